From an optimization exercise on the open Yosys and OpenROAD flow, aimed at a short achievable clock period and few clock cycles; shortcuts taken in it are not production practice. RTL that was checked went through simulation tests only; none was proved equivalent to the original. Order is by start time. A run may have started before the one above it ended, and the first run may already hold edits. The series may have gaps, and a smaller design here may also do less where the tests do not look. No functional check of the RTL was part of runs 3 to 11, 14, 22 and 23. The clock cells of runs 19 and 21 to 25 come from the design's own scripts or RTL, not from TritonCTS. The clock input has no modelled driver; a real chip could not lean on it and would need a root buffer or a full tree. Power is estimated from default activity; no workload was simulated.

`design.v`:
```
module cs213_frame_dp (
    input              clk,
    input              rst,
    input              start,
    output             start_ready,
    input      [15:0]  cfg_key,
    input              cfg_enc,
    input              cfg_comp,
    input              cfg_cks,
    input      [15:0]  cfg_sum,
    input      [15:0]  cfg_stored,
    input      [19:0]  cfg_orig,
    input      [127:0] cfg_dict,
    input              in_valid,
    input      [7:0]   in_data,
    output             in_ready,
    output             out_valid,
    output     [7:0]   out_data,
    input              out_ready,
    output             done,
    output     [2:0]   err,
    output     [15:0]  checksum,
    output     [19:0]  out_count
);
    localparam [2:0] S_IDLE  = 3'd0,
                     S_DATA  = 3'd1,
                     S_RUN   = 3'd2,
                     S_FLUSH = 3'd3;
    localparam [2:0] E_OK        = 3'd0,
                     E_INTEGRITY = 3'd2,
                     E_SIZE      = 3'd3,
                     E_TRUNC     = 3'd6;
    localparam [7:0] SENTINEL = 8'h07;
    function [15:0] lfsr_step;
        input [15:0] s;
        begin
            lfsr_step = {s[0] ^ s[6] ^ s[9] ^ s[13], s[15:1]};
        end
    endfunction
    reg [2:0]   state;
    reg         enc, comp, cks;
    reg [15:0]  sum_exp;
    reg [19:0]  orig;
    reg [7:0]   dict [0:15];
    reg [15:0]  ks;           
    reg         phase;        
    reg [15:0]  remain;       
    reg         esc;          
    reg [3:0]   run_cnt;      
    reg [3:0]   run_idx;
    reg [15:0]  csum;
    reg [19:0]  ocnt;
    reg         obuf_v;
    reg [7:0]   obuf_d;
    reg         done_r;
    reg [2:0]   err_r;
    wire obuf_free = !obuf_v || out_ready;
    assign start_ready = (state == S_IDLE);
    assign in_ready    = (state == S_DATA) && (remain != 16'd0) && obuf_free;
    assign out_valid   = obuf_v;
    assign out_data    = obuf_d;
    assign done        = done_r;
    assign err         = err_r;
    assign checksum    = csum;
    assign out_count   = ocnt;
    wire       start_fire = start && start_ready;
    wire       in_fire    = in_valid && in_ready;
    wire [7:0] pad        = phase ? ks[15:8] : ks[7:0];
    wire [7:0] dbyte      = enc ? (in_data ^ pad) : in_data;
    reg        emit;
    reg [7:0]  emit_byte;
    reg        esc_next;
    reg        run_start;
    always @(*) begin
        emit      = 1'b0;
        emit_byte = dbyte;
        esc_next  = 1'b0;
        run_start = 1'b0;
        if (!comp) begin
            emit = 1'b1;
        end else if (!esc) begin
            if (dbyte == SENTINEL)
                esc_next = 1'b1;
            else
                emit = 1'b1;
        end else begin
            if (dbyte == 8'h00) begin
                emit      = 1'b1;
                emit_byte = SENTINEL;
            end else if (dbyte[7:4] != 4'd0) begin
                run_start = 1'b1;
            end
        end
    end
    integer i;
    always @(posedge clk) begin
        if (rst) begin
            state  <= S_IDLE;
            obuf_v <= 1'b0;
            done_r <= 1'b0;
        end else begin
            done_r <= 1'b0;
            if (out_ready)
                obuf_v <= 1'b0;
            case (state)
                S_IDLE: begin
                    if (start_fire) begin
                        enc     <= cfg_enc;
                        comp    <= cfg_comp;
                        cks     <= cfg_cks;
                        sum_exp <= cfg_sum;
                        orig    <= cfg_orig;
                        for (i = 0; i < 16; i = i + 1)
                            dict[i] <= cfg_dict[8*i +: 8];
                        ks      <= lfsr_step(cfg_key);
                        phase   <= 1'b0;
                        remain  <= cfg_stored;
                        esc     <= 1'b0;
                        csum    <= 16'd0;
                        ocnt    <= 20'd0;
                        state   <= S_DATA;
                    end
                end
                S_DATA: begin
                    if (remain == 16'd0) begin
                        state <= S_FLUSH;
                    end else if (in_fire) begin
                        csum   <= csum + {8'd0, in_data};
                        remain <= remain - 16'd1;
                        phase  <= !phase;
                        if (phase)
                            ks <= lfsr_step(ks);
                        esc <= esc_next;
                        if (emit) begin
                            obuf_v <= 1'b1;
                            obuf_d <= emit_byte;
                            ocnt   <= ocnt + 20'd1;
                        end
                        if (run_start) begin
                            run_cnt <= dbyte[7:4];
                            run_idx <= dbyte[3:0];
                            state   <= S_RUN;
                        end
                    end
                end
                S_RUN: begin
                    if (obuf_free) begin
                        obuf_v  <= 1'b1;
                        obuf_d  <= dict[run_idx];
                        ocnt    <= ocnt + 20'd1;
                        run_cnt <= run_cnt - 4'd1;
                        if (run_cnt == 4'd1)
                            state <= S_DATA;
                    end
                end
                S_FLUSH: begin
                    if (!obuf_v) begin
                        done_r <= 1'b1;
                        if (cks && csum != sum_exp)
                            err_r <= E_INTEGRITY;
                        else if (comp && esc)
                            err_r <= E_TRUNC;
                        else if (ocnt != orig)
                            err_r <= E_SIZE;
                        else
                            err_r <= E_OK;
                        state <= S_IDLE;
                    end
                end
                default: state <= S_IDLE;
            endcase
        end
    end
endmodule
```
`run.sh`:
```
#!/bin/bash
# synth_recipe.tcl (not shown) runs the flow's synth.tcl, then flattens the netlist and writes it again
# the make line also repeats each setting of config.mk as NAME=value (left out here)
make -C /OpenROAD-flow-scripts/flow DESIGN_CONFIG=/design/flow/config.mk WORK_HOME=/design/flow/orfs CLKGATE_MAP_FILE= SYNTH_SCRIPT=/design/flow/synth_recipe.tcl finish
```
`config.mk`:
```
export PLATFORM = sky130hd
export DESIGN_NAME = cs213_frame_dp
export DESIGN_NICKNAME = cs213_frame_dp
export VERILOG_FILES = /design/flow/design.v
export SDC_FILE = /design/flow/constraint.sdc
export NUM_CORES = 4
export LEC_CHECK = 0
export CAP_MARGIN = 20
export CORE_MARGIN = 2
export CORE_UTILIZATION = 40
export SLEW_MARGIN = 20
```
`constraint.sdc`:
```
create_clock -name core_clock -period 5.0 [get_ports {clk}]
set_input_delay 1.0000 -clock core_clock [delete_from_list [all_inputs] [get_ports {clk}]]
set_output_delay 1.0000 -clock core_clock [all_outputs]
set_load 0.01 [all_outputs]
```
==> impl_metrics.tcl, run 1 <==
set metrics [dict create \
    outcome "no timing/DRC/antenna violations" \
    grt_util_all_layers_pct 19.9 \
    final_cells 1536 \
    synth.net_count 1086 \
    comb_power_share_pct 25.5 \
    worst-endpoint-required_ns 4.00 \
    post_drt_via_cell_ratio 5.21 \
    netSwitchingPower_mw 2.08 \
    synth-async-reset-ratio_pct 0 \
    worstSkewPairLatency_ns 0.55 \
    pwr-share-clk_pct 27.6 \
    setup.worst_path.start_class "register" \
    syn_area_um2 11800 \
    placementRows 62 \
    synth-main-ff-cell "edfxtp_1" \
    detail_route.wirelength_mm 30.8 \
    hold_path_class "reg -> reg" \
    finalSetupViolations 0 \
    filler_cell_count 2437 \
    initial_antenna_violation_count 2 \
    worst_slew_margin_rel_pct 34.8 \
    cts_tree "done" \
    achievable_clock_frequency_mhz 259 \
    cp_slowest_stage_delay_ns 0.55 \
    total_placed_cells_including_tap_cells 1482 \
    core_area_um2 28900 \
    die_height_um 176 \
    synth_cell_type_count 67 \
    slowest_stage "o41ai_2" \
    mux_contribution_to_synthesized_area_pct 5.02 \
    synth_comb_area_leader "simple AND/OR/NAND/NOR gates" \
    cts_buffers 28 \
    synth_simple_gate_area_share_pct 10.4 \
    globalplace.congestion 0.802 \
    h-tree-depth 1 \
    max_slew.worst_pin.slew_ns 0.979 \
    share_of_synthesized_cell_area_in_full_adder_half_adder_and_majority_cells_pct 1.97 \
    layout.nets 1358 \
    power.static_leakage_nw 5.33 \
    grt_pass1_wl_mm 47.1 \
    register_bit_count_reported_by_yosys 260 \
    totalNegativeSetupSlack_ns 0 \
    synth-compound-area-share_pct 8.79 \
    synthXorXnorAreaFrac_pct 6.22 \
    power.sequential.fraction_pct 46.9 \
    antenna_violating_nets_post_route 0 \
    list_of_cells_traversed_by_the_critical_path "nor4_1 -> nand4b_1 -> o41ai_2 -> nor2_1 -> clkdlybuf4s50_1" \
    initial_cell_density_of_the_core_pct 40.9 \
    clkTransAtPathRegs_ns 0.06 \
    final_layout_size_suffix_gt1_share_pct 8.09 \
    timing.critical_path.fanout_max 5 \
    area_growth_pct 33.3 \
    grt_setup_unrepaired "false" \
    num_vias 8003 \
    synth_enable_flop_cells 256 \
    root_buffer "clkbuf_16" \
    crit_path_end_kind "primary output" \
    skew_ns 0.0235 \
    pre_repair_dr_iteration_count 5 \
    clock_sink_count 260 \
    ir_worst_vdd_mv 0.245 \
    design.portCount 263 \
    timing_worst_setup_path_type "reg -> out" \
    timing_hold_violations_final 0 \
    critical_path_buf_inv_count 1 \
    die_width_um 176 \
    clockBufferDepth 3 \
    portBuffers 262 \
    sequential_fraction_of_the_synthesis_area_pct 65.6 \
    initialDrtViolationCount 644 \
    fin_crit_sh_pct 77.2 \
    post_detailed_route_drc_marker_count 0 \
    synthesized_area_divided_by_synthesized_cell_count_um2 13.8 \
    place.detailed.hpwl_mm 22.5 \
    p_sw_share_pct 29.7 \
    internal_power_mw 4.93 \
    area_of_the_die_um2 31000 \
    holdBufCountCts 0 \
    critical_path_arrival_ns 2.86 \
    grt_remaining_overflow 0 \
    grt_pass1_vias 8236 \
    fin_crit_ns 3.86 \
    grt_max_degree 53 \
    post_cts_setup_bufs 0 \
    synth.yosys.warnings 2 \
    maxSlewViolCount 0 \
    routedWlPerCell_um 20.0 \
    postSynthCellCount 856 \
    timing.critical_path.max_delay_family "simple AND/OR/NAND/NOR gates" \
    power_per_cell_area_nw_per_um2 444 \
    cap_viol_max_count 0 \
    cts_resized 0 \
]
-- flip-flops by register name, indices dropped and copies added, names as in the netlist --
signal   flops
obuf_v       1
dict       128
cks          1
esc          1
err_r        3
ocnt        20
phase        1
obuf_d       8
remain      16
orig        20
comp         1
enc          1
run_idx      4
state        2
ks          16
run_cnt      4
sum_exp     16
done_r       1
csum        16
-- power by group through the flow --
stage	Combinational [mW]	Sequential (mW)	Clock, mW
floorplan	1.04	3.30	0
detailed placement	1.80	3.33	0
global route	1.98	3.34	2.08
global placement	1.78	3.33	0
finish	1.78	3.29	1.93
CTS	1.81	3.29	1.99
-- cells in the mapped netlist, types with 5 or more instances --
cell / number / area share, %
a211oi_1: 5 / 0.32
a21boi_0: 5 / 0.32
a21oi_1: 38 / 1.6
a221oi_1: 6 / 0.44
a22o_1: 7 / 0.52
a22oi_1: 11 / 0.70
and2_1: 20 / 1.1
and3_1: 11 / 0.58
buf_1: 7 / 0.22
clkbuf_1: 20 / 0.63
edfxtp_1: 256 / 65
ha_1: 17 / 1.8
inv_1: 19 / 0.60
mux2_2: 28 / 2.7
mux2i_1: 20 / 1.7
nand2_1: 58 / 1.8
nand2b_1: 7 / 0.37
nand3_1: 19 / 0.80
nand4_1: 13 / 0.69
nor2_1: 51 / 1.6
nor2b_1: 15 / 0.79
nor3_1: 16 / 0.68
nor4_1: 6 / 0.32
o21ai_0: 31 / 1.3
o221ai_1: 7 / 0.52
or3_1: 5 / 0.26
xnor2_1: 59 / 4.4
xor2_1: 25 / 1.9
-- worst reg2reg max path: stages, from the launching register on --
cell and delay (ns):
edfxtp_1 0.62, mux2_2 0.39, nand2_1 0.09, xor2_1 0.27, nand4_1 0.27, nor3_1 0.30
o21ai_1 0.18, a21oi_1 0.69
-- routing by layer --
metal	vias to the layer above	wire length, µm	GRT usage, %
li1	3813	-	-
met1	3929	14000	27.9
met2	227	14200	31.7
met3	34	1970	4.22
met4	0	568	4.86
met5	-	0	0
-- area by class of cell --
class | instances | area, µm² | area share, %
tap | 384 | 480 | 3.05
sequential | 260 | 7770 | 49.3
antenna | 2 | 5.00 | 0.0317
clock buffer | 35 | 727 | 4.61
inverter | 20 | 75.1 | 0.476
clock inverter | 17 | 118 | 0.746
multi-input combinational | 543 | 3850 | 24.4
timing repair buffer | 275 | 2750 | 17.4
-- worst paths after layout --
path	to	slack (ns)	from	cells past startpoint
hold / removal	done_r	0.55	obuf_v	1
hold reg to reg	done_r	0.55	obuf_v	1
setup / recovery	in_ready	1.14	remain[6]	5
setup reg to reg	obuf_d[3]	1.82	phase	7
-- through the flow --
stage | instance area, µm² | util (%) | hold slack (ns) | worst slack (ns) | total power, mW
2_1_floorplan | 11800 | - | 0.524 | 0.782 | 4.34
3_3_place_gp | 14900 | 51.6 | 0.540 | 1.41 | 5.11
3_5_place_dp | 14900 | 51.6 | 0.547 | 1.30 | 5.13
4_1_cts | 15800 | 54.5 | 0.555 | 1.11 | 7.08
5_1_grt | 15800 | 54.5 | 0.575 | 0.983 | 7.40
6_report | 15800 | 54.5 | 0.549 | 1.14 | 7.01
-- layout by cell type, fill, tap and decap left out, drive strengths merged, types with 4 or more instances in the layout --
cell type | Yosys | routed
a211oi | 5 | 5
a21boi | 5 | 5
a21oi | 38 | 38
a221o | 4 | 4
a221oi | 6 | 6
a22o | 7 | 7
a22oi | 11 | 11
a32o | 4 | 4
and2 | 20 | 20
and3 | 11 | 11
buf | 11 | 13
clkbuf | 22 | 35
clkdlybuf4s50 | 0 | 262
clkinv | 1 | 14
dfxtp | 4 | 4
edfxtp | 256 | 256
ha | 17 | 17
inv | 19 | 20
mux2 | 29 | 29
mux2i | 20 | 20
nand2 | 58 | 58
nand2b | 8 | 8
nand3 | 19 | 19
nand3b | 4 | 4
nand4 | 13 | 13
nor2 | 51 | 51
nor2b | 15 | 15
nor3 | 17 | 17
nor4 | 8 | 8
o21ai | 32 | 32
o221ai | 7 | 7
o22ai | 4 | 4
or3 | 5 | 5
xnor2 | 59 | 59
xor2 | 25 | 25
-- kinds of logic after synthesis --
logic type      after synthesis
flops                       260
xor+xnor                     84
simple gates                238
mux                          52
buf+inv                      53
compound gates              151
fa+ha+maj                    18
Testbench counts, summed over its fixed seeds: cycles 47,376.
==> run 2: changes to the inputs <==
==> design.v (replaced) <==
module cs213_frame_dp (
    input              clk,
    input              rst,
    input              start,
    output             start_ready,
    input      [15:0]  cfg_key,
    input              cfg_enc,
    input              cfg_comp,
    input              cfg_cks,
    input      [15:0]  cfg_sum,
    input      [15:0]  cfg_stored,
    input      [19:0]  cfg_orig,
    input      [127:0] cfg_dict,
    input              in_valid,
    input      [7:0]   in_data,
    output             in_ready,
    output             out_valid,
    output     [7:0]   out_data,
    input              out_ready,
    output             done,
    output     [2:0]   err,
    output     [15:0]  checksum,
    output     [19:0]  out_count
);
    localparam [2:0] E_OK        = 3'd0,
                     E_INTEGRITY = 3'd2,
                     E_SIZE      = 3'd3,
                     E_TRUNC     = 3'd6;
    localparam [7:0] SENTINEL = 8'h07;
    localparam FAW = 4;                  
    localparam FD  = 1 << FAW;           
    localparam RAW = 2;                  
    localparam RD  = 1 << RAW;           
    function [15:0] lfsr_step;
        input [15:0] s;
        begin
            lfsr_step = {s[0] ^ s[6] ^ s[9] ^ s[13], s[15:1]};
        end
    endfunction
    integer i;
    reg          start_ready_r;
    reg [15:0]   c_ks;
    reg          c_enc, c_comp, c_cks;
    reg [15:0]   c_sum;
    reg [15:0]   c_stored;
    reg [19:0]   c_orig;
    reg [127:0]  c_dict;
    always @(posedge clk) begin
        if (start_ready_r) begin
            c_ks     <= lfsr_step(cfg_key);
            c_enc    <= cfg_enc;
            c_comp   <= cfg_comp;
            c_cks    <= cfg_cks;
            c_sum    <= cfg_sum;
            c_stored <= cfg_stored;
            c_orig   <= cfg_orig;
            c_dict   <= cfg_dict;
        end
    end
    reg          a_act;        
    reg          a_fin;        
    reg [15:0]   a_rem;        
    reg          in_ready_r;
    reg          a_enc, a_comp, a_cks;
    reg [15:0]   a_sum;
    reg [19:0]   a_orig;
    reg [7:0]    a_dict [0:15];
    reg [15:0]   ks;           
    reg          phase;        
    reg          esc;          
    reg [15:0]   csum;
    reg [19:0]   ocnt;
    reg          b_v;
    reg          b_last;
    reg [7:0]    b_d;
    reg [12:0]   tf_mem [0:FD-1];    
    reg [FAW-1:0] tf_wp, tf_rp;
    reg [FAW:0]  tf_cnt;
    reg [38:0]   rf_mem [0:RD-1];    
    reg [RAW-1:0] rf_wp, rf_rp;
    reg [RAW:0]  rf_cnt;
    wire [7:0] pad = phase ? ks[15:8] : ks[7:0];
    wire [7:0] db  = a_enc ? (b_d ^ pad) : b_d;
    reg        tok_w;
    reg [7:0]  tok_byte;
    reg [3:0]  tok_cnt;
    reg        esc_next;
    always @(*) begin
        tok_w    = 1'b0;
        tok_byte = db;
        tok_cnt  = 4'd1;
        esc_next = 1'b0;
        if (!a_comp) begin
            tok_w = 1'b1;
        end else if (!esc) begin
            if (db == SENTINEL)
                esc_next = 1'b1;
            else
                tok_w = 1'b1;
        end else begin
            if (db == 8'h00) begin
                tok_w    = 1'b1;
                tok_byte = SENTINEL;
            end else if (db[7:4] != 4'd0) begin
                tok_w    = 1'b1;
                tok_byte = a_dict[db[3:0]];
                tok_cnt  = db[7:4];
            end
        end
    end
    wire [2:0] fin_err = (a_cks && csum != a_sum) ? E_INTEGRITY :
                         (a_comp && esc)          ? E_TRUNC :
                         (ocnt != a_orig)         ? E_SIZE : E_OK;
    wire tf_full  = (tf_cnt == FD);
    wire rf_full  = (rf_cnt == RD);
    wire fin_go   = a_fin && !tf_full && !rf_full;
    wire load_a   = !start_ready_r && (!a_act || fin_go);
    wire in_fire  = in_valid && in_ready_r;
    wire        tf_we    = (b_v && tok_w) || fin_go;
    wire [12:0] tf_wdata = fin_go ? 13'h1000 : {1'b0, tok_cnt, tok_byte};
    wire room = (tf_cnt <= FD - 4);
    reg          cur_v;
    reg          cur_eof;
    reg [3:0]    cur_cnt;
    reg [7:0]    cur_byte;
    reg          s_v;
    reg          s_eof;
    reg [7:0]    s_d;
    reg          o_v;
    reg          o_done;
    reg [7:0]    o_d;
    reg [2:0]    o_err;
    reg [15:0]   o_csum;
    reg [19:0]   o_cnt;
    wire tf_empty  = (tf_cnt == 0);
    wire prod_fire = cur_v && !s_v;
    wire cur_free  = !cur_v || (prod_fire && (cur_eof || cur_cnt == 4'd1));
    wire tf_re     = cur_free && !tf_empty;
    wire [12:0] tf_head = tf_mem[tf_rp];
    wire o_busy    = o_v && !out_ready;
    wire o_load_s  = !o_busy && s_v;
    wire o_load_c  = !o_busy && !s_v && cur_v;
    wire o_take_done = (o_load_s && s_eof) || (o_load_c && cur_eof);
    wire rf_re     = o_take_done;
    wire [38:0] rf_head = rf_mem[rf_rp];
    always @(posedge clk) begin
        if (rst) begin
            start_ready_r <= 1'b1;
            a_act      <= 1'b0;
            a_fin      <= 1'b0;
            in_ready_r <= 1'b0;
            b_v        <= 1'b0;
            tf_wp      <= 0;
            tf_rp      <= 0;
            tf_cnt     <= 0;
            rf_wp      <= 0;
            rf_rp      <= 0;
            rf_cnt     <= 0;
            cur_v      <= 1'b0;
            s_v        <= 1'b0;
            o_v        <= 1'b0;
            o_done     <= 1'b0;
        end else begin
            if (start_ready_r) begin
                if (start)
                    start_ready_r <= 1'b0;
            end else if (load_a) begin
                start_ready_r <= 1'b1;
            end
            b_v    <= in_fire;
            b_last <= (a_rem == 16'd1);
            if (load_a) begin
                a_act  <= 1'b1;
                a_fin  <= (c_stored == 16'd0);
                a_rem  <= c_stored;
                in_ready_r <= (c_stored != 16'd0) && room;
                a_enc  <= c_enc;
                a_comp <= c_comp;
                a_cks  <= c_cks;
                a_sum  <= c_sum;
                a_orig <= c_orig;
                for (i = 0; i < 16; i = i + 1)
                    a_dict[i] <= c_dict[8*i +: 8];
                ks     <= c_ks;
                phase  <= 1'b0;
                esc    <= 1'b0;
                csum   <= 16'd0;
                ocnt   <= 20'd0;
            end else begin
                if (fin_go) begin
                    a_act <= 1'b0;
                    a_fin <= 1'b0;
                end
                if (in_fire) begin
                    a_rem      <= a_rem - 16'd1;
                    in_ready_r <= (a_rem != 16'd1) && room;
                end else begin
                    in_ready_r <= a_act && (a_rem != 16'd0) && room;
                end
                if (b_v) begin
                    csum  <= csum + {8'd0, b_d};
                    phase <= !phase;
                    if (phase)
                        ks <= lfsr_step(ks);
                    esc <= esc_next;
                    if (tok_w)
                        ocnt <= ocnt + {16'd0, tok_cnt};
                    if (b_last)
                        a_fin <= 1'b1;
                end
            end
            if (tf_we)
                tf_wp <= tf_wp + 1'b1;
            if (tf_re)
                tf_rp <= tf_rp + 1'b1;
            tf_cnt <= tf_cnt + tf_we - tf_re;
            if (fin_go)
                rf_wp <= rf_wp + 1'b1;
            if (rf_re)
                rf_rp <= rf_rp + 1'b1;
            rf_cnt <= rf_cnt + fin_go - rf_re;
            if (cur_free) begin
                cur_v <= !tf_empty;
            end else if (prod_fire) begin
                cur_cnt <= cur_cnt - 4'd1;
            end
            if (!o_busy)
                s_v <= 1'b0;
            else if (prod_fire)
                s_v <= 1'b1;
            if (!o_busy) begin
                o_v    <= (s_v && !s_eof) || (!s_v && cur_v && !cur_eof);
                o_done <= o_take_done;
            end
        end
        b_d <= in_data;
        if (tf_we)
            tf_mem[tf_wp] <= tf_wdata;
        if (fin_go)
            rf_mem[rf_wp] <= {fin_err, csum, ocnt};
        if (cur_free)
            {cur_eof, cur_cnt, cur_byte} <= tf_head;
        if (o_busy && prod_fire) begin
            s_eof <= cur_eof;
            s_d   <= cur_byte;
        end
        if (o_load_s)
            o_d <= s_d;
        else if (o_load_c)
            o_d <= cur_byte;
        if (o_take_done)
            {o_err, o_csum, o_cnt} <= rf_head;
    end
    assign start_ready = start_ready_r;
    assign in_ready    = in_ready_r;
    assign out_valid   = o_v;
    assign out_data    = o_d;
    assign done        = o_done;
    assign err         = o_err;
    assign checksum    = o_csum;
    assign out_count   = o_cnt;
endmodule
==> run 2 against run 1 <==
  * Area after synthesis grew to 2.9 times the previous value
  * Die area grew to 2.9 times the previous value
  * Synthesized cell count grew 120%
  * Worst hold slack lost 0.14 ns
  * Clock power grew to 3.6 times the previous value
  * Non-clock buffer count grew 19
  * Critical path depth grew 13
  * Critical endpoint is now tf_cnt[4]
  * First-iteration DRC count grew 130%
  * Utilization shrank 5.9 points
  * Wire length grew to 2.5 times the previous value
==> impl_metrics.tcl, run 2 <==
set metrics [dict create \
    post_drt_via_cell_ratio 5.14 \
    rr_worst_depth 18 \
    die_height_um 299 \
    grt_max_degree 159 \
    h-tree-depth 3 \
    postSynthCellCount 1885 \
    post_cts_setup_bufs 0 \
    ir_worst_vdd_mv 0.265 \
    totalNegativeSetupSlack_ns 0 \
    synth-async-reset-ratio_pct 0 \
    clock_sink_count 911 \
    place.detailed.hpwl_mm 50.5 \
    power_per_cell_area_nw_per_um2 460 \
    die_width_um 299 \
    fin_crit_ns 4.25 \
    comb_power_share_pct 14.1 \
    max_slew.worst_pin.slew_ns 1.10 \
    synth_enable_flop_cells 870 \
    portBuffers 262 \
    synth-main-ff-cell "edfxtp_1" \
    yosysTopAreaCell "edfxtp_1" \
    p_sw_share_pct 24.3 \
    pre_repair_dr_iteration_count 5 \
    hold_path_class "reg -> reg" \
    globalplace.congestion 0.809 \
    worst_hold_slack_ns 0.411 \
    worst_slew_margin_rel_pct 26.6 \
    area_growth_pct 20.8 \
    design.portCount 263 \
    timing_hold_violations_final 0 \
    achievable_clock_frequency_mhz 236 \
    netSwitchingPower_mw 4.70 \
    timing_worst_setup_path_type "reg -> reg" \
    placementRows 108 \
    cts_resized 0 \
    total_power_mw 19.3 \
    power.static_leakage_nw 13.8 \
    synth.top_cells.by_area "edfxtp_1 75%, mux4_2 6.9%, dfxtp_1 2.4%" \
    crit_path_end_kind "register" \
    setup.worst_path.start_class "register" \
    area_of_the_die_um2 89200 \
    synth_cell_type_count 72 \
    grt_util_all_layers_pct 17.3 \
    synthesized_area_divided_by_synthesized_cell_count_um2 18.4 \
    skew_ns 0.0211 \
    layout.cells.most_common "edfxtp_1" \
    post_detailed_route_drc_marker_count 0 \
    syn_area_um2 34700 \
    largest_register_ffs 208 \
    largest-register "tf_mem" \
    routedWlPerCell_um 22.5 \
    sequential_fraction_of_the_synthesis_area_pct 77.6 \
    antenna_violating_nets_post_route 0 \
    num_vias 17600 \
    holdBufCountCts 0 \
    synth_top_area_share_pct 75.2 \
    grt_pass1_wl_mm 115 \
    initial_antenna_violation_count 2 \
    grt_remaining_overflow 0 \
    finalSetupViolations 0 \
    critical_path_arrival_ns 4.76 \
    internal_power_mw 14.6 \
    root_buffer "clkbuf_16" \
    outcome "no timing/DRC/antenna violations" \
    slowest_stage "edfxtp_1" \
    cp_slowest_stage_delay_ns 0.50 \
    ys_top_cells_by_count "870 x edfxtp_1, 132 x nand2_1, 107 x mux4_2" \
    worst-path-stages 18 \
    fin_crit_sh_pct 84.9 \
    synth.yosys.warnings 2 \
    cts_buffers 94 \
    cap_viol_max_count 0 \
    clkTransAtPathRegs_ns 0.06 \
    cpMostUsedCell "nor2_1" \
    initialDrtViolationCount 1470 \
    maxSlewViolCount 0 \
    grt_setup_unrepaired "false" \
    synth.net_count 2136 \
    worstSkewPairLatency_ns 0.65 \
    critical_path_buf_inv_count 4 \
    list_of_cells_traversed_by_the_critical_path "buf_4 -> mux2i_1 -> nor2_1 -> xnor2_1 -> nand4_1 -> a2111oi_4 -> buf_4 -> o21ai_4 -> inv_1 -> ha_1 -> inv_1 -> ha_1 -> fa_1 -> a21oi_1 -> nor2_1 -> nor2_1 -> xor2_1 -> nor2_1" \
    clockBufferDepth 3 \
    highest_count_cells_in_the_layout_ignoring_fill_and_taps "870 x edfxtp_1, 261 x clkdlybuf4s50_1, 132 x nand2_1" \
    top_regs "tf_mem (208), rf_mem (156)" \
    detail_route.wirelength_mm 77.1 \
    fin_util_pct 48.6 \
    final_layout_size_suffix_gt1_share_pct 14.4 \
    layout.nets 2449 \
    timing.critical_path.max_delay_family "adder cells" \
    pwr-share-clk_pct 36.0 \
    core_area_um2 86300 \
    grt_pass1_vias 18200 \
    worst-endpoint-required_ns 5.52 \
    min_delay_path_depth 0 \
    power.sequential.fraction_pct 49.9 \
    timing.critical_path.fanout_max 17 \
    initial_cell_density_of_the_core_pct 40.2 \
    register_bit_count_reported_by_yosys 911 \
    cts_tree "done" \
    synth_most_common_cell "edfxtp_1" \
]
==> run 2: cell types whose count changed in the layout (fill, tap and decap cells not counted), sizes merged, moves of 16 or more <==
cell	previous run	this run
ha	17	35
clkbuf	35	117
clkinv	14	35
dfxtp	4	41
buf	13	33
edfxtp	256	870
inv	20	38
nand2	58	134
mux4	3	107
o21ai	32	48
nand3	19	43
nor2	51	92
==> run 2: worst paths after layout <==
check / startpoint / end / slack [ns]
worst max register to register: phase / tf_cnt[4] / 0.75
worst max-delay path: phase / tf_cnt[4] / 0.75
worst min register to register: c_orig[10] / a_orig[10] / 0.41
worst min-delay path: c_orig[10] / a_orig[10] / 0.41
==> run 2: metrics by stage <==
stage | cells | setup slack (ns) | area [µm²]
finish | 3432 | 0.754 | 42000
global route | 3431 | 0.371 | 42000
CTS | 3429 | 0.810 | 41900
detailed placement | 3255 | 0.817 | 38800
global placement | 3255 | 0.883 | 38800
floorplan | 1885 | 0.218 | 34700
==> run 2: power groups by stage <==
stage                     sequential (mW)  combinational [mW]  clock [mW]
after global routing                 9.72                2.99        7.43
after global placement               9.87                2.62           0
after floorplan                      9.65                1.74           0
after CTS                            9.74                2.68        7.14
after detailed placement             9.89                2.67           0
final                                9.64                2.73        6.95
==> run 2: area by class of cell <==
type / count / area [µm²]
Tap cell: 1155 / 1450
Clock buffer: 117 / 2510
Inverter: 31 / 116
Antenna cell: 1 / 2.50
Sequential cell: 911 / 27000
Clock inverter: 57 / 581
Timing Repair Buffer: 294 / 2940
Multi-Input combinational cell: 866 / 7410
Fill cell: 7063 / 44400
==> run 2: routing by layer <==
layer / GRT usage, % / part of all wire, %
met5: 0 / 0
met4: 5.68 / 2.6
met3: 2.78 / 5.2
met2: 28.7 / 50
met1: 23.3 / 42
==> run 2: cell families (layout without fill, tap and decap cells) <==
group / Yosys count / count (layout) / synth area share (%)
compound gates: 174 / 174 / 3.44
simple gates: 413 / 413 / 5.69
buf+inv: 108 / 499 / 1.35
other cells: 0 / 1 / 0
xor+xnor: 100 / 100 / 2.52
fa+ha+maj: 39 / 39 / 1.49
mux: 140 / 140 / 7.94
flops: 911 / 911 / 77.6
Testbench counts for the RTL of run 2, summed over its fixed seeds: cycles 37,098.
==> run 3: changes to the inputs <==
==> design.v (replaced) <==
module cs213_frame_dp (
    input              clk,
    input              rst,
    input              start,
    output             start_ready,
    input      [15:0]  cfg_key,
    input              cfg_enc,
    input              cfg_comp,
    input              cfg_cks,
    input      [15:0]  cfg_sum,
    input      [15:0]  cfg_stored,
    input      [19:0]  cfg_orig,
    input      [127:0] cfg_dict,
    input              in_valid,
    input      [7:0]   in_data,
    output             in_ready,
    output             out_valid,
    output     [7:0]   out_data,
    input              out_ready,
    output             done,
    output     [2:0]   err,
    output     [15:0]  checksum,
    output     [19:0]  out_count
);
    localparam [2:0] E_OK        = 3'd0,
                     E_INTEGRITY = 3'd2,
                     E_SIZE      = 3'd3,
                     E_TRUNC     = 3'd6;
    localparam [7:0] SENTINEL = 8'h07;
    localparam FAW  = 4;                 
    localparam FD   = 1 << FAW;          
    localparam ROOM = FD - 6;            
    localparam RAW  = 2;                 
    localparam RD   = 1 << RAW;          
    function [15:0] lfsr_step;
        input [15:0] s;
        begin
            lfsr_step = {s[0] ^ s[6] ^ s[9] ^ s[13], s[15:1]};
        end
    endfunction
    integer i;
    reg          start_ready_r;
    reg [15:0]   c_ks;
    reg          c_comp, c_cks;
    reg [15:0]   c_sum;
    reg [15:0]   c_stored;
    reg          c_empty;
    reg [19:0]   c_orig;
    reg [127:0]  c_dict;
    always @(posedge clk) begin
        if (start_ready_r) begin
            c_ks     <= cfg_enc ? lfsr_step(cfg_key) : 16'd0;
            c_comp   <= cfg_comp;
            c_cks    <= cfg_cks;
            c_sum    <= cfg_sum;
            c_stored <= cfg_stored;
            c_empty  <= (cfg_stored == 16'd0);
            c_orig   <= cfg_orig;
            c_dict   <= cfg_dict;
        end
    end
    reg          a_act;        
    reg [15:0]   a_rem;        
    reg          in_ready_r;
    reg          a_comp, a_cks;
    reg [15:0]   a_sum;
    reg [19:0]   a_orig;
    reg [7:0]    a_dict [0:15];
    reg [15:0]   ks;           
    reg          phase;        
    reg          f0, f1, f2, f3;
    reg          f_sumbad, f_trunc, f_sizebad;
    reg          b_v;
    reg          b_last;
    reg [7:0]    b_d;
    reg          d_v;
    reg          d_last;
    reg [7:0]    d_db;
    reg          d_is07, d_is00, d_hinz;
    reg          t_v;
    reg          t_last;
    reg          t_eof;
    reg [7:0]    t_byte;
    reg [3:0]    t_cnt;
    reg          esc;          
    reg [7:0]    cs_lo, cs_hi;
    reg          cs_c;
    reg [7:0]    oc_lo;
    reg [11:0]   oc_hi;
    reg          oc_c;
    reg [12:0]   tf_mem [0:FD-1];    
    reg [FAW-1:0] tf_wp, tf_rp;
    reg [FAW:0]  tf_cnt;
    reg [38:0]   rf_mem [0:RD-1];    
    reg [RAW-1:0] rf_wp, rf_rp;
    reg [RAW:0]  rf_cnt;
    wire rf_full  = (rf_cnt == RD);
    wire fin_go   = f3 && !rf_full;
    wire load_a   = !start_ready_r && (!a_act || fin_go);
    wire in_fire  = in_valid && in_ready_r;
    wire room     = (tf_cnt <= ROOM);
    wire [7:0] pad = phase ? ks[15:8] : ks[7:0];
    wire [7:0] db  = b_d ^ pad;
    reg        tok_w;
    reg [7:0]  tok_byte;
    reg [3:0]  tok_cnt;
    reg        esc_next;
    always @(*) begin
        tok_w    = 1'b0;
        tok_byte = d_db;
        tok_cnt  = 4'd1;
        esc_next = 1'b0;
        if (!a_comp) begin
            tok_w = 1'b1;
        end else if (!esc) begin
            if (d_is07)
                esc_next = 1'b1;
            else
                tok_w = 1'b1;
        end else begin
            if (d_is00) begin
                tok_w    = 1'b1;
                tok_byte = SENTINEL;
            end else if (d_hinz) begin
                tok_w    = 1'b1;
                tok_byte = a_dict[d_db[3:0]];
                tok_cnt  = d_db[7:4];
            end
        end
    end
    reg          cur_v;
    reg          cur_eof;
    reg [3:0]    cur_cnt;
    reg [7:0]    cur_byte;
    reg          s_v;
    reg          s_eof;
    reg [7:0]    s_d;
    reg          o_v;
    reg          o_done;
    reg [7:0]    o_d;
    reg [38:0]   o_res;
    wire tf_empty  = (tf_cnt == 0);
    wire prod_fire = cur_v && !s_v;
    wire cur_free  = !cur_v || (prod_fire && (cur_eof || cur_cnt == 4'd1));
    wire tf_re     = cur_free && !tf_empty;
    wire [12:0] tf_head = tf_mem[tf_rp];
    wire o_busy    = (o_v && !out_ready) || (o_done && (s_v ? s_eof : cur_eof));
    wire o_load_s  = !o_busy && s_v;
    wire o_load_c  = !o_busy && !s_v && cur_v;
    always @(posedge clk) begin
        if (rst) begin
            start_ready_r <= 1'b1;
            a_act      <= 1'b0;
            in_ready_r <= 1'b0;
            f0         <= 1'b0;
            f1         <= 1'b0;
            f2         <= 1'b0;
            f3         <= 1'b0;
            b_v        <= 1'b0;
            d_v        <= 1'b0;
            t_v        <= 1'b0;
            d_last     <= 1'b0;
            t_last     <= 1'b0;
            tf_wp      <= 0;
            tf_rp      <= 0;
            tf_cnt     <= 0;
            rf_wp      <= 0;
            rf_rp      <= 0;
            rf_cnt     <= 0;
            cur_v      <= 1'b0;
            s_v        <= 1'b0;
            o_v        <= 1'b0;
            o_done     <= 1'b0;
        end else begin
            if (start_ready_r) begin
                if (start)
                    start_ready_r <= 1'b0;
            end else if (load_a) begin
                start_ready_r <= 1'b1;
            end
            b_v <= in_fire;
            d_v <= b_v;
            t_v <= (d_v && tok_w) || (f2 && !f3 && room);
            d_last <= b_v && b_last;
            t_last <= d_v && d_last;
            f1 <= (t_v || t_last) ? t_last : (f0 && !load_a);
            f0 <= load_a && c_empty;
            if (f1)
                f2 <= 1'b1;
            if (f2 && room)
                f3 <= 1'b1;
            if (fin_go) begin
                f2 <= 1'b0;
                f3 <= 1'b0;
            end
            if (load_a) begin
                a_act      <= 1'b1;
                a_rem      <= c_stored;
                in_ready_r <= !c_empty && room;
            end else begin
                if (fin_go)
                    a_act <= 1'b0;
                if (in_fire) begin
                    a_rem      <= a_rem - 16'd1;
                    in_ready_r <= (a_rem != 16'd1) && room;
                end else begin
                    in_ready_r <= a_act && (a_rem != 16'd0) && room;
                end
            end
            if (t_v)
                tf_wp <= tf_wp + 1'b1;
            if (tf_re)
                tf_rp <= tf_rp + 1'b1;
            tf_cnt <= tf_cnt + t_v - tf_re;
            if (fin_go)
                rf_wp <= rf_wp + 1'b1;
            if (o_done)
                rf_rp <= rf_rp + 1'b1;
            rf_cnt <= rf_cnt + fin_go - o_done;
            if (cur_free)
                cur_v <= !tf_empty;
            if (!o_busy)
                s_v <= 1'b0;
            else if (prod_fire)
                s_v <= 1'b1;
            if (!o_busy) begin
                o_v    <= s_v ? !s_eof : (cur_v && !cur_eof);
                o_done <= s_v ? s_eof : (cur_v && cur_eof);
            end else begin
                o_done <= 1'b0;
            end
        end
        if (load_a) begin
            a_comp <= c_comp;
            a_cks  <= c_cks;
            a_sum  <= c_sum;
            a_orig <= c_orig;
            for (i = 0; i < 16; i = i + 1)
                a_dict[i] <= c_dict[8*i +: 8];
            ks     <= c_ks;
            phase  <= 1'b0;
            esc    <= 1'b0;
            cs_lo  <= 8'd0;
            cs_hi  <= 8'd0;
            cs_c   <= 1'b0;
            oc_lo  <= 8'd0;
            oc_hi  <= 12'd0;
            oc_c   <= 1'b0;
        end else begin
            if (b_v) begin
                phase <= !phase;
                if (phase)
                    ks <= lfsr_step(ks);
                {cs_c, cs_lo} <= {1'b0, cs_lo} + {1'b0, b_d};
            end else begin
                cs_c <= 1'b0;
            end
            cs_hi <= cs_hi + {7'd0, cs_c};
            if (d_v)
                esc <= esc_next;
            if (t_v && !t_eof)
                {oc_c, oc_lo} <= {1'b0, oc_lo} + {5'd0, t_cnt};
            else
                oc_c <= 1'b0;
            oc_hi <= oc_hi + {11'd0, oc_c};
        end
        b_d    <= in_data;
        b_last <= (a_rem == 16'd1);
        d_db   <= db;
        d_is07 <= (db == SENTINEL);
        d_is00 <= (db == 8'h00);
        d_hinz <= (db[7:4] != 4'd0);
        t_eof  <= !d_v;
        t_byte <= tok_byte;
        t_cnt  <= d_v ? tok_cnt : 4'd0;
        f_sumbad  <= a_cks && ({cs_hi, cs_lo} != a_sum);
        f_trunc   <= a_comp && esc;
        f_sizebad <= ({oc_hi, oc_lo} != a_orig);
        if (t_v)
            tf_mem[tf_wp] <= {t_eof, t_cnt, t_byte};
        if (fin_go)
            rf_mem[rf_wp] <= {f_sumbad ? E_INTEGRITY : f_trunc ? E_TRUNC :
                              f_sizebad ? E_SIZE : E_OK,
                              cs_hi, cs_lo, oc_hi, oc_lo};
        if (cur_free)
            {cur_eof, cur_cnt, cur_byte} <= tf_head;
        else if (prod_fire)
            cur_cnt <= cur_cnt - 4'd1;
        if (o_busy && prod_fire) begin
            s_eof <= cur_eof;
            s_d   <= cur_byte;
        end
        if (o_load_s)
            o_d <= s_d;
        else if (o_load_c)
            o_d <= cur_byte;
        o_res <= rf_mem[rf_rp];
    end
    assign start_ready = start_ready_r;
    assign in_ready    = in_ready_r;
    assign out_valid   = o_v;
    assign out_data    = o_d;
    assign done        = o_done;
    assign err         = o_res[38:36];
    assign checksum    = o_res[35:20];
    assign out_count   = o_res[19:0];
endmodule
--- a/config.mk
+++ b/config.mk
@@ -6,6 +6,8 @@
 export NUM_CORES = 4
 export LEC_CHECK = 0
+export ABC_CLOCK_PERIOD_IN_PS = 2000
 export CAP_MARGIN = 20
 export CORE_MARGIN = 2
 export CORE_UTILIZATION = 40
+export SETUP_SLACK_MARGIN = 3.0
 export SLEW_MARGIN = 20
==> run 3 against run 2 <==
  * Still clean
  * Worst hold slack worse by 0.0032 ns
  * Critical path depth down 3
  * Maximum frequency up 70%
  * Sequential power up 2.2%
  * Clock-buffer cell count up 3
  * Cell area up 4.0%
  * Area after synthesis up 0.12%
  * First-iteration DRC count down 4.3%
  * Non-clock buffer count up 63
  * Sequential share of layout area down 2.4 points
  * Global-route usage down 0.22 points
  * Critical path type unchanged
==> impl_metrics.tcl, run 3 <==
set metrics [dict create \
    initial_antenna_violation_count 1 \
    worst_hold_slack_ns 0.407 \
    achievable_clock_frequency_mhz 400 \
    finalSetupViolations 0 \
    globalplace.congestion 0.806 \
    finalWorstSetupSlack_ns 2.50 \
    skew_ns 0.0496 \
    core_area_um2 86500 \
    die_width_um 299 \
    die_height_um 299 \
    grt_setup_unrepaired "true" \
    grt_remaining_overflow 0 \
    timing_hold_violations_final 0 \
    synthesized_area_divided_by_synthesized_cell_count_um2 18.0 \
    wl_met2_mm 39.7 \
    filler_cell_count 7081 \
    h-tree-depth 3 \
    setup.worst_path.start_class "register" \
    detailroute.wirelength.met3_mm 3.74 \
    post_route_met1_wirelength_mm 32.1 \
    final_layout_size_suffix_gt1_share_pct 24.0 \
    clock_sink_count 946 \
    timing.critical_path.max_delay_family "adder cells" \
    cts_buffers 97 \
    cp_slowest_stage_delay_ns 0.40 \
    routedWlPerCell_um 21.8 \
    min_delay_path_depth 0 \
    grt_util_all_layers_pct 17.0 \
    area_of_the_die_um2 89300 \
    postSynthCellCount 1930 \
    largest_register_ffs 208 \
    maxSlewViolCount 0 \
    synth_cell_type_count 71 \
    pre_repair_dr_iteration_count 5 \
    layout.nets 2573 \
    post_detailed_route_drc_marker_count 0 \
    detail_route.wirelength_mm 77.5 \
    post_drt_via_cell_ratio 5.04 \
    grt_max_degree 82 \
    placementRows 108 \
    grt_pass1_wl_mm 114 \
    highest_count_cells_in_the_layout_ignoring_fill_and_taps "791 x edfxtp_1, 209 x clkdlybuf4s50_1, 103 x mux4_2" \
    power_per_cell_area_nw_per_um2 473 \
    clkTransAtPathRegs_ns 0.06 \
    antenna_violating_nets_post_route 0 \
    critical_path_arrival_ns 3.01 \
    root_buffer "clkbuf_16" \
    worstSkewPairLatency_ns 0.68 \
    totalNegativeSetupSlack_ns 0 \
    synth.top_cells.by_area "edfxtp_1 68%, dfxtp_1 8.9%, mux4_2 6.7%" \
    holdBufCountCts 0 \
    place.detailed.hpwl_mm 46.9 \
    design.portCount 263 \
    cap_viol_max_count 0 \
    synth.yosys.warnings 2 \
    layout.cells.most_common "edfxtp_1" \
    power.static_leakage_nw 14.7 \
    yosysTopAreaCell "edfxtp_1" \
    top_regs "tf_mem (208), rf_mem (156)" \
    worst-path-stages 15 \
    fin_util_pct 50.5 \
    list_of_cells_traversed_by_the_critical_path "inv_2 -> ha_2 -> nor3b_2 -> o21ai_2 -> a21oi_2 -> ha_4 -> inv_4 -> ha_4 -> inv_2 -> fa_2 -> nor2_2 -> nor2_1 -> o21bai_1 -> xnor2_1 -> nor2_1" \
    crit_path_end_kind "register" \
    ant_cells 0 \
    register_bit_count_reported_by_yosys 946 \
    area_growth_pct 25.5 \
    ys_top_cells_by_count "791 x edfxtp_1, 155 x dfxtp_1, 104 x nand2_1" \
    dpl-instance-area_um2 38800 \
    synth_top_area_share_pct 68.3 \
    timing.critical_path.fanout_max 2 \
    critical_path_buf_inv_count 3 \
    synth.net_count 2186 \
    sequential_fraction_of_the_synthesis_area_pct 77.2 \
    num_vias 17900 \
    fin_crit_ns 2.50 \
    largest-register "tf_mem" \
    synth-main-ff-cell "edfxtp_1" \
    rr_worst_depth 15 \
    synth_most_common_cell "edfxtp_1" \
    timing_worst_setup_path_type "reg -> reg" \
    finish.instance_area_um2 43600 \
    synth_enable_flop_cells 791 \
    initial_cell_density_of_the_core_pct 40.2 \
    outcome "no timing/DRC/antenna violations" \
    fin_crit_sh_pct 50.0 \
    cts_tree "done" \
    initialDrtViolationCount 1407 \
    portBuffers 262 \
    worst_slew_margin_rel_pct 38.4 \
    worst-endpoint-required_ns 5.50 \
    grt_pass1_vias 18700 \
    placement.setup.worst_slack_ns 2.26 \
    highest-signal-layer "met5" \
    clockBufferDepth 3 \
    syn_area_um2 34800 \
    synth-async-reset-ratio_pct 0 \
    max_slew.worst_pin.slew_ns 0.924 \
    ir_worst_vdd_mv 0.288 \
    slowest_stage "edfxtp_1" \
    hold_path_class "reg -> reg" \
]
## run 3: path summary, 6_finish.rpt
kind | from | to | slack [ns]
setup / recovery | cur_cnt[1] | tf_cnt[4] | 2.50
hold / removal | c_dict[59] | a_dict[7][3] | 0.41
setup reg to reg | cur_cnt[1] | tf_cnt[4] | 2.50
hold reg to reg | c_dict[59] | a_dict[7][3] | 0.41
## run 3: worst register-to-register path: stages (launching register included)
cell,delay [ns]
edfxtp_1,0.40
inv_2,0.09
ha_2,0.15
nor3b_2,0.17
o21ai_2,0.09
a21oi_2,0.20
ha_4,0.23
inv_4,0.05
ha_4,0.13
inv_2,0.04
fa_2,0.35
nor2_2,0.09
nor2_1,0.04
o21bai_1,0.17
xnor2_1,0.14
nor2_1,0.05
## run 3: layout make-up
class | count | area, µm² | area share, %
repair buffers | 357 | 3770 | 8.64
well taps | 1155 | 1450 | 3.31
inverters | 44 | 209 | 0.479
flip-flops and latches | 946 | 27000 | 61.8
clock buffers | 120 | 2550 | 5.85
repair inverters | 2 | 17.5 | 0.0401
clock inverters | 63 | 808 | 1.85
multi-input cells | 869 | 7860 | 18.0
## run 3: what timing repair did
action | in CTS | in global routing
pin swaps | 18 | 21
setup buffers | 39 | 32
endpoints found under the hold margin | 0 | 0
setup endpoints to repair | 693 | 266
resized for setup | 347 | 79
cloned | 6 | 4
## run 3: logic make-up (layout without fill, tap and decap cells)
group | count (synthesis) | after routing | synth area share [%]
flops | 946 | 946 | 77.2
simple gates | 395 | 395 | 5.66
compound gates | 178 | 178 | 3.41
buf+inv | 115 | 586 | 1.34
fa+ha+maj | 44 | 44 | 1.67
xor+xnor | 97 | 97 | 2.44
mux | 155 | 155 | 8.25
## run 3: power by group
group	internal (mW)	leakage, nW	switching (mW)
Clock	4.31	1.59	3.09
Sequential	9.35	8.68	0.499
Combinational	1.80	4.46	1.57
Total	15.5	14.7	5.17
## run 3: metal layers
layer / up-vias / track usage [%]
li1: 8224 / -
met2: 502 / 29.7
met5: - / 0
met3: 114 / 2.99
met1: 9089 / 21.8
met4: 2 / 5.08
## run 3: metrics by stage
step	cells	power (mW)
2_1_floorplan	1930	11.6
3_3_place_gp	3292	12.6
3_5_place_dp	3292	12.7
4_1_cts	3520	20.5
5_1_grt	3556	21.5
6_report	3556	20.6
==> run 4: changes to the inputs <==
--- a/config.mk
+++ b/config.mk
@@ -6,8 +6,9 @@
 export NUM_CORES = 4
 export LEC_CHECK = 0
-export ABC_CLOCK_PERIOD_IN_PS = 2000
+export ABC_CLOCK_PERIOD_IN_PS = 1500
 export CAP_MARGIN = 20
 export CORE_MARGIN = 2
 export CORE_UTILIZATION = 40
-export SETUP_SLACK_MARGIN = 3.0
+export SETUP_SLACK_MARGIN = 3.2
 export SLEW_MARGIN = 20
+export TNS_END_PERCENT = 100
==> run 4 against run 3 <==
  * Power up 2.3%
  * Cell count up 2.2%
  * Cell area up 3.7%
  * Highest routed layer is now met4
  * Clock skew down 0.010 ns
  * Critical path type unchanged
  * Clock power about the same
  * Still clean
==> impl_metrics.tcl, run 4 <==
set metrics [dict create \
    slowest_stage "edfxtp_1" \
    highest_count_cells_in_the_layout_ignoring_fill_and_taps "791 x edfxtp_1, 209 x clkdlybuf4s50_1, 110 x clkbuf_16" \
    filler_cell_count 6921 \
    cap_viol_max_count 0 \
    total_power_mw 21.1 \
    initialDrtViolationCount 1501 \
    root_buffer "clkbuf_16" \
    core_area_um2 86500 \
    max_slew.worst_pin.slew_ns 1.15 \
    list_of_cells_traversed_by_the_critical_path "inv_2 -> ha_4 -> nor3b_4 -> o21ai_2 -> a21oi_2 -> ha_4 -> inv_2 -> ha_4 -> inv_2 -> fa_2 -> nor2_1 -> nor2_1 -> o21bai_1 -> xnor2_1 -> nor2_1" \
    top_regs "tf_mem (208), rf_mem (156)" \
    synth.net_count 2186 \
    achievable_clock_frequency_mhz 394 \
    synth_enable_flop_cells 791 \
    synth_cell_type_count 71 \
    holdBufCountCts 0 \
    cp_slowest_stage_delay_ns 0.40 \
    skew_ns 0.0395 \
    register_bit_count_reported_by_yosys 946 \
    synthesized_area_divided_by_synthesized_cell_count_um2 18.0 \
    maxSlewViolCount 0 \
    clock_sink_count 946 \
    finish.instance_area_um2 45200 \
    postSynthCellCount 1930 \
    grt_setup_unrepaired "true" \
    post_drt_via_cell_ratio 5.10 \
    syn_area_um2 34800 \
    h-tree-depth 3 \
    worst_slew_margin_rel_pct 23.0 \
    crit_path_end_kind "register" \
    synth-async-reset-ratio_pct 0 \
    grt_remaining_overflow 0 \
    grt_pass1_wl_mm 117 \
    cts_tree "done" \
    post_detailed_route_drc_marker_count 0 \
    worstSkewPairLatency_ns 0.67 \
    area_growth_pct 30.1 \
    fin_util_pct 52.3 \
    largest_register_ffs 208 \
    portBuffers 262 \
    layout.cells.most_common "edfxtp_1" \
    setup.worst_path.start_class "register" \
    num_vias 18500 \
    grt_pass1_vias 19000 \
    finalSetupViolations 0 \
    antenna_violating_nets_post_route 0 \
    totalNegativeSetupSlack_ns 0 \
    fin_crit_sh_pct 50.8 \
    largest-register "tf_mem" \
    critical_path_arrival_ns 3.06 \
    initial_cell_density_of_the_core_pct 40.2 \
    detail_route.wirelength_mm 81.9 \
    design.portCount 263 \
    outcome "no timing/DRC/antenna violations" \
    synth_most_common_cell "edfxtp_1" \
    cts_buffers 96 \
    globalplace.congestion 0.840 \
    grt_max_degree 163 \
    pre_repair_dr_iteration_count 5 \
    total_placed_cells_including_tap_cells 3293 \
    layout.nets 2650 \
    worst-endpoint-required_ns 5.52 \
    routedWlPerCell_um 22.5 \
    ir_worst_vdd_mv 0.316 \
    timing.critical_path.max_delay_family "adder cells" \
    place.detailed.hpwl_mm 47.9 \
    power_per_cell_area_nw_per_um2 466 \
    die_width_um 299 \
    die_height_um 299 \
    timing.critical_path.fanout_max 2 \
    timing_worst_setup_path_type "reg -> reg" \
    initial_antenna_violation_count 2 \
    timing_hold_violations_final 0 \
    area_of_the_die_um2 89300 \
    synth.top_cells.by_area "edfxtp_1 68%, dfxtp_1 8.9%, mux4_2 6.7%" \
    sequential_fraction_of_the_synthesis_area_pct 77.2 \
    synth_top_area_share_pct 68.3 \
    dpl-instance-area_um2 38900 \
    yosysTopAreaCell "edfxtp_1" \
    grt_util_all_layers_pct 17.5 \
    clockBufferDepth 3 \
    power.static_leakage_nw 15.5 \
    synth.yosys.warnings 2 \
    fin_crit_ns 2.54 \
    synth-main-ff-cell "edfxtp_1" \
    placementRows 108 \
    final_layout_size_suffix_gt1_share_pct 29.8 \
    final_cells 3634 \
    critical_path_buf_inv_count 3 \
    hold_path_class "reg -> reg" \
    clkTransAtPathRegs_ns 0.06 \
    ys_top_cells_by_count "791 x edfxtp_1, 155 x dfxtp_1, 104 x nand2_1" \
]
-- run 4: what timing repair did --
item / in CTS / in global routing
cloned: 14 / 23
endpoints found under the setup margin: 921 / 399
setup buffers: 78 / 43
gates resized for setup: 445 / 167
pin swaps: 41 / 63
-- run 4: worst paths after layout --
| path | start | endpoint | slack, ns | cells past startpoint |
|---|---|---|---|---|
| setup / recovery | cur_cnt[1] | tf_cnt[4] | 2.46 | 15 |
| setup reg to reg | cur_cnt[1] | tf_cnt[4] | 2.46 | 15 |
| hold reg to reg | c_dict[59] | a_dict[7][3] | 0.41 | 0 |
| hold / removal | c_dict[59] | a_dict[7][3] | 0.41 | 0 |
-- run 4: metal layers --
| metal | up-vias | routed length, µm | share of wire (%) | global-route usage, % |
|---|---|---|---|---|
| met3 | 132 | 4070 | 5.0 | 2.49 |
| met5 | - | 0 | 0 | 0 |
| li1 | 8416 | - | - | - |
| met4 | 0 | 2100 | 2.6 | 6.08 |
| met1 | 9409 | 32700 | 40 | 22.3 |
| met2 | 561 | 43000 | 53 | 30.8 |
-- run 4: through the flow --
stage | hold slack (ns) | setup WS, ns
after global routing | 0.421 | 2.33
after global placement | 0.401 | 1.87
after floorplan | 0.400 | 1.88
after CTS | 0.407 | 2.49
after detailed placement | 0.405 | 1.74
final | 0.413 | 2.46
-- run 4: worst reg2reg max path, delay by kind of cell (launching register included) --
| kind | cells | cell delay, ns |
|---|---|---|
| buffers and inverters | 3 | 0.20 |
| AOI/OAI and AO/OA | 3 | 0.50 |
| xor gates and xnor gates | 1 | 0.13 |
| and+or+nand+nor | 4 | 0.37 |
| adders and majority gates | 4 | 0.82 |
| DFF | 1 | 0.40 |
-- run 4: cells by family (layout without fill, tap and decap cells) --
group	after synthesis	after routing	synth area share, %
DFF	946	946	77.2
and+or+nand+nor	395	399	5.66
AOI/OAI and AO/OA	178	178	3.41
muxes	155	155	8.25
buffers and inverters	115	658	1.34
xor gates and xnor gates	97	97	2.44
adders and majority gates	44	44	1.67
other	0	2	0
-- run 4: final cells by class --
type	instances	area [µm²]	share of cell area [%]
antenna	2	5.00	0.0111
timing repair inverter	6	103	0.227
tap	1155	1450	3.19
timing repair buffer	427	4750	10.5
clock buffer	117	2520	5.57
multi-input combinational	873	8420	18.6
sequential	946	27000	59.6
inverter	44	218	0.481
clock inverter	64	793	1.75
-- run 4: report_power, final --
part / internal, mW / switching [mW] / leakage (nW)
Sequential: 9.35 / 0.506 / 8.69
Combinational: 2.06 / 1.75 / 5.19
Clock: 4.37 / 3.07 / 1.59
==> run 5: changes to the inputs <==
--- a/design.v
+++ b/design.v
@@ -31,5 +31,5 @@
     localparam FD   = 1 << FAW;          
     localparam ROOM = FD - 6;            
-    localparam RAW  = 2;                 
+    localparam RAW  = 1;                 
     localparam RD   = 1 << RAW;          
     function [15:0] lfsr_step;
@@ -41,23 +41,4 @@
     integer i;
     reg          start_ready_r;
-    reg [15:0]   c_ks;
-    reg          c_comp, c_cks;
-    reg [15:0]   c_sum;
-    reg [15:0]   c_stored;
-    reg          c_empty;
-    reg [19:0]   c_orig;
-    reg [127:0]  c_dict;
-    always @(posedge clk) begin
-        if (start_ready_r) begin
-            c_ks     <= cfg_enc ? lfsr_step(cfg_key) : 16'd0;
-            c_comp   <= cfg_comp;
-            c_cks    <= cfg_cks;
-            c_sum    <= cfg_sum;
-            c_stored <= cfg_stored;
-            c_empty  <= (cfg_stored == 16'd0);
-            c_orig   <= cfg_orig;
-            c_dict   <= cfg_dict;
-        end
-    end
     reg          a_act;        
     reg [15:0]   a_rem;        
@@ -69,4 +50,5 @@
     reg [15:0]   ks;           
     reg          phase;        
+    reg [7:0]    pad;          
     reg          f0, f1, f2, f3;
     reg          f_sumbad, f_trunc, f_sizebad;
@@ -77,8 +59,10 @@
     reg          d_last;
     reg [7:0]    d_db;
-    reg          d_is07, d_is00, d_hinz;
+    reg          d_is07, d_is00, d_hinz, d_hi1;
+    reg [7:0]    d_dict;
     reg          t_v;
     reg          t_last;
     reg          t_eof;
+    reg          t_one;        
     reg [7:0]    t_byte;
     reg [3:0]    t_cnt;
@@ -89,18 +73,21 @@
     reg [11:0]   oc_hi;
     reg          oc_c;
-    reg [12:0]   tf_mem [0:FD-1];    
+    reg [13:0]   tf_mem [0:FD-1];    
     reg [FAW-1:0] tf_wp, tf_rp;
     reg [FAW:0]  tf_cnt;
+    reg          tf_empty;
+    reg          room;               
     reg [38:0]   rf_mem [0:RD-1];    
     reg [RAW-1:0] rf_wp, rf_rp;
     reg [RAW:0]  rf_cnt;
-    wire rf_full  = (rf_cnt == RD);
+    reg          rf_full;
+    wire accept   = start && start_ready_r;
     wire fin_go   = f3 && !rf_full;
-    wire load_a   = !start_ready_r && (!a_act || fin_go);
     wire in_fire  = in_valid && in_ready_r;
-    wire room     = (tf_cnt <= ROOM);
-    wire [7:0] pad = phase ? ks[15:8] : ks[7:0];
-    wire [7:0] db  = b_d ^ pad;
+    wire [15:0] cfg_ks = cfg_enc ? lfsr_step(cfg_key) : 16'd0;
+    wire [15:0] ks_next = lfsr_step(ks);
+    wire [7:0] db = b_d ^ pad;
     reg        tok_w;
+    reg        tok_one;
     reg [7:0]  tok_byte;
     reg [3:0]  tok_cnt;
@@ -108,4 +95,5 @@
     always @(*) begin
         tok_w    = 1'b0;
+        tok_one  = 1'b1;
         tok_byte = d_db;
         tok_cnt  = 4'd1;
@@ -124,5 +112,6 @@
             end else if (d_hinz) begin
                 tok_w    = 1'b1;
-                tok_byte = a_dict[d_db[3:0]];
+                tok_one  = d_hi1;
+                tok_byte = d_dict;
                 tok_cnt  = d_db[7:4];
             end
@@ -131,4 +120,5 @@
     reg          cur_v;
     reg          cur_eof;
+    reg          cur_last;     
     reg [3:0]    cur_cnt;
     reg [7:0]    cur_byte;
@@ -140,9 +130,8 @@
     reg [7:0]    o_d;
     reg [38:0]   o_res;
-    wire tf_empty  = (tf_cnt == 0);
     wire prod_fire = cur_v && !s_v;
-    wire cur_free  = !cur_v || (prod_fire && (cur_eof || cur_cnt == 4'd1));
+    wire cur_free  = !cur_v || (!s_v && cur_last);
     wire tf_re     = cur_free && !tf_empty;
-    wire [12:0] tf_head = tf_mem[tf_rp];
+    wire [13:0] tf_head = tf_mem[tf_rp];
     wire o_busy    = (o_v && !out_ready) || (o_done && (s_v ? s_eof : cur_eof));
     wire o_load_s  = !o_busy && s_v;
@@ -165,7 +154,10 @@
             tf_rp      <= 0;
             tf_cnt     <= 0;
+            tf_empty   <= 1'b1;
+            room       <= 1'b1;
             rf_wp      <= 0;
             rf_rp      <= 0;
             rf_cnt     <= 0;
+            rf_full    <= 1'b0;
             cur_v      <= 1'b0;
             s_v        <= 1'b0;
@@ -173,17 +165,18 @@
             o_done     <= 1'b0;
         end else begin
-            if (start_ready_r) begin
-                if (start)
-                    start_ready_r <= 1'b0;
-            end else if (load_a) begin
+            if (accept) begin
+                start_ready_r <= 1'b0;
+                a_act         <= 1'b1;
+            end else if (fin_go) begin
                 start_ready_r <= 1'b1;
+                a_act         <= 1'b0;
             end
-            b_v <= in_fire;
-            d_v <= b_v;
-            t_v <= (d_v && tok_w) || (f2 && !f3 && room);
+            b_v    <= in_fire;
+            d_v    <= b_v;
+            t_v    <= (d_v && tok_w) || (f2 && !f3 && room);
             d_last <= b_v && b_last;
             t_last <= d_v && d_last;
-            f1 <= (t_v || t_last) ? t_last : (f0 && !load_a);
-            f0 <= load_a && c_empty;
+            f0 <= accept && (cfg_stored == 16'd0);
+            f1 <= t_last || f0;
             if (f1)
                 f2 <= 1'b1;
@@ -194,28 +187,34 @@
                 f3 <= 1'b0;
             end
-            if (load_a) begin
-                a_act      <= 1'b1;
-                a_rem      <= c_stored;
-                in_ready_r <= !c_empty && room;
-            end else begin
-                if (fin_go)
-                    a_act <= 1'b0;
-                if (in_fire) begin
-                    a_rem      <= a_rem - 16'd1;
-                    in_ready_r <= (a_rem != 16'd1) && room;
-                end else begin
-                    in_ready_r <= a_act && (a_rem != 16'd0) && room;
-                end
-            end
+            if (accept)
+                in_ready_r <= (cfg_stored != 16'd0) && room;
+            else if (in_fire)
+                in_ready_r <= (a_rem != 16'd1) && room;
+            else
+                in_ready_r <= a_act && (a_rem != 16'd0) && room;
             if (t_v)
                 tf_wp <= tf_wp + 1'b1;
             if (tf_re)
                 tf_rp <= tf_rp + 1'b1;
-            tf_cnt <= tf_cnt + t_v - tf_re;
+            if (t_v && !tf_re) begin
+                tf_cnt   <= tf_cnt + 1'b1;
+                tf_empty <= 1'b0;
+                room     <= (tf_cnt <= ROOM - 1);
+            end else if (!t_v && tf_re) begin
+                tf_cnt   <= tf_cnt - 1'b1;
+                tf_empty <= (tf_cnt == 1);
+                room     <= (tf_cnt <= ROOM + 1);
+            end
             if (fin_go)
                 rf_wp <= rf_wp + 1'b1;
             if (o_done)
                 rf_rp <= rf_rp + 1'b1;
-            rf_cnt <= rf_cnt + fin_go - o_done;
+            if (fin_go && !o_done) begin
+                rf_cnt  <= rf_cnt + 1'b1;
+                rf_full <= (rf_cnt == RD - 1);
+            end else if (!fin_go && o_done) begin
+                rf_cnt  <= rf_cnt - 1'b1;
+                rf_full <= 1'b0;
+            end
             if (cur_free)
                 cur_v <= !tf_empty;
@@ -231,12 +230,14 @@
             end
         end
-        if (load_a) begin
-            a_comp <= c_comp;
-            a_cks  <= c_cks;
-            a_sum  <= c_sum;
-            a_orig <= c_orig;
+        if (start_ready_r) begin
+            a_rem  <= cfg_stored;
+            a_comp <= cfg_comp;
+            a_cks  <= cfg_cks;
+            a_sum  <= cfg_sum;
+            a_orig <= cfg_orig;
             for (i = 0; i < 16; i = i + 1)
-                a_dict[i] <= c_dict[8*i +: 8];
-            ks     <= c_ks;
+                a_dict[i] <= cfg_dict[8*i +: 8];
+            ks     <= cfg_ks;
+            pad    <= cfg_ks[7:0];
             phase  <= 1'b0;
             esc    <= 1'b0;
@@ -248,8 +249,14 @@
             oc_c   <= 1'b0;
         end else begin
+            if (in_fire)
+                a_rem <= a_rem - 16'd1;
             if (b_v) begin
                 phase <= !phase;
-                if (phase)
-                    ks <= lfsr_step(ks);
+                if (phase) begin
+                    ks  <= ks_next;
+                    pad <= ks_next[7:0];
+                end else begin
+                    pad <= ks[15:8];
+                end
                 {cs_c, cs_lo} <= {1'b0, cs_lo} + {1'b0, b_d};
             end else begin
@@ -271,5 +278,8 @@
         d_is00 <= (db == 8'h00);
         d_hinz <= (db[7:4] != 4'd0);
+        d_hi1  <= (db[7:4] == 4'd1);
+        d_dict <= a_dict[db[3:0]];
         t_eof  <= !d_v;
+        t_one  <= !d_v || tok_one;
         t_byte <= tok_byte;
         t_cnt  <= d_v ? tok_cnt : 4'd0;
@@ -278,13 +288,15 @@
         f_sizebad <= ({oc_hi, oc_lo} != a_orig);
         if (t_v)
-            tf_mem[tf_wp] <= {t_eof, t_cnt, t_byte};
+            tf_mem[tf_wp] <= {t_eof, t_one, t_cnt, t_byte};
         if (fin_go)
             rf_mem[rf_wp] <= {f_sumbad ? E_INTEGRITY : f_trunc ? E_TRUNC :
                               f_sizebad ? E_SIZE : E_OK,
                               cs_hi, cs_lo, oc_hi, oc_lo};
-        if (cur_free)
-            {cur_eof, cur_cnt, cur_byte} <= tf_head;
-        else if (prod_fire)
-            cur_cnt <= cur_cnt - 4'd1;
+        if (cur_free) begin
+            {cur_eof, cur_last, cur_cnt, cur_byte} <= tf_head;
+        end else if (prod_fire) begin
+            cur_cnt  <= cur_cnt - 4'd1;
+            cur_last <= (cur_cnt == 4'd2);
+        end
         if (o_busy && prod_fire) begin
             s_eof <= cur_eof;
--- a/config.mk
+++ b/config.mk
@@ -6,9 +6,10 @@
 export NUM_CORES = 4
 export LEC_CHECK = 0
-export ABC_CLOCK_PERIOD_IN_PS = 1500
+export ABC_CLOCK_PERIOD_IN_PS = 2000
 export CAP_MARGIN = 20
 export CORE_MARGIN = 2
-export CORE_UTILIZATION = 40
-export SETUP_SLACK_MARGIN = 3.2
+export CORE_UTILIZATION = 60
+export CTS_CLUSTER_DIAMETER = 150
+export CTS_CLUSTER_SIZE = 30
+export SETUP_SLACK_MARGIN = 3.0
 export SLEW_MARGIN = 20
-export TNS_END_PERCENT = 100
==> run 5 against run 4 <==
  * Largest power group unchanged
  * Cell area down 29%
  * Synthesized cell count down 15%
  * Die area down 48%
  * Still clean
  * Cell count down 29%
  * Non-clock buffer count down 87
  * Via count down 20%
  * First-iteration DRC count down 2.2%
  * Sequential power down about 30%
==> impl_metrics.tcl, run 5 <==
set metrics [dict create \
    largest-register "tf_mem" \
    area_of_the_die_um2 46400 \
    synth_top_area_share_pct 60.4 \
    total_power_mw 11.1 \
    list_of_cells_traversed_by_the_critical_path "buf_2" \
    r2r_setup_slack_ns 2.93 \
    postSynthCellCount 1642 \
    post_detailed_route_drc_marker_count 0 \
    clock_sink_count 704 \
    post_drt_via_cell_ratio 5.76 \
    achievable_clock_frequency_mhz 462 \
    portBuffers 262 \
    timing.critical_path.max_delay_family "flip-flops" \
    register_bit_count_reported_by_yosys 704 \
    grt_max_degree 101 \
    routedWlPerCell_um 22.3 \
    holdBufCountCts 0 \
    ir_worst_vdd_mv 0.313 \
    synth_cell_type_count 78 \
    worst-endpoint-required_ns 4.00 \
    top_regs "tf_mem (224), a_dict (128), rf_mem (78)" \
    skew_ns 0.0239 \
    maxSlewViolCount 0 \
    clockBufferDepth 3 \
    fin_crit_ns 2.16 \
    footprint_of_the_multi_input_gates_um2 7250 \
    grt_remaining_overflow 0 \
    critical_path_arrival_ns 1.16 \
    grt_pass1_vias 14700 \
    finalSetupViolations 0 \
    power_per_cell_area_nw_per_um2 347 \
    internal_power_mw 8.48 \
    syn_area_um2 26800 \
    synth_most_common_cell "edfxtp_1" \
    synthesized_area_divided_by_synthesized_cell_count_um2 16.3 \
    antenna_violating_nets_post_route 0 \
    synth.net_count 1887 \
    initialDrtViolationCount 1468 \
    synth.top_cells.by_area "edfxtp_1 60%, dfxtp_1 12%, mux4_2 6.0%" \
    ys_top_cells_by_count "539 x edfxtp_1, 165 x dfxtp_1, 97 x nor2_1" \
    critical_path_buf_inv_count 1 \
    final_layout_size_suffix_gt1_share_pct 20.7 \
    hold_path_class "reg -> reg" \
    initial_cell_density_of_the_core_pct 60.7 \
    die_height_um 215 \
    cts_tree "done" \
    layout.cells.most_common "edfxtp_1" \
    timing.critical_path.fanout_max 1 \
    seq_area_um2 19600 \
    p_sw_share_pct 23.6 \
    ant_cells 0 \
    largest_register_ffs 224 \
    highest_count_cells_in_the_layout_ignoring_fill_and_taps "539 x edfxtp_1, 207 x clkdlybuf4s50_1, 123 x dfxtp_1" \
    worst_slew_margin_rel_pct 36.9 \
    root_buffer "clkbuf_16" \
    initial_antenna_violation_count 1 \
    placementRows 77 \
    cp_slowest_stage_delay_ns 0.42 \
    grt_setup_unrepaired "true" \
    grt_util_all_layers_pct 24.3 \
    synth-async-reset-ratio_pct 0 \
    detail_route.wirelength_mm 57.1 \
    die_width_um 215 \
    h-tree-depth 1 \
    num_vias 14800 \
    cts_buffers 27 \
    pwr-share-clk_pct 24.3 \
    netSwitchingPower_mw 2.62 \
    pre_repair_dr_iteration_count 5 \
    yosysTopAreaCell "edfxtp_1" \
    clkTransAtPathRegs_ns 0.11 \
    synth-main-ff-cell "edfxtp_1" \
    timing_hold_violations_final 0 \
    crit_path_end_kind "primary output" \
    outcome "no timing/DRC/antenna violations" \
    core_area_um2 44100 \
    totalNegativeSetupSlack_ns 0 \
    cap_viol_max_count 0 \
    fin_crit_sh_pct 43.3 \
    max_slew.worst_pin.slew_ns 0.945 \
    timing_worst_setup_path_type "reg -> out" \
    synth_enable_flop_cells 539 \
    worstSkewPairLatency_ns 0.60 \
    design.portCount 263 \
    power.static_leakage_nw 11.0 \
    area_growth_pct 19.5 \
    comb_power_share_pct 13.7 \
    slowest_stage "edfxtp_1" \
    place.detailed.hpwl_mm 36.0 \
    layout.nets 2198 \
    setup.worst_path.start_class "register" \
    globalplace.congestion 0.845 \
    sequential_fraction_of_the_synthesis_area_pct 72.7 \
    synth.yosys.warnings 2 \
    power.sequential.fraction_pct 62.0 \
    grt_pass1_wl_mm 85.8 \
    filler_cell_count 2817 \
]
## run 5: path summary, 6_finish.rpt
kind                                    end     start  depth (start not counted)
worst max register to register   cur_cnt[1]  register                          6
worst max-delay path            out_data[7]    o_d[7]                          1
worst min register to register        t_one     d_hi1                          1
worst min-delay path                  t_one     d_hi1                          1
## run 5: per-layer routing
metal  share of wire [%]  GRT usage (%)  vias to the layer above
met3                 6.2           2.92                       68
met2                  50           40.7                      530
met1                  42           34.7                     7317
met4                 2.2           5.38                        2
li1                    -              -                     6847
met5               0.023              0                        -
## run 5: timing repair
item	4_1_cts	5_1_grt
resized for setup	309	86
setup buffers	39	22
setup endpoints to repair	378	211
pin swaps	11	27
gates cloned	7	6
## run 5: power groups by stage
stage                     combinational, mW  sequential, mW  clock, mW
after floorplan                       0.759            6.95          0
after global placement                 1.09            7.04          0
after detailed placement               1.11            7.05          0
after CTS                              1.35            6.88       2.76
after global routing                   1.62            6.92       2.93
final                                  1.52            6.89       2.70
## run 5: area by class of cell
cell class                      instances  share of cell area [%]
Sequential cell                       704                    61.1
Multi-Input combinational cell        836                    22.6
Timing Repair Buffer                  340                    10.9
Clock buffer                           48                    2.36
Tap cell                              592                    2.31
Inverter                               44                   0.617
Clock inverter                          1                  0.0508
## run 5: logic make-up (layout without fill, tap and decap cells)
kind of cell    Yosys count  count (layout)  share of synthesized area (%)
xor+xnor                105             107                           3.63
simple gates            336             339                           6.21
buf+inv                 107             433                           1.81
mux                     147             147                           9.04
flops                   704             704                           72.7
compound gates          210             210                           4.99
fa+ha+maj                33              33                           1.60
## run 5: metrics by stage
step	cells	hold WS, ns	instance area (µm²)	setup slack, ns	util [%]
after global placement	2442	0.405	30000	2.28	68.1
after detailed placement	2442	0.413	30000	2.20	68.1
after global routing	2565	0.462	32000	2.78	72.6
final	2565	0.433	32000	2.84	72.6
after CTS	2537	0.438	31400	2.77	71.2
after floorplan	1642	0.391	26900	2.47	-
==> run 6: changes to the inputs <==
--- a/config.mk
+++ b/config.mk
@@ -9,7 +9,5 @@
 export CAP_MARGIN = 20
 export CORE_MARGIN = 2
-export CORE_UTILIZATION = 60
-export CTS_CLUSTER_DIAMETER = 150
-export CTS_CLUSTER_SIZE = 30
+export CORE_UTILIZATION = 40
 export SETUP_SLACK_MARGIN = 3.0
 export SLEW_MARGIN = 20
==> run 6 against run 5 <==
  * Area after synthesis is the same
  * Register-to-register slack about the same
  * Highest routed layer is now met4
  * Synthesized cell count stayed put
  * Cell count grew 14%
  * First-iteration DRC count decreased by 21%
  * Global-route usage fell by 6.1 points
  * Wire length is 12% higher
==> impl_metrics.tcl, run 6 <==
set metrics [dict create \
    grt_setup_unrepaired "true" \
    achievable_clock_frequency_mhz 467 \
    outcome "no timing/DRC/antenna violations" \
    fin_crit_ns 2.14 \
    largest_register_ffs 224 \
    synth_most_common_cell "edfxtp_1" \
    sequential_fraction_of_the_synthesis_area_pct 72.7 \
    synthesized_area_divided_by_synthesized_cell_count_um2 16.3 \
    area_of_the_die_um2 69100 \
    clock_sink_count 704 \
    finish.instance_area_um2 34300 \
    fin_crit_sh_pct 42.8 \
    holdBufCountCts 0 \
    h-tree-depth 3 \
    register_bit_count_reported_by_yosys 704 \
    synth.net_count 1887 \
    die_width_um 263 \
    critical_path_buf_inv_count 1 \
    worstSkewPairLatency_ns 0.61 \
    synth.top_cells.by_area "edfxtp_1 60%, dfxtp_1 12%, mux4_2 6.0%" \
    area_growth_pct 27.9 \
    grt_remaining_overflow 0 \
    routedWlPerCell_um 21.7 \
    grt_max_degree 103 \
    list_of_cells_traversed_by_the_critical_path "buf_2" \
    antenna_violating_nets_post_route 0 \
    core_area_um2 66100 \
    post_drt_via_cell_ratio 5.15 \
    die_height_um 263 \
    max_slew.worst_pin.slew_ns 0.913 \
    cp_slowest_stage_delay_ns 0.38 \
    place.detailed.hpwl_mm 39.1 \
    num_vias 15100 \
    ir_worst_vdd_mv 0.254 \
    final_layout_size_suffix_gt1_share_pct 24.8 \
    grt_pass1_wl_mm 94.8 \
    final_cells 2936 \
    power_per_cell_area_nw_per_um2 406 \
    initialDrtViolationCount 1157 \
    timing.critical_path.fanout_max 1 \
    postSynthCellCount 1642 \
    synth.yosys.warnings 2 \
    initial_cell_density_of_the_core_pct 40.5 \
    maxSlewViolCount 0 \
    finalSetupViolations 0 \
    critical_path_arrival_ns 1.14 \
    layout.cells.most_common "edfxtp_1" \
    globalplace.congestion 0.819 \
    design.portCount 263 \
    post_detailed_route_drc_marker_count 0 \
    grt_use_met2_pct 31.3 \
    initial_antenna_violation_count 9 \
    detail_route.wirelength_mm 63.7 \
    grt_util_all_layers_pct 18.2 \
    layout.nets 2249 \
    synth-async-reset-ratio_pct 0 \
    setup.worst_path.start_class "register" \
    hold_path_class "reg -> reg" \
    worst_slew_margin_rel_pct 39.1 \
    slowest_stage "edfxtp_1" \
    grt_pass1_vias 15600 \
    yosysTopAreaCell "edfxtp_1" \
    totalNegativeSetupSlack_ns 0 \
    grt-busiest-layer "met2" \
    cts_tree "done" \
    synth-main-ff-cell "edfxtp_1" \
    largest-register "tf_mem" \
    worst-endpoint-required_ns 4.00 \
    crit_path_end_kind "primary output" \
    synth_top_area_share_pct 60.4 \
    synth_cell_type_count 78 \
    portBuffers 262 \
    grt_use_met3_pct 3.05 \
    clockBufferDepth 3 \
    groute.layer.met1.usage_pct 23.0 \
    worst_hold_slack_ns 0.442 \
    top_regs "tf_mem (224), a_dict (128), rf_mem (78)" \
    synth_enable_flop_cells 539 \
    timing_worst_setup_path_type "reg -> out" \
    root_buffer "clkbuf_16" \
    timing_hold_violations_final 0 \
    cts_buffers 75 \
    total_placed_cells_including_tap_cells 2715 \
    pre_repair_dr_iteration_count 5 \
    cap_viol_max_count 0 \
    placementRows 94 \
    timing.critical_path.max_delay_family "flip-flops" \
    clkTransAtPathRegs_ns 0.06 \
    dpl-instance-area_um2 30400 \
    syn_area_um2 26800 \
    power.static_leakage_nw 11.9 \
    ys_top_cells_by_count "539 x edfxtp_1, 165 x dfxtp_1, 97 x nor2_1" \
    skew_ns 0.0234 \
    highest_count_cells_in_the_layout_ignoring_fill_and_taps "539 x edfxtp_1, 206 x clkdlybuf4s50_1, 117 x dfxtp_1" \
]
[run 6: cell count changes in the layout (fill, tap and decap cells not counted), moves of 5 or more]
cell and change:
clkinv_2 +15, diode_2 +9, dfxtp_1 -6, o21ai_1 -5, buf_2 -6, clkbuf_1 -9, buf_12 +6, clkinv_1 +11
clkbuf_8 +5, clkbuf_16 +51, bufinv_16 +6, buf_6 +8
[run 6: final cells by class]
type	instances	area, µm²
diodes	9	22.5
fillers	5342	31800
clock buffers	96	2090
multi-input cells	833	7250
flip-flops and latches	704	19600
repair buffers	346	3720
inverters	44	195
well taps	864	1080
clock inverters	40	357
[run 6: where the power goes]
group | switching [mW] | internal (mW) | leakage (nW)
Clock | 2.22 | 3.26 | 1.20
Combinational | 0.723 | 0.820 | 4.25
Sequential | 0.252 | 6.65 | 6.42
[run 6: worst paths after layout]
path / startpoint / to / slack, ns / cells after the start
worst max-delay path: o_d[5] / out_data[5] / 2.86 / 1
worst min-delay path: f0 / f1 / 0.44 / 2
worst max register to register: register / cur_byte[0] / 2.93 / 5
worst min register to register: f0 / f1 / 0.44 / 2
[run 6: routing by layer]
layer | part of all wire, % | wire length [µm]
met3 | 5.2 | 3290
met1 | 41 | 26000
met2 | 51 | 32700
met5 | 0 | 0
met4 | 2.6 | 1640
[run 6: tightest hold or removal path, delay by kind of cell (launching register included)]
kind	cells	cell delay, ns
flops	1	0.31
simple gates	2	0.10
[run 6: what timing repair did]
action | 4_1_cts | 5_1_grt
setup endpoints to repair | 483 | 217
pin swaps | 9 | 31
gates cloned | 9 | 3
resized for setup | 323 | 95
hold endpoints to repair | 0 | 0
setup buffers | 32 | 32
[run 6: metrics by stage]
| step | power (mW) | setup WS [ns] | util (%) |
|---|---|---|---|
| 2_1_floorplan | 7.71 | 2.47 | - |
| 3_3_place_gp | 8.17 | 2.10 | 46.0 |
| 3_5_place_dp | 8.19 | 2.11 | 46.0 |
| 4_1_cts | 13.9 | 2.74 | 50.8 |
| 5_1_grt | 14.5 | 2.80 | 51.9 |
| 6_report | 13.9 | 2.86 | 51.9 |
[run 6: cells by family after synthesis]
kind of cell	share of synthesized area (%)
buffers and inverters	1.81
DFF	72.7
AOI/OAI and AO/OA	4.99
and+or+nand+nor	6.21
muxes	9.04
adders and majority gates	1.60
xor gates and xnor gates	3.63
==> run 7: changes to the inputs <==
==> design.v (replaced) <==
module cs213_frame_dp (
    input              clk,
    input              rst,
    input              start,
    output             start_ready,
    input      [15:0]  cfg_key,
    input              cfg_enc,
    input              cfg_comp,
    input              cfg_cks,
    input      [15:0]  cfg_sum,
    input      [15:0]  cfg_stored,
    input      [19:0]  cfg_orig,
    input      [127:0] cfg_dict,
    input              in_valid,
    input      [7:0]   in_data,
    output             in_ready,
    output             out_valid,
    output     [7:0]   out_data,
    input              out_ready,
    output             done,
    output     [2:0]   err,
    output     [15:0]  checksum,
    output     [19:0]  out_count
);
    localparam [2:0] E_OK        = 3'd0,
                     E_INTEGRITY = 3'd2,
                     E_SIZE      = 3'd3,
                     E_TRUNC     = 3'd6;
    localparam [7:0] SENTINEL = 8'h07;
    localparam FAW  = 3;                 
    localparam FD   = 1 << FAW;          
    localparam ROOM = FD - 3;            
    function [15:0] lfsr_step;
        input [15:0] s;
        begin
            lfsr_step = {s[0] ^ s[6] ^ s[9] ^ s[13], s[15:1]};
        end
    endfunction
    integer i;
    reg          start_ready_r;
    reg          a_act;        
    reg [15:0]   a_rem;        
    reg          in_ready_r;
    reg          a_comp, a_cks;
    reg [15:0]   a_sum;
    reg [19:0]   a_orig;
    reg [7:0]    a_dict [0:15];
    reg [15:0]   ks;           
    reg          phase;        
    reg          f0, f1, f2, f3;
    reg          f_sumbad, f_trunc, f_sizebad;
    reg          d_v;
    reg          d_last;
    reg [7:0]    d_db;
    reg          d_is07, d_is00, d_hinz;
    reg [7:0]    d_dict;
    reg          esc;          
    reg [7:0]    cs_lo, cs_hi;
    reg          cs_c;
    reg [7:0]    oc_lo;
    reg [11:0]   oc_hi;
    reg          oc_c;
    reg [11:0]   tf_mem [0:FD-1];
    reg [FAW-1:0] tf_wp, tf_rp;
    reg [FAW:0]  tf_cnt;
    reg          tf_empty;
    reg          tf_full;
    reg          room;               
    reg          r_full;
    reg [2:0]    r_err;
    reg [15:0]   r_csum;
    reg [19:0]   r_cnt;
    wire accept   = start && start_ready_r;
    wire in_fire  = in_valid && in_ready_r;
    wire [15:0] cfg_ks  = cfg_enc ? lfsr_step(cfg_key) : 16'd0;
    wire [15:0] ks_next = lfsr_step(ks);
    wire [7:0] db = in_data ^ (phase ? ks[15:8] : ks[7:0]);
    reg        tok_w;
    reg [7:0]  tok_byte;
    reg [3:0]  tok_cnt;
    reg        esc_next;
    always @(*) begin
        tok_w    = 1'b0;
        tok_byte = d_db;
        tok_cnt  = 4'd1;
        esc_next = 1'b0;
        if (!a_comp) begin
            tok_w = 1'b1;
        end else if (!esc) begin
            if (d_is07)
                esc_next = 1'b1;
            else
                tok_w = 1'b1;
        end else begin
            if (d_is00) begin
                tok_w    = 1'b1;
                tok_byte = SENTINEL;
            end else if (d_hinz) begin
                tok_w    = 1'b1;
                tok_byte = d_dict;
                tok_cnt  = d_db[7:4];
            end
        end
    end
    reg          cur_v;
    reg          cur_eof;
    reg          cur_last;     
    reg [3:0]    cur_cnt;
    reg [7:0]    cur_byte;
    reg          s_v;
    reg          s_eof;
    reg [7:0]    s_d;
    reg          o_v;
    reg          o_done;
    reg [7:0]    o_d;
    wire fin_go    = f3 && !tf_full && (!r_full || o_done);
    wire tf_we     = (d_v && tok_w) || fin_go;
    wire [11:0] tf_wd = fin_go ? 12'd0 : {tok_cnt, tok_byte};
    wire prod_fire = cur_v && !s_v;
    wire cur_free  = !cur_v || (!s_v && cur_last);
    wire tf_re     = cur_free && !tf_empty;
    wire [11:0] tf_head = tf_mem[tf_rp];
    wire o_busy    = o_v && !out_ready;
    wire o_load_s  = !o_busy && s_v;
    wire o_load_c  = !o_busy && !s_v && cur_v;
    always @(posedge clk) begin
        if (rst) begin
            start_ready_r <= 1'b1;
            a_act      <= 1'b0;
            in_ready_r <= 1'b0;
            f0         <= 1'b0;
            f1         <= 1'b0;
            f2         <= 1'b0;
            f3         <= 1'b0;
            d_v        <= 1'b0;
            d_last     <= 1'b0;
            tf_wp      <= 0;
            tf_rp      <= 0;
            tf_cnt     <= 0;
            tf_empty   <= 1'b1;
            tf_full    <= 1'b0;
            room       <= 1'b1;
            r_full     <= 1'b0;
            cur_v      <= 1'b0;
            s_v        <= 1'b0;
            o_v        <= 1'b0;
            o_done     <= 1'b0;
        end else begin
            if (accept) begin
                start_ready_r <= 1'b0;
                a_act         <= 1'b1;
            end else if (fin_go) begin
                start_ready_r <= 1'b1;
                a_act         <= 1'b0;
            end
            d_v    <= in_fire;
            d_last <= in_fire && (a_rem == 16'd1);
            f0 <= accept && (cfg_stored == 16'd0);
            f1 <= (d_v && d_last) || f0;
            f2 <= f1;
            if (f2)
                f3 <= 1'b1;
            else if (fin_go)
                f3 <= 1'b0;
            if (accept)
                in_ready_r <= (cfg_stored != 16'd0) && room;
            else if (in_fire)
                in_ready_r <= (a_rem != 16'd1) && room;
            else
                in_ready_r <= a_act && (a_rem != 16'd0) && room;
            if (tf_we)
                tf_wp <= tf_wp + 1'b1;
            if (tf_re)
                tf_rp <= tf_rp + 1'b1;
            if (tf_we && !tf_re) begin
                tf_cnt   <= tf_cnt + 1'b1;
                tf_empty <= 1'b0;
                tf_full  <= (tf_cnt == FD - 1);
                room     <= (tf_cnt <= ROOM - 1);
            end else if (!tf_we && tf_re) begin
                tf_cnt   <= tf_cnt - 1'b1;
                tf_empty <= (tf_cnt == 1);
                tf_full  <= 1'b0;
                room     <= (tf_cnt <= ROOM + 1);
            end
            if (fin_go)
                r_full <= 1'b1;
            else if (o_done)
                r_full <= 1'b0;
            if (cur_free)
                cur_v <= !tf_empty;
            if (!o_busy)
                s_v <= 1'b0;
            else if (prod_fire)
                s_v <= 1'b1;
            if (!o_busy) begin
                o_v    <= s_v ? !s_eof : (cur_v && !cur_eof);
                o_done <= s_v ? s_eof : (cur_v && cur_eof);
            end else begin
                o_done <= 1'b0;
            end
        end
        if (start_ready_r) begin
            a_rem  <= cfg_stored;
            a_comp <= cfg_comp;
            a_cks  <= cfg_cks;
            a_sum  <= cfg_sum;
            a_orig <= cfg_orig;
            for (i = 0; i < 16; i = i + 1)
                a_dict[i] <= cfg_dict[8*i +: 8];
            ks     <= cfg_ks;
            phase  <= 1'b0;
            esc    <= 1'b0;
            cs_lo  <= 8'd0;
            cs_hi  <= 8'd0;
            cs_c   <= 1'b0;
            oc_lo  <= 8'd0;
            oc_hi  <= 12'd0;
            oc_c   <= 1'b0;
        end else begin
            if (in_fire) begin
                a_rem <= a_rem - 16'd1;
                phase <= !phase;
                if (phase)
                    ks <= ks_next;
                {cs_c, cs_lo} <= {1'b0, cs_lo} + {1'b0, in_data};
            end else begin
                cs_c <= 1'b0;
            end
            cs_hi <= cs_hi + {7'd0, cs_c};
            if (d_v) begin
                esc <= esc_next;
                {oc_c, oc_lo} <= {1'b0, oc_lo} + {4'd0, tok_w ? tok_cnt : 4'd0};
            end else begin
                oc_c <= 1'b0;
            end
            oc_hi <= oc_hi + {11'd0, oc_c};
        end
        d_db   <= db;
        d_is07 <= (db == SENTINEL);
        d_is00 <= (db == 8'h00);
        d_hinz <= (db[7:4] != 4'd0);
        d_dict <= a_dict[db[3:0]];
        f_sumbad  <= a_cks && ({cs_hi, cs_lo} != a_sum);
        f_trunc   <= a_comp && esc;
        f_sizebad <= ({oc_hi, oc_lo} != a_orig);
        if (tf_we)
            tf_mem[tf_wp] <= tf_wd;
        if (cur_free) begin
            {cur_cnt, cur_byte} <= tf_head;
            cur_eof  <= (tf_head[11:8] == 4'd0);
            cur_last <= (tf_head[11:9] == 3'd0);
        end else if (prod_fire) begin
            cur_cnt  <= cur_cnt - 4'd1;
            cur_last <= (cur_cnt == 4'd2);
        end
        if (o_busy && prod_fire) begin
            s_eof <= cur_eof;
            s_d   <= cur_byte;
        end
        if (o_load_s)
            o_d <= s_d;
        else if (o_load_c)
            o_d <= cur_byte;
        if (fin_go) begin
            r_err  <= f_sumbad ? E_INTEGRITY : f_trunc ? E_TRUNC :
                      f_sizebad ? E_SIZE : E_OK;
            r_csum <= {cs_hi, cs_lo};
            r_cnt  <= {oc_hi, oc_lo};
        end
    end
    assign start_ready = start_ready_r;
    assign in_ready    = in_ready_r;
    assign out_valid   = o_v;
    assign out_data    = o_d;
    assign done        = o_done;
    assign err         = r_err;
    assign checksum    = r_csum;
    assign out_count   = r_cnt;
endmodule
--- a/config.mk
+++ b/config.mk
@@ -6,8 +6,10 @@
 export NUM_CORES = 4
 export LEC_CHECK = 0
-export ABC_CLOCK_PERIOD_IN_PS = 2000
+export ABC_CLOCK_PERIOD_IN_PS = 1800
 export CAP_MARGIN = 20
 export CORE_MARGIN = 2
 export CORE_UTILIZATION = 40
-export SETUP_SLACK_MARGIN = 3.0
+export CTS_CLUSTER_DIAMETER = 200
+export CTS_CLUSTER_SIZE = 30
+export SETUP_SLACK_MARGIN = 3.2
 export SLEW_MARGIN = 20
==> run 7 against run 6 <==
  * Still clean
  * Area after synthesis shrank 31%
  * Wire length is 25% lower
  * Power shrank 40%
  * Worst hold slack improved by 0.0090 ns
  * Register-to-register slack worse by 0.41 ns
  * Critical endpoint is now d_dict[1]
==> impl_metrics.tcl, run 7 <==
set metrics [dict create \
    layout.nets 1905 \
    fin_util_pct 54.8 \
    fin_crit_sh_pct 49.6 \
    worst-endpoint-required_ns 5.49 \
    h-tree-depth 1 \
    timing.critical_path.fanout_max 5 \
    root_buffer "clkbuf_16" \
    grt_max_degree 84 \
    max_slew.worst_pin.slew_ns 0.791 \
    synth.top_cells.by_area "edfxtp_1 59%, dfxtp_1 10%, mux4_2 3.2%" \
    power.static_leakage_nw 8.87 \
    timing_hold_violations_final 0 \
    antenna_violating_nets_post_route 0 \
    fin_crit_ns 2.48 \
    synth_most_common_cell "edfxtp_1" \
    num_vias 11700 \
    crit_path_end_kind "register" \
    grt_setup_unrepaired "true" \
    initial_antenna_violation_count 1 \
    grt_remaining_overflow 0 \
    placementRows 78 \
    grt_util_all_layers_pct 19.9 \
    setup.worst_path.start_class "register" \
    largest-register "a_dict" \
    achievable_clock_frequency_mhz 403 \
    synth_enable_flop_cells 364 \
    post_detailed_route_drc_marker_count 0 \
    power_per_cell_area_nw_per_um2 334 \
    outcome "no timing/DRC/antenna violations" \
    globalplace.congestion 0.901 \
    synthesized_area_divided_by_synthesized_cell_count_um2 14.5 \
    skew_ns 0.0587 \
    worst_hold_slack_ns 0.451 \
    postSynthCellCount 1272 \
    worstSkewPairLatency_ns 0.58 \
    hold_path_class "reg -> reg" \
    die_height_um 219 \
    clkTransAtPathRegs_ns 0.12 \
    maxSlewViolCount 0 \
    slowest_stage "a222oi_1" \
    largest_register_ffs 128 \
    highest_count_cells_in_the_layout_ignoring_fill_and_taps "364 x edfxtp_1, 200 x clkdlybuf4s50_1, 83 x nand2_1" \
    area_of_the_die_um2 47800 \
    cts_tree "done" \
    synth_cell_type_count 74 \
    synth-async-reset-ratio_pct 0 \
    synth-main-ff-cell "edfxtp_1" \
    timing.critical_path.max_delay_family "compound AO/OA/AOI/OAI gates" \
    ir_worst_vdd_mv 0.236 \
    initial_cell_density_of_the_core_pct 40.5 \
    layout.cells.most_common "edfxtp_1" \
    grt_pass1_vias 11900 \
    critical_path_arrival_ns 2.97 \
    pre_repair_dr_iteration_count 6 \
    sequential_fraction_of_the_synthesis_area_pct 69.3 \
    clock_sink_count 456 \
    core_area_um2 45500 \
    design.portCount 263 \
    list_of_cells_traversed_by_the_critical_path "mux2i_4 -> buf_12 -> xor2_4 -> mux2i_1 -> o22ai_1 -> a222oi_1 -> nor3b_2 -> nor2_1" \
    clockBufferDepth 3 \
    grt_pass1_wl_mm 71.6 \
    place.detailed.hpwl_mm 31.2 \
    top_regs "a_dict (128), tf_mem (96)" \
    post_drt_via_cell_ratio 5.14 \
    finalSetupViolations 0 \
    syn_area_um2 18400 \
    initialDrtViolationCount 1043 \
    die_width_um 219 \
    timing_worst_setup_path_type "reg -> reg" \
    portBuffers 262 \
    area_growth_pct 35.3 \
    routedWlPerCell_um 21.0 \
    synth_top_area_share_pct 59.3 \
    worst_slew_margin_rel_pct 47.2 \
    register_bit_count_reported_by_yosys 456 \
    detail_route.wirelength_mm 47.9 \
    holdBufCountCts 0 \
    cts_buffers 19 \
    synth.yosys.warnings 2 \
    cap_viol_max_count 0 \
    final_layout_size_suffix_gt1_share_pct 27.3 \
    cp_slowest_stage_delay_ns 0.52 \
    synth.net_count 1513 \
    totalNegativeSetupSlack_ns 0 \
    ys_top_cells_by_count "364 x edfxtp_1, 95 x nand2_1, 92 x dfxtp_1" \
    critical_path_buf_inv_count 1 \
    yosysTopAreaCell "edfxtp_1" \
]
[run 7: changes by cell type after synthesis, sizes merged, moves of 6 or more]
cell / change
mux4: -45
nor2: -6
dfxtp: -73
mux2: -28
nand2: +14
nand2b: +10
o21ai: -15
edfxtp: -175
a21oi: +15
a221oi: -8
buf: -9
inv: -6
and2: -18
[run 7: power by group]
part           leakage [nW]  switching (mW)  total (mW)  internal (mW)
registers              4.30           0.197        4.65           4.46
clock network         0.265            1.15        1.89          0.746
logic                  4.30           0.863        1.78          0.918
[run 7: area by class of cell]
cell class              count  area [µm²]
clock buffers              32         524
diodes                      1        2.50
repair inverters            3        38.8
fillers                  3747       20500
inverters                  39         220
clock inverters             2        38.8
multi-input cells         732        6350
well taps                 600         751
flip-flops and latches    456       12800
repair buffers            413        4200
[run 7: per-layer routing]
metal  track usage (%)  routed length (µm)  up-vias
li1                  -                   -     5510
met1              26.9               20600     5726
met2              33.7               23400      397
met3              3.20                2560       73
met4              5.00                1380        0
met5                 0                   0        -
[run 7: what timing repair did]
action	in CTS	in global routing
pin swaps	61	61
resized for setup	393	84
setup buffers	97	38
cloned	13	2
endpoints found under the setup margin	336	331
hold endpoints to repair	0	0
[run 7: path summary, 6_finish.rpt]
check / from / to / slack, ns / cells past startpoint
worst max-delay path: phase / d_dict[1] / 2.52 / 8
worst min-delay path: f2 / f3 / 0.45 / 2
worst max register to register: phase / d_dict[1] / 2.52 / 8
worst min register to register: f2 / f3 / 0.45 / 2
[run 7: worst register-to-register path: stages, from the launching register on]
cell and delay, ns:
dfxtp_4 0.44, mux2i_4 0.32, buf_12 0.15, xor2_4 0.26
mux2i_1 0.27, o22ai_1 0.11, a222oi_1 0.52, nor3b_2 0.28
nor2_1 0.05
[run 7: cells by family after synthesis]
family                     share of synthesized area (%)
DFF                                                 69.3
and+or+nand+nor                                     8.97
AOI/OAI and AO/OA                                   6.25
xor gates and xnor gates                            4.96
buffers and inverters                               2.14
muxes                                               6.35
adders and majority gates                           2.05
[run 7: metrics by stage]
stage	power [mW]	area (µm²)	std cells	setup slack (ns)
5_1_grt	8.65	24900	2277	2.44
3_5_place_dp	6.03	22100	2092	1.11
3_3_place_gp	6.02	22100	2092	1.06
4_1_cts	8.23	24200	2236	2.51
6_report	8.33	24900	2278	2.52
2_1_floorplan	5.55	19000	1272	2.47
==> run 8: changes to the inputs <==
--- a/design.v
+++ b/design.v
@@ -28,5 +28,5 @@
                      E_TRUNC     = 3'd6;
     localparam [7:0] SENTINEL = 8'h07;
-    localparam FAW  = 3;                 
+    localparam FAW  = 4;                 
     localparam FD   = 1 << FAW;          
     localparam ROOM = FD - 3;            
==> run 8 against run 7 <==
  * Clock skew down 0.026 ns
  * First-iteration DRC count up 2.7%
  * Via count up 14%
  * Sequential power up 21%
  * Worst setup slack better by 0.20 ns
  * Wire length up 15%
  * Non-clock buffer count up 1
  * Critical path type unchanged
  * Largest cell class unchanged
==> impl_metrics.tcl, run 8 <==
set metrics [dict create \
    outcome "no timing/DRC/antenna violations" \
    synth_most_common_cell "edfxtp_1" \
    detail_route.wirelength_mm 55.0 \
    share_of_synthesized_cell_area_in_full_adder_half_adder_and_majority_cells_pct 1.97 \
    holdBufCountCts 0 \
    synth-main-ff-cell "edfxtp_1" \
    netSwitchingPower_mw 2.61 \
    highest_count_cells_in_the_layout_ignoring_fill_and_taps "460 x edfxtp_1, 203 x clkdlybuf4s50_1, 85 x dfxtp_1" \
    initial_antenna_violation_count 0 \
    die_width_um 240 \
    synth.yosys.warnings 2 \
    portBuffers 262 \
    internal_power_mw 7.48 \
    critical_path.reg2reg.startpoint "phase" \
    sequential_fraction_of_the_synthesis_area_pct 70.5 \
    top_regs "tf_mem (192), a_dict (128)" \
    die_height_um 240 \
    worst-endpoint-required_ns 5.48 \
    grt_pass1_vias 13700 \
    fin_crit_ns 2.28 \
    totalNegativeSetupSlack_ns 0 \
    cts_buffers 22 \
    clockBufferDepth 3 \
    p_sw_share_pct 25.9 \
    synth_simple_gate_area_share_pct 7.54 \
    power.static_leakage_nw 10.1 \
    ys_top_cells_by_count "460 x edfxtp_1, 113 x nor2_1, 96 x dfxtp_1, 96 x nand2_1" \
    total_power_mw 10.1 \
    synth_enable_flop_cells 460 \
    largest-register "tf_mem" \
    area_of_the_die_um2 57700 \
    fin_crit_sh_pct 45.6 \
    area_growth_pct 31.9 \
    core_area_um2 55100 \
    postSynthCellCount 1459 \
    power_per_cell_area_nw_per_um2 343 \
    placementRows 86 \
    worst_setup_path_startpoint "phase" \
    critical_path_arrival_ns 2.76 \
    worst_hold_slack_ns 0.451 \
    timing.critical_path.fanout_max 5 \
    setup.worst_path.start_class "register" \
    max_slew.worst_pin.slew_ns 0.807 \
    root_buffer "clkbuf_16" \
    post_detailed_route_drc_marker_count 0 \
    largest_register_ffs 192 \
    hold_path_class "reg -> reg" \
    synth_top_area_share_pct 61.9 \
    synth-async-reset-ratio_pct 0 \
    initial_cell_density_of_the_core_pct 40.5 \
    synthXorXnorAreaFrac_pct 4.05 \
    antenna_violating_nets_post_route 0 \
    grt_pass1_wl_mm 82.4 \
    yosysTopAreaCell "edfxtp_1" \
    cap_viol_max_count 0 \
    h-tree-depth 1 \
    ir_worst_vdd_mv 0.219 \
    synth_comb_area_leader "multiplexers" \
    clock_sink_count 556 \
    globalplace.congestion 0.845 \
    register_bit_count_reported_by_yosys 556 \
    synth.top_cells.by_area "edfxtp_1 62%, dfxtp_1 8.6%, mux4_2 5.8%" \
    power.sequential.fraction_pct 55.9 \
    clkTransAtPathRegs_ns 0.12 \
    dpl-instance-area_um2 26100 \
    mux_contribution_to_synthesized_area_pct 8.17 \
    num_vias 13300 \
    timing_worst_setup_path_type "reg -> reg" \
    crit_path_end_kind "register" \
    initialDrtViolationCount 1071 \
    routedWlPerCell_um 21.1 \
    grt_remaining_overflow 0 \
    synth-compound-area-share_pct 5.73 \
    synth.net_count 1705 \
    comb_power_share_pct 21.8 \
    grt_max_degree 73 \
    place.detailed.hpwl_mm 35.0 \
    post_drt_via_cell_ratio 5.12 \
    grt_util_all_layers_pct 18.9 \
    pre_repair_dr_iteration_count 5 \
    achievable_clock_frequency_mhz 439 \
    maxSlewViolCount 0 \
    finish.instance_area_um2 29400 \
    layout.nets 2087 \
    timing.hold.worst.start "f2" \
    finalSetupViolations 0 \
    final_layout_size_suffix_gt1_share_pct 26.7 \
    synth_cell_type_count 73 \
    worstSkewPairLatency_ns 0.58 \
    worst_slew_margin_rel_pct 46.1 \
    timing_hold_violations_final 0 \
    synthesized_area_divided_by_synthesized_cell_count_um2 15.3 \
    ant_cells 0 \
    pwr-share-clk_pct 22.2 \
    grt_setup_unrepaired "true" \
    layout.cells.most_common "edfxtp_1" \
    design.portCount 263 \
    cts_tree "done" \
    syn_area_um2 22300 \
    skew_ns 0.0323 \
]
## run 8: layout make-up
cell class	instances	area, µm²
fillers	4523	25700
flip-flops and latches	556	15800
multi-input cells	804	7330
repair buffers	414	4540
well taps	748	936
clock buffers	39	636
inverters	43	218
clock inverters	1	16.3
## run 8: metrics by stage
step                      utilization (%)  instances  setup WS, ns
final                                53.4       2605          2.72
after global routing                 53.4       2605          2.58
after CTS                            52.3       2571          2.74
after detailed placement             47.3       2420          1.22
after global placement               47.3       2420          1.34
after floorplan                         -       1459          2.47
## run 8: repair_timing
item	CTS	global route
gates cloned	14	3
setup buffers	97	31
pin swaps	80	58
resized for setup	444	60
hold endpoints to repair	0	0
endpoints found under the setup margin	611	416
## run 8: power groups by stage
stage	Combinational [mW]	Sequential, mW	Clock [mW]
floorplan	1.10	5.69	0
global placement	1.44	5.82	0
detailed placement	1.47	5.82	0
CTS	2.07	5.64	2.31
global route	2.37	5.67	2.47
finish	2.20	5.64	2.24
## run 8: cell families (layout without fill, tap and decap cells)
| logic type | after synthesis | count (layout) |
|---|---|---|
| multiplexers | 106 | 106 |
| flip-flops | 556 | 556 |
| adder cells (fa/ha/maj) | 34 | 34 |
| XOR/XNOR | 99 | 100 |
| buffers and inverters | 102 | 497 |
| AND/OR/NAND/NOR | 355 | 355 |
| AO/OA/AOI/OAI | 207 | 209 |
## run 8: worst paths after layout
check / end / slack (ns) / cells after the start
setup / recovery: d_dict[0] / 2.72 / 11
hold / removal: f3 / 0.45 / 2
setup reg to reg: d_dict[0] / 2.72 / 11
hold reg to reg: f3 / 0.45 / 2
## run 8: per-layer routing
layer  wire, µm  GRT usage, %  part of all wire (%)
met5          0             0                     0
met4       1080          3.76                   2.0
met3       2430          2.01                   4.4
met2      27900          33.1                    51
met1      23500          25.5                    43
## run 8: critical path, stage by stage, from the launching register on
cell     delay (ns)
dfxtp_4        0.46
mux2i_4        0.28
buf_12         0.13
xor2_4         0.07
buf_12         0.15
buf_6          0.11
buf_6          0.12
nor2_1         0.23
a22oi_1        0.15
o22ai_1        0.17
a22oi_1        0.09
a21oi_1        0.21
==> run 9: changes to the inputs <==
--- a/design.v
+++ b/design.v
@@ -28,5 +28,5 @@
                      E_TRUNC     = 3'd6;
     localparam [7:0] SENTINEL = 8'h07;
-    localparam FAW  = 4;                 
+    localparam FAW  = 3;                 
     localparam FD   = 1 << FAW;          
     localparam ROOM = FD - 3;            
--- a/config.mk
+++ b/config.mk
@@ -10,6 +10,6 @@
 export CORE_MARGIN = 2
 export CORE_UTILIZATION = 40
-export CTS_CLUSTER_DIAMETER = 200
-export CTS_CLUSTER_SIZE = 30
+export CTS_CLUSTER_DIAMETER = 100
+export CTS_CLUSTER_SIZE = 32
 export SETUP_SLACK_MARGIN = 3.2
 export SLEW_MARGIN = 20
==> run 9 against run 8 <==
  * Maximum frequency fell by 8.5%
  * Global-route usage rose by 0.96 points
  * First-iteration DRC count fell by 2.9%
  * Sequential share of layout area fell by 2.1 points
  * Worst setup slack got worse by 0.21 ns
  * Critical path type unchanged
  * Critical endpoint is now d_dict[2]
==> impl_metrics.tcl, run 9 <==
set metrics [dict create \
    grt_setup_unrepaired "true" \
    top_regs "a_dict (128), tf_mem (96)" \
    synth_enable_flop_cells 364 \
    internal_power_mw 6.08 \
    detail_route.wirelength_mm 48.3 \
    pre_repair_dr_iteration_count 9 \
    synth.net_count 1513 \
    max_slew.worst_pin.slew_ns 1.07 \
    antenna_violating_nets_post_route 0 \
    synth_cell_type_count 74 \
    timing_hold_violations_final 0 \
    netSwitchingPower_mw 2.16 \
    post_detailed_route_drc_marker_count 0 \
    grt_pass1_vias 11800 \
    finalWorstSetupSlack_ns 2.51 \
    clkTransAtPathRegs_ns 0.12 \
    worstSkewPairLatency_ns 0.55 \
    maxSlewViolCount 0 \
    crit_path_end_kind "register" \
    fin_crit_sh_pct 49.8 \
    highest_count_cells_in_the_layout_ignoring_fill_and_taps "364 x edfxtp_1, 198 x clkdlybuf4s50_1, 82 x nand2_1" \
    critical_path_arrival_ns 2.94 \
    h-tree-depth 1 \
    initial_cell_density_of_the_core_pct 40.5 \
    area_growth_pct 34.9 \
    register_bit_count_reported_by_yosys 456 \
    yosysTopAreaCell "edfxtp_1" \
    place.detailed.hpwl_mm 31.2 \
    syn_area_um2 18400 \
    fin_crit_ns 2.49 \
    initialDrtViolationCount 1040 \
    die_height_um 219 \
    worst-endpoint-required_ns 5.45 \
    cap_viol_max_count 0 \
    achievable_clock_frequency_mhz 402 \
    synth-async-reset-ratio_pct 0 \
    cts_buffers 18 \
    comb_power_share_pct 20.7 \
    grt_pass1_wl_mm 71.3 \
    totalNegativeSetupSlack_ns 0 \
    hold_path_class "reg -> reg" \
    finalSetupViolations 0 \
    worst_hold_slack_ns 0.453 \
    ys_top_cells_by_count "364 x edfxtp_1, 95 x nand2_1, 92 x dfxtp_1" \
    outcome "no timing/DRC/antenna violations" \
    core_area_um2 45500 \
    routedWlPerCell_um 21.3 \
    timing_worst_setup_path_type "reg -> reg" \
    power.sequential.fraction_pct 56.5 \
    power_per_cell_area_nw_per_um2 332 \
    cts_tree "done" \
    num_vias 11800 \
    synth.yosys.warnings 2 \
    die_width_um 219 \
    sequential_fraction_of_the_synthesis_area_pct 69.3 \
    placement.setup.worst_slack_ns 1.11 \
    area_of_the_die_um2 47800 \
    p_sw_share_pct 26.2 \
    worst_slew_margin_rel_pct 28.9 \
    synthesized_area_divided_by_synthesized_cell_count_um2 14.5 \
    ir_worst_vdd_mv 0.216 \
    ant_cells 0 \
    grt_util_all_layers_pct 19.8 \
    pwr-share-clk_pct 22.8 \
    placementRows 78 \
    design.portCount 263 \
    power.static_leakage_nw 8.89 \
    synth_most_common_cell "edfxtp_1" \
    synth.top_cells.by_area "edfxtp_1 59%, dfxtp_1 10%, mux4_2 3.2%" \
    grt_remaining_overflow 0 \
    skew_ns 0.0205 \
    synth_top_area_share_pct 59.3 \
    holdBufCountCts 0 \
    post_drt_via_cell_ratio 5.17 \
    setup.worst_path.start_class "register" \
    largest-register "a_dict" \
    clockBufferDepth 3 \
    postSynthCellCount 1272 \
    root_buffer "clkbuf_16" \
    layout.cells.most_common "edfxtp_1" \
    portBuffers 262 \
    final_layout_size_suffix_gt1_share_pct 27.2 \
    fin_util_pct 54.7 \
    initial_antenna_violation_count 1 \
    largest_register_ffs 128 \
    timing.critical_path.fanout_max 5 \
    layout.nets 1903 \
    synth-main-ff-cell "edfxtp_1" \
    globalplace.congestion 0.901 \
    clock_sink_count 456 \
    grt_max_degree 84 \
]
==> run 9: changes by cell type in the layout (fill, tap and decap cells not counted), moves of 10 or more <==
cell,before,now
buf_12,40,19
buf_4,58,73
buf_6,40,50
edfxtp_1,460,364
mux4_2,57,26
nor2_1,82,70
==> run 9: final cells by class <==
type | instances | area (µm²)
fill | 3739 | 20600
clock inverter | 3 | 27.5
tap | 600 | 751
timing repair inverter | 5 | 72.6
inverter | 39 | 223
multi-input combinational | 732 | 6320
timing repair buffer | 410 | 4140
sequential | 456 | 12800
clock buffer | 29 | 534
==> run 9: cells by family (layout without fill, tap and decap cells) <==
group | count (synthesis) | after routing | share of synthesized area (%)
buffers and inverters | 88 | 486 | 2.14
and+or+nand+nor | 339 | 340 | 8.97
muxes | 77 | 77 | 6.35
DFF | 456 | 456 | 69.3
adders and majority gates | 29 | 29 | 2.05
AOI/OAI and AO/OA | 186 | 187 | 6.25
xor gates and xnor gates | 97 | 99 | 4.96
==> run 9: per-stage QoR <==
stage	std cells	power, mW	instance area (µm²)
global placement	2092	6.02	22100
finish	2274	8.25	24900
global route	2274	8.55	24900
detailed placement	2092	6.03	22100
floorplan	1272	5.55	19000
CTS	2238	8.20	24200
==> run 9: path summary, 6_finish.rpt <==
check | from | end | slack, ns | depth (start not counted)
max | phase | d_dict[2] | 2.51 | 8
min | f1 | f2 | 0.45 | 1
max reg2reg | phase | d_dict[2] | 2.51 | 8
min reg2reg | f1 | f2 | 0.45 | 1
==> run 9: power by group through the flow <==
stage	clock [mW]	sequential [mW]	combinational, mW
floorplan	0	4.69	0.864
global placement	0	4.77	1.26
detailed placement	0	4.77	1.27
CTS	1.94	4.66	1.61
global route	2.03	4.69	1.83
finish	1.88	4.66	1.71
==> run 9: worst max-delay path, stage by stage (launching register included) <==
cell and delay (ns):
dfxtp_4 0.44, mux2i_4 0.32, buf_12 0.14, xor2_4 0.27
mux2i_1 0.25, o22ai_1 0.11, a222oi_1 0.52, nor3b_2 0.28
nor2_1 0.06
==> run 9: routing by layer <==
metal	routed length, µm	vias to the layer above	GRT usage [%]
met5	10	-	0
met2	23700	419	33.5
met1	20600	5761	26.9
met4	1500	2	5.70
li1	-	5486	-
met3	2490	85	2.59
==> run 9: timing repair <==
item	in CTS	in global routing
setup endpoints to repair	320	362
gates cloned	14	3
resized for setup	385	102
pin swaps	65	55
setup buffers	100	33
==> run 10: changes to the inputs <==
--- a/config.mk
+++ b/config.mk
@@ -9,7 +9,7 @@
 export CAP_MARGIN = 20
 export CORE_MARGIN = 2
-export CORE_UTILIZATION = 40
-export CTS_CLUSTER_DIAMETER = 100
-export CTS_CLUSTER_SIZE = 32
+export CORE_UTILIZATION = 55
+export CTS_CLUSTER_DIAMETER = 80
+export CTS_CLUSTER_SIZE = 35
 export SETUP_SLACK_MARGIN = 3.2
 export SLEW_MARGIN = 20
==> run 10 against run 9 <==
  * Critical endpoint is now d_dict[4]
  * Maximum frequency is 5.9% higher
  * Flip-flop and latch count unchanged
  * Global-route usage rose by 4.9 points
==> impl_metrics.tcl, run 10 <==
set metrics [dict create \
    largest_register_ffs 128 \
    grt_max_degree 77 \
    cts_buffers 20 \
    worst-endpoint-required_ns 5.43 \
    setup.worst_path.start_class "register" \
    globalplace.congestion 0.846 \
    fin_crit_sh_pct 47.0 \
    routedWlPerCell_um 21.2 \
    area_growth_pct 32.0 \
    total_power_mw 8.34 \
    hold_path_class "reg -> reg" \
    worstSkewPairLatency_ns 0.57 \
    grt_setup_unrepaired "true" \
    synth.top_cells.by_area "edfxtp_1 59%, dfxtp_1 10%, mux4_2 3.2%" \
    place.detailed.hpwl_mm 28.7 \
    layout.cells.most_common "edfxtp_1" \
    synth_top_area_share_pct 59.3 \
    post_detailed_route_drc_marker_count 0 \
    grt_remaining_overflow 0 \
    detail_route.wirelength_mm 44.3 \
    critical_path.reg2reg.startpoint "phase" \
    synthesized_area_divided_by_synthesized_cell_count_um2 14.5 \
    placementRows 67 \
    register_bit_count_reported_by_yosys 456 \
    sequential_fraction_of_the_synthesis_area_pct 69.3 \
    synth.yosys.warnings 2 \
    yosysTopAreaCell "edfxtp_1" \
    top_regs "a_dict (128), tf_mem (96)" \
    rr_worst_depth 10 \
    achievable_clock_frequency_mhz 425 \
    power.static_leakage_nw 8.69 \
    grt_util_all_layers_pct 24.8 \
    final_cells 2094 \
    synth.net_count 1513 \
    root_buffer "clkbuf_16" \
    num_vias 11700 \
    total_placed_cells_including_tap_cells 1941 \
    ir_worst_vdd_mv 0.299 \
    h-tree-depth 1 \
    initial_cell_density_of_the_core_pct 55.4 \
    synth-main-ff-cell "edfxtp_1" \
    totalNegativeSetupSlack_ns 0 \
    max_slew.worst_pin.slew_ns 1.06 \
    fin_crit_ns 2.35 \
    timing.critical_path.fanout_max 6 \
    timing_worst_setup_path_type "reg -> reg" \
    die_height_um 187 \
    core_area_um2 33300 \
    clockBufferDepth 3 \
    grt_pass1_vias 11700 \
    cts_tree "done" \
    pre_repair_dr_iteration_count 7 \
    grt_pass1_wl_mm 66.6 \
    area_of_the_die_um2 35000 \
    skew_ns 0.0303 \
    initialDrtViolationCount 946 \
    highest_count_cells_in_the_layout_ignoring_fill_and_taps "364 x edfxtp_1, 203 x clkdlybuf4s50_1, 86 x nand2_1" \
    synth_cell_type_count 74 \
    timing.hold.worst.start "f2" \
    die_width_um 187 \
    clkTransAtPathRegs_ns 0.12 \
    antenna_violating_nets_post_route 0 \
    maxSlewViolCount 0 \
    worst_slew_margin_rel_pct 29.5 \
    crit_path_end_kind "register" \
    synth_most_common_cell "edfxtp_1" \
    initial_antenna_violation_count 2 \
    post_drt_via_cell_ratio 5.60 \
    critical_path_arrival_ns 2.78 \
    finalSetupViolations 0 \
    min_delay_path_depth 2 \
    layout.nets 1872 \
    clock_sink_count 456 \
    portBuffers 262 \
    ys_top_cells_by_count "364 x edfxtp_1, 95 x nand2_1, 92 x dfxtp_1" \
    filler_cell_count 2173 \
    final_layout_size_suffix_gt1_share_pct 25.7 \
    synth-async-reset-ratio_pct 0 \
    power_per_cell_area_nw_per_um2 343 \
    largest-register "a_dict" \
    worst_setup_path_startpoint "phase" \
    outcome "no timing/DRC/antenna violations" \
    timing_hold_violations_final 0 \
    postSynthCellCount 1272 \
    synth_enable_flop_cells 364 \
    design.portCount 263 \
    cap_viol_max_count 0 \
    syn_area_um2 18400 \
]
run 10: cell type report:
| type | instances | area [µm²] | area share, % |
|---|---|---|---|
| Antenna cell | 1 | 2.50 | 0.0103 |
| Clock buffer | 25 | 529 | 2.17 |
| Clock inverter | 11 | 188 | 0.771 |
| Inverter | 39 | 218 | 0.895 |
| Multi-Input combinational cell | 731 | 6230 | 25.6 |
| Sequential cell | 456 | 12800 | 52.6 |
| Tap cell | 448 | 561 | 2.30 |
| Timing Repair Buffer | 381 | 3760 | 15.4 |
| Timing Repair inverter | 2 | 32.5 | 0.134 |
run 10: layer usage:
layer	vias to the layer above	wire length [µm]	global-route usage, %
met1	5784	18000	32.7
li1	5443	-	-
met2	432	22300	42.6
met5	-	13	0
met3	67	2870	4.63
met4	2	1120	6.20
run 10: logic make-up after synthesis:
logic type / count (synthesis) / share of synthesized area, %
AOI/OAI and AO/OA: 186 / 6.25
xor gates and xnor gates: 97 / 4.96
adders and majority gates: 29 / 2.05
buffers and inverters: 88 / 2.14
DFF: 456 / 69.3
muxes: 77 / 6.35
and+or+nand+nor: 339 / 8.97
run 10: worst max-delay path: stages (launching register included):
cell and delay, ns:
dfxtp_4 0.46, buf_6 0.14, mux2i_4 0.29, xnor2_4 0.21
buf_6 0.17, buf_6 0.11, mux2_4 0.30, a221oi_2 0.22
nor3_1 0.07, o22ai_1 0.18, nand2_1 0.07
run 10: path summary, 6_finish.rpt:
path / slack (ns) / end
max: 2.65 / d_dict[4]
min: 0.45 / f3
max reg2reg: 2.65 / d_dict[4]
min reg2reg: 0.45 / f3
run 10: metrics by stage:
stage	utilization (%)	area, µm²	setup WS (ns)	hold WS [ns]
finish	73.1	24300	2.65	0.448
global route	73.1	24300	2.58	0.477
CTS	71.6	23800	2.68	0.452
detailed placement	65.7	21900	1.28	0.424
global placement	65.7	21900	1.26	0.422
floorplan	-	19000	2.47	0.406
run 10: timing repair:
item                                   4_1_cts  5_1_grt
cloned                                       7        4
hold buffers                                 0        0
endpoints found under the hold margin        0        0
setup endpoints to repair                  450      252
setup buffers                               84       21
resized for setup                          370       65
pin swaps                                   65       51
run 10: power breakdown:
group          total, mW  internal [mW]  switching [mW]  leakage (nW)
Sequential          4.67           4.46           0.209          4.30
Clock               2.09          0.841            1.25         0.341
Combinational       1.58          0.805           0.780          4.05
==> run 11: changes to the inputs <==
--- a/design.v
+++ b/design.v
@@ -28,5 +28,5 @@
                      E_TRUNC     = 3'd6;
     localparam [7:0] SENTINEL = 8'h07;
-    localparam FAW  = 3;                 
+    localparam FAW  = 4;                 
     localparam FD   = 1 << FAW;          
     localparam ROOM = FD - 3;            
@@ -48,4 +48,5 @@
     reg [15:0]   ks;           
     reg          phase;        
+    reg [7:0]    pad;          
     reg          f0, f1, f2, f3;
     reg          f_sumbad, f_trunc, f_sizebad;
@@ -58,6 +59,6 @@
     reg [7:0]    cs_lo, cs_hi;
     reg          cs_c;
-    reg [7:0]    oc_lo;
-    reg [11:0]   oc_hi;
+    reg [3:0]    oc_lo;
+    reg [15:0]   oc_hi;
     reg          oc_c;
     reg [11:0]   tf_mem [0:FD-1];
@@ -71,9 +72,12 @@
     reg [15:0]   r_csum;
     reg [19:0]   r_cnt;
+    reg [2:0]    q_err;
+    reg [15:0]   q_csum;
+    reg [19:0]   q_cnt;
     wire accept   = start && start_ready_r;
     wire in_fire  = in_valid && in_ready_r;
     wire [15:0] cfg_ks  = cfg_enc ? lfsr_step(cfg_key) : 16'd0;
     wire [15:0] ks_next = lfsr_step(ks);
-    wire [7:0] db = in_data ^ (phase ? ks[15:8] : ks[7:0]);
+    wire [7:0] db = in_data ^ pad;
     reg        tok_w;
     reg [7:0]  tok_byte;
@@ -108,20 +112,16 @@
     reg [3:0]    cur_cnt;
     reg [7:0]    cur_byte;
-    reg          s_v;
-    reg          s_eof;
-    reg [7:0]    s_d;
     reg          o_v;
     reg          o_done;
     reg [7:0]    o_d;
+    reg [7:0]    o_h;          
     wire fin_go    = f3 && !tf_full && (!r_full || o_done);
     wire tf_we     = (d_v && tok_w) || fin_go;
     wire [11:0] tf_wd = fin_go ? 12'd0 : {tok_cnt, tok_byte};
-    wire prod_fire = cur_v && !s_v;
-    wire cur_free  = !cur_v || (!s_v && cur_last);
+    wire o_busy    = o_v && !out_ready;
+    wire prod_fire = cur_v && !o_busy;
+    wire cur_free  = !cur_v || (!o_busy && cur_last);
     wire tf_re     = cur_free && !tf_empty;
     wire [11:0] tf_head = tf_mem[tf_rp];
-    wire o_busy    = o_v && !out_ready;
-    wire o_load_s  = !o_busy && s_v;
-    wire o_load_c  = !o_busy && !s_v && cur_v;
     always @(posedge clk) begin
         if (rst) begin
@@ -143,15 +143,12 @@
             r_full     <= 1'b0;
             cur_v      <= 1'b0;
-            s_v        <= 1'b0;
             o_v        <= 1'b0;
             o_done     <= 1'b0;
         end else begin
-            if (accept) begin
-                start_ready_r <= 1'b0;
-                a_act         <= 1'b1;
-            end else if (fin_go) begin
-                start_ready_r <= 1'b1;
-                a_act         <= 1'b0;
-            end
+            start_ready_r <= (start_ready_r && !start) || fin_go;
+            if (accept)
+                a_act <= 1'b1;
+            else if (fin_go)
+                a_act <= 1'b0;
             d_v    <= in_fire;
             d_last <= in_fire && (a_rem == 16'd1);
@@ -190,14 +187,6 @@
             if (cur_free)
                 cur_v <= !tf_empty;
-            if (!o_busy)
-                s_v <= 1'b0;
-            else if (prod_fire)
-                s_v <= 1'b1;
-            if (!o_busy) begin
-                o_v    <= s_v ? !s_eof : (cur_v && !cur_eof);
-                o_done <= s_v ? s_eof : (cur_v && cur_eof);
-            end else begin
-                o_done <= 1'b0;
-            end
+            o_v    <= o_busy || (cur_v && !cur_eof);
+            o_done <= prod_fire && cur_eof;
         end
         if (start_ready_r) begin
@@ -210,4 +199,5 @@
                 a_dict[i] <= cfg_dict[8*i +: 8];
             ks     <= cfg_ks;
+            pad    <= cfg_ks[7:0];
             phase  <= 1'b0;
             esc    <= 1'b0;
@@ -215,6 +205,6 @@
             cs_hi  <= 8'd0;
             cs_c   <= 1'b0;
-            oc_lo  <= 8'd0;
-            oc_hi  <= 12'd0;
+            oc_lo  <= 4'd0;
+            oc_hi  <= 16'd0;
             oc_c   <= 1'b0;
         end else begin
@@ -222,6 +212,10 @@
                 a_rem <= a_rem - 16'd1;
                 phase <= !phase;
-                if (phase)
-                    ks <= ks_next;
+                if (phase) begin
+                    ks  <= ks_next;
+                    pad <= ks_next[7:0];
+                end else begin
+                    pad <= ks[15:8];
+                end
                 {cs_c, cs_lo} <= {1'b0, cs_lo} + {1'b0, in_data};
             end else begin
@@ -231,9 +225,9 @@
             if (d_v) begin
                 esc <= esc_next;
-                {oc_c, oc_lo} <= {1'b0, oc_lo} + {4'd0, tok_w ? tok_cnt : 4'd0};
+                {oc_c, oc_lo} <= {1'b0, oc_lo} + {1'b0, tok_w ? tok_cnt : 4'd0};
             end else begin
                 oc_c <= 1'b0;
             end
-            oc_hi <= oc_hi + {11'd0, oc_c};
+            oc_hi <= oc_hi + {15'd0, oc_c};
         end
         d_db   <= db;
@@ -255,12 +249,7 @@
             cur_last <= (cur_cnt == 4'd2);
         end
-        if (o_busy && prod_fire) begin
-            s_eof <= cur_eof;
-            s_d   <= cur_byte;
-        end
-        if (o_load_s)
-            o_d <= s_d;
-        else if (o_load_c)
-            o_d <= cur_byte;
+        o_d <= o_busy ? o_h : cur_byte;
+        if (prod_fire)
+            o_h <= cur_byte;
         if (fin_go) begin
             r_err  <= f_sumbad ? E_INTEGRITY : f_trunc ? E_TRUNC :
@@ -269,4 +258,7 @@
             r_cnt  <= {oc_hi, oc_lo};
         end
+        q_err  <= r_err;
+        q_csum <= r_csum;
+        q_cnt  <= r_cnt;
     end
     assign start_ready = start_ready_r;
@@ -275,6 +267,6 @@
     assign out_data    = o_d;
     assign done        = o_done;
-    assign err         = r_err;
-    assign checksum    = r_csum;
-    assign out_count   = r_cnt;
+    assign err         = q_err;
+    assign checksum    = q_csum;
+    assign out_count   = q_cnt;
 endmodule
--- a/config.mk
+++ b/config.mk
@@ -9,7 +9,5 @@
 export CAP_MARGIN = 20
 export CORE_MARGIN = 2
-export CORE_UTILIZATION = 55
-export CTS_CLUSTER_DIAMETER = 80
-export CTS_CLUSTER_SIZE = 35
+export CORE_UTILIZATION = 40
 export SETUP_SLACK_MARGIN = 3.2
 export SLEW_MARGIN = 20
==> run 11 against run 10 <==
  * Register-to-register slack is essentially flat
  * Sequential power is 29% higher
  * Worst hold slack worse by 0.11 ns
  * Area after synthesis increased by 25%
  * Combinational power grew 34%
  * Power grew 51%
  * Via count is 24% higher
  * Non-clock buffer count grew 40
  * Worst setup slack improved by 0.0081 ns
  * Clock-buffer cell count rose by 55
  * Wire length grew 36%
==> impl_metrics.tcl, run 11 <==
set metrics [dict create \
    outcome "no timing/DRC/antenna violations" \
    critical_path_arrival_ns 2.85 \
    critical_path.reg2reg.startpoint "pad[1]" \
    post_drt_via_cell_ratio 5.25 \
    cp_slowest_stage_delay_ns 0.55 \
    power_per_cell_area_nw_per_um2 399 \
    die_height_um 244 \
    timing_hold_violations_final 0 \
    pre_repair_dr_iteration_count 6 \
    grt_setup_unrepaired "true" \
    timing.hold.worst.start "r_csum[10]" \
    crit-reg2reg-capture "d_dict[6]" \
    die_width_um 244 \
    achievable_clock_frequency_mhz 427 \
    area_of_the_die_um2 59700 \
    r2r_setup_slack_ns 2.66 \
    h-tree-depth 2 \
    sequential_fraction_of_the_synthesis_area_pct 71.9 \
    detail_route.wirelength_mm 60.4 \
    critical_path_buf_inv_count 4 \
    antenna_violating_nets_post_route 0 \
    holdBufCountCts 0 \
    slowest_stage "edfxtp_1" \
    layout.nets 2199 \
    clkTransAtPathRegs_ns 0.06 \
    crit_path_end_kind "register" \
    globalplace.congestion 0.866 \
    cap_viol_max_count 0 \
    placementRows 88 \
    timing_worst_setup_path_type "reg -> reg" \
    grt_pass1_wl_mm 89.5 \
    num_vias 14500 \
    place.detailed.hpwl_mm 37.1 \
    initial_antenna_violation_count 5 \
    ant_cells 0 \
    grt_util_all_layers_pct 19.9 \
    max_slew.worst_pin.slew_ns 0.600 \
    synth_most_common_cell "edfxtp_1" \
    grt_pass1_vias 14800 \
    highest_count_cells_in_the_layout_ignoring_fill_and_taps "459 x edfxtp_1, 200 x clkdlybuf4s50_1, 100 x dfxtp_1" \
    totalNegativeSetupSlack_ns 0 \
    root_buffer "clkbuf_16" \
    worstSkewPairLatency_ns 0.62 \
    post_detailed_route_drc_marker_count 0 \
    cts_buffers 59 \
    timing.critical_path.max_delay_family "buffers and inverters" \
    ir_worst_vdd_mv 0.286 \
    synth.net_count 1768 \
    largest_register_ffs 192 \
    fin_crit_ns 2.34 \
    finalSetupViolations 0 \
    synth.yosys.warnings 2 \
    final_cells 2769 \
    fin_crit_sh_pct 46.9 \
    rr_worst_depth 9 \
    clock_sink_count 601 \
    syn_area_um2 23100 \
    dpl-instance-area_um2 27000 \
    worst-endpoint-required_ns 5.51 \
    top_regs "tf_mem (192), a_dict (128)" \
    setup.worst_path.start_class "register" \
    maxSlewViolCount 0 \
    clockBufferDepth 3 \
    power.static_leakage_nw 11.0 \
    synth.top_cells.by_area "edfxtp_1 60%, dfxtp_1 12%, mux4_2 5.7%" \
    initialDrtViolationCount 1446 \
    finish.instance_area_um2 31600 \
    routedWlPerCell_um 21.8 \
    initial_cell_density_of_the_core_pct 40.3 \
    ys_top_cells_by_count "459 x edfxtp_1, 142 x dfxtp_1, 111 x nand2_1" \
    layout.cells.most_common "edfxtp_1" \
    final_layout_size_suffix_gt1_share_pct 29.2 \
    synthesized_area_divided_by_synthesized_cell_count_um2 15.2 \
    core_area_um2 57400 \
    yosysTopAreaCell "edfxtp_1" \
    min_delay_path_depth 0 \
    synth_top_area_share_pct 59.6 \
    design.portCount 263 \
    worst_setup_path_startpoint "pad[1]" \
    filler_cell_count 4530 \
    grt_max_degree 81 \
    list_of_cells_traversed_by_the_critical_path "xnor2_4 -> buf_12 -> clkinvlp_4 -> buf_8 -> buf_6 -> nand3_1 -> a211oi_1 -> or4_1 -> o22a_1" \
    postSynthCellCount 1522 \
    synth_enable_flop_cells 459 \
    hold_path_class "reg -> reg" \
    portBuffers 262 \
    timing.critical_path.fanout_max 6 \
    register_bit_count_reported_by_yosys 601 \
    skew_ns 0.0171 \
    total_placed_cells_including_tap_cells 2496 \
    worst_slew_margin_rel_pct 59.9 \
    largest-register "tf_mem" \
    min_delay_worst_endpoint "q_csum[10]" \
    area_growth_pct 36.6 \
    synth-async-reset-ratio_pct 0 \
    synth_cell_type_count 63 \
    synth-main-ff-cell "edfxtp_1" \
    grt_remaining_overflow 0 \
    cts_tree "done" \
]
==> run 11: cell types whose count changed after synthesis, moves of 13 or more <==
cell,delta
mux2_2,-18
dfxtp_1,+50
mux4_2,+33
clkbuf_1,+13
edfxtp_1,+95
nand3_1,+21
nand2_1,+16
==> run 11: final cells by class <==
cell class | instances | area (µm²) | share of cell area, %
repair inverters | 7 | 52.6 | 0.166
inverters | 43 | 199 | 0.630
flip-flops and latches | 601 | 16700 | 52.8
clock buffers | 80 | 1660 | 5.25
repair buffers | 421 | 4560 | 14.4
clock inverters | 32 | 320 | 1.01
multi-input cells | 820 | 7150 | 22.6
well taps | 765 | 957 | 3.03
==> run 11: timing repair <==
| item | in CTS | in global routing |
|---|---|---|
| setup endpoints to repair | 780 | 470 |
| hold endpoints to repair | 0 | 0 |
| setup buffers | 114 | 23 |
| gates cloned | 19 | 5 |
| pin swaps | 60 | 37 |
| resized for setup | 431 | 91 |
==> run 11: cells by family (layout without fill, tap and decap cells) <==
kind of cell             count (synthesis)  count (layout)  share of synthesized area (%)
AO/OA/AOI/OAI                          207             211                           5.70
flip-flops                             601             601                           71.9
XOR/XNOR                                99              99                           3.78
AND/OR/NAND/NOR                        387             390                           7.90
adder cells (fa/ha/maj)                 34              34                           1.90
multiplexers                            86              86                           6.94
buffers and inverters                  108             583                           1.86
==> run 11: worst max path at each step <==
stage,slack [ns],cells past startpoint,endpoint
after floorplan,2.35,4,ks[0]
after global placement,1.20,9,d_dict[5]
after detailed placement,1.10,8,d_dict[4]
after CTS,2.72,8,d_dict[5]
after global routing,2.63,9,d_dict[6]
final,2.66,9,d_dict[6]
==> run 11: power by group <==
group          internal (mW)  leakage (nW)  total (mW)  switching [mW]
Clock                   2.59         0.951        4.48            1.89
Combinational           1.12          4.52        2.11           0.986
Sequential              5.78          5.52        6.02           0.236
Total                   9.50          11.0        12.6            3.11
==> run 11: worst reg2reg max path: stages, from the launching register on <==
cell and delay (ns):
edfxtp_1 0.55, xnor2_4 0.27, buf_12 0.14, clkinvlp_4 0.17, buf_8 0.19, buf_6 0.12
nand3_1 0.09, a211oi_1 0.07, or4_1 0.47, o22a_1 0.18
==> run 11: metal layers <==
layer | up-vias | track usage [%] | wire, µm
met4 | 8 | 7.19 | 2400
met1 | 7139 | 24.7 | 24000
li1 | 6638 | - | -
met5 | - | 0 | 60
met2 | 581 | 34.8 | 30500
met3 | 166 | 3.73 | 3420
==> run 11: per-stage QoR <==
stage | util (%) | hold slack, ns | total power, mW | setup slack, ns
6_report | 55.1 | 0.340 | 12.6 | 2.66
3_3_place_gp | 47.0 | 0.326 | 7.56 | 1.20
3_5_place_dp | 47.0 | 0.327 | 7.59 | 1.10
4_1_cts | 53.9 | 0.332 | 12.5 | 2.72
5_1_grt | 55.1 | 0.343 | 13.1 | 2.63
2_1_floorplan | - | 0.323 | 7.01 | 2.35
==> run 12: changes to the inputs <==
--- a/design.v
+++ b/design.v
@@ -54,6 +54,6 @@
     reg          d_last;
     reg [7:0]    d_db;
-    reg          d_is07, d_is00, d_hinz;
-    reg [7:0]    d_dict;
+    reg          d_is07, d_is00, d_hinz, d_hi1;
+    reg [15:0]   d_sel;        
     reg          esc;          
     reg [7:0]    cs_lo, cs_hi;
@@ -62,10 +62,10 @@
     reg [15:0]   oc_hi;
     reg          oc_c;
-    reg [11:0]   tf_mem [0:FD-1];
-    reg [FAW-1:0] tf_wp, tf_rp;
-    reg [FAW:0]  tf_cnt;
-    reg          tf_empty;
-    reg          tf_full;
-    reg          room;               
+    reg [13:0]   tf_mem [0:FD-1];
+    reg [FD-1:0] tf_wp, tf_rp;
+    reg [FD-1:0] tf_occ;
+    wire         tf_empty = !tf_occ[0];
+    wire         tf_full  = tf_occ[FD-1];
+    wire         room     = !tf_occ[ROOM];
     reg          r_full;
     reg [2:0]    r_err;
@@ -75,10 +75,17 @@
     reg [15:0]   q_csum;
     reg [19:0]   q_cnt;
-    wire accept   = start && start_ready_r;
+    wire accept   = start && !a_act;
     wire in_fire  = in_valid && in_ready_r;
     wire [15:0] cfg_ks  = cfg_enc ? lfsr_step(cfg_key) : 16'd0;
     wire [15:0] ks_next = lfsr_step(ks);
     wire [7:0] db = in_data ^ pad;
+    reg [7:0]  d_dict;
+    always @(*) begin
+        d_dict = 8'd0;
+        for (i = 0; i < 16; i = i + 1)
+            d_dict = d_dict | (a_dict[i] & {8{d_sel[i]}});
+    end
     reg        tok_w;
+    reg        tok_one;
     reg [7:0]  tok_byte;
     reg [3:0]  tok_cnt;
@@ -86,4 +93,5 @@
     always @(*) begin
         tok_w    = 1'b0;
+        tok_one  = 1'b1;
         tok_byte = d_db;
         tok_cnt  = 4'd1;
@@ -102,4 +110,5 @@
             end else if (d_hinz) begin
                 tok_w    = 1'b1;
+                tok_one  = d_hi1;
                 tok_byte = d_dict;
                 tok_cnt  = d_db[7:4];
@@ -118,10 +127,15 @@
     wire fin_go    = f3 && !tf_full && (!r_full || o_done);
     wire tf_we     = (d_v && tok_w) || fin_go;
-    wire [11:0] tf_wd = fin_go ? 12'd0 : {tok_cnt, tok_byte};
+    wire [13:0] tf_wd = fin_go ? 14'h3000 : {1'b0, tok_one, tok_cnt, tok_byte};
     wire o_busy    = o_v && !out_ready;
     wire prod_fire = cur_v && !o_busy;
     wire cur_free  = !cur_v || (!o_busy && cur_last);
     wire tf_re     = cur_free && !tf_empty;
-    wire [11:0] tf_head = tf_mem[tf_rp];
+    reg  [13:0] tf_head;
+    always @(*) begin
+        tf_head = 14'd0;
+        for (i = 0; i < FD; i = i + 1)
+            tf_head = tf_head | (tf_mem[i] & {14{tf_rp[i]}});
+    end
     always @(posedge clk) begin
         if (rst) begin
@@ -135,10 +149,7 @@
             d_v        <= 1'b0;
             d_last     <= 1'b0;
-            tf_wp      <= 0;
-            tf_rp      <= 0;
-            tf_cnt     <= 0;
-            tf_empty   <= 1'b1;
-            tf_full    <= 1'b0;
-            room       <= 1'b1;
+            tf_wp      <= 1;
+            tf_rp      <= 1;
+            tf_occ     <= 0;
             r_full     <= 1'b0;
             cur_v      <= 1'b0;
@@ -147,8 +158,5 @@
         end else begin
             start_ready_r <= (start_ready_r && !start) || fin_go;
-            if (accept)
-                a_act <= 1'b1;
-            else if (fin_go)
-                a_act <= 1'b0;
+            a_act         <= (a_act || start) && !fin_go;
             d_v    <= in_fire;
             d_last <= in_fire && (a_rem == 16'd1);
@@ -167,18 +175,11 @@
                 in_ready_r <= a_act && (a_rem != 16'd0) && room;
             if (tf_we)
-                tf_wp <= tf_wp + 1'b1;
+                tf_wp <= {tf_wp[FD-2:0], tf_wp[FD-1]};
             if (tf_re)
-                tf_rp <= tf_rp + 1'b1;
-            if (tf_we && !tf_re) begin
-                tf_cnt   <= tf_cnt + 1'b1;
-                tf_empty <= 1'b0;
-                tf_full  <= (tf_cnt == FD - 1);
-                room     <= (tf_cnt <= ROOM - 1);
-            end else if (!tf_we && tf_re) begin
-                tf_cnt   <= tf_cnt - 1'b1;
-                tf_empty <= (tf_cnt == 1);
-                tf_full  <= 1'b0;
-                room     <= (tf_cnt <= ROOM + 1);
-            end
+                tf_rp <= {tf_rp[FD-2:0], tf_rp[FD-1]};
+            if (tf_we && !tf_re)
+                tf_occ <= {tf_occ[FD-2:0], 1'b1};
+            else if (!tf_we && tf_re)
+                tf_occ <= {1'b0, tf_occ[FD-1:1]};
             if (fin_go)
                 r_full <= 1'b1;
@@ -190,5 +191,5 @@
             o_done <= prod_fire && cur_eof;
         end
-        if (start_ready_r) begin
+        if (!a_act) begin
             a_rem  <= cfg_stored;
             a_comp <= cfg_comp;
@@ -235,15 +236,15 @@
         d_is00 <= (db == 8'h00);
         d_hinz <= (db[7:4] != 4'd0);
-        d_dict <= a_dict[db[3:0]];
+        d_hi1  <= (db[7:4] == 4'd1);
+        for (i = 0; i < 16; i = i + 1)
+            d_sel[i] <= (db[3:0] == i);
         f_sumbad  <= a_cks && ({cs_hi, cs_lo} != a_sum);
         f_trunc   <= a_comp && esc;
         f_sizebad <= ({oc_hi, oc_lo} != a_orig);
-        if (tf_we)
-            tf_mem[tf_wp] <= tf_wd;
-        if (cur_free) begin
-            {cur_cnt, cur_byte} <= tf_head;
-            cur_eof  <= (tf_head[11:8] == 4'd0);
-            cur_last <= (tf_head[11:9] == 3'd0);
-        end else if (prod_fire) begin
+        for (i = 0; i < FD; i = i + 1)
+            if (tf_we && tf_wp[i])
+                tf_mem[i] <= tf_wd;
+        if (cur_free)
+            {cur_eof, cur_last, cur_cnt, cur_byte} <= tf_head; else if (prod_fire) begin
             cur_cnt  <= cur_cnt - 4'd1;
             cur_last <= (cur_cnt == 4'd2);
--- a/config.mk
+++ b/config.mk
@@ -6,8 +6,8 @@
 export NUM_CORES = 4
 export LEC_CHECK = 0
-export ABC_CLOCK_PERIOD_IN_PS = 1800
+export ABC_CLOCK_PERIOD_IN_PS = 1300
 export CAP_MARGIN = 20
 export CORE_MARGIN = 2
 export CORE_UTILIZATION = 40
-export SETUP_SLACK_MARGIN = 3.2
+export SETUP_SLACK_MARGIN = 3.3
 export SLEW_MARGIN = 20
==> run 12 against run 11 <==
  * Area after synthesis grew 6.0%
  * Flip-flop and latch count is 69 higher
  * Non-clock buffer count rose by 3
  * Sequential share of layout area rose by 2.9 points
  * Clock-buffer cell count rose by 18
  * Cell count increased by 4.4%
  * Cell area increased by 4.9%
  * Still clean
  * Synthesized cell count is 8.3% higher
  * Largest cell class unchanged
  * Maximum frequency is 11% higher
  * Worst setup slack improved by 0.23 ns
  * Combinational power is 37% lower
  * Critical path type unchanged
  * Critical path depth is 3 higher
==> impl_metrics.tcl, run 12 <==
set metrics [dict create \
    post_drt_via_cell_ratio 5.35 \
    root_buffer "clkbuf_16" \
    routedWlPerCell_um 22.4 \
    placementRows 90 \
    place.detailed.hpwl_mm 38.6 \
    worst-endpoint-required_ns 5.30 \
    power_per_cell_area_nw_per_um2 386 \
    footprint_of_the_multi_input_gates_um2 6730 \
    achievable_clock_frequency_mhz 473 \
    cap_viol_max_count 0 \
    ant_cells 0 \
    grt_remaining_overflow 0 \
    worst_slew_margin_rel_pct 56.2 \
    globalplace.congestion 0.815 \
    detail_route.wirelength_mm 64.7 \
    initialDrtViolationCount 1208 \
    area_growth_pct 35.3 \
    layout.cells.most_common "edfxtp_1" \
    clkTransAtPathRegs_ns 0.06 \
    grt_pass1_vias 15700 \
    worstSkewPairLatency_ns 0.61 \
    synth-main-ff-cell "edfxtp_1" \
    timing.critical_path.fanout_max 8 \
    critical_path_arrival_ns 2.42 \
    hold_path_class "reg -> reg" \
    power.static_leakage_nw 11.6 \
    pre_repair_dr_iteration_count 5 \
    design.portCount 263 \
    timing_worst_setup_path_type "reg -> reg" \
    final_cells 2892 \
    clockBufferDepth 3 \
    largest-register "tf_mem" \
    cp_slowest_stage_delay_ns 0.36 \
    largest_register_ffs 224 \
    totalNegativeSetupSlack_ns 0 \
    cts_tree "done" \
    fin_crit_sh_pct 42.3 \
    synth_top_area_share_pct 60.2 \
    synth_most_common_cell "edfxtp_1" \
    cts_buffers 71 \
    max_slew.worst_pin.slew_ns 0.657 \
    final_layout_size_suffix_gt1_share_pct 26.2 \
    maxSlewViolCount 0 \
    h-tree-depth 3 \
    synth-async-reset-ratio_pct 0 \
    portBuffers 262 \
    layout.nets 2291 \
    filler_cell_count 4732 \
    timing_hold_violations_final 0 \
    core_area_um2 60500 \
    antenna_violating_nets_post_route 0 \
    grt_pass1_wl_mm 96.1 \
    finalSetupViolations 0 \
    total_placed_cells_including_tap_cells 2608 \
    cpMostUsedCell "buf_12" \
    num_vias 15500 \
    list_of_cells_traversed_by_the_critical_path "buf_12 -> nand2b_4 -> nand2b_4 -> inv_16 -> a21oi_4 -> buf_6 -> buf_6 -> buf_6 -> buf_12 -> buf_12 -> nor2b_4 -> buf_12" \
    sequential_fraction_of_the_synthesis_area_pct 74.8 \
    grt_max_degree 109 \
    seq_area_um2 18500 \
    yosysTopAreaCell "edfxtp_1" \
    postSynthCellCount 1648 \
    crit_path_end_kind "register" \
    outcome "no timing/DRC/antenna violations" \
    grt_setup_unrepaired "true" \
    post_detailed_route_drc_marker_count 0 \
    top_regs "tf_mem (224), a_dict (128)" \
    ir_worst_vdd_mv 0.259 \
    die_width_um 252 \
    initial_cell_density_of_the_core_pct 40.5 \
    skew_ns 0.0226 \
    synth_cell_type_count 59 \
    syn_area_um2 24500 \
    die_height_um 252 \
    synth_enable_flop_cells 491 \
    slowest_stage "dfxtp_4" \
    synth.top_cells.by_area "edfxtp_1 60%, dfxtp_1 15%, a22o_1 2.4%" \
    clock_sink_count 670 \
    synth.yosys.warnings 3 \
    grt_util_all_layers_pct 20.2 \
    synthesized_area_divided_by_synthesized_cell_count_um2 14.9 \
    register_bit_count_reported_by_yosys 670 \
    area_of_the_die_um2 63300 \
    initial_antenna_violation_count 0 \
    setup.worst_path.start_class "register" \
    highest_count_cells_in_the_layout_ignoring_fill_and_taps "491 x edfxtp_1, 197 x clkdlybuf4s50_1, 123 x nor2_1" \
    ys_top_cells_by_count "491 x edfxtp_1, 179 x dfxtp_1, 132 x nor2_1" \
    fin_crit_ns 2.11 \
    synth.net_count 1883 \
]
run 12: cell count changes after synthesis, sizes merged, moves of 18 or more:
cell / delta
a221oi: +52
clkbuf: +36
inv: -19
mux4: -59
nor2: +33
o21ai: -37
nand2: -27
edfxtp: +32
nand3: -29
a22oi: +33
a22o: +66
dfxtp: +37
mux2i: +18
a21oi: +30
run 12: per-stage QoR:
step	util (%)	instance area [µm²]	power [mW]	hold slack (ns)	setup slack, ns
after floorplan	-	25100	7.06	0.323	2.48
after global placement	46.7	28200	7.50	0.325	1.29
after detailed placement	46.7	28200	7.52	0.327	1.19
after CTS	53.8	32500	12.8	0.337	2.90
after global routing	54.8	33100	13.2	0.351	2.84
final	54.8	33100	12.8	0.339	2.89
run 12: cells by family after synthesis:
| logic type | share of synthesized area, % |
|---|---|
| fa+ha+maj | 1.24 |
| buf+inv | 1.82 |
| xor+xnor | 3.04 |
| simple gates | 7.41 |
| mux | 2.09 |
| flops | 74.8 |
| compound gates | 9.61 |
run 12: final timing paths:
check	cells after the start	slack, ns	from	end
worst min-delay path	0	0.34	r_err[2]	q_err[2]
worst min register to register	0	0.34	r_err[2]	q_err[2]
worst max-delay path	12	2.89	o_done	tf_mem[13][4]
worst max register to register	12	2.89	o_done	tf_mem[13][4]
run 12: worst max-delay path: cells and delay by family, from the launching register on:
family	cells	cell delay (ns)
flops	1	0.36
simple gates	3	0.41
compound gates	1	0.05
buf+inv	8	0.98
run 12: metal layers:
metal / global-route usage (%) / up-vias / share of wire, %
li1: - / 7098 / -
met1: 26.2 / 7808 / 41
met2: 35.0 / 482 / 51
met3: 3.30 / 84 / 5.5
met4: 5.95 / 0 / 2.0
met5: 0 / - / 0
run 12: area by class of cell:
cell class	instances	share of cell area (%)
repair inverters	2	0.0528
multi-input cells	863	20.3
flip-flops and latches	670	55.8
inverters	24	0.411
well taps	782	2.95
clock buffers	98	5.95
repair buffers	424	13.9
clock inverters	29	0.638
run 12: power breakdown:
group          switching (mW)  leakage, nW  internal (mW)
sequential              0.193         6.19           6.29
combinational           0.647         4.37          0.677
clock                    2.11         1.07           2.87
total                    2.95         11.6           9.84
run 12: what timing repair did:
action                                 CTS  global route
setup buffers                          118            25
setup endpoints to repair              762           541
hold buffers                             0             0
resized for setup                      474           101
pin swaps                               59            44
endpoints found under the hold margin    0             0
cloned                                  13             1
Testbench counts for the RTL of run 12, summed over its fixed seeds: cycles 37,093.
==> run 13: changes to the inputs <==
--- a/config.mk
+++ b/config.mk
@@ -6,8 +6,8 @@
 export NUM_CORES = 4
 export LEC_CHECK = 0
-export ABC_CLOCK_PERIOD_IN_PS = 1300
+export ABC_CLOCK_PERIOD_IN_PS = 1800
 export CAP_MARGIN = 20
 export CORE_MARGIN = 2
 export CORE_UTILIZATION = 40
-export SETUP_SLACK_MARGIN = 3.3
+export SETUP_SLACK_MARGIN = 3.2
 export SLEW_MARGIN = 20
==> run 13 against run 12 <==
  * Wire length decreased by 1.3%
  * Clock-buffer cell count decreased by 11
  * Power up 2.4%
  * Utilization decreased by 0.59 points
  * Area after synthesis is the same
  * Largest power group unchanged
  * Sequential share of layout area is 0.49 points higher
  * Sequential power barely moved
==> impl_metrics.tcl, run 13 <==
set metrics [dict create \
    cts_buffers 71 \
    synth_most_common_cell "edfxtp_1" \
    grt_pass1_wl_mm 94.4 \
    design.portCount 263 \
    totalNegativeSetupSlack_ns 0 \
    cp_slowest_stage_delay_ns 0.36 \
    grt_remaining_overflow 0 \
    die_height_um 252 \
    clkTransAtPathRegs_ns 0.06 \
    worst_hold_slack_ns 0.340 \
    maxSlewViolCount 0 \
    worstSkewPairLatency_ns 0.61 \
    sequential_fraction_of_the_synthesis_area_pct 74.8 \
    post_detailed_route_drc_marker_count 0 \
    dpl-instance-area_um2 28200 \
    grt_setup_unrepaired "true" \
    rr_worst_depth 12 \
    worst-path-stages 1 \
    yosysTopAreaCell "edfxtp_1" \
    grt_max_degree 88 \
    grt_util_all_layers_pct 20.0 \
    hold_path_class "reg -> reg" \
    fin_crit_ns 2.08 \
    synth_top_area_share_pct 60.2 \
    routedWlPerCell_um 22.4 \
    worst_setup_path_startpoint "in_ready_r" \
    endpoint "in_ready" \
    critical_path_buf_inv_count 1 \
    max_slew.worst_pin.slew_ns 0.963 \
    worst-endpoint-required_ns 4.00 \
    globalplace.congestion 0.794 \
    crit_path_end_kind "primary output" \
    placementRows 90 \
    ys_top_cells_by_count "491 x edfxtp_1, 179 x dfxtp_1, 132 x nor2_1" \
    synth-async-reset-ratio_pct 0 \
    initial_antenna_violation_count 2 \
    cap_viol_max_count 0 \
    synth.yosys.warnings 3 \
    critical_path.reg2reg.startpoint "o_done" \
    synthesized_area_divided_by_synthesized_cell_count_um2 14.9 \
    achievable_clock_frequency_mhz 481 \
    finish.instance_area_um2 32800 \
    largest_register_ffs 224 \
    timing_hold_violations_final 0 \
    skew_ns 0.0196 \
    grt_pass1_vias 15400 \
    place.detailed.hpwl_mm 38.5 \
    postSynthCellCount 1648 \
    initial_cell_density_of_the_core_pct 40.5 \
    post_drt_via_cell_ratio 5.33 \
    top_regs "tf_mem (224), a_dict (128)" \
    ant_cells 0 \
    layout.cells.most_common "edfxtp_1" \
    fin_crit_sh_pct 41.6 \
    num_vias 15200 \
    ir_worst_vdd_mv 0.330 \
    list_of_cells_traversed_by_the_critical_path "buf_6" \
    synth.net_count 1883 \
    crit-reg2reg-capture "tf_mem[14][2]" \
    total_power_mw 13.1 \
    syn_area_um2 24500 \
    area_growth_pct 33.8 \
    finalSetupViolations 0 \
    layout.nets 2251 \
    worst_slew_margin_rel_pct 35.8 \
    timing_worst_setup_path_type "reg -> out" \
    slowest_stage "dfxtp_4" \
    area_of_the_die_um2 63300 \
    clock_sink_count 670 \
    power.static_leakage_nw 11.4 \
    timing.critical_path.max_delay_family "flip-flops" \
    timing.critical_path.fanout_max 2 \
    portBuffers 262 \
    pre_repair_dr_iteration_count 5 \
    synth_enable_flop_cells 491 \
    cts_tree "done" \
    die_width_um 252 \
    synth.top_cells.by_area "edfxtp_1 60%, dfxtp_1 15%, a22o_1 2.4%" \
    register_bit_count_reported_by_yosys 670 \
    outcome "no timing/DRC/antenna violations" \
    clockBufferDepth 3 \
    highest_count_cells_in_the_layout_ignoring_fill_and_taps "491 x edfxtp_1, 200 x clkdlybuf4s50_1, 125 x nor2_1" \
    final_layout_size_suffix_gt1_share_pct 23.8 \
    largest-register "tf_mem" \
    root_buffer "clkbuf_16" \
    power_per_cell_area_nw_per_um2 400 \
    critical_path_arrival_ns 1.08 \
    setup.worst_path.start_class "register" \
    h-tree-depth 3 \
    initialDrtViolationCount 1043 \
    r2r_setup_slack_ns 2.92 \
    fin_util_pct 54.2 \
    antenna_violating_nets_post_route 0 \
    synth_cell_type_count 59 \
    core_area_um2 60500 \
    synth-main-ff-cell "edfxtp_1" \
    detail_route.wirelength_mm 63.9 \
]
-- run 13: stage by stage --
step / instances / worst slack [ns]
2_1_floorplan: 1648 / 2.48
3_3_place_gp: 2606 / 1.28
3_5_place_dp: 2606 / 1.19
4_1_cts: 2842 / 2.88
5_1_grt: 2856 / 2.86
6_report: 2856 / 2.92
-- run 13: worst min-delay path by stage --
stage / depth (start not counted) / end / start / slack (ns)
final: 0 / q_cnt[3] / r_cnt[3] / 0.34
after global routing: 0 / q_cnt[9] / r_cnt[9] / 0.35
after CTS: 0 / q_cnt[3] / r_cnt[3] / 0.34
after detailed placement: 0 / q_cnt[3] / r_cnt[3] / 0.33
after global placement: 0 / q_err[1] / r_err[1] / 0.33
after floorplan: 0 / q_cnt[0] / r_cnt[0] / 0.32
-- run 13: cell families (layout without fill, tap and decap cells) --
| family | after synthesis | in the layout | synth area share (%) |
|---|---|---|---|
| DFF | 670 | 670 | 74.8 |
| buffers and inverters | 116 | 542 | 1.82 |
| muxes | 50 | 50 | 2.09 |
| adders and majority gates | 23 | 23 | 1.24 |
| xor gates and xnor gates | 85 | 85 | 3.04 |
| AOI/OAI and AO/OA | 327 | 327 | 9.61 |
| and+or+nand+nor | 377 | 377 | 7.41 |
-- run 13: area by class of cell --
cell class | count | area (µm²)
clock buffer | 87 | 1900
inverter | 24 | 126
clock inverter | 44 | 492
timing repair buffer | 385 | 4280
timing repair inverter | 2 | 17.5
tap | 782 | 978
fill | 4761 | 27700
multi-input combinational | 862 | 6550
sequential | 670 | 18400
-- run 13: repair_timing --
item | in CTS | in global routing
setup buffers | 91 | 14
setup endpoints to repair | 769 | 596
pin swaps | 36 | 41
resized for setup | 420 | 94
gates cloned | 14 | 0
hold buffers | 0 | 0
-- run 13: per-layer routing --
metal / wire length, µm / track usage (%) / vias up
met3: 4460 / 3.77 / 96
met4: 1400 / 6.77 / 4
met2: 32200 / 34.1 / 544
met5: 23 / 0 / -
li1: - / - / 7019
met1: 25800 / 25.7 / 7562
-- run 13: power by group --
group | total, mW | switching, mW | internal (mW)
combinational | 1.23 | 0.604 | 0.629
clock | 5.37 | 2.18 | 3.19
sequential | 6.49 | 0.199 | 6.29
==> run 14: changes to the inputs <==
--- a/design.v
+++ b/design.v
@@ -30,5 +30,5 @@
     localparam FAW  = 4;                 
     localparam FD   = 1 << FAW;          
-    localparam ROOM = FD - 3;            
+    localparam ROOM = FD - 4;            
     function [15:0] lfsr_step;
         input [15:0] s;
@@ -53,7 +53,11 @@
     reg          d_v;
     reg          d_last;
-    reg [7:0]    d_db;
-    reg          d_is07, d_is00, d_hinz, d_hi1;
+    reg          d_tokw;       
+    reg          d_run;        
+    reg          d_one;        
+    reg [3:0]    d_cnt;
+    reg [7:0]    d_lit;        
     reg [15:0]   d_sel;        
+    reg          d_escn;       
     reg          esc;          
     reg [7:0]    cs_lo, cs_hi;
@@ -66,5 +70,4 @@
     reg [FD-1:0] tf_occ;
     wire         tf_empty = !tf_occ[0];
-    wire         tf_full  = tf_occ[FD-1];
     wire         room     = !tf_occ[ROOM];
     reg          r_full;
@@ -79,5 +82,10 @@
     wire [15:0] cfg_ks  = cfg_enc ? lfsr_step(cfg_key) : 16'd0;
     wire [15:0] ks_next = lfsr_step(ks);
-    wire [7:0] db = in_data ^ pad;
+    wire [7:0] db   = in_data ^ pad;
+    wire       e    = d_v ? d_escn : esc;
+    wire       is07 = (db == SENTINEL);
+    wire       is00 = (db == 8'h00);
+    wire       hinz = (db[7:4] != 4'd0);
+    wire       run  = a_comp && e && !is00 && hinz;
     reg [7:0]  d_dict;
     always @(*) begin
@@ -86,34 +94,5 @@
             d_dict = d_dict | (a_dict[i] & {8{d_sel[i]}});
     end
-    reg        tok_w;
-    reg        tok_one;
-    reg [7:0]  tok_byte;
-    reg [3:0]  tok_cnt;
-    reg        esc_next;
-    always @(*) begin
-        tok_w    = 1'b0;
-        tok_one  = 1'b1;
-        tok_byte = d_db;
-        tok_cnt  = 4'd1;
-        esc_next = 1'b0;
-        if (!a_comp) begin
-            tok_w = 1'b1;
-        end else if (!esc) begin
-            if (d_is07)
-                esc_next = 1'b1;
-            else
-                tok_w = 1'b1;
-        end else begin
-            if (d_is00) begin
-                tok_w    = 1'b1;
-                tok_byte = SENTINEL;
-            end else if (d_hinz) begin
-                tok_w    = 1'b1;
-                tok_one  = d_hi1;
-                tok_byte = d_dict;
-                tok_cnt  = d_db[7:4];
-            end
-        end
-    end
+    wire       tok_w = d_v && d_tokw;
     reg          cur_v;
     reg          cur_eof;
@@ -125,7 +104,8 @@
     reg [7:0]    o_d;
     reg [7:0]    o_h;          
-    wire fin_go    = f3 && !tf_full && (!r_full || o_done);
-    wire tf_we     = (d_v && tok_w) || fin_go;
-    wire [13:0] tf_wd = fin_go ? 14'h3000 : {1'b0, tok_one, tok_cnt, tok_byte};
+    wire fin_go    = f3 && !tf_occ[FD-2] && (!r_full || o_done);
+    wire tf_we     = tok_w || fin_go;
+    wire [13:0] tf_wd = fin_go ? 14'h3000 :
+                        {1'b0, d_one, d_cnt, d_run ? d_dict : d_lit};
     wire o_busy    = o_v && !out_ready;
     wire prod_fire = cur_v && !o_busy;
@@ -224,17 +204,17 @@
             end
             cs_hi <= cs_hi + {7'd0, cs_c};
-            if (d_v) begin
-                esc <= esc_next;
-                {oc_c, oc_lo} <= {1'b0, oc_lo} + {1'b0, tok_w ? tok_cnt : 4'd0};
-            end else begin
+            esc <= e;
+            if (tok_w)
+                {oc_c, oc_lo} <= {1'b0, oc_lo} + {1'b0, d_cnt};
+            else
                 oc_c <= 1'b0;
-            end
             oc_hi <= oc_hi + {15'd0, oc_c};
         end
-        d_db   <= db;
-        d_is07 <= (db == SENTINEL);
-        d_is00 <= (db == 8'h00);
-        d_hinz <= (db[7:4] != 4'd0);
-        d_hi1  <= (db[7:4] == 4'd1);
+        d_tokw <= !a_comp || (e ? (is00 || hinz) : !is07);
+        d_run  <= run;
+        d_one  <= !run || (db[7:4] == 4'd1);
+        d_cnt  <= run ? db[7:4] : 4'd1;
+        d_lit  <= (a_comp && e && is00) ? SENTINEL : db;
+        d_escn <= a_comp && !e && is07;
         for (i = 0; i < 16; i = i + 1)
             d_sel[i] <= (db[3:0] == i);
@@ -243,5 +223,5 @@
         f_sizebad <= ({oc_hi, oc_lo} != a_orig);
         for (i = 0; i < FD; i = i + 1)
-            if (tf_we && tf_wp[i])
+            if (tf_wp[i])
                 tf_mem[i] <= tf_wd;
         if (cur_free)
==> run 14 against run 13 <==
  * Area after synthesis is 0.50% higher
  * Largest power group unchanged
  * Flip-flop and latch count is 4 higher
  * Critical endpoint is now done
  * First-iteration DRC count is 21% higher
  * Clock power hardly changed
==> impl_metrics.tcl, run 14 <==
set metrics [dict create \
    total_power_mw 13.0 \
    placementRows 90 \
    synth_enable_flop_cells 491 \
    post_detailed_route_drc_marker_count 0 \
    detail_route.wirelength_mm 63.8 \
    worstSkewPairLatency_ns 0.62 \
    final_cells 2839 \
    hold_path_class "reg -> reg" \
    outcome "no timing/DRC/antenna violations" \
    grt_pass1_vias 15400 \
    synthesized_area_divided_by_synthesized_cell_count_um2 14.6 \
    synth.net_count 1922 \
    crit_path_end_kind "primary output" \
    placement.setup.worst_slack_ns 1.52 \
    largest_register_ffs 224 \
    worst_slew_margin_rel_pct 20.8 \
    worst-endpoint-required_ns 4.00 \
    top_regs "tf_mem (224), a_dict (128)" \
    fin_crit_sh_pct 42.3 \
    total_placed_cells_including_tap_cells 2644 \
    skew_ns 0.0217 \
    clock_sink_count 674 \
    finish.instance_area_um2 31700 \
    initial_antenna_violation_count 9 \
    cap_viol_max_count 0 \
    die_height_um 252 \
    timing_worst_setup_path_type "reg -> out" \
    antenna_violating_nets_post_route 0 \
    dpl-instance-area_um2 28200 \
    final_layout_size_suffix_gt1_share_pct 19.6 \
    critical_path_arrival_ns 1.12 \
    highest_count_cells_in_the_layout_ignoring_fill_and_taps "491 x edfxtp_1, 187 x clkdlybuf4s50_1, 113 x dfxtp_1" \
    register_bit_count_reported_by_yosys 674 \
    layout.nets 2227 \
    synth-async-reset-ratio_pct 0 \
    clockBufferDepth 3 \
    finalSetupViolations 0 \
    clkTransAtPathRegs_ns 0.06 \
    timing_hold_violations_final 0 \
    area_growth_pct 28.7 \
    initialDrtViolationCount 1262 \
    globalplace.congestion 0.765 \
    synth-main-ff-cell "edfxtp_1" \
    pre_repair_dr_iteration_count 6 \
    design.portCount 263 \
    area_of_the_die_um2 63600 \
    root_buffer "clkbuf_16" \
    max_slew.worst_pin.slew_ns 1.19 \
    power_per_cell_area_nw_per_um2 410 \
    grt_util_all_layers_pct 19.7 \
    ir_worst_vdd_mv 0.252 \
    timing.critical_path.max_delay_family "flip-flops" \
    wl_met2_mm 32.1 \
    place.detailed.hpwl_mm 39.3 \
    detailroute.wirelength.met3_mm 4.25 \
    finalWorstSetupSlack_ns 2.88 \
    totalNegativeSetupSlack_ns 0 \
    routedWlPerCell_um 22.5 \
    synth_top_area_share_pct 59.9 \
    grt_pass1_wl_mm 93.5 \
    fin_util_pct 52.3 \
    grt_remaining_overflow 0 \
    cts_tree "done" \
    synth_most_common_cell "edfxtp_1" \
    post_drt_via_cell_ratio 5.44 \
    critical_path_buf_inv_count 1 \
    h-tree-depth 3 \
    fin_crit_ns 2.12 \
    synth_cell_type_count 61 \
    synth.yosys.warnings 3 \
    num_vias 15400 \
    post_route_met1_wirelength_mm 25.8 \
    setup.worst_path.start_class "register" \
    slowest_stage "dfxtp_4" \
    cp_slowest_stage_delay_ns 0.39 \
    initial_cell_density_of_the_core_pct 40.6 \
    sequential_fraction_of_the_synthesis_area_pct 74.8 \
    core_area_um2 60600 \
    maxSlewViolCount 0 \
    timing.critical_path.fanout_max 3 \
    worst_hold_slack_ns 0.336 \
    grt_setup_unrepaired "true" \
    postSynthCellCount 1687 \
    largest-register "tf_mem" \
    layout.cells.most_common "edfxtp_1" \
    syn_area_um2 24600 \
    die_width_um 252 \
    power.static_leakage_nw 10.8 \
    yosysTopAreaCell "edfxtp_1" \
    highest-signal-layer "met5" \
    cts_buffers 72 \
    portBuffers 262 \
    synth.top_cells.by_area "edfxtp_1 60%, dfxtp_1 15%, a22o_1 2.0%" \
    grt_max_degree 76 \
    achievable_clock_frequency_mhz 472 \
    ys_top_cells_by_count "491 x edfxtp_1, 183 x dfxtp_1, 112 x nor2_1" \
    list_of_cells_traversed_by_the_critical_path "buf_6" \
]
==> run 14: logic make-up (layout without fill, tap and decap cells) <==
logic type / count (synthesis) / count (layout) / synth area share [%]
buf+inv: 119 / 483 / 1.88
simple gates: 405 / 406 / 7.99
other cells: 0 / 5 / 0
xor+xnor: 84 / 84 / 2.99
mux: 26 / 26 / 1.06
fa+ha+maj: 23 / 23 / 1.23
compound gates: 356 / 356 / 10.1
flops: 674 / 674 / 74.8
==> run 14: path summary, 6_finish.rpt <==
path         cells after the start  slack, ns       from        end
max                              1       2.88     o_done       done
max reg2reg                     12       3.20        o_v  tf_occ[2]
min reg2reg                      0       0.34  r_cnt[17]  q_cnt[17]
min                              0       0.34  r_cnt[17]  q_cnt[17]
==> run 14: layout make-up <==
| cell class | instances | area (µm²) |
|---|---|---|
| Clock inverter | 36 | 392 |
| Tap cell | 782 | 978 |
| Sequential cell | 674 | 18500 |
| Fill cell | 5059 | 28900 |
| Multi-Input combinational cell | 895 | 6410 |
| Antenna cell | 5 | 12.5 |
| Timing Repair inverter | 2 | 17.5 |
| Clock buffer | 98 | 2020 |
| Timing Repair Buffer | 326 | 3230 |
| Inverter | 21 | 115 |
==> run 14: metal layers <==
| metal | GRT usage [%] | vias up |
|---|---|---|
| met1 | 25.2 | 7727 |
| li1 | - | 7070 |
| met2 | 33.5 | 530 |
| met5 | 0 | - |
| met4 | 6.93 | 8 |
| met3 | 3.90 | 114 |
==> run 14: timing repair <==
item / in CTS / in global routing
resized for setup: 392 / 63
setup buffers: 20 / 31
pin swaps: 12 / 23
setup endpoints to repair: 545 / 258
cloned: 4 / 1
hold buffers: 0 / 0
==> run 14: report_power, final <==
part	total, mW	switching [mW]	internal, mW
clock network	5.39	2.20	3.18
logic	1.06	0.545	0.516
registers	6.55	0.216	6.33
total	13.0	2.96	10.0
==> run 15: changes to the inputs <==
--- a/design.v
+++ b/design.v
@@ -42,4 +42,5 @@
     reg [15:0]   a_rem;        
     reg          in_ready_r;
+    reg          in_nready;    
     reg          a_comp, a_cks;
     reg [15:0]   a_sum;
@@ -79,7 +80,10 @@
     reg [19:0]   q_cnt;
     wire accept   = start && !a_act;
-    wire in_fire  = in_valid && in_ready_r;
+    wire in_fire  = in_valid && !in_nready;
     wire [15:0] cfg_ks  = cfg_enc ? lfsr_step(cfg_key) : 16'd0;
     wire [15:0] ks_next = lfsr_step(ks);
+    wire in_ready_next = accept  ? (cfg_stored != 16'd0) && room :
+                         in_fire ? (a_rem != 16'd1) && room :
+                                   a_act && (a_rem != 16'd0) && room;
     wire [7:0] db   = in_data ^ pad;
     wire       e    = d_v ? d_escn : esc;
@@ -102,11 +106,13 @@
     reg          o_v;
     reg          o_done;
+    reg          o_nv;
+    reg          o_ndone;
     reg [7:0]    o_d;
     reg [7:0]    o_h;          
-    wire fin_go    = f3 && !tf_occ[FD-2] && (!r_full || o_done);
+    wire fin_go    = f3 && !tf_occ[FD-2] && (!r_full || !o_ndone);
     wire tf_we     = tok_w || fin_go;
     wire [13:0] tf_wd = fin_go ? 14'h3000 :
                         {1'b0, d_one, d_cnt, d_run ? d_dict : d_lit};
-    wire o_busy    = o_v && !out_ready;
+    wire o_busy    = !o_nv && !out_ready;
     wire prod_fire = cur_v && !o_busy;
     wire cur_free  = !cur_v || (!o_busy && cur_last);
@@ -123,4 +129,5 @@
             a_act      <= 1'b0;
             in_ready_r <= 1'b0;
+            in_nready  <= 1'b1;
             f0         <= 1'b0;
             f1         <= 1'b0;
@@ -136,4 +143,6 @@
             o_v        <= 1'b0;
             o_done     <= 1'b0;
+            o_nv       <= 1'b1;
+            o_ndone    <= 1'b1;
         end else begin
             start_ready_r <= (start_ready_r && !start) || fin_go;
@@ -148,10 +157,6 @@
             else if (fin_go)
                 f3 <= 1'b0;
-            if (accept)
-                in_ready_r <= (cfg_stored != 16'd0) && room;
-            else if (in_fire)
-                in_ready_r <= (a_rem != 16'd1) && room;
-            else
-                in_ready_r <= a_act && (a_rem != 16'd0) && room;
+            in_ready_r <= in_ready_next;
+            in_nready  <= !in_ready_next;
             if (tf_we)
                 tf_wp <= {tf_wp[FD-2:0], tf_wp[FD-1]};
@@ -164,10 +169,12 @@
             if (fin_go)
                 r_full <= 1'b1;
-            else if (o_done)
+            else if (!o_ndone)
                 r_full <= 1'b0;
             if (cur_free)
                 cur_v <= !tf_empty;
-            o_v    <= o_busy || (cur_v && !cur_eof);
-            o_done <= prod_fire && cur_eof;
+            o_v     <= o_busy || (cur_v && !cur_eof);
+            o_done  <= prod_fire && cur_eof;
+            o_nv    <= !(o_busy || (cur_v && !cur_eof));
+            o_ndone <= !(prod_fire && cur_eof);
         end
         if (!a_act) begin
==> run 15 against run 14 <==
  * Still clean
  * Worst setup slack better by 0.025 ns
  * Clock-buffer cell count up 10
  * Power down 3.5%
  * Via count down 3.4%
  * Combinational power down 17%
  * Clock power down 4.1%
  * Register-to-register slack better by 0.05 ns
  * Largest power group unchanged
==> impl_metrics.tcl, run 15 <==
set metrics [dict create \
    clkTransAtPathRegs_ns 0.06 \
    post_route_met1_wirelength_mm 26.0 \
    area_of_the_die_um2 63700 \
    highest-signal-layer "met5" \
    comb_power_share_pct 7.1 \
    mux_contribution_to_synthesized_area_pct 2.72 \
    die_height_um 252 \
    slowest_stage "dfxtp_4" \
    routedWlPerCell_um 22.5 \
    internal_power_mw 9.74 \
    globalplace.congestion 0.816 \
    syn_area_um2 24700 \
    synth_enable_flop_cells 491 \
    initialDrtViolationCount 1229 \
    cp_slowest_stage_delay_ns 0.36 \
    largest_register_ffs 224 \
    dpl-instance-area_um2 28200 \
    grt_pass1_wl_mm 90.9 \
    setup.worst_path.start_class "register" \
    wl_met2_mm 30.4 \
    total_placed_cells_including_tap_cells 2612 \
    clock_sink_count 677 \
    detail_route.wirelength_mm 62.5 \
    layout.cells.most_common "edfxtp_1" \
    timing_worst_setup_path_type "reg -> out" \
    area_growth_pct 27.3 \
    core_area_um2 61400 \
    highest_count_cells_in_the_layout_ignoring_fill_and_taps "491 x edfxtp_1, 198 x clkdlybuf4s50_1, 138 x nor2_1" \
    worst-path-stages 1 \
    p_sw_share_pct 22.3 \
    totalNegativeSetupSlack_ns 0 \
    cts_buffers 71 \
    die_width_um 252 \
    critical_path_arrival_ns 1.09 \
    postSynthCellCount 1642 \
    final_cells 2781 \
    finalWorstSetupSlack_ns 2.91 \
    timing.critical_path.fanout_max 1 \
    power_per_cell_area_nw_per_um2 399 \
    placement.setup.worst_slack_ns 1.80 \
    portBuffers 262 \
    crit_path_end_kind "primary output" \
    worst_setup_path_startpoint "q_csum[12]" \
    initial_cell_density_of_the_core_pct 40.2 \
    finalSetupViolations 0 \
    h-tree-depth 3 \
    timing_hold_violations_final 0 \
    detailroute.wirelength.met3_mm 4.70 \
    seq_area_um2 18600 \
    worst_slew_margin_rel_pct 24.0 \
    root_buffer "clkbuf_16" \
    yosysTopAreaCell "edfxtp_1" \
    pwr-share-clk_pct 41.2 \
    power.static_leakage_nw 10.7 \
    r2r_setup_slack_ns 3.25 \
    num_vias 14900 \
    synth.net_count 1877 \
    netSwitchingPower_mw 2.80 \
    synth-async-reset-ratio_pct 0 \
    sequential_fraction_of_the_synthesis_area_pct 74.8 \
    fin_crit_sh_pct 41.8 \
    top_regs "tf_mem (224), a_dict (128)" \
    grt_setup_unrepaired "true" \
    critical_path_buf_inv_count 1 \
    ir_worst_vdd_mv 0.219 \
    power.sequential.fraction_pct 51.7 \
    largest-register "tf_mem" \
    critical_path.reg2reg.startpoint "tf_rp[3]" \
    footprint_of_the_multi_input_gates_um2 6320 \
    layout.nets 2162 \
    hold_path_class "reg -> reg" \
    register_bit_count_reported_by_yosys 677 \
    synth_simple_gate_area_share_pct 7.13 \
    crit-reg2reg-capture "cur_cnt[1]" \
    ys_top_cells_by_count "491 x edfxtp_1, 186 x dfxtp_1, 146 x nor2_1" \
    worstSkewPairLatency_ns 0.61 \
    worst_hold_slack_ns 0.334 \
    post_drt_via_cell_ratio 5.37 \
    share_of_synthesized_cell_area_in_full_adder_half_adder_and_majority_cells_pct 1.23 \
    final_layout_size_suffix_gt1_share_pct 18.8 \
    placementRows 91 \
    achievable_clock_frequency_mhz 478 \
    timing.critical_path.max_delay_family "flip-flops" \
    cts_tree "done" \
    timing.hold.worst.start "r_csum[12]" \
    synth_most_common_cell "edfxtp_1" \
    synth.top_cells.by_area "edfxtp_1 60%, dfxtp_1 15%, mux2i_1 2.3%" \
    max_slew.worst_pin.slew_ns 1.14 \
    list_of_cells_traversed_by_the_critical_path "buf_6" \
    post_detailed_route_drc_marker_count 0 \
    pre_repair_dr_iteration_count 7 \
    antenna_violating_nets_post_route 0 \
    synth_comb_area_leader "compound AO/OA/AOI/OAI gates" \
    synthesized_area_divided_by_synthesized_cell_count_um2 15.0 \
    synth-main-ff-cell "edfxtp_1" \
    synth_top_area_share_pct 59.8 \
    grt_remaining_overflow 0 \
    place.detailed.hpwl_mm 38.7 \
    rr_worst_depth 4 \
    fin_crit_ns 2.09 \
    filler_cell_count 5077 \
    maxSlewViolCount 0 \
    design.portCount 263 \
    cap_viol_max_count 0 \
    clockBufferDepth 3 \
    endpoint "checksum[12]" \
    synth-compound-area-share_pct 9.31 \
    initial_antenna_violation_count 8 \
    finish.instance_area_um2 31400 \
    grt_max_degree 62 \
    outcome "no timing/DRC/antenna violations" \
    grt_pass1_vias 14800 \
    worst-endpoint-required_ns 4.00 \
    synth_cell_type_count 61 \
    synthXorXnorAreaFrac_pct 2.95 \
    grt_util_all_layers_pct 19.2 \
    synth.yosys.warnings 3 \
    skew_ns 0.0302 \
]
## run 15: per-layer routing
layer | vias to the layer above | GRT usage [%]
met4 | 4 | 6.20
li1 | 6859 | -
met3 | 91 | 4.54
met5 | - | 0
met1 | 7434 | 25.4
met2 | 535 | 31.4
## run 15: timing repair
action                                  4_1_cts  5_1_grt
hold buffers                                  0        0
endpoints found under the setup margin      585      243
cloned                                        2        1
resized for setup                           376       81
setup buffers                                14       14
pin swaps                                     9       20
## run 15: kinds of logic after synthesis
family / Yosys count
adder cells (fa/ha/maj): 23
XOR/XNOR: 83
multiplexers: 66
AND/OR/NAND/NOR: 367
buffers and inverters: 114
AO/OA/AOI/OAI: 312
flip-flops: 677
## run 15: worst min path at each step
stage / to / slack [ns] / cells after the start
6_report: q_csum[12] / 0.33 / 0
5_1_grt: q_err[0] / 0.34 / 0
4_1_cts: q_csum[12] / 0.33 / 0
3_5_place_dp: q_cnt[5] / 0.33 / 0
3_3_place_gp: q_csum[13] / 0.32 / 0
2_1_floorplan: q_cnt[0] / 0.32 / 0
## run 15: cell type report
type | instances | share of cell area [%]
multi-input cells | 852 | 20.1
flip-flops and latches | 677 | 59.2
repair inverters | 2 | 0.0518
clock inverters | 24 | 0.741
inverters | 24 | 0.390
diodes | 5 | 0.0398
well taps | 790 | 3.15
clock buffers | 108 | 6.63
repair buffers | 299 | 9.69
## run 15: power groups by stage
stage          Combinational (mW)  Clock (mW)  Sequential (mW)
2_1_floorplan               0.440           0             6.51
3_3_place_gp                0.757           0             6.61
3_5_place_dp                0.772           0             6.61
4_1_cts                     0.824        5.27             6.50
5_1_grt                     0.954        5.48             6.51
6_report                    0.885        5.17             6.49
## run 15: stage by stage
stage               total power, mW  util (%)
floorplan                      6.95         -
global placement               7.36      46.0
detailed placement             7.39      46.0
CTS                            12.6      50.4
global route                   12.9      51.2
finish                         12.5      51.2
Testbench counts for the RTL of run 15, summed over its fixed seeds: cycles 37,093.
==> run 16: changes to the inputs <==
--- a/config.mk
+++ b/config.mk
@@ -9,5 +9,5 @@
 export CAP_MARGIN = 20
 export CORE_MARGIN = 2
-export CORE_UTILIZATION = 40
+export CORE_UTILIZATION = 55
 export SETUP_SLACK_MARGIN = 3.2
 export SLEW_MARGIN = 20
==> run 16 against run 15 <==
  * Critical path depth unchanged
  * Critical endpoint is now start_ready
  * Sequential share of layout area increased by 0.73 points
  * Sequential power about the same
  * Utilization increased by 19 points
  * Largest cell class unchanged
  * Synthesized cell count unchanged
  * Clock skew decreased by 0.010 ns
==> impl_metrics.tcl, run 16 <==
set metrics [dict create \
    largest_register_ffs 224 \
    highest_count_cells_in_the_layout_ignoring_fill_and_taps "491 x edfxtp_1, 198 x clkdlybuf4s50_1, 138 x nor2_1" \
    initial_antenna_violation_count 11 \
    maxSlewViolCount 0 \
    die_height_um 216 \
    synth.net_count 1877 \
    clockBufferDepth 3 \
    place.detailed.hpwl_mm 36.7 \
    total_placed_cells_including_tap_cells 2416 \
    grt_remaining_overflow 0 \
    finish.instance_area_um2 30900 \
    ys_top_cells_by_count "491 x edfxtp_1, 186 x dfxtp_1, 146 x nor2_1" \
    synthesized_area_divided_by_synthesized_cell_count_um2 15.0 \
    achievable_clock_frequency_mhz 490 \
    final_cells 2583 \
    outcome "no timing/DRC/antenna violations" \
    hold_path_class "reg -> reg" \
    total_power_mw 12.3 \
    h-tree-depth 3 \
    grt_max_degree 138 \
    final_layout_size_suffix_gt1_share_pct 17.6 \
    cts_buffers 68 \
    synth-main-ff-cell "edfxtp_1" \
    timing.hold.worst.start "r_err[1]" \
    rr_worst_depth 5 \
    sequential_fraction_of_the_synthesis_area_pct 74.8 \
    area_of_the_die_um2 46600 \
    portBuffers 262 \
    initialDrtViolationCount 1250 \
    layout.cells.most_common "edfxtp_1" \
    synth_enable_flop_cells 491 \
    placementRows 77 \
    skew_ns 0.0200 \
    crit-reg2reg-capture "tf_mem[6][7]" \
    grt_util_all_layers_pct 25.2 \
    grt_pass1_wl_mm 87.9 \
    grt_setup_unrepaired "true" \
    register_bit_count_reported_by_yosys 677 \
    crit_path_end_kind "primary output" \
    ir_worst_vdd_mv 0.258 \
    synth_top_area_share_pct 59.8 \
    timing_worst_setup_path_type "reg -> out" \
    min_delay_path_depth 0 \
    slowest_stage "dfxtp_2" \
    largest-register "tf_mem" \
    timing.critical_path.max_delay_family "flip-flops" \
    detail_route.wirelength_mm 58.4 \
    num_vias 14800 \
    max_slew.worst_pin.slew_ns 1.17 \
    clkTransAtPathRegs_ns 0.07 \
    initial_cell_density_of_the_core_pct 55.8 \
    cp_slowest_stage_delay_ns 0.36 \
    clock_sink_count 677 \
    worst_hold_slack_ns 0.329 \
    top_regs "tf_mem (224), a_dict (128)" \
    list_of_cells_traversed_by_the_critical_path "buf_6" \
    r2r_setup_slack_ns 3.26 \
    power.static_leakage_nw 10.6 \
    setup.worst_path.start_class "register" \
    root_buffer "clkbuf_16" \
    power_per_cell_area_nw_per_um2 399 \
    finalSetupViolations 0 \
    pre_repair_dr_iteration_count 5 \
    routedWlPerCell_um 22.6 \
    totalNegativeSetupSlack_ns 0 \
    layout.nets 2165 \
    filler_cell_count 3008 \
    globalplace.congestion 0.822 \
    critical_path.reg2reg.startpoint "d_sel[4]" \
    critical_path_arrival_ns 1.04 \
    worst_slew_margin_rel_pct 21.7 \
    cts_tree "done" \
    holdBufCountCts 0 \
    design.portCount 263 \
    yosysTopAreaCell "edfxtp_1" \
    post_detailed_route_drc_marker_count 0 \
    die_width_um 216 \
    dpl-instance-area_um2 28000 \
    postSynthCellCount 1642 \
    worst-endpoint-required_ns 4.00 \
    fin_crit_ns 2.04 \
    synth-async-reset-ratio_pct 0 \
    worstSkewPairLatency_ns 0.59 \
    critical_path_buf_inv_count 1 \
    antenna_violating_nets_post_route 0 \
    timing_hold_violations_final 0 \
    grt_pass1_vias 14800 \
    synth_cell_type_count 61 \
    syn_area_um2 24700 \
    post_drt_via_cell_ratio 5.73 \
    placement.setup.worst_slack_ns 1.83 \
    area_growth_pct 25.4 \
    min_delay_worst_endpoint "q_err[1]" \
    cap_viol_max_count 0 \
    finalWorstSetupSlack_ns 2.96 \
    synth.yosys.warnings 3 \
    timing.critical_path.fanout_max 2 \
    synth.top_cells.by_area "edfxtp_1 60%, dfxtp_1 15%, mux2i_1 2.3%" \
    fin_crit_sh_pct 40.8 \
    fin_util_pct 70.0 \
    synth_most_common_cell "edfxtp_1" \
    core_area_um2 44200 \
]
run 16: cells by family (layout without fill, tap and decap cells):
family	count (synthesis)	count (layout)	share of synthesized area [%]
DFF	677	677	74.8
and+or+nand+nor	367	367	7.13
muxes	66	66	2.72
xor gates and xnor gates	83	83	2.95
buffers and inverters	114	456	1.82
other	0	7	0
AOI/OAI and AO/OA	312	312	9.31
adders and majority gates	23	23	1.23
run 16: what timing repair did:
item                                   CTS  global route
endpoints found under the hold margin    0             0
setup endpoints to repair              402           338
pin swaps                               12            16
setup buffers                           19            16
gates resized for setup                328            64
cloned                                   0             1
run 16: cell type report:
class	instances	area, µm²	area share, %
Antenna cell	7	17.5	0.0566
Clock buffer	97	1950	6.31
Clock inverter	27	259	0.837
Inverter	24	133	0.429
Multi-Input combinational cell	851	6250	20.2
Sequential cell	677	18500	59.9
Tap cell	592	741	2.39
Timing Repair Buffer	308	3050	9.84
run 16: worst register-to-register path, cell delays in order (launching register included):
cell,delay (ns)
dfxtp_1,0.45
a22oi_1,0.24
nand4_1,0.24
nor2_1,0.20
a31oi_1,0.12
buf_4,0.23
run 16: where the power goes:
part | leakage (nW) | internal, mW | switching, mW
Combinational | 3.36 | 0.435 | 0.438
Clock | 1.09 | 2.94 | 2.05
Sequential | 6.19 | 6.31 | 0.169
Total | 10.6 | 9.69 | 2.65
run 16: worst max-delay path by stage:
stage	startpoint	to	slack (ns)	cells after the start
finish	start_ready_r	start_ready	2.96	1
global route	start_ready_r	start_ready	2.92	1
CTS	start_ready_r	start_ready	2.93	1
detailed placement	in_valid	in_ready_r	1.83	5
global placement	in_valid	in_nready	1.95	5
floorplan	out_ready	tf_occ[10]	2.56	12
run 16: routing by layer:
metal	global-route usage (%)	vias up	wire (µm)
li1	-	6862	-
met1	33.8	7288	24000
met2	41.5	538	28400
met3	5.64	95	4680
met4	7.06	6	1300
met5	0	-	39
==> run 17: changes to the inputs <==
--- a/config.mk
+++ b/config.mk
@@ -9,5 +9,6 @@
 export CAP_MARGIN = 20
 export CORE_MARGIN = 2
-export CORE_UTILIZATION = 55
+export CORE_UTILIZATION = 40
+export PLACE_DENSITY = 0.75
 export SETUP_SLACK_MARGIN = 3.2
 export SLEW_MARGIN = 20
==> run 17 against run 16 <==
  * First-iteration DRC count rose by 15%
  * Utilization is 19 points lower
  * Wire length up 7.5%
  * Non-clock buffer count decreased by 3
  * Combinational power up 6.1%
  * Global-route usage down 6.0 points
  * Sequential power about the same
  * Worst setup slack lost 0.028 ns
  * Die area increased by 37%
  * Critical path type unchanged
  * Largest cell class unchanged
  * Highest routed layer unchanged
==> impl_metrics.tcl, run 17 <==
set metrics [dict create \
    cts_buffers 70 \
    die_width_um 252 \
    synth.top_cells.by_area "edfxtp_1 60%, dfxtp_1 15%, mux2i_1 2.3%" \
    portBuffers 262 \
    routedWlPerCell_um 22.6 \
    postSynthCellCount 1642 \
    grt_max_degree 132 \
    grt_setup_unrepaired "true" \
    h-tree-depth 3 \
    initial_cell_density_of_the_core_pct 40.2 \
    cap_viol_max_count 0 \
    placementRows 91 \
    timing_hold_violations_final 0 \
    crit_path_end_kind "primary output" \
    root_buffer "clkbuf_16" \
    highest_count_cells_in_the_layout_ignoring_fill_and_taps "491 x edfxtp_1, 198 x clkdlybuf4s50_1, 135 x nor2_1" \
    fin_crit_sh_pct 41.4 \
    area_of_the_die_um2 63700 \
    setup.worst_path.start_class "register" \
    worst-endpoint-required_ns 4.00 \
    max_slew.worst_pin.slew_ns 1.14 \
    core_area_um2 61400 \
    largest-register "tf_mem" \
    holdBufCountCts 0 \
    top_regs "tf_mem (224), a_dict (128)" \
    synthesized_area_divided_by_synthesized_cell_count_um2 15.0 \
    register_bit_count_reported_by_yosys 677 \
    hold_path_class "reg -> reg" \
    achievable_clock_frequency_mhz 483 \
    ir_worst_vdd_mv 0.265 \
    detailroute.wirelength.met3_mm 5.60 \
    final_layout_size_suffix_gt1_share_pct 19.1 \
    synthXorXnorAreaFrac_pct 2.95 \
    synth_cell_type_count 61 \
    initial_antenna_violation_count 6 \
    total_placed_cells_including_tap_cells 2610 \
    synth_simple_gate_area_share_pct 7.13 \
    num_vias 15300 \
    final_cells 2779 \
    wl_met2_mm 31.2 \
    grt_pass1_wl_mm 91.9 \
    place.detailed.hpwl_mm 38.6 \
    share_of_synthesized_cell_area_in_full_adder_half_adder_and_majority_cells_pct 1.23 \
    post_detailed_route_drc_marker_count 0 \
    synth-main-ff-cell "edfxtp_1" \
    fin_crit_ns 2.07 \
    power_per_cell_area_nw_per_um2 402 \
    synth-async-reset-ratio_pct 0 \
    synth_comb_area_leader "compound AO/OA/AOI/OAI gates" \
    initialDrtViolationCount 1436 \
    timing.critical_path.fanout_max 2 \
    critical_path_arrival_ns 1.07 \
    synth.yosys.warnings 3 \
    area_growth_pct 27.3 \
    fin_util_pct 51.2 \
    layout.nets 2166 \
    worst_hold_slack_ns 0.339 \
    grt_pass1_vias 15400 \
    ys_top_cells_by_count "491 x edfxtp_1, 186 x dfxtp_1, 146 x nor2_1" \
    cts_tree "done" \
    grt_util_all_layers_pct 19.2 \
    skew_ns 0.0296 \
    cp_slowest_stage_delay_ns 0.36 \
    clockBufferDepth 3 \
    timing_worst_setup_path_type "reg -> out" \
    sequential_fraction_of_the_synthesis_area_pct 74.8 \
    synth_enable_flop_cells 491 \
    power.static_leakage_nw 10.7 \
    synth-compound-area-share_pct 9.31 \
    highest-signal-layer "met5" \
    totalNegativeSetupSlack_ns 0 \
    post_route_met1_wirelength_mm 23.8 \
    slowest_stage "dfxtp_4" \
    die_height_um 252 \
    list_of_cells_traversed_by_the_critical_path "buf_6" \
    synth_top_area_share_pct 59.8 \
    worst_slew_margin_rel_pct 24.1 \
    yosysTopAreaCell "edfxtp_1" \
    post_drt_via_cell_ratio 5.50 \
    mux_contribution_to_synthesized_area_pct 2.72 \
    antenna_violating_nets_post_route 0 \
    clkTransAtPathRegs_ns 0.06 \
    pre_repair_dr_iteration_count 5 \
    outcome "no timing/DRC/antenna violations" \
    design.portCount 263 \
    grt_remaining_overflow 0 \
    synth.net_count 1877 \
    timing.critical_path.max_delay_family "flip-flops" \
    total_power_mw 12.6 \
    worstSkewPairLatency_ns 0.61 \
    detail_route.wirelength_mm 62.7 \
    finalSetupViolations 0 \
    critical_path_buf_inv_count 1 \
    synth_most_common_cell "edfxtp_1" \
    clock_sink_count 677 \
    maxSlewViolCount 0 \
    layout.cells.most_common "edfxtp_1" \
    globalplace.congestion 0.802 \
    largest_register_ffs 224 \
    syn_area_um2 24700 \
]
==> run 17: worst register-to-register path, cell delays in order, from the launching register on <==
cell      delay, ns
dfxtp_4        0.41
a222oi_1       0.44
nand3_1        0.23
nor2_2         0.20
a31oi_4        0.12
buf_12         0.19
==> run 17: where the power goes <==
| group | switching, mW | internal [mW] |
|---|---|---|
| registers | 0.181 | 6.31 |
| logic | 0.482 | 0.443 |
| clock network | 2.14 | 3.07 |
==> run 17: what timing repair did <==
action,in CTS,in global routing
gates resized for setup,368,86
setup endpoints to repair,455,246
cloned,1,2
setup buffers,21,15
pin swaps,9,27
==> run 17: worst paths after layout <==
| check | end | cells past startpoint | from | slack [ns] |
|---|---|---|---|---|
| min reg2reg | q_cnt[10] | 0 | r_cnt[10] | 0.34 |
| max | start_ready | 1 | start_ready_r | 2.93 |
| max reg2reg | tf_mem[6][2] | 5 | d_sel[3] | 3.18 |
| min | q_cnt[10] | 0 | r_cnt[10] | 0.34 |
==> run 17: metrics by stage <==
step,worst slack (ns),cell area [µm²]
2_1_floorplan,2.56,25000
3_3_place_gp,1.94,28200
3_5_place_dp,1.66,28200
4_1_cts,2.90,31000
5_1_grt,2.90,31400
6_report,2.93,31400
==> run 17: area by class of cell <==
| class | instances | area [µm²] |
|---|---|---|
| fillers | 4845 | 29900 |
| flip-flops and latches | 677 | 18600 |
| multi-input cells | 852 | 6340 |
| repair buffers | 305 | 3080 |
| clock buffers | 87 | 1900 |
| well taps | 790 | 988 |
| clock inverters | 38 | 392 |
| inverters | 24 | 123 |
| diodes | 5 | 12.5 |
| repair inverters | 1 | 7.51 |
==> run 17: kinds of logic after synthesis <==
| kind of cell | Yosys count |
|---|---|
| flip-flops | 677 |
| AND/OR/NAND/NOR | 367 |
| AO/OA/AOI/OAI | 312 |
| buffers and inverters | 114 |
| XOR/XNOR | 83 |
| multiplexers | 66 |
| adder cells (fa/ha/maj) | 23 |
==> run 17: routing by layer <==
layer	vias to the layer above	GRT usage, %
met2	727	32.4
met3	130	4.46
met5	-	0
met4	2	8.42
met1	7571	23.6
li1	6855	-
==> run 18: changes to the inputs <==
--- a/config.mk
+++ b/config.mk
@@ -9,6 +9,5 @@
 export CAP_MARGIN = 20
 export CORE_MARGIN = 2
-export CORE_UTILIZATION = 40
-export PLACE_DENSITY = 0.75
+export CORE_UTILIZATION = 70
 export SETUP_SLACK_MARGIN = 3.2
 export SLEW_MARGIN = 20
==> run 18 against run 17 <==
  * Still clean on timing, DRC and antenna
  * Combinational power grew 8%
  * Flip-flop and latch count stayed put
  * Global-route usage is 15 points higher
  * Sequential share of layout area grew 0.60 points
  * Non-clock buffer count rose by 4
  * Via count is 7.3% higher
  * Clock skew decreased by 0.0046 ns
  * Power decreased by 1.1%
  * Critical endpoint is now out_count[3]
  * Largest power group unchanged
==> impl_metrics.tcl, run 18 <==
set metrics [dict create \
    outcome "no timing/DRC/antenna violations" \
    h-tree-depth 3 \
    finish.instance_area_um2 31100 \
    die_width_um 192 \
    die_height_um 192 \
    power.static_leakage_nw 10.7 \
    detail_route.wirelength_mm 68.5 \
    post_drt_via_cell_ratio 6.71 \
    globalplace.congestion 0.856 \
    cp_slowest_stage_delay_ns 0.33 \
    synth_most_common_cell "edfxtp_1" \
    critical_path_arrival_ns 1.04 \
    totalNegativeSetupSlack_ns 0 \
    skew_ns 0.0250 \
    timing.critical_path.max_delay_family "flip-flops" \
    synth.net_count 1877 \
    synth.yosys.warnings 3 \
    placementRows 68 \
    worst-endpoint-required_ns 4.00 \
    initial_cell_density_of_the_core_pct 71.3 \
    worst_slew_margin_rel_pct 20.7 \
    final_layout_size_suffix_gt1_share_pct 19.5 \
    portBuffers 262 \
    synth-main-ff-cell "edfxtp_1" \
    timing.critical_path.fanout_max 1 \
    rr_worst_depth 5 \
    root_buffer "clkbuf_16" \
    list_of_cells_traversed_by_the_critical_path "buf_6" \
    largest_register_ffs 224 \
    synthesized_area_divided_by_synthesized_cell_count_um2 15.0 \
    maxSlewViolCount 0 \
    r2r_setup_slack_ns 3.07 \
    cts_buffers 66 \
    initialDrtViolationCount 1947 \
    slowest_stage "dfxtp_2" \
    largest-register "tf_mem" \
    design.portCount 263 \
    max_slew.worst_pin.slew_ns 1.19 \
    layout.nets 2166 \
    layout.cells.most_common "edfxtp_1" \
    yosysTopAreaCell "edfxtp_1" \
    syn_area_um2 24700 \
    grt_pass1_wl_mm 93.7 \
    area_growth_pct 26.0 \
    place.detailed.hpwl_mm 36.4 \
    top_regs "tf_mem (224), a_dict (128)" \
    worst-path-stages 1 \
    ys_top_cells_by_count "491 x edfxtp_1, 186 x dfxtp_1, 146 x nor2_1" \
    grt_pass1_vias 16200 \
    routedWlPerCell_um 28.0 \
    area_of_the_die_um2 36800 \
    synth-async-reset-ratio_pct 0 \
    initial_antenna_violation_count 8 \
    postSynthCellCount 1642 \
    power_per_cell_area_nw_per_um2 401 \
    critical_path_buf_inv_count 1 \
    critical_path.reg2reg.startpoint "d_sel[2]" \
    grt_setup_unrepaired "true" \
    synth_enable_flop_cells 491 \
    ir_worst_vdd_mv 0.351 \
    finalWorstSetupSlack_ns 2.96 \
    antenna_violating_nets_post_route 0 \
    cts_tree "done" \
    highest_count_cells_in_the_layout_ignoring_fill_and_taps "491 x edfxtp_1, 198 x clkdlybuf4s50_1, 134 x nor2_1" \
    crit-reg2reg-capture "tf_mem[4][6]" \
    synth.top_cells.by_area "edfxtp_1 60%, dfxtp_1 15%, mux2i_1 2.3%" \
    synth_top_area_share_pct 59.8 \
    timing_worst_setup_path_type "reg -> out" \
    clock_sink_count 677 \
    hold_path_class "reg -> reg" \
    endpoint "out_count[3]" \
    timing_hold_violations_final 0 \
    cap_viol_max_count 0 \
    num_vias 16400 \
    register_bit_count_reported_by_yosys 677 \
    clockBufferDepth 3 \
    grt_max_degree 98 \
    worst_setup_path_startpoint "q_cnt[3]" \
    synth_cell_type_count 61 \
    dpl-instance-area_um2 27800 \
    holdBufCountCts 0 \
    worstSkewPairLatency_ns 0.60 \
    fin_util_pct 89.8 \
    sequential_fraction_of_the_synthesis_area_pct 74.8 \
    fin_crit_sh_pct 40.8 \
    grt_remaining_overflow 0 \
    achievable_clock_frequency_mhz 491 \
    placement.setup.worst_slack_ns 1.78 \
    clkTransAtPathRegs_ns 0.07 \
    finalSetupViolations 0 \
    grt_util_all_layers_pct 34.6 \
    post_detailed_route_drc_marker_count 0 \
    core_area_um2 34600 \
    pre_repair_dr_iteration_count 5 \
    setup.worst_path.start_class "register" \
    fin_crit_ns 2.04 \
    crit_path_end_kind "primary output" \
]
[run 18: cell counts after synthesis]
No cell type changed its count.
[run 18: stage by stage]
stage	cells	power, mW	hold slack, ns
floorplan	1642	6.95	0.323
global placement	2275	7.32	0.325
detailed placement	2275	7.36	0.328
CTS	2415	12.3	0.341
global route	2444	12.8	0.349
finish	2446	12.5	0.337
[run 18: power breakdown]
group	switching [mW]	internal [mW]
combinational	0.531	0.471
sequential	0.181	6.31
clock	2.10	2.89
total	2.81	9.67
[run 18: worst min path at each step]
stage	start	endpoint	slack [ns]	cells past startpoint
floorplan	r_cnt[0]	q_cnt[0]	0.32	0
global placement	r_cnt[1]	q_cnt[1]	0.32	0
detailed placement	r_cnt[10]	q_cnt[10]	0.33	0
CTS	r_cnt[10]	q_cnt[10]	0.34	0
global route	r_cnt[7]	q_cnt[7]	0.35	0
finish	r_csum[14]	q_csum[14]	0.34	0
[run 18: cell families (layout without fill, tap and decap cells)]
logic type      Yosys count  in the layout  synth area share (%)
fa+ha+maj                23             23                  1.23
simple gates            367            367                  7.13
other cells               0              7                     0
mux                      66             66                  2.72
xor+xnor                 83             83                  2.95
buf+inv                 114            455                  1.82
compound gates          312            313                  9.31
flops                   677            677                  74.8
[run 18: area by class of cell]
cell class              count  area [µm²]
well taps                 455         569
clock buffers             106        2060
clock inverters            15         105
flip-flops and latches    677       18600
inverters                  24         119
fillers                  1266        3530
repair inverters            1        7.51
diodes                      7        17.5
repair buffers            309        3170
multi-input cells         852        6490
[run 18: what timing repair did]
item / in CTS / in global routing
setup endpoints to repair: 499 / 310
gates resized for setup: 364 / 111
pin swaps: 11 / 26
gates cloned: 1 / 1
setup buffers: 18 / 23
[run 18: metal layers]
layer	GRT usage, %	part of all wire [%]	vias to the layer above
met5	0	0.038	-
met4	13.9	4.8	4
met3	8.19	11	287
met2	59.0	51	1251
met1	43.1	34	8004
li1	-	-	6862
==> run 19: changes to the inputs <==
==> flow/run.sh (new file) <==
#!/bin/bash
# The standard layout, except for the clock tree: pre_cts.tcl, sourced by
# the standard CTS step through its PRE_CTS_TCL hook, builds the clock tree
# from clock inverters (inv_tree.tcl) in place of TritonCTS's buffer tree.
# The rest of the CTS step (placement legalisation, timing repair) and all
# other steps run unchanged. make's output goes to standard.log; each ORFS
# step keeps its own log under orfs/logs.
set -euo pipefail
here=$(pwd)
bash standard.sh finish PRE_CTS_TCL="$here/flow/pre_cts.tcl" > standard.log 2>&1
==> flow/inv_tree.tcl (new file) <==
# Clock tree of inverters: capacitated k-means clustering of the clock sinks,
# level by level, with one clock inverter per cluster.
proc kmeans {xs ys k maxsz} {
  set n [llength $xs]
  set order [lsort -integer -indices [lmap x $xs y $ys {expr {int($x + 3*$y)}}]]
  set cx {}; set cy {}
  for {set c 0} {$c < $k} {incr c} {
    set i [lindex $order [expr {int(($c + 0.5) * $n / $k)}]]
    lappend cx [lindex $xs $i]; lappend cy [lindex $ys $i]
  }
  for {set iter 0} {$iter < 30} {incr iter} {
    set pairs {}
    for {set i 0} {$i < $n} {incr i} {
      for {set c 0} {$c < $k} {incr c} {
        lappend pairs [list [expr {abs([lindex $xs $i] - [lindex $cx $c]) + abs([lindex $ys $i] - [lindex $cy $c])}] $i $c]
      }
    }
    set pairs [lsort -real -index 0 $pairs]
    set asg [lrepeat $n -1]
    set cnt [lrepeat $k 0]
    foreach p $pairs {
      lassign $p d i c
      if {[lindex $asg $i] >= 0} continue
      if {[lindex $cnt $c] >= $maxsz} continue
      lset asg $i $c
      lset cnt $c [expr {[lindex $cnt $c] + 1}]
    }
    set sx [lrepeat $k 0.0]; set sy [lrepeat $k 0.0]
    for {set i 0} {$i < $n} {incr i} {
      set c [lindex $asg $i]
      lset sx $c [expr {[lindex $sx $c] + [lindex $xs $i]}]
      lset sy $c [expr {[lindex $sy $c] + [lindex $ys $i]}]
    }
    for {set c 0} {$c < $k} {incr c} {
      if {[lindex $cnt $c] > 0} {
        lset cx $c [expr {[lindex $sx $c] / [lindex $cnt $c]}]
        lset cy $c [expr {[lindex $sy $c] / [lindex $cnt $c]}]
      }
    }
  }
  return [list $asg $cx $cy $cnt]
}
# fanouts: list of max fanout per level, from the leaves up, e.g. {28 4 6 4}
proc build_inv_tree {clk_name fanouts masters} {
  set db [ord::get_db]
  set block [ord::get_db_block]
  set clknet [$block findNet $clk_name]
  set sinks [$clknet getITerms]
  set n [llength $sinks]
  set xs {}; set ys {}
  foreach it $sinks {
    set bb [[$it getInst] getBBox]
    lappend xs [expr {([$bb xMin] + [$bb xMax]) / 2.0}]
    lappend ys [expr {([$bb yMin] + [$bb yMax]) / 2.0}]
  }
  foreach it $sinks { $it disconnect }
  # level by level: items to drive = current sinks (as list of {x y connect-proc})
  set cur_x $xs; set cur_y $ys
  set cur_conn {}
  foreach it $sinks { lappend cur_conn [list iterm $it] }
  set lvl 0
  foreach fo $fanouts master_name $masters {
    set master [$db findMaster $master_name]
    set m [llength $cur_x]
    set k [expr {int(ceil(double($m) / $fo))}]
    lassign [kmeans $cur_x $cur_y $k $fo] asg cx cy cnt
    set nets {}
    set new_conn {}
    for {set c 0} {$c < $k} {incr c} {
      set inst [odb::dbInst_create $block $master "clkinv_m_l${lvl}_$c"]
      $inst setLocation [expr {int([lindex $cx $c])}] [expr {int([lindex $cy $c])}]
      $inst setPlacementStatus PLACED
      set net [odb::dbNet_create $block "clknet_m_l${lvl}_$c"]
      $net setSigType CLOCK
      [$inst findITerm Y] connect $net
      lappend nets $net
      lappend new_conn [list iterm [$inst findITerm A]]
    }
    for {set i 0} {$i < $m} {incr i} {
      lassign [lindex $cur_conn $i] kind obj
      $obj connect [lindex $nets [lindex $asg $i]]
    }
    puts "level $lvl: $k inverters ($master_name), sizes $cnt"
    set cur_x $cx; set cur_y $cy; set cur_conn $new_conn
    incr lvl
  }
  foreach c $cur_conn { lassign $c kind obj; $obj connect $clknet }
}
==> flow/pre_cts.tcl (new file) <==
# Sourced by ORFS's cts.tcl (PRE_CTS_TCL) after the placed design is loaded.
# Builds a balanced clock tree of four levels of clock inverters (an even
# number, so every register sees the clock's own polarity): the registers
# are clustered by k-means into groups of at most 28, each driven by a
# clkinv_16; those inverters are clustered into groups of 3, those into
# groups of 4, those into groups of 2, and one inverter at the top is driven
# by the clock port. TritonCTS and the inverter cloning that prepares for it
# are then skipped, as the tree is complete.
source [file join [file dirname [info script]] inv_tree.tcl]
set inv sky130_fd_sc_hd__clkinv_16
build_inv_tree clk {28 3 4 2} [list $inv $inv $inv $inv]
global_connect
set_propagated_clock [all_clocks]
proc repair_clock_inverters {args} { puts "pre_cts.tcl: clock inverters kept as built" }
proc clock_tree_synthesis {args} { puts "pre_cts.tcl: clock tree already built" }
==> standard.sh (new file) <==
#!/bin/bash
# synth_recipe.tcl (not shown) runs the flow's synth.tcl, then flattens the netlist and writes it again
# the make line also repeats each setting of config.mk as NAME=value (left out here)
make -C /OpenROAD-flow-scripts/flow DESIGN_CONFIG=/design/flow/config.mk WORK_HOME=/design/flow/orfs CLKGATE_MAP_FILE= SYNTH_SCRIPT=/design/flow/synth_recipe.tcl "${@:-finish}"
removed: run.sh
==> run 19 against run 18 <==
  * Still clean on timing, DRC and antenna
  * Cell area is 3.1% lower
  * Combinational power is 6% lower
  * Clock power is about 40% lower
  * Register-to-register slack worse by 0.09 ns
  * Utilization is 2.8 points lower
  * Highest routed layer is now met4
==> impl_metrics.tcl, run 19 <==
set metrics [dict create \
    clkTransAtPathRegs_ns 0.07 \
    grt_max_degree 98 \
    post_drt_via_cell_ratio 6.62 \
    power.static_leakage_nw 10.1 \
    worst-endpoint-required_ns 5.17 \
    postSynthCellCount 1642 \
    syn_area_um2 24700 \
    grt_setup_unrepaired "true" \
    finalWorstSetupSlack_ns 2.84 \
    rr_worst_depth 9 \
    synth-async-reset-ratio_pct 0 \
    maxSlewViolCount 0 \
    largest-register "tf_mem" \
    worst_slew_margin_rel_pct 24.1 \
    placement.setup.worst_slack_ns 1.78 \
    setup.worst_path.start_class "primary input" \
    r2r_setup_slack_ns 2.98 \
    critical_path.reg2reg.startpoint "d_v" \
    place.detailed.hpwl_mm 36.4 \
    timing_worst_setup_path_type "in -> reg" \
    slowest_stage "mux2i_1" \
    area_growth_pct 22.1 \
    worst_hold_slack_ns 0.319 \
    highest_count_cells_in_the_layout_ignoring_fill_and_taps "491 x edfxtp_1, 181 x clkdlybuf4s50_1, 131 x nor2_1" \
    num_vias 15600 \
    initialDrtViolationCount 1920 \
    register_bit_count_reported_by_yosys 677 \
    cap_viol_max_count 0 \
    crit_path_end_kind "register" \
    worst_setup_path_startpoint "out_ready" \
    critical_path_arrival_ns 2.33 \
    synth_top_area_share_pct 59.8 \
    wl_met2_mm 32.2 \
    synth.net_count 1877 \
    totalNegativeSetupSlack_ns 0 \
    initial_cell_density_of_the_core_pct 71.3 \
    grt_remaining_overflow 0 \
    grt_util_all_layers_pct 32.8 \
    placementRows 68 \
    grt_pass1_vias 15500 \
    final_layout_size_suffix_gt1_share_pct 17.9 \
    detail_route.wirelength_mm 62.3 \
    post_route_met1_wirelength_mm 21.7 \
    synth_most_common_cell "edfxtp_1" \
    highest-signal-layer "met4" \
    design.portCount 263 \
    fin_crit_ns 2.16 \
    synth_cell_type_count 61 \
    outcome "no timing/DRC/antenna violations" \
    layout.cells.most_common "edfxtp_1" \
    list_of_cells_traversed_by_the_critical_path "buf_8 -> o21ai_4 -> a21boi_2 -> buf_12 -> clkinv_8 -> ha_4 -> buf_8 -> mux2i_1 -> nor2_1 -> a21oi_1 -> nor2_1" \
    globalplace.congestion 0.856 \
    cp_slowest_stage_delay_ns 0.18 \
    crit-reg2reg-capture "tf_occ[3]" \
    area_of_the_die_um2 36800 \
    worstSkewPairLatency_ns 0.39 \
    grt_pass1_wl_mm 89.7 \
    timing.critical_path.fanout_max 8 \
    detailroute.wirelength.met3_mm 6.27 \
    total_placed_cells_including_tap_cells 2275 \
    largest_register_ffs 224 \
    post_detailed_route_drc_marker_count 0 \
    final_cells 2364 \
    holdBufCountCts 0 \
    synth_enable_flop_cells 491 \
    fin_crit_sh_pct 43.1 \
    achievable_clock_frequency_mhz 464 \
    yosysTopAreaCell "edfxtp_1" \
    synthesized_area_divided_by_synthesized_cell_count_um2 15.0 \
    ys_top_cells_by_count "491 x edfxtp_1, 186 x dfxtp_1, 146 x nor2_1" \
    synth.yosys.warnings 3 \
    initial_antenna_violation_count 3 \
    pre_repair_dr_iteration_count 6 \
    die_width_um 192 \
    synth-main-ff-cell "edfxtp_1" \
    max_slew.worst_pin.slew_ns 1.14 \
    die_height_um 192 \
    routedWlPerCell_um 26.4 \
    synth.top_cells.by_area "edfxtp_1 60%, dfxtp_1 15%, mux2i_1 2.3%" \
    antenna_violating_nets_post_route 0 \
    layout.nets 2142 \
    top_regs "tf_mem (224), a_dict (128)" \
    core_area_um2 34600 \
    sequential_fraction_of_the_synthesis_area_pct 74.8 \
    endpoint "tf_occ[3]" \
    fin_util_pct 87.0 \
    finalSetupViolations 0 \
    power_per_cell_area_nw_per_um2 346 \
    ir_worst_vdd_mv 0.489 \
    portBuffers 262 \
    timing_hold_violations_final 0 \
    hold_path_class "reg -> reg" \
    skew_ns 0.0756 \
]
run 19: cell count changes in the layout (fill, tap and decap cells not counted), sizes merged, moves of 5 or more:
| cell | before | now |
|---|---|---|
| clkinv | 13 | 41 |
| buf | 102 | 107 |
| dlygate4sd2 | 4 | 13 |
| clkdlybuf4s50 | 198 | 181 |
| clkbuf | 108 | 3 |
run 19: stage by stage:
step	instance area (µm²)	total power [mW]
after floorplan	25000	6.95
after detailed placement	27800	7.36
after global routing	30100	10.8
after CTS	29600	10.4
final	30100	10.4
after global placement	27800	7.32
run 19: how the worst min path moves through the flow:
| stage | from | end | slack (ns) | cells after the start |
|---|---|---|---|---|
| global route | r_csum[0] | q_csum[0] | 0.32 | 0 |
| detailed placement | r_cnt[10] | q_cnt[10] | 0.33 | 0 |
| finish | r_csum[0] | q_csum[0] | 0.32 | 0 |
| CTS | r_csum[0] | q_csum[0] | 0.31 | 0 |
| floorplan | r_cnt[0] | q_cnt[0] | 0.32 | 0 |
| global placement | r_cnt[1] | q_cnt[1] | 0.32 | 0 |
run 19: worst max-delay path: cells and delay by family:
kind,cells,cell delay (ns)
buffers and inverters,4,0.43
AND/OR/NAND/NOR,2,0.13
adder cells (fa/ha/maj),1,0.17
multiplexers,1,0.18
AO/OA/AOI/OAI,3,0.40
run 19: cells by family (layout without fill, tap and decap cells):
group                    Yosys count  after routing  share of synthesized area (%)
flip-flops                       677            677                           74.8
AND/OR/NAND/NOR                  367            367                           7.13
AO/OA/AOI/OAI                    312            313                           9.31
buffers and inverters            114            376                           1.82
XOR/XNOR                          83             83                           2.95
multiplexers                      66             66                           2.72
adder cells (fa/ha/maj)           23             23                           1.23
other                              0              4                              0
run 19: area by class of cell:
cell class	instances	area, µm²
multi-input cells	852	6590
well taps	455	569
repair buffers	312	3110
fillers	1495	4500
repair inverters	1	7.51
diodes	4	10.0
inverters	63	1290
flip-flops and latches	677	18600
run 19: timing repair:
item	4_1_cts	5_1_grt
endpoints found under the setup margin	518	294
setup buffers	29	13
pin swaps	28	18
gates resized for setup	417	98
cloned	2	2
run 19: layer usage:
metal	track usage, %	up-vias
met5	0	-
met4	10.3	0
met3	5.08	169
met2	57.9	1051
met1	42.1	7700
li1	-	6722
run 19: where the power goes:
group	total (mW)	internal (mW)	leakage, nW	switching, mW
registers	6.49	6.31	6.19	0.181
clock network	3.00	0.606	0.445	2.40
logic	0.945	0.449	3.50	0.496
==> run 20: changes to the inputs <==
--- a/design.v
+++ b/design.v
@@ -30,5 +30,5 @@
     localparam FAW  = 4;                 
     localparam FD   = 1 << FAW;          
-    localparam ROOM = FD - 4;            
+    localparam ROOM = FD - 5;            
     function [15:0] lfsr_step;
         input [15:0] s;
@@ -52,4 +52,7 @@
     reg          f0, f1, f2, f3;
     reg          f_sumbad, f_trunc, f_sizebad;
+    reg          b_v;
+    reg          b_last;
+    reg [7:0]    b_d;
     reg          d_v;
     reg          d_last;
@@ -86,5 +89,5 @@
                          in_fire ? (a_rem != 16'd1) && room :
                                    a_act && (a_rem != 16'd0) && room;
-    wire [7:0] db   = in_data ^ pad;
+    wire [7:0] db   = b_d ^ pad;
     wire       e    = d_v ? d_escn : esc;
     wire       is07 = (db == SENTINEL);
@@ -110,4 +113,7 @@
     reg [7:0]    o_d;
     reg [7:0]    o_h;          
+    reg          s_v;
+    reg          s_eof;
+    reg [7:0]    s_d;
     wire fin_go    = f3 && !tf_occ[FD-2] && (!r_full || !o_ndone);
     wire tf_we     = tok_w || fin_go;
@@ -115,6 +121,9 @@
                         {1'b0, d_one, d_cnt, d_run ? d_dict : d_lit};
     wire o_busy    = !o_nv && !out_ready;
-    wire prod_fire = cur_v && !o_busy;
-    wire cur_free  = !cur_v || (!o_busy && cur_last);
+    wire prod_fire = cur_v && !s_v;
+    wire cur_free  = !cur_v || (!s_v && cur_last);
+    wire       nx_v    = s_v || cur_v;
+    wire       nx_eof  = s_v ? s_eof : cur_eof;
+    wire [7:0] nx_d    = s_v ? s_d : cur_byte;
     wire tf_re     = cur_free && !tf_empty;
     reg  [13:0] tf_head;
@@ -134,4 +143,6 @@
             f2         <= 1'b0;
             f3         <= 1'b0;
+            b_v        <= 1'b0;
+            b_last     <= 1'b0;
             d_v        <= 1'b0;
             d_last     <= 1'b0;
@@ -145,9 +156,12 @@
             o_nv       <= 1'b1;
             o_ndone    <= 1'b1;
+            s_v        <= 1'b0;
         end else begin
             start_ready_r <= (start_ready_r && !start) || fin_go;
             a_act         <= (a_act || start) && !fin_go;
-            d_v    <= in_fire;
-            d_last <= in_fire && (a_rem == 16'd1);
+            b_v    <= in_fire;
+            b_last <= in_fire && (a_rem == 16'd1);
+            d_v    <= b_v;
+            d_last <= b_v && b_last;
             f0 <= accept && (cfg_stored == 16'd0);
             f1 <= (d_v && d_last) || f0;
@@ -173,8 +187,9 @@
             if (cur_free)
                 cur_v <= !tf_empty;
-            o_v     <= o_busy || (cur_v && !cur_eof);
-            o_done  <= prod_fire && cur_eof;
-            o_nv    <= !(o_busy || (cur_v && !cur_eof));
-            o_ndone <= !(prod_fire && cur_eof);
+            o_v     <= o_busy || (nx_v && !nx_eof);
+            o_done  <= !o_busy && nx_v && nx_eof;
+            o_nv    <= !(o_busy || (nx_v && !nx_eof));
+            o_ndone <= !(!o_busy && nx_v && nx_eof);
+            s_v     <= o_busy && (s_v || cur_v);
         end
         if (!a_act) begin
@@ -197,6 +212,7 @@
             oc_c   <= 1'b0;
         end else begin
-            if (in_fire) begin
+            if (in_fire)
                 a_rem <= a_rem - 16'd1;
+            if (b_v) begin
                 phase <= !phase;
                 if (phase) begin
@@ -206,5 +222,5 @@
                     pad <= ks[15:8];
                 end
-                {cs_c, cs_lo} <= {1'b0, cs_lo} + {1'b0, in_data};
+                {cs_c, cs_lo} <= {1'b0, cs_lo} + {1'b0, b_d};
             end else begin
                 cs_c <= 1'b0;
@@ -218,4 +234,5 @@
             oc_hi <= oc_hi + {15'd0, oc_c};
         end
+        b_d    <= in_data;
         d_tokw <= !a_comp || (e ? (is00 || hinz) : !is07);
         d_run  <= run;
@@ -232,12 +249,17 @@
             if (tf_wp[i])
                 tf_mem[i] <= tf_wd;
-        if (cur_free)
-            {cur_eof, cur_last, cur_cnt, cur_byte} <= tf_head; else if (prod_fire) begin
+        if (cur_free) begin
+            {cur_eof, cur_last, cur_cnt, cur_byte} <= tf_head;
+        end else if (prod_fire) begin
             cur_cnt  <= cur_cnt - 4'd1;
             cur_last <= (cur_cnt == 4'd2);
         end
-        o_d <= o_busy ? o_h : cur_byte;
-        if (prod_fire)
-            o_h <= cur_byte;
+        if (!s_v) begin
+            s_eof <= cur_eof;
+            s_d   <= cur_byte;
+        end
+        o_d <= o_busy ? o_h : nx_d;
+        if (!o_busy && nx_v)
+            o_h <= nx_d;
         if (fin_go) begin
             r_err  <= f_sumbad ? E_INTEGRITY : f_trunc ? E_TRUNC :
==> run.sh (new file) <==
#!/bin/bash
# synth_recipe.tcl (not shown) runs the flow's synth.tcl, then flattens the netlist and writes it again
# the make line also repeats each setting of config.mk as NAME=value (left out here)
make -C /OpenROAD-flow-scripts/flow DESIGN_CONFIG=/design/flow/config.mk WORK_HOME=/design/flow/orfs CLKGATE_MAP_FILE= SYNTH_SCRIPT=/design/flow/synth_recipe.tcl finish
removed: flow/run.sh
removed: flow/inv_tree.tcl
removed: flow/pre_cts.tcl
removed: standard.sh
==> run 20 against run 19 <==
  * Still clean
  * Combinational power grew 17%
  * Register-to-register slack barely moved
  * Maximum frequency is 5.1% higher
  * Synthesized cell count is 3.8% higher
  * Sequential share of layout area is 0.66 points lower
  * Flip-flop and latch count is 20 higher
  * Power up 24%
  * Clock skew down 0.053 ns
  * Wire length up 4.6%
  * Largest power group unchanged
==> impl_metrics.tcl, run 20 <==
set metrics [dict create \
    fin_crit_ns 2.05 \
    initial_antenna_violation_count 2 \
    holdBufCountCts 0 \
    slowest_stage "dfxtp_2" \
    synth_cell_type_count 59 \
    clockBufferDepth 3 \
    die_height_um 193 \
    initialDrtViolationCount 1936 \
    worst-endpoint-required_ns 4.00 \
    yosysTopAreaCell "edfxtp_1" \
    cts_tree "done" \
    total_power_mw 12.9 \
    total_placed_cells_including_tap_cells 2344 \
    initial_cell_density_of_the_core_pct 70.7 \
    worstSkewPairLatency_ns 0.60 \
    netSwitchingPower_mw 2.94 \
    critical_path_buf_inv_count 1 \
    hold_path_class "reg -> reg" \
    antenna_violating_nets_post_route 0 \
    timing_hold_violations_final 0 \
    max_slew.worst_pin.slew_ns 1.18 \
    internal_power_mw 9.96 \
    syn_area_um2 25000 \
    ys_top_cells_by_count "491 x edfxtp_1, 206 x dfxtp_1, 146 x nor2_1" \
    power.static_leakage_nw 10.8 \
    grt_max_degree 89 \
    setup.worst_path.start_class "register" \
    pre_repair_dr_iteration_count 8 \
    timing.critical_path.max_delay_family "flip-flops" \
    grt_pass1_vias 16100 \
    design.portCount 263 \
    place.detailed.hpwl_mm 36.6 \
    synth_most_common_cell "edfxtp_1" \
    power.sequential.fraction_pct 52.4 \
    grt_pass1_wl_mm 93.0 \
    h-tree-depth 3 \
    layout.cells.most_common "edfxtp_1" \
    crit_path_end_kind "primary output" \
    detail_route.wirelength_mm 65.2 \
    synthesized_area_divided_by_synthesized_cell_count_um2 14.7 \
    outcome "no timing/DRC/antenna violations" \
    final_layout_size_suffix_gt1_share_pct 17.0 \
    clock_sink_count 697 \
    cts_buffers 67 \
    globalplace.congestion 0.849 \
    largest_register_ffs 224 \
    root_buffer "clkbuf_16" \
    sequential_fraction_of_the_synthesis_area_pct 75.4 \
    clkTransAtPathRegs_ns 0.07 \
    synth_enable_flop_cells 491 \
    largest-register "tf_mem" \
    pwr-share-clk_pct 39.0 \
    synth.top_cells.by_area "edfxtp_1 59%, dfxtp_1 16%, nor2_1 2.2%" \
    core_area_um2 35400 \
    post_drt_via_cell_ratio 6.50 \
    num_vias 16300 \
    timing_worst_setup_path_type "reg -> out" \
    placementRows 69 \
    synth.yosys.warnings 3 \
    fin_crit_sh_pct 41.0 \
    maxSlewViolCount 0 \
    top_regs "tf_mem (224), a_dict (128)" \
    synth-main-ff-cell "edfxtp_1" \
    die_width_um 193 \
    finalSetupViolations 0 \
    timing.critical_path.fanout_max 1 \
    worst_slew_margin_rel_pct 21.2 \
    highest_count_cells_in_the_layout_ignoring_fill_and_taps "491 x edfxtp_1, 209 x clkdlybuf4s50_1, 135 x nor2_1" \
    register_bit_count_reported_by_yosys 697 \
    synth.net_count 1939 \
    achievable_clock_frequency_mhz 488 \
    routedWlPerCell_um 26.0 \
    synth_top_area_share_pct 58.9 \
    cap_viol_max_count 0 \
    final_cells 2510 \
    fin_util_pct 88.0 \
    grt_setup_unrepaired "true" \
    power_per_cell_area_nw_per_um2 414 \
    totalNegativeSetupSlack_ns 0 \
    synth-async-reset-ratio_pct 0 \
    skew_ns 0.0223 \
    postSynthCellCount 1704 \
    critical_path_arrival_ns 1.05 \
    ir_worst_vdd_mv 0.408 \
    area_growth_pct 24.4 \
    grt_util_all_layers_pct 33.9 \
    area_of_the_die_um2 37300 \
    cp_slowest_stage_delay_ns 0.35 \
    layout.nets 2229 \
    comb_power_share_pct 8.6 \
    post_detailed_route_drc_marker_count 0 \
    list_of_cells_traversed_by_the_critical_path "buf_6" \
    grt_remaining_overflow 0 \
    portBuffers 262 \
    p_sw_share_pct 22.8 \
]
==> run 20: kinds of logic after synthesis <==
family	after synthesis	share of synthesized area, %
fa+ha+maj	23	1.21
flops	697	75.4
buf+inv	116	1.75
xor+xnor	85	2.97
mux	39	1.60
compound gates	334	9.42
simple gates	410	7.66
==> run 20: what timing repair did <==
item,in CTS,in global routing
pin swaps,8,36
endpoints found under the hold margin,0,0
cloned,1,4
setup buffers,16,21
endpoints found under the setup margin,434,227
gates resized for setup,335,72
==> run 20: worst paths after layout <==
kind | end | slack [ns] | cells past startpoint | from
min | q_csum[3] | 0.33 | 0 | r_csum[3]
min reg2reg | q_csum[3] | 0.33 | 0 | r_csum[3]
max reg2reg | a_rem[15] | 2.99 | 5 | a_rem[10]
max | out_data[3] | 2.95 | 1 | o_d[3]
==> run 20: power by group through the flow <==
stage,Clock (mW),Sequential (mW),Combinational (mW)
2_1_floorplan,0,6.74,0.530
3_3_place_gp,0,6.83,0.878
3_5_place_dp,0,6.85,0.910
4_1_cts,5.04,6.75,0.993
5_1_grt,5.28,6.78,1.17
6_report,5.03,6.77,1.11
==> run 20: per-stage QoR <==
stage               setup slack [ns]  instance area, µm²  hold slack (ns)
floorplan                       2.24               25200            0.323
global placement                2.34               28000            0.324
detailed placement              2.27               28000            0.327
CTS                             2.95               30700            0.331
global route                    2.95               31100            0.338
finish                          2.95               31100            0.334
==> run 20: layer usage <==
layer | up-vias | track usage [%] | wire [µm]
met5 | - | 0.265 | 0
met4 | 0 | 13.3 | 2500
met3 | 207 | 6.71 | 6680
met2 | 1133 | 57.9 | 33000
met1 | 7929 | 43.3 | 23000
li1 | 7045 | - | -
==> run 20: layout make-up <==
type | instances | area [µm²]
clock buffers | 99 | 1910
clock inverters | 24 | 275
flip-flops and latches | 697 | 19000
diodes | 1 | 2.50
multi-input cells | 895 | 6270
fillers | 1448 | 4250
inverters | 24 | 106
repair buffers | 309 | 3030
well taps | 461 | 577
Testbench counts for the RTL of run 20, summed over its fixed seeds: cycles 37,104.
==> run 21: changes to the inputs <==
==> flow/run.sh (new file) <==
#!/bin/bash
# The standard layout, except for the clock tree: pre_cts.tcl, sourced by
# the standard CTS step through its PRE_CTS_TCL hook, builds the clock tree
# from clock inverters (inv_tree.tcl) in place of TritonCTS's buffer tree.
# The rest of the CTS step (placement legalisation, timing repair) and all
# other steps run unchanged. make's output goes to standard.log; each ORFS
# step keeps its own log under orfs/logs.
set -euo pipefail
here=$(pwd)
bash standard.sh finish PRE_CTS_TCL="$here/flow/pre_cts.tcl" > standard.log 2>&1
==> flow/inv_tree.tcl: back to that of run 19 <==
==> flow/pre_cts.tcl (new file) <==
# Sourced by ORFS's cts.tcl (PRE_CTS_TCL) after the placed design is loaded.
# Builds a balanced clock tree of four levels of clock inverters (an even
# number, so every register sees the clock's own polarity): the registers
# are clustered by k-means into groups of at most 28, each driven by a
# clkinv_16; those inverters are clustered into groups of 3, those into
# groups of 4, those into groups of 2, and one inverter at the top is driven
# by the clock port. TritonCTS and the inverter cloning that prepares for it
# are then skipped, as the tree is complete.
source [file join [file dirname [info script]] inv_tree.tcl]
set inv sky130_fd_sc_hd__clkinv_16
build_inv_tree clk {28 3 4 2} [list $inv $inv $inv $inv]
global_connect
set_propagated_clock [all_clocks]
proc repair_clock_inverters {args} { puts "pre_cts.tcl: clock inverters kept as built" }
proc clock_tree_synthesis {args} { puts "pre_cts.tcl: clock tree already built" }
==> standard.sh (new file) <==
#!/bin/bash
# synth_recipe.tcl (not shown) runs the flow's synth.tcl, then flattens the netlist and writes it again
# the make line also repeats each setting of config.mk as NAME=value (left out here)
make -C /OpenROAD-flow-scripts/flow DESIGN_CONFIG=/design/flow/config.mk WORK_HOME=/design/flow/orfs CLKGATE_MAP_FILE= SYNTH_SCRIPT=/design/flow/synth_recipe.tcl "${@:-finish}"
removed: run.sh
==> run 21 against run 20 <==
  * Wire length is 5.4% lower
  * Highest routed layer unchanged
  * First-iteration DRC count decreased by 8.6%
  * Register-to-register slack improved by 0.06 ns
  * Via count fell by 3.5%
  * Largest cell class unchanged
  * Die area did not move
  * Global-route usage fell by 2.0 points
  * Largest power group unchanged
  * Cell area shrank 3.2%
==> impl_metrics.tcl, run 21 <==
set metrics [dict create \
    die_height_um 193 \
    synth.yosys.warnings 3 \
    grt_max_degree 89 \
    layout.nets 2206 \
    timing.hold.worst.start "r_cnt[2]" \
    synth-main-ff-cell "edfxtp_1" \
    place.detailed.hpwl_mm 36.6 \
    outcome "no timing/DRC/antenna violations" \
    crit_path_end_kind "register" \
    worst-endpoint-required_ns 5.13 \
    synth_top_area_share_pct 58.9 \
    achievable_clock_frequency_mhz 512 \
    crit-reg2reg-capture "a_rem[10]" \
    final_layout_size_suffix_gt1_share_pct 15.4 \
    die_width_um 193 \
    initial_antenna_violation_count 3 \
    r2r_setup_slack_ns 3.05 \
    worst_slew_margin_rel_pct 18.1 \
    footprint_of_the_multi_input_gates_um2 6250 \
    maxSlewViolCount 0 \
    ir_worst_vdd_mv 0.347 \
    synthesized_area_divided_by_synthesized_cell_count_um2 14.7 \
    critical_path_buf_inv_count 0 \
    rr_worst_depth 5 \
    grt_pass1_vias 15500 \
    critical_path.reg2reg.startpoint "a_rem[3]" \
    initial_cell_density_of_the_core_pct 70.7 \
    min_delay_path_depth 0 \
    design.portCount 263 \
    timing_hold_violations_final 0 \
    finalWorstSetupSlack_ns 3.05 \
    sequential_fraction_of_the_synthesis_area_pct 75.4 \
    cap_viol_max_count 0 \
    timing.critical_path.fanout_max 4 \
    fin_crit_ns 1.95 \
    num_vias 15700 \
    filler_cell_count 1653 \
    synth_most_common_cell "edfxtp_1" \
    synth_cell_type_count 59 \
    timing_worst_setup_path_type "reg -> reg" \
    hold_path_class "reg -> reg" \
    synth-async-reset-ratio_pct 0 \
    placementRows 69 \
    top_regs "tf_mem (224), a_dict (128)" \
    grt_remaining_overflow 0 \
    worstSkewPairLatency_ns 0.43 \
    detailroute.wirelength.met3_mm 6.05 \
    globalplace.congestion 0.849 \
    placement.setup.worst_slack_ns 2.27 \
    finalSetupViolations 0 \
    totalNegativeSetupSlack_ns 0 \
    synth_enable_flop_cells 491 \
    grt_setup_unrepaired "true" \
    register_bit_count_reported_by_yosys 697 \
    max_slew.worst_pin.slew_ns 1.23 \
    min_delay_worst_endpoint "q_cnt[2]" \
    cp_slowest_stage_delay_ns 0.50 \
    grt_util_all_layers_pct 31.9 \
    timing.critical_path.max_delay_family "simple AND/OR/NAND/NOR gates" \
    post_detailed_route_drc_marker_count 0 \
    post_drt_via_cell_ratio 6.47 \
    area_of_the_die_um2 37300 \
    detail_route.wirelength_mm 61.7 \
    area_growth_pct 20.4 \
    grt_pass1_wl_mm 88.3 \
    critical_path_arrival_ns 2.09 \
    portBuffers 262 \
    largest-register "tf_mem" \
    slowest_stage "edfxtp_1" \
    largest_register_ffs 224 \
    syn_area_um2 25000 \
    synth.top_cells.by_area "edfxtp_1 59%, dfxtp_1 16%, nor2_1 2.2%" \
    routedWlPerCell_um 25.3 \
    seq_area_um2 19000 \
    list_of_cells_traversed_by_the_critical_path "nor4_4 -> nor3b_4 -> nand2_1 -> xor2_1 -> a21oi_1" \
    pre_repair_dr_iteration_count 8 \
    clkTransAtPathRegs_ns 0.08 \
    skew_ns 0.117 \
    highest-signal-layer "met4" \
    fin_crit_sh_pct 39.0 \
    power_per_cell_area_nw_per_um2 362 \
    setup.worst_path.start_class "register" \
    initialDrtViolationCount 1769 \
    postSynthCellCount 1704 \
    holdBufCountCts 0 \
    highest_count_cells_in_the_layout_ignoring_fill_and_taps "491 x edfxtp_1, 202 x clkdlybuf4s50_1, 142 x dfxtp_1" \
    ys_top_cells_by_count "491 x edfxtp_1, 206 x dfxtp_1, 146 x nor2_1" \
    synth.net_count 1939 \
    core_area_um2 35400 \
    yosysTopAreaCell "edfxtp_1" \
    layout.cells.most_common "edfxtp_1" \
    wl_met2_mm 31.0 \
    antenna_violating_nets_post_route 0 \
    power.static_leakage_nw 10.2 \
    post_route_met1_wirelength_mm 22.2 \
    fin_util_pct 85.2 \
]
run 21: cell types whose count changed in the layout (fill, tap and decap cells not counted), moves of 7 or more:
cell	previous run	this run
clkinv_16	0	39
dlygate4sd2_1	0	7
dfxtp_1	134	142
clkinv_1	8	0
buf_2	21	30
clkbuf_1	22	0
clkbuf_8	7	0
clkbuf_16	69	0
clkdlybuf4s50_1	209	202
run 21: through the flow:
stage / cell area, µm² / cells / total power [mW] / hold slack (ns)
3_3_place_gp: 28000 / 2344 / 7.71 / 0.324
4_1_cts: 29600 / 2410 / 10.8 / 0.232
2_1_floorplan: 25200 / 1704 / 7.27 / 0.323
5_1_grt: 30100 / 2432 / 11.3 / 0.237
3_5_place_dp: 28000 / 2344 / 7.76 / 0.327
6_report: 30100 / 2433 / 10.9 / 0.231
run 21: routing by layer:
layer,up-vias,track usage [%]
met2,995,54.2
li1,6876,-
met3,158,5.19
met5,-,0
met1,7717,42.0
met4,0,11.8
run 21: timing repair:
item                                    in CTS  in global routing
setup buffers                               26                 19
endpoints found under the setup margin     481                332
pin swaps                                   12                 29
gates cloned                                 1                  1
gates resized for setup                    319                 99
run 21: worst max-delay path by stage:
| stage | from | endpoint | slack [ns] | cells after the start |
|---|---|---|---|---|
| after detailed placement | cfg_enc | ks[15] | 2.27 | 4 |
| final | a_rem[3] | a_rem[10] | 3.05 | 5 |
| after CTS | a_rem[9] | a_rem[14] | 3.09 | 5 |
| after global routing | a_rem[3] | a_rem[10] | 2.98 | 5 |
| after global placement | cfg_enc | ks[8] | 2.34 | 3 |
| after floorplan | tf_occ[14] | tf_occ[14] | 2.24 | 13 |
run 21: area by class of cell:
| cell class | instances | area share, % |
|---|---|---|
| multi-input cells | 891 | 20.7 |
| diodes | 3 | 0.0249 |
| inverters | 63 | 4.24 |
| flip-flops and latches | 697 | 62.9 |
| well taps | 461 | 1.91 |
| repair buffers | 318 | 10.2 |
run 21: cell families (layout without fill, tap and decap cells):
| family | count (synthesis) | count (layout) | share of synthesized area, % |
|---|---|---|---|
| fa+ha+maj | 23 | 23 | 1.21 |
| mux | 39 | 39 | 1.60 |
| simple gates | 410 | 410 | 7.66 |
| buf+inv | 116 | 381 | 1.75 |
| compound gates | 334 | 334 | 9.42 |
| flops | 697 | 697 | 75.4 |
| other cells | 0 | 3 | 0 |
| xor+xnor | 85 | 85 | 2.97 |
run 21: worst reg2reg max path, stage by stage, from the launching register on:
cell and delay, ns:
edfxtp_1 0.50, nor4_4 0.47, nor3b_4 0.33, nand2_1 0.13, xor2_1 0.18, a21oi_1 0.08
run 21: power breakdown:
group | total, mW | leakage, nW | internal, mW | switching (mW)
Clock | 3.06 | 0.445 | 0.608 | 2.45
Combinational | 1.09 | 3.40 | 0.522 | 0.569
Sequential | 6.75 | 6.37 | 6.53 | 0.225
==> run 22: changes to the inputs <==
--- a/design.v
+++ b/design.v
@@ -40,5 +40,8 @@
     reg          start_ready_r;
     reg          a_act;        
-    reg [15:0]   a_rem;        
+    reg [7:0]    a_rem_lo;     
+    reg [7:0]    a_rem_hi;     
+    reg          a_rem0;       
+    reg          a_rem1;       
     reg          in_ready_r;
     reg          in_nready;    
@@ -65,6 +68,7 @@
     reg          d_escn;       
     reg          esc;          
-    reg [7:0]    cs_lo, cs_hi;
-    reg          cs_c;
+    reg [3:0]    cs_n0, cs_n1;
+    reg [7:0]    cs_hi;
+    reg          cs_c0, cs_c1;
     reg [3:0]    oc_lo;
     reg [15:0]   oc_hi;
@@ -87,6 +91,6 @@
     wire [15:0] ks_next = lfsr_step(ks);
     wire in_ready_next = accept  ? (cfg_stored != 16'd0) && room :
-                         in_fire ? (a_rem != 16'd1) && room :
-                                   a_act && (a_rem != 16'd0) && room;
+                         in_fire ? !a_rem1 && room :
+                                   a_act && !a_rem0 && room;
     wire [7:0] db   = b_d ^ pad;
     wire       e    = d_v ? d_escn : esc;
@@ -116,5 +120,6 @@
     reg          s_eof;
     reg [7:0]    s_d;
-    wire fin_go    = f3 && !tf_occ[FD-2] && (!r_full || !o_ndone);
+    wire f3_set    = f2 && !tf_occ[FD-2];
+    wire fin_go    = f3 && (!r_full || !o_ndone);
     wire tf_we     = tok_w || fin_go;
     wire [13:0] tf_wd = fin_go ? 14'h3000 :
@@ -161,14 +166,11 @@
             a_act         <= (a_act || start) && !fin_go;
             b_v    <= in_fire;
-            b_last <= in_fire && (a_rem == 16'd1);
+            b_last <= in_fire && a_rem1;
             d_v    <= b_v;
             d_last <= b_v && b_last;
             f0 <= accept && (cfg_stored == 16'd0);
             f1 <= (d_v && d_last) || f0;
-            f2 <= f1;
-            if (f2)
-                f3 <= 1'b1;
-            else if (fin_go)
-                f3 <= 1'b0;
+            f2 <= f1 || (f2 && !f3_set);
+            f3 <= f3_set || (f3 && !fin_go);
             in_ready_r <= in_ready_next;
             in_nready  <= !in_ready_next;
@@ -194,5 +196,8 @@
         end
         if (!a_act) begin
-            a_rem  <= cfg_stored;
+            a_rem_lo <= cfg_stored[7:0];
+            a_rem_hi <= cfg_stored[15:8];
+            a_rem0   <= (cfg_stored == 16'd0);
+            a_rem1   <= (cfg_stored == 16'd1);
             a_comp <= cfg_comp;
             a_cks  <= cfg_cks;
@@ -205,13 +210,20 @@
             phase  <= 1'b0;
             esc    <= 1'b0;
-            cs_lo  <= 8'd0;
+            cs_n0  <= 4'd0;
+            cs_n1  <= 4'd0;
             cs_hi  <= 8'd0;
-            cs_c   <= 1'b0;
+            cs_c0  <= 1'b0;
+            cs_c1  <= 1'b0;
             oc_lo  <= 4'd0;
             oc_hi  <= 16'd0;
             oc_c   <= 1'b0;
         end else begin
-            if (in_fire)
-                a_rem <= a_rem - 16'd1;
+            if (in_fire) begin
+                a_rem_lo <= a_rem_lo - 8'd1;
+                if (a_rem_lo == 8'd0)
+                    a_rem_hi <= a_rem_hi - 8'd1;
+                a_rem1 <= (a_rem_hi == 8'd0) && (a_rem_lo == 8'd2);
+                a_rem0 <= a_rem1;
+            end
             if (b_v) begin
                 phase <= !phase;
@@ -222,9 +234,8 @@
                     pad <= ks[15:8];
                 end
-                {cs_c, cs_lo} <= {1'b0, cs_lo} + {1'b0, b_d};
-            end else begin
-                cs_c <= 1'b0;
             end
-            cs_hi <= cs_hi + {7'd0, cs_c};
+            {cs_c0, cs_n0} <= {1'b0, cs_n0} + {1'b0, b_v ? b_d[3:0] : 4'd0};
+            {cs_c1, cs_n1} <= {1'b0, cs_n1} + {1'b0, b_v ? b_d[7:4] : 4'd0} + {4'd0, cs_c0};
+            cs_hi <= cs_hi + {7'd0, cs_c1};
             esc <= e;
             if (tok_w)
@@ -243,5 +254,5 @@
         for (i = 0; i < 16; i = i + 1)
             d_sel[i] <= (db[3:0] == i);
-        f_sumbad  <= a_cks && ({cs_hi, cs_lo} != a_sum);
+        f_sumbad  <= a_cks && ({cs_hi, cs_n1, cs_n0} != a_sum);
         f_trunc   <= a_comp && esc;
         f_sizebad <= ({oc_hi, oc_lo} != a_orig);
@@ -265,5 +276,5 @@
             r_err  <= f_sumbad ? E_INTEGRITY : f_trunc ? E_TRUNC :
                       f_sizebad ? E_SIZE : E_OK;
-            r_csum <= {cs_hi, cs_lo};
+            r_csum <= {cs_hi, cs_n1, cs_n0};
             r_cnt  <= {oc_hi, oc_lo};
         end
==> run 22 against run 21 <==
  * Maximum frequency increased by 2.9%
  * Global-route usage decreased by 0.74 points
  * Sequential share of layout area increased by 0.81 points
  * Flip-flop and latch count rose by 3
  * Register-to-register slack better by 0.05 ns
  * Clock skew down 0.015 ns
  * Cell area down 0.75%
  * Largest cell class unchanged
  * Still clean on timing, DRC and antenna
  * Via count decreased by 3.5%
==> impl_metrics.tcl, run 22 <==
set metrics [dict create \
    postSynthCellCount 1683 \
    final_cells 2396 \
    crit_path_end_kind "register" \
    hold_path_class "reg -> reg" \
    total_placed_cells_including_tap_cells 2329 \
    design.portCount 263 \
    globalplace.congestion 0.817 \
    max_slew.worst_pin.slew_ns 1.14 \
    synth_enable_flop_cells 493 \
    synthXorXnorAreaFrac_pct 2.86 \
    top_regs "tf_mem (224), a_dict (128)" \
    layout.cells.most_common "edfxtp_1" \
    timing.critical_path.fanout_max 8 \
    grt_pass1_vias 15500 \
    num_vias 15200 \
    core_area_um2 35500 \
    grt_pass1_wl_mm 88.9 \
    placementRows 69 \
    pre_repair_dr_iteration_count 6 \
    fin_crit_sh_pct 38.0 \
    synth-main-ff-cell "edfxtp_1" \
    layout.nets 2169 \
    totalNegativeSetupSlack_ns 0 \
    initialDrtViolationCount 1479 \
    grt_util_all_layers_pct 31.2 \
    worst_hold_slack_ns 0.341 \
    total_power_mw 10.8 \
    clkTransAtPathRegs_ns 0.07 \
    routedWlPerCell_um 24.9 \
    grt_max_degree 93 \
    initial_cell_density_of_the_core_pct 70.8 \
    detail_route.wirelength_mm 59.7 \
    rr_worst_depth 5 \
    skew_ns 0.102 \
    worst-endpoint-required_ns 5.04 \
    synth_most_common_cell "edfxtp_1" \
    power_per_cell_area_nw_per_um2 359 \
    outcome "no timing/DRC/antenna violations" \
    worst_slew_margin_rel_pct 23.8 \
    timing_hold_violations_final 0 \
    highest_count_cells_in_the_layout_ignoring_fill_and_taps "493 x edfxtp_1, 189 x clkdlybuf4s50_1, 138 x nor2_1" \
    worst_setup_path_startpoint "d_sel[8]" \
    largest-register "tf_mem" \
    synth.yosys.warnings 3 \
    synth_comb_area_leader "compound AO/OA/AOI/OAI gates" \
    critical_path_arrival_ns 1.94 \
    maxSlewViolCount 0 \
    post_detailed_route_drc_marker_count 0 \
    timing.hold.worst.start "r_err[2]" \
    portBuffers 262 \
    fin_crit_ns 1.90 \
    mux_contribution_to_synthesized_area_pct 2.04 \
    ys_top_cells_by_count "493 x edfxtp_1, 207 x dfxtp_1, 148 x nor2_1" \
    min_delay_path_depth 0 \
    synth_top_area_share_pct 58.9 \
    antenna_violating_nets_post_route 0 \
    synth-compound-area-share_pct 8.98 \
    power.static_leakage_nw 10.3 \
    synth.net_count 1922 \
    syn_area_um2 25100 \
    grt_setup_unrepaired "true" \
    sequential_fraction_of_the_synthesis_area_pct 75.4 \
    setup.worst_path.start_class "register" \
    synth_simple_gate_area_share_pct 7.45 \
    share_of_synthesized_cell_area_in_full_adder_half_adder_and_majority_cells_pct 1.46 \
    final_layout_size_suffix_gt1_share_pct 13.4 \
    synthesized_area_divided_by_synthesized_cell_count_um2 14.9 \
    area_growth_pct 19.1 \
    register_bit_count_reported_by_yosys 700 \
    area_of_the_die_um2 37400 \
    post_drt_via_cell_ratio 6.34 \
    largest_register_ffs 224 \
    cap_viol_max_count 0 \
    initial_antenna_violation_count 9 \
    place.detailed.hpwl_mm 37.0 \
    synth-async-reset-ratio_pct 0 \
    synth.top_cells.by_area "edfxtp_1 59%, dfxtp_1 16%, nor2_1 2.2%" \
    finalSetupViolations 0 \
    grt_remaining_overflow 0 \
    worstSkewPairLatency_ns 0.39 \
    timing_worst_setup_path_type "reg -> reg" \
    die_height_um 193 \
    critical_path.reg2reg.startpoint "d_sel[8]" \
    achievable_clock_frequency_mhz 527 \
    ir_worst_vdd_mv 0.381 \
    synth_cell_type_count 56 \
    yosysTopAreaCell "edfxtp_1" \
    die_width_um 193 \
]
run 22: cell count changes in the layout (fill, tap and decap cells not counted), sizes merged, moves of 8 or more:
cell	change
buf	-24
nand3	-20
clkdlybuf4s50	-13
nand2	-13
a21oi	-11
mux2i	+11
and2	+8
run 22: final cells by class:
type                       count  area (µm²)
inverter                      69        1310
sequential                   700       19100
fill                        1732        5560
antenna                        7        17.5
multi-input combinational    866        6060
tap                          461         577
timing repair buffer         293        2900
run 22: kinds of logic (layout without fill, tap and decap cells):
family | after synthesis | after routing
other | 0 | 7
AOI/OAI and AO/OA | 315 | 316
muxes | 50 | 50
xor gates and xnor gates | 82 | 82
adders and majority gates | 27 | 27
DFF | 700 | 700
buffers and inverters | 118 | 362
and+or+nand+nor | 391 | 391
run 22: through the flow:
step	setup slack (ns)	utilization [%]	cell area, µm²
detailed placement	2.31	79.2	28100
global placement	2.41	79.2	28100
CTS	3.08	83.4	29600
finish	3.10	84.3	29900
global route	3.00	84.3	29900
floorplan	2.38	-	25200
run 22: report_power, final:
group | switching (mW) | total [mW] | internal [mW] | leakage, nW
Sequential | 0.184 | 6.72 | 6.54 | 6.41
Combinational | 0.543 | 0.991 | 0.448 | 3.41
Clock | 2.43 | 3.04 | 0.609 | 0.445
run 22: layer usage:
layer  global-route usage (%)  part of all wire (%)  vias to the layer above
met5                        0                 0.018                        -
met4                     11.8                   4.0                        2
met3                     4.43                   8.2                      134
met2                     53.8                    51                      785
met1                     40.6                    36                     7511
li1                         -                     -                     6756
run 22: worst paths after layout:
check / to / slack [ns]
setup / recovery: tf_mem[0][5] / 3.10
hold / removal: q_err[2] / 0.34
setup reg to reg: tf_mem[0][5] / 3.10
hold reg to reg: q_err[2] / 0.34
run 22: what timing repair did:
item                                    in CTS  in global routing
hold endpoints to repair                     0                  0
gates resized for setup                    371                 72
setup buffers                               10                  9
pin swaps                                   18                 17
endpoints found under the setup margin     426                315
hold buffers                                 0                  0
gates cloned                                 2                  0
run 22: critical path, cell delays in order (launching register included):
cell and delay, ns:
dfxtp_4 0.37, a222oi_1 0.38, nand3_1 0.23, nor2_2 0.22
a31oi_4 0.16, buf_6 0.19
==> run 23: changes to the inputs <==
--- a/config.mk
+++ b/config.mk
@@ -6,8 +6,8 @@
 export NUM_CORES = 4
 export LEC_CHECK = 0
-export ABC_CLOCK_PERIOD_IN_PS = 1800
+export ABC_CLOCK_PERIOD_IN_PS = 1400
 export CAP_MARGIN = 20
 export CORE_MARGIN = 2
 export CORE_UTILIZATION = 70
-export SETUP_SLACK_MARGIN = 3.2
+export SETUP_SLACK_MARGIN = 3.4
 export SLEW_MARGIN = 20
==> run 23 against run 22 <==
  * Still clean
  * Worst setup slack worse by 0.015 ns
  * First-iteration DRC count up 23%
  * Cell area up 2.6%
  * Cell count up 1.1%
  * Combinational power up 12%
  * Maximum frequency down 0.78%
  * Largest power group unchanged
==> impl_metrics.tcl, run 23 <==
set metrics [dict create \
    outcome "no timing/DRC/antenna violations" \
    design.portCount 263 \
    post_detailed_route_drc_marker_count 0 \
    initialDrtViolationCount 1816 \
    timing_hold_violations_final 0 \
    achievable_clock_frequency_mhz 523 \
    area_of_the_die_um2 37400 \
    postSynthCellCount 1683 \
    final_cells 2423 \
    min_delay_path_depth 0 \
    cap_viol_max_count 0 \
    critical_path.reg2reg.startpoint "o_ndone" \
    timing.hold.worst.start "r_csum[11]" \
    largest_register_ffs 224 \
    synth_enable_flop_cells 493 \
    synth-main-ff-cell "edfxtp_1" \
    list_of_cells_traversed_by_the_critical_path "buf_6" \
    power_per_cell_area_nw_per_um2 355 \
    antenna_violating_nets_post_route 0 \
    total_placed_cells_including_tap_cells 2322 \
    placementRows 69 \
    layout.nets 2201 \
    slowest_stage "dfxtp_2" \
    grt_util_all_layers_pct 33.2 \
    initial_cell_density_of_the_core_pct 70.8 \
    rr_worst_depth 11 \
    synth_cell_type_count 56 \
    routedWlPerCell_um 26.4 \
    setup.worst_path.start_class "register" \
    maxSlewViolCount 0 \
    fin_crit_sh_pct 38.3 \
    fin_util_pct 86.5 \
    pre_repair_dr_iteration_count 10 \
    synth_top_area_share_pct 58.9 \
    die_width_um 193 \
    synth_most_common_cell "edfxtp_1" \
    totalNegativeSetupSlack_ns 0 \
    highest_count_cells_in_the_layout_ignoring_fill_and_taps "493 x edfxtp_1, 180 x clkdlybuf4s50_1, 134 x nor2_1" \
    syn_area_um2 25100 \
    crit_path_end_kind "primary output" \
    worstSkewPairLatency_ns 0.45 \
    worst_slew_margin_rel_pct 14.3 \
    worst_setup_path_startpoint "o_done" \
    finalSetupViolations 0 \
    hold_path_class "reg -> reg" \
    worst-endpoint-required_ns 4.00 \
    globalplace.congestion 0.807 \
    critical_path_buf_inv_count 1 \
    grt_max_degree 110 \
    synth.net_count 1922 \
    max_slew.worst_pin.slew_ns 1.28 \
    grt_setup_unrepaired "true" \
    skew_ns 0.142 \
    synth.top_cells.by_area "edfxtp_1 59%, dfxtp_1 16%, nor2_1 2.2%" \
    register_bit_count_reported_by_yosys 700 \
    final_layout_size_suffix_gt1_share_pct 19.2 \
    initial_antenna_violation_count 5 \
    timing.critical_path.fanout_max 1 \
    core_area_um2 35500 \
    layout.cells.most_common "edfxtp_1" \
    synth-async-reset-ratio_pct 0 \
    synth.yosys.warnings 3 \
    area_growth_pct 22.2 \
    grt_pass1_vias 15900 \
    top_regs "tf_mem (224), a_dict (128)" \
    ir_worst_vdd_mv 0.386 \
    post_drt_via_cell_ratio 6.54 \
    yosysTopAreaCell "edfxtp_1" \
    fin_crit_ns 1.91 \
    timing.critical_path.max_delay_family "flip-flops" \
    power.static_leakage_nw 10.6 \
    worst_hold_slack_ns 0.199 \
    holdBufCountCts 0 \
    worst-path-stages 1 \
    timing_worst_setup_path_type "reg -> out" \
    clkTransAtPathRegs_ns 0.11 \
    portBuffers 262 \
    num_vias 15800 \
    grt_remaining_overflow 0 \
    largest-register "tf_mem" \
    grt_pass1_wl_mm 93.8 \
    ys_top_cells_by_count "493 x edfxtp_1, 207 x dfxtp_1, 148 x nor2_1" \
    die_height_um 193 \
    filler_cell_count 1519 \
    detail_route.wirelength_mm 63.9 \
    sequential_fraction_of_the_synthesis_area_pct 75.4 \
    synthesized_area_divided_by_synthesized_cell_count_um2 14.9 \
    cp_slowest_stage_delay_ns 0.34 \
    place.detailed.hpwl_mm 37.0 \
    total_power_mw 10.9 \
    critical_path_arrival_ns 0.91 \
]
-- run 23: cell counts after synthesis --
No cell type changed its count.
-- run 23: where the power goes --
| group | switching, mW | leakage [nW] | internal, mW |
|---|---|---|---|
| logic | 0.611 | 3.70 | 0.503 |
| registers | 0.196 | 6.42 | 6.53 |
| clock network | 2.46 | 0.445 | 0.607 |
-- run 23: area by class of cell --
| type | count | area [µm²] | area share, % |
|---|---|---|---|
| flip-flops and latches | 700 | 19100 | 62.3 |
| repair buffers | 322 | 3210 | 10.5 |
| multi-input cells | 869 | 6490 | 21.1 |
| diodes | 2 | 5.00 | 0.0163 |
| well taps | 461 | 577 | 1.88 |
| inverters | 69 | 1310 | 4.26 |
-- run 23: path summary, 6_finish.rpt --
path	endpoint	slack, ns
hold reg to reg	q_csum[11]	0.20
setup / recovery	done	3.09
setup reg to reg	tf_occ[6]	3.10
hold / removal	q_csum[11]	0.20
-- run 23: through the flow --
stage | setup slack (ns) | instance area [µm²]
4_1_cts | 3.07 | 30100
3_5_place_dp | 2.17 | 28200
6_report | 3.09 | 30700
3_3_place_gp | 2.20 | 28200
5_1_grt | 3.05 | 30700
2_1_floorplan | 2.39 | 25500
-- run 23: routing by layer --
metal  wire [µm]  vias to the layer above  track usage [%]
met2       32000                     1033             56.7
met3        6320                      213             4.83
met4        3080                        6             12.4
li1            -                     6835                -
met5          41                        -                0
met1       22500                     7759             43.8
-- run 23: cells by family (layout without fill, tap and decap cells) --
kind of cell    after synthesis  after routing  share of synthesized area (%)
simple gates                391            391                           7.45
mux                          50             50                           2.04
other cells                   0              2                              0
flops                       700            700                           75.4
buf+inv                     118            391                           1.80
compound gates              315            319                           8.98
fa+ha+maj                    27             27                           1.46
xor+xnor                     82             82                           2.86
-- run 23: what timing repair did --
action / CTS / global route
pin swaps: 34 / 31
setup endpoints to repair: 534 / 348
gates cloned: 6 / 0
gates resized for setup: 471 / 110
setup buffers: 31 / 23
==> run 24: changes to the inputs <==
--- a/design.v
+++ b/design.v
@@ -61,9 +61,9 @@
     reg          d_last;
     reg          d_tokw;       
-    reg          d_run;        
     reg          d_one;        
     reg [3:0]    d_cnt;
     reg [7:0]    d_lit;        
-    reg [15:0]   d_sel;        
+    reg [7:0]    d_grp [0:3];  
+    reg [3:0]    d_gsel;       
     reg          d_escn;       
     reg          esc;          
@@ -99,9 +99,9 @@
     wire       hinz = (db[7:4] != 4'd0);
     wire       run  = a_comp && e && !is00 && hinz;
-    reg [7:0]  d_dict;
+    reg [7:0]  tok_byte;
     always @(*) begin
-        d_dict = 8'd0;
-        for (i = 0; i < 16; i = i + 1)
-            d_dict = d_dict | (a_dict[i] & {8{d_sel[i]}});
+        tok_byte = d_lit;
+        for (i = 0; i < 4; i = i + 1)
+            tok_byte = tok_byte | (d_grp[i] & {8{d_gsel[i]}});
     end
     wire       tok_w = d_v && d_tokw;
@@ -121,8 +121,7 @@
     reg [7:0]    s_d;
     wire f3_set    = f2 && !tf_occ[FD-2];
-    wire fin_go    = f3 && (!r_full || !o_ndone);
+    wire fin_go    = f3 && !r_full;
     wire tf_we     = tok_w || fin_go;
-    wire [13:0] tf_wd = fin_go ? 14'h3000 :
-                        {1'b0, d_one, d_cnt, d_run ? d_dict : d_lit};
+    wire [13:0] tf_wd = {fin_go, fin_go || d_one, d_cnt, tok_byte};
     wire o_busy    = !o_nv && !out_ready;
     wire prod_fire = cur_v && !s_v;
@@ -247,11 +246,12 @@
         b_d    <= in_data;
         d_tokw <= !a_comp || (e ? (is00 || hinz) : !is07);
-        d_run  <= run;
         d_one  <= !run || (db[7:4] == 4'd1);
         d_cnt  <= run ? db[7:4] : 4'd1;
-        d_lit  <= (a_comp && e && is00) ? SENTINEL : db;
+        d_lit  <= run ? 8'd0 : (a_comp && e && is00) ? SENTINEL : db;
         d_escn <= a_comp && !e && is07;
-        for (i = 0; i < 16; i = i + 1)
-            d_sel[i] <= (db[3:0] == i);
+        for (i = 0; i < 4; i = i + 1) begin
+            d_grp[i]  <= a_dict[4*i + db[1:0]];
+            d_gsel[i] <= run && (db[3:2] == i);
+        end
         f_sumbad  <= a_cks && ({cs_hi, cs_n1, cs_n0} != a_sum);
         f_trunc   <= a_comp && esc;
==> flow/pre_cts.tcl (replaced) <==
# Sourced by ORFS's cts.tcl (PRE_CTS_TCL) after the placed design is loaded.
# Builds a balanced clock tree of four levels of clock inverters (an even
# number, so every register sees the clock's own polarity): the registers
# are clustered by k-means into groups of at most 24, each driven by a
# clkinv_16; those inverters are clustered into groups of 3, those again
# into groups of 3, and one inverter at the top, driven by the clock port,
# drives those. TritonCTS and the inverter cloning that prepares for it
# are then skipped, as the tree is complete.
source [file join [file dirname [info script]] inv_tree.tcl]
set inv sky130_fd_sc_hd__clkinv_16
build_inv_tree clk {24 3 4 100} [list $inv $inv $inv $inv]
global_connect
set_propagated_clock [all_clocks]
proc repair_clock_inverters {args} { puts "pre_cts.tcl: clock inverters kept as built" }
proc clock_tree_synthesis {args} { puts "pre_cts.tcl: clock tree already built" }
--- a/config.mk
+++ b/config.mk
@@ -6,8 +6,8 @@
 export NUM_CORES = 4
 export LEC_CHECK = 0
-export ABC_CLOCK_PERIOD_IN_PS = 1400
+export ABC_CLOCK_PERIOD_IN_PS = 1800
 export CAP_MARGIN = 20
 export CORE_MARGIN = 2
 export CORE_UTILIZATION = 70
-export SETUP_SLACK_MARGIN = 3.4
+export SETUP_SLACK_MARGIN = 3.2
 export SLEW_MARGIN = 20
==> run 24 against run 23 <==
  * Still clean on timing, DRC and antenna
  * Register-to-register slack better by 0.09 ns
  * Cell area shrank 0.72%
  * Worst setup slack gained 0.018 ns
  * Power up 2.7%
  * Wire length decreased by 9.8%
  * Synthesized cell count shrank 3.1%
  * Critical path depth unchanged
  * Combinational power decreased by 12%
  * Critical endpoint is now out_count[14]
  * Largest power group unchanged
==> impl_metrics.tcl, run 24 <==
set metrics [dict create \
    initial_antenna_violation_count 2 \
    post_drt_via_cell_ratio 6.25 \
    pwr-share-clk_pct 29.6 \
    syn_area_um2 25700 \
    placementRows 70 \
    outcome "no timing/DRC/antenna violations" \
    internal_power_mw 7.89 \
    p_sw_share_pct 29.6 \
    fin_crit_ns 1.89 \
    grt_remaining_overflow 0 \
    grt_pass1_wl_mm 86.6 \
    finalWorstSetupSlack_ns 3.11 \
    die_height_um 196 \
    skew_ns 0.0506 \
    timing.critical_path.max_delay_family "flip-flops" \
    rr_worst_depth 3 \
    antenna_violating_nets_post_route 0 \
    filler_cell_count 1775 \
    finalSetupViolations 0 \
    totalNegativeSetupSlack_ns 0 \
    top_regs "tf_mem (224), a_dict (128), d_grp (32)" \
    postSynthCellCount 1630 \
    power.sequential.fraction_pct 61.6 \
    crit-reg2reg-capture "d_grp[3][2]" \
    synth_cell_type_count 59 \
    synth-async-reset-ratio_pct 0 \
    synth_enable_flop_cells 493 \
    initialDrtViolationCount 1449 \
    synth.yosys.warnings 4 \
    grt_max_degree 95 \
    largest_register_ffs 224 \
    area_of_the_die_um2 38300 \
    yosysTopAreaCell "edfxtp_1" \
    sequential_fraction_of_the_synthesis_area_pct 75.2 \
    synth_top_area_share_pct 57.6 \
    detail_route.wirelength_mm 57.6 \
    max_slew.worst_pin.slew_ns 1.21 \
    portBuffers 262 \
    initial_cell_density_of_the_core_pct 70.7 \
    holdBufCountCts 0 \
    maxSlewViolCount 0 \
    layout.cells.most_common "edfxtp_1" \
    timing_worst_setup_path_type "reg -> out" \
    setup.worst_path.start_class "register" \
    core_area_um2 36300 \
    worst-endpoint-required_ns 4.00 \
    timing_hold_violations_final 0 \
    highest_count_cells_in_the_layout_ignoring_fill_and_taps "493 x edfxtp_1, 190 x clkdlybuf4s50_1, 166 x dfxtp_1" \
    worst_slew_margin_rel_pct 19.1 \
    synth.top_cells.by_area "edfxtp_1 58%, dfxtp_1 18%, nor2_1 2.0%" \
    routedWlPerCell_um 24.5 \
    synth_most_common_cell "edfxtp_1" \
    netSwitchingPower_mw 3.31 \
    ys_top_cells_by_count "493 x edfxtp_1, 226 x dfxtp_1, 138 x nor2_1" \
    worst-path-stages 1 \
    num_vias 14700 \
    ant_cells 0 \
    slowest_stage "dfxtp_2" \
    min_delay_path_depth 0 \
    globalplace.congestion 0.808 \
    min_delay_worst_endpoint "q_cnt[14]" \
    r2r_setup_slack_ns 3.19 \
    synth-main-ff-cell "edfxtp_1" \
    critical_path_arrival_ns 0.89 \
    layout.nets 2127 \
    post_detailed_route_drc_marker_count 0 \
    synthesized_area_divided_by_synthesized_cell_count_um2 15.8 \
    power.static_leakage_nw 10.6 \
    crit_path_end_kind "primary output" \
    cp_slowest_stage_delay_ns 0.33 \
    placement.setup.worst_slack_ns 2.27 \
    clkTransAtPathRegs_ns 0.06 \
    grt_util_all_layers_pct 30.1 \
    ir_worst_vdd_mv 0.281 \
    comb_power_share_pct 8.7 \
    cap_viol_max_count 0 \
    largest-register "tf_mem" \
    grt_pass1_vias 15000 \
    worstSkewPairLatency_ns 0.47 \
    design.portCount 263 \
    register_bit_count_reported_by_yosys 719 \
    critical_path_buf_inv_count 1 \
    place.detailed.hpwl_mm 35.1 \
    critical_path.reg2reg.startpoint "pad[0]" \
    achievable_clock_frequency_mhz 528 \
    timing.hold.worst.start "r_cnt[14]" \
    power_per_cell_area_nw_per_um2 368 \
    grt_setup_unrepaired "true" \
    area_growth_pct 18.6 \
    fin_crit_sh_pct 37.9 \
    pre_repair_dr_iteration_count 6 \
    final_layout_size_suffix_gt1_share_pct 13.4 \
    timing.critical_path.fanout_max 1 \
    synth.net_count 1869 \
    die_width_um 196 \
    hold_path_class "reg -> reg" \
    list_of_cells_traversed_by_the_critical_path "buf_6" \
]
## run 24: what timing repair did
item	in CTS	in global routing
setup buffers	9	15
endpoints found under the hold margin	0	0
setup endpoints to repair	391	136
gates resized for setup	320	51
gates cloned	2	0
pin swaps	11	10
## run 24: cell families (layout without fill, tap and decap cells)
logic type / after synthesis / after routing / share of synthesized area, %
buffers and inverters: 110 / 366 / 1.79
DFF: 719 / 719 / 75.2
adders and majority gates: 27 / 27 / 1.43
and+or+nand+nor: 356 / 356 / 6.53
muxes: 84 / 84 / 5.14
xor gates and xnor gates: 86 / 86 / 2.96
AOI/OAI and AO/OA: 248 / 248 / 6.94
## run 24: metrics by stage
| stage | total power, mW | hold WS [ns] | cell area [µm²] | instances | utilization, % |
|---|---|---|---|---|---|
| 3_3_place_gp | 7.93 | 0.324 | 28700 | 2284 | 79.0 |
| 2_1_floorplan | 7.52 | 0.323 | 25800 | 1630 | - |
| 4_1_cts | 11.2 | 0.311 | 30200 | 2339 | 83.1 |
| 5_1_grt | 11.6 | 0.323 | 30500 | 2354 | 83.9 |
| 6_report | 11.2 | 0.313 | 30500 | 2354 | 83.9 |
| 3_5_place_dp | 7.97 | 0.327 | 28700 | 2284 | 79.0 |
## run 24: worst max-delay path by stage
stage               startpoint             to
finish               q_cnt[14]  out_count[14]
detailed placement     cfg_enc         ks[15]
global route         q_cnt[14]  out_count[14]
floorplan                   f3      tf_occ[7]
global placement       cfg_enc         ks[15]
CTS                  q_cnt[14]  out_count[14]
## run 24: cell type report
class	instances	area [µm²]	share of cell area, %
multi-input combinational	801	6120	20.1
timing repair buffer	294	2910	9.55
tap	468	586	1.92
sequential	719	19400	63.7
inverter	72	1450	4.75
## run 24: power by group through the flow
| stage | Combinational, mW | Clock [mW] | Sequential, mW |
|---|---|---|---|
| final | 0.978 | 3.32 | 6.91 |
| after global routing | 1.05 | 3.63 | 6.94 |
| after CTS | 0.959 | 3.38 | 6.90 |
| after detailed placement | 0.936 | 0 | 7.04 |
| after global placement | 0.915 | 0 | 7.02 |
| after floorplan | 0.548 | 0 | 6.97 |
## run 24: routing by layer
metal	vias to the layer above	track usage (%)	routed length [µm]
met3	118	4.61	4980
met5	-	0	27
met1	7255	40.3	21700
li1	6599	-	-
met4	4	8.40	1840
met2	743	52.0	29100
Testbench counts for the RTL of run 24, summed over its fixed seeds: cycles 37,104.
==> run 25: changes to the inputs <==
--- a/flow/pre_cts.tcl
+++ b/flow/pre_cts.tcl
@@ -2,5 +2,5 @@
 # Builds a balanced clock tree of four levels of clock inverters (an even
 # number, so every register sees the clock's own polarity): the registers
-# are clustered by k-means into groups of at most 24, each driven by a
+# are clustered by k-means into groups of at most 28, each driven by a
 # clkinv_16; those inverters are clustered into groups of 3, those again
 # into groups of 3, and one inverter at the top, driven by the clock port,
@@ -9,5 +9,5 @@
 source [file join [file dirname [info script]] inv_tree.tcl]
 set inv sky130_fd_sc_hd__clkinv_16
-build_inv_tree clk {24 3 4 100} [list $inv $inv $inv $inv]
+build_inv_tree clk {28 3 3 100} [list $inv $inv $inv $inv]
 global_connect
 set_propagated_clock [all_clocks]
==> run 25 against run 24 <==
  * Still clean on timing, DRC and antenna
  * Die area is the same
  * Cell area decreased by 0.80%
  * Flip-flop and latch count is the same
  * Clock skew fell by 0.0080 ns
  * Worst hold slack improved by 0.028 ns
  * Sequential power hardly changed
  * Cell count fell by 0.55%
  * Utilization is 0.67 points lower
  * Largest cell class unchanged
  * Highest routed layer unchanged
==> impl_metrics.tcl, run 25 <==
set metrics [dict create \
    slowest_stage "dfxtp_2" \
    holdBufCountCts 0 \
    initial_antenna_violation_count 2 \
    worstSkewPairLatency_ns 0.43 \
    synth.top_cells.by_area "edfxtp_1 58%, dfxtp_1 18%, nor2_1 2.0%" \
    netSwitchingPower_mw 3.16 \
    fin_crit_ns 1.89 \
    power.sequential.fraction_pct 62.9 \
    die_width_um 196 \
    pwr-share-clk_pct 28.3 \
    num_vias 14600 \
    worst_hold_slack_ns 0.341 \
    clkTransAtPathRegs_ns 0.07 \
    hold_path_class "reg -> reg" \
    grt_remaining_overflow 0 \
    synth_cell_type_count 59 \
    p_sw_share_pct 28.8 \
    power_per_cell_area_nw_per_um2 363 \
    layout.cells.most_common "edfxtp_1" \
    largest-register "tf_mem" \
    cp_slowest_stage_delay_ns 0.35 \
    grt_pass1_wl_mm 84.3 \
    finish.instance_area_um2 30200 \
    power.static_leakage_nw 10.5 \
    initial_cell_density_of_the_core_pct 70.7 \
    critical_path.reg2reg.startpoint "tf_rp[8]" \
    initialDrtViolationCount 1284 \
    timing.critical_path.max_delay_family "flip-flops" \
    maxSlewViolCount 0 \
    synth_enable_flop_cells 493 \
    grt_max_degree 95 \
    ir_worst_vdd_mv 0.254 \
    fin_util_pct 83.2 \
    routedWlPerCell_um 24.1 \
    skew_ns 0.0426 \
    crit_path_end_kind "primary output" \
    totalNegativeSetupSlack_ns 0 \
    outcome "no timing/DRC/antenna violations" \
    yosysTopAreaCell "edfxtp_1" \
    portBuffers 262 \
    fin_crit_sh_pct 37.8 \
    postSynthCellCount 1630 \
    timing.critical_path.fanout_max 1 \
    synth_simple_gate_area_share_pct 6.53 \
    cap_viol_max_count 0 \
    timing_worst_setup_path_type "reg -> out" \
    synthXorXnorAreaFrac_pct 2.96 \
    final_layout_size_suffix_gt1_share_pct 12.4 \
    worst_slew_margin_rel_pct 19.9 \
    synth_comb_area_leader "compound AO/OA/AOI/OAI gates" \
    share_of_synthesized_cell_area_in_full_adder_half_adder_and_majority_cells_pct 1.43 \
    placementRows 70 \
    mux_contribution_to_synthesized_area_pct 5.14 \
    max_slew.worst_pin.slew_ns 1.20 \
    internal_power_mw 7.82 \
    synth_top_area_share_pct 57.6 \
    synth.net_count 1869 \
    worst-endpoint-required_ns 4.00 \
    ys_top_cells_by_count "493 x edfxtp_1, 226 x dfxtp_1, 138 x nor2_1" \
    top_regs "tf_mem (224), a_dict (128), d_grp (32)" \
    dpl-instance-area_um2 28700 \
    grt_util_all_layers_pct 29.3 \
    filler_cell_count 1814 \
    worst_setup_path_startpoint "q_csum[1]" \
    total_power_mw 11.0 \
    post_drt_via_cell_ratio 6.24 \
    sequential_fraction_of_the_synthesis_area_pct 75.2 \
    critical_path_buf_inv_count 1 \
    synth-compound-area-share_pct 6.94 \
    pre_repair_dr_iteration_count 9 \
    grt_setup_unrepaired "true" \
    timing.hold.worst.start "r_err[0]" \
    synth_most_common_cell "edfxtp_1" \
    place.detailed.hpwl_mm 35.1 \
    area_of_the_die_um2 38300 \
    critical_path_arrival_ns 0.89 \
    area_growth_pct 17.7 \
    synthesized_area_divided_by_synthesized_cell_count_um2 15.8 \
    list_of_cells_traversed_by_the_critical_path "buf_6" \
    achievable_clock_frequency_mhz 529 \
    timing_hold_violations_final 0 \
    grt_pass1_vias 14800 \
    setup.worst_path.start_class "register" \
    comb_power_share_pct 8.8 \
    antenna_violating_nets_post_route 0 \
    core_area_um2 36300 \
    register_bit_count_reported_by_yosys 719 \
    syn_area_um2 25700 \
    highest_count_cells_in_the_layout_ignoring_fill_and_taps "493 x edfxtp_1, 190 x clkdlybuf4s50_1, 167 x dfxtp_1" \
    synth-main-ff-cell "edfxtp_1" \
    layout.nets 2113 \
    largest_register_ffs 224 \
    globalplace.congestion 0.808 \
    synth-async-reset-ratio_pct 0 \
    detail_route.wirelength_mm 56.5 \
    finalSetupViolations 0 \
    die_height_um 196 \
    post_detailed_route_drc_marker_count 0 \
    synth.yosys.warnings 4 \
    design.portCount 263 \
]
run 25: cells by family (layout without fill, tap and decap cells):
family / count (synthesis) / after routing
xor gates and xnor gates: 86 / 86
buffers and inverters: 110 / 352
other: 0 / 1
DFF: 719 / 719
muxes: 84 / 84
adders and majority gates: 27 / 27
AOI/OAI and AO/OA: 248 / 248
and+or+nand+nor: 356 / 356
run 25: layer usage:
layer | GRT usage [%] | routed length, µm
met1 | 38.9 | 21400
met2 | 50.6 | 28400
met3 | 4.53 | 4980
met4 | 9.50 | 1800
met5 | 0 | 13
run 25: path summary, 6_finish.rpt:
| check | endpoint | slack (ns) | depth (start not counted) |
|---|---|---|---|
| worst min register to register | q_err[0] | 0.34 | 0 |
| worst max register to register | cur_byte[1] | 3.23 | 2 |
| worst min-delay path | q_err[0] | 0.34 | 0 |
| worst max-delay path | checksum[1] | 3.11 | 1 |
run 25: layout make-up:
type | instances | area [µm²] | share of cell area, %
flip-flops and latches | 719 | 19400 | 64.2
multi-input cells | 801 | 6090 | 20.1
repair buffers | 285 | 2850 | 9.42
inverters | 67 | 1300 | 4.29
well taps | 468 | 586 | 1.94
diodes | 1 | 2.50 | 0.00828
run 25: timing repair:
| action | CTS | global route |
|---|---|---|
| setup buffers | 6 | 9 |
| endpoints found under the setup margin | 396 | 138 |
| resized for setup | 312 | 47 |
| pin swaps | 10 | 9 |
| cloned | 1 | 1 |
run 25: through the flow:
step                      setup WS [ns]  instances
after floorplan                    2.59       1630
after global placement             2.38       2284
after detailed placement           2.27       2284
after CTS                          3.10       2330
after global routing               3.09       2341
final                              3.11       2341
run 25: power by group through the flow:
stage / clock network [mW] / registers, mW / logic (mW)
after floorplan: 0 / 6.97 / 0.548
after global placement: 0 / 7.02 / 0.915
after detailed placement: 0 / 7.04 / 0.936
after CTS: 3.17 / 6.90 / 0.941
after global routing: 3.40 / 6.94 / 1.03
final: 3.10 / 6.90 / 0.966

separate check: timing with driven ports:
In the flow no input, the clock included, has a driving cell. The finished layouts below were timed again as built, in two steps. Step 1 assumes that a clkbuf_16 drives the clock port and a buf_2 every other input. Step 2 times the ports against the registers' clock, not the clock port: input delays grow and output delays shrink by t, the midpoint of the rising clock arrivals with the driver on. Slacks: ideal ports / drivers / drivers and shift; pairs: ideal ports / drivers.
run	shift t [ns]	setup slack, ns	worst setup path after step 2	worst data-port slew with drivers (ns)
run 1	0.589	1.140 / 1.092 / 1.308	input to register	0.09
run 2	0.698	0.754 / 0.754 / 0.754	register to register	0.13
run 3	0.717	2.499 / 2.499 / 2.499	register to register	0.08
run 4	0.714	2.461 / 2.461 / 2.461	register to register	0.12
run 5	0.649	2.836 / 2.778 / 2.495	input to register	0.09
run 6	0.661	2.860 / 2.798 / 2.444	input to register	0.09
run 7	0.609	2.518 / 2.518 / 1.997	input to register	0.11
run 8	0.627	2.722 / 2.718 / 2.165	input to register	0.08
run 9	0.596	2.510 / 2.510 / 2.023	input to register	0.10
run 10	0.603	2.649 / 2.649 / 2.153	input to register	0.08
run 11	0.671	2.657 / 2.657 / 2.119	input to register	0.09
run 12	0.656	2.885 / 2.861 / 2.362	input to register	0.10
run 13	0.659	2.920 / 2.861 / 2.384	input to register	0.10
run 14	0.666	2.883 / 2.822 / 2.444	input to register	0.11
run 15	0.655	2.908 / 2.850 / 2.551	input to register	0.11
run 16	0.639	2.958 / 2.900 / 2.557	input to register	0.09
run 17	0.651	2.929 / 2.869 / 2.505	input to register	0.10
run 18	0.637	2.962 / 2.908 / 2.397	input to register	0.12
run 19	0.495	2.845 / 2.950 / 2.455	input to register	0.09
run 20	0.643	2.950 / 2.893 / 2.552	input to register	0.09
run 21	0.502	3.048 / 3.000 / 2.663	input to register	0.10
run 22	0.485	3.102 / 2.995 / 2.814	input to register	0.09
run 23	0.512	3.087 / 2.957 / 2.830	input to register	0.09
run 24	0.524	3.105 / 3.018 / 2.784	input to register	0.08
run 25	0.506	3.109 / 3.020 / 2.816	input to register	0.07
After both steps setup and hold are still met in every run listed. For run 18, which loses most, drivers alone change the setup slack by -0.054 ns; drivers and shift together by -0.565 ns.
